Background: an optimization exercise with open tools, aiming at small area, a short achievable clock period and few clock cycles per item. Do not read the settings as production practice. RTL that was checked went through simulation tests only; none was proved equivalent to the original. Order is by start time. A run may have started before the one above it ended, and the first run may already hold edits. Some runs may be left out. An edit can pass the tests and still lose a function that they never use. The RTL of runs 3 to 6 and 11 was laid out without a check of its function.

==> design/flow/design.v <==
module ghost_mask (
    input  wire       clk,
    input  wire       rst,         
    input  wire       in_valid,
    output wire       in_ready,
    input  wire [7:0] in_cyc,
    input  wire       in_last,     
    input  wire [1:0] in_wsel,     
    input  wire [4:0] in_cols,     
    input  wire [7:0] in_tol,      
    output wire       out_valid,
    input  wire       out_ready,
    output wire       out_mask,
    output wire       out_last     
);
    localparam integer MAXW = 32;
    localparam integer NLB  = 6;    
    reg [7:0] lb [1:NLB][0:MAXW-1];
    reg [7:0] hmax [0:NLB-1];
    reg [7:0] hmin [0:NLB-1];
    reg       hval [0:NLB-1];
    reg [5:0] col;         
    reg [2:0] pass;        
    reg [1:0] vpass;       
    reg       last_seen;   
    reg [1:0] h_r;
    reg [4:0] wm1_r;
    reg [7:0] tol_r;
    reg       out_valid_r;
    reg       out_mask_r;
    reg       out_last_r;
    wire       frame_start = (col == 6'd0) && (pass == 3'd0) && (vpass == 2'd0);
    wire [1:0] h   = frame_start ? in_wsel : h_r;
    wire [4:0] wm1 = frame_start ? in_cols : wm1_r;
    wire [7:0] tol = frame_start ? in_tol  : tol_r;
    wire [5:0] w   = {1'b0, wm1} + 6'd1;
    wire real_pix  = (vpass == 2'd0) && (col < w);   
    wire out_free  = !out_valid_r || out_ready;
    assign in_ready = real_pix && out_free;
    wire tick = out_free && (real_pix ? in_valid : 1'b1);
    wire pass_end = (col == w - 6'd1 + {4'd0, h});
    wire row_last = real_pix ? in_last : last_seen;    
    wire frame_end = pass_end &&
                     ((h == 2'd0) ? row_last : (vpass == h));
    wire [4:0] cidx = col[4:0];
    reg  [7:0] vmax, vmin;
    reg        vval;
    integer k;
    always @(*) begin
        vval = 1'b0;
        vmax = 8'd0;
        vmin = 8'd255;
        if (real_pix) begin
            vval = 1'b1;
            vmax = in_cyc;
            vmin = in_cyc;
        end
        if (col < w) begin
            for (k = 1; k <= NLB; k = k + 1) begin
                if (k <= 2 * h && k <= pass && k >= vpass) begin
                    vval = 1'b1;
                    if (lb[k][cidx] > vmax) vmax = lb[k][cidx];
                    if (lb[k][cidx] < vmin) vmin = lb[k][cidx];
                end
            end
        end
    end
    reg [7:0] wmax, wmin;
    reg       mask;
    integer j;
    always @(*) begin
        wmax = vval ? vmax : 8'd0;
        wmin = vval ? vmin : 8'd255;
        for (j = 0; j < NLB; j = j + 1) begin
            if (j < 2 * h && j < col && hval[j]) begin
                if (hmax[j] > wmax) wmax = hmax[j];
                if (hmin[j] < wmin) wmin = hmin[j];
            end
        end
        mask = (wmax - wmin) > tol;
    end
    wire emit = tick && (pass >= {1'b0, h}) && (col >= {4'd0, h});
    integer a, b;
    always @(posedge clk) begin
        if (rst) begin
            col         <= 6'd0;
            pass        <= 3'd0;
            vpass       <= 2'd0;
            last_seen   <= 1'b0;
            h_r         <= 2'd0;
            wm1_r       <= 5'd0;
            tol_r       <= 8'd0;
            out_valid_r <= 1'b0;
            out_mask_r  <= 1'b0;
            out_last_r  <= 1'b0;
        end else begin
            if (tick) begin
                if (frame_start) begin
                    h_r   <= in_wsel;
                    wm1_r <= in_cols;
                    tol_r <= in_tol;
                end
                if (col < w) begin
                    lb[1][cidx] <= real_pix ? in_cyc : 8'd0;
                    for (a = 2; a <= NLB; a = a + 1)
                        lb[a][cidx] <= lb[a - 1][cidx];
                end
                hmax[0] <= vmax;
                hmin[0] <= vmin;
                hval[0] <= vval;
                for (b = 1; b < NLB; b = b + 1) begin
                    hmax[b] <= hmax[b - 1];
                    hmin[b] <= hmin[b - 1];
                    hval[b] <= hval[b - 1];
                end
                if (real_pix && in_last)
                    last_seen <= 1'b1;
                if (frame_end) begin
                    col       <= 6'd0;
                    pass      <= 3'd0;
                    vpass     <= 2'd0;
                    last_seen <= 1'b0;
                end else if (pass_end) begin
                    col <= 6'd0;
                    if (pass != 3'd7)
                        pass <= pass + 3'd1;
                    if (row_last || vpass != 2'd0)
                        vpass <= vpass + 2'd1;
                end else begin
                    col <= col + 6'd1;
                end
            end
            if (emit) begin
                out_valid_r <= 1'b1;
                out_mask_r  <= mask;
                out_last_r  <= frame_end;
            end else if (out_ready) begin
                out_valid_r <= 1'b0;
            end
        end
    end
    assign out_valid = out_valid_r;
    assign out_mask  = out_mask_r;
    assign out_last  = out_last_r;
endmodule
==> design/flow/run.sh <==
#!/bin/bash
# synth_recipe.tcl (not shown) runs the flow's synth.tcl, then flattens the netlist and writes it again
# the make line also repeats each setting of config.mk as NAME=value (left out here)
make -C /OpenROAD-flow-scripts/flow DESIGN_CONFIG=/design/flow/config.mk WORK_HOME=/design/flow/orfs CLKGATE_MAP_FILE= SYNTH_SCRIPT=/design/flow/synth_recipe.tcl finish
==> design/flow/config.mk <==
export PLATFORM = sky130hd
export DESIGN_NAME = ghost_mask
export DESIGN_NICKNAME = ghost_mask
export VERILOG_FILES = /design/flow/design.v
export SDC_FILE = /design/flow/constraint.sdc
export NUM_CORES = 4
export LEC_CHECK = 0
export CAP_MARGIN = 20
export CORE_MARGIN = 2
export CORE_UTILIZATION = 40
export SLEW_MARGIN = 20
==> design/flow/constraint.sdc <==
create_clock -name core_clock -period 30.0 [get_ports {clk}]
set_input_delay 6.0000 -clock core_clock [delete_from_list [all_inputs] [get_ports {clk}]]
set_output_delay 6.0000 -clock core_clock [all_outputs]
set_load 0.01 [all_outputs]
==> results of run 1 <==
## what timing repair did
action | in CTS | in global routing
gates resized for setup | 34 | 209
hold endpoints to repair | 0 | 0
setup buffers | 11 | 52
pin swaps | 21 | 141
setup endpoints to repair | 1 | 1
## worst min path at each step
stage	from	end	slack [ps]	cells past startpoint
global route	hval[1]	hval[2]	450	0
floorplan	hmin[2][0]	hmin[3][0]	420	0
detailed placement	hval[1]	hval[2]	430	0
finish	hval[1]	hval[2]	430	0
global placement	hval[1]	hval[2]	420	0
CTS	hval[1]	hval[2]	440	0
## per-layer routing
layer / share of wire [%] / wire length, um / vias to the layer above / global-route usage, %
met5: 0 / 0 / - / 0
met4: 2.7 / 5200 / 0 / 6.42
met3: 7.2 / 13700 / 278 / 4.18
met2: 48 / 91600 / 1428 / 33.5
met1: 42 / 79800 / 20500 / 28.5
li1: - / - / 16800 / -
## critical path, delay by kind of cell
family | cells | cell delay, ps
compound gates | 62 | 10200
simple gates | 38 | 4770
fa+ha+maj | 17 | 4110
buf+inv | 17 | 2220
mux | 9 | 2120
xor+xnor | 2 | 360
## stage by stage
stage | cell area [sq um] | setup slack, ps | hold WS [ps] | util [%] | TNS (ps)
final | 85200 | 863 | 432 | 47.9 | 0
after global routing | 85200 | -528 | 451 | 47.9 | -528
after CTS | 83800 | 11.4 | 439 | 47.1 | 0
after detailed placement | 78100 | -1180 | 432 | 43.9 | -1180
after global placement | 78100 | -659 | 424 | 43.9 | -659
after floorplan | 71800 | 7.40 | 418 | - | 0
## state kept, by name (all words and copies together) (netlist names), named ones only
signal / flops
lb: 1536
hmax: 48
hmin: 48
tol_r: 8
col: 6
hval: 6
wm1_r: 5
pass: 3
h_r: 2
vpass: 2
last_seen: 1
out_last_r: 1
out_mask_r: 1
out_valid_r: 1
## cells in the mapped netlist (all sizes together), types with 6 or more instances
cell type and n:
mux2 37, a21oi 125, nand2b 20, nor2 164
a211o 7, a31oi 15, or2 7, clkbuf 80
and3 22, o31ai 8, mux2i 108, nor2b 16
or3 6, edfxtp 1638, xor2 9, and2 14
a22oi 16, o21a 22, a31o 7, a21o 48
mux4 461, nand2 232, nand4 34, inv 145
nor3 13, o21bai 6, ha 206, xnor2 19
buf 78, nand3 37, dfxtp 35, a211oi 28
o21ai 93
## logic make-up after synthesis
group                      synth area share, %
xor gates and xnor gates                 0.354
buffers and inverters                     1.70
adders and majority gates                 3.70
and+or+nand+nor                           3.90
muxes                                     16.6
DFF                                       69.8
AOI/OAI and AO/OA                         3.89
## layout by cell type, fill, tap and decap left out, types with 51 or more instances in the layout
| master | Yosys | routed |
|---|---|---|
| buf_4 | 4 | 508 |
| clkbuf_1 | 80 | 51 |
| nor2_1 | 164 | 128 |
| clkbuf_16 | 0 | 173 |
| mux2i_1 | 107 | 83 |
| inv_1 | 144 | 138 |
| ha_1 | 206 | 177 |
| edfxtp_1 | 1638 | 1638 |
| a21oi_1 | 124 | 92 |
| nand2_1 | 231 | 215 |
| mux4_2 | 461 | 461 |
## cell type report
type / count / area [sq um]
Clock inverter: 78 / 948
Sequential cell: 1673 / 49900
Timing Repair Buffer: 569 / 4520
Multi-Input combinational cell: 1868 / 21800
Fill cell: 14800 / 92800
Clock buffer: 223 / 4500
Antenna cell: 6 / 15.0
Inverter: 146 / 549
Tap cell: 2355 / 2950
==> summary.md, run 1 <==
| Metric | Value |
|---|---|
| Slowest cell on the critical path | `a222oi_1` |
| Worst flop-to-flop path endpoint | `out_mask_r` |
| R2R Setup Slk | `slightly above 4000 ps` |
| Wire per inst | `~28 um` |
| Drt first pass iters | `5` |
| #FFs+latches synth | `about 1700` |
| Core area | `178000 sq um` |
| Root Buffer | `clkbuf_16` |
| Vias per cell | `~5.6` |
| Setup CP Type | `primary input to register` |
| Crit path to | `out_mask_r` |
| CP peak stage delay | `between 400 and 500 ps` |
| Area of the die | `between 150000 and 200000 sq um` |
| # hold bufs at CTS | `0` |
| Final HPWL DP | `around 110000 um` |
| Pins Over Slew Limit | `0` |
| Clock Pin Slew Worst Setup and Hold Paths | `60 ps` |
| Slew headroom | `between 20% and 30%` |
| Distinct cells, synth | `94` |
| CTS Sinks | `1673` |
| Via count | `39000` |
| TritonCTS Buffers | `171` |
| Share of cells above drive strength 1 | `33.6%` |
| Largest net degree at the start of global routing | `83` |
| Critical Path AT | `29860 ps` |
| Post-synthesis sequential area ratio | `69.8%` |
| RSZ-0062 raised after global routing | `true` |
| CTS tree | `done` |
| Final hold vios | `0` |
| Fin cells | `6918` |
| Die height | `about 430 um` |
| Number of synthesized flops with an enable pin | `1638` |
| Max Clock Skew | `between 30 and 40 ps` |
| Setup Viol. Count Final | `0` |
| Syn. warnings | `4` |
| Post-synth top area share | `68.8%` |
| Initial core utilization | `between 40% and 50%` |
| DR DRC count | `0` |
| Worst r2r path cells | `~140` |
| Top post-synthesis cells by area | `edfxtp_1 69%, mux4_2 15%, ha_1 3.6%, mux2i_1 1.5%, nand2_1 1.2%` |
| CP Max Fanout | `6` |
| Port Buffers | `31` |
| Die Span X | `around 430 um` |
| Worst-Skew Late Latency | `830 ps` |
| Yosys top cell by area | `edfxtp_1` |
| Global route total overflow | `0` |
| Final Wtd Congestion | `~0.84` |
| Minimum clock period after layout | `29140 ps` |
| Global-route wire length before repair | `about 270000 um` |
| Avg Synthesized Cell Area | `18.6 sq um` |
| Worst setup path startpoint | `in_cols[1]` |
| Rows | `155` |
| Worst-case clock buffer depth | `3` |
| I/O pins | `32` |
| Synth Flop Type | `edfxtp_1` |
| Dpl cells | `between 6000 and 7000` |
| Cells after synthesis | `3845` |
| GRT Overall Usage | `about a fifth` |
| Fin nets | `around 4700` |
| Area growth syn-to-layout | `19.3%` |
| CP startpoint kind | `primary input` |
| DR iter-0 viols | `between 4000 and 5000` |
| Most common cell on crit path | `a21oi_2` |
| Mapped Area | `roughly 71000 sq um` |
| Status | `timing/DRC/antenna clean` |
| Max cap viols | `0` |
| Htree depth | `4` |
| Initial antenna violation count | `8` |
| WL final | `around 190000 um` |
| Syn_nets | `4081` |
| Hold Crit Class | `register to register` |
| Async set-reset flop share out of synthesis | `0%` |
| F_max | `34.3 MHz` |
| Detail Route Antenna Nets | `0` |
| Via count of the first global-routing pass | `just under 40000` |
| CP required | `30720 ps` |
| Worst-Margin Slew | `around 1100 ps` |
| CP endpoint kind | `register` |
| Period utilisation layout | `a little over nine tenths` |
Testbench counts, summed over its fixed seeds: cycles 37,149, items 32,428.
Power of run 1 is not shown: the default activity estimate is doubtful for this run.
==> inputs of run 2 (changes only) <==
==> design/flow/design.v (replaced) <==
module ghost_mask (
    input  wire       clk,
    input  wire       rst,         
    input  wire       in_valid,
    output wire       in_ready,
    input  wire [7:0] in_cyc,
    input  wire       in_last,     
    input  wire [1:0] in_wsel,     
    input  wire [4:0] in_cols,     
    input  wire [7:0] in_tol,      
    output wire       out_valid,
    input  wire       out_ready,
    output wire       out_mask,
    output wire       out_last     
);
    localparam [1:0] M_IDLE = 2'd0, M_RUN = 2'd1, M_TAIL = 2'd2, M_FLUSH = 2'd3;
    localparam integer QD = 7;     
    reg [1:0] mode;
    reg [1:0] h_r;
    reg [4:0] wm1_r;
    reg [7:0] tol_r;
    reg [4:0] ncol;        
    reg [4:0] dph;         
    reg [2:0] rs;          
    reg [2:0] wb;          
    reg [1:0] vp;          
    reg [1:0] fl;          
    reg       in_ready_r;
    reg       vrdy_r;
    reg       credit_ok;
    reg       ir_v, ir_real, ir_rs, ir_em, ir_last, ir_fst;
    reg [7:0] ir_pix;
    reg [5:0] ir_vm, ir_wm;
    wire first    = (mode == M_IDLE);
    wire acc_real = in_valid && in_ready_r && !rst;
    wire acc_virt = vrdy_r && !rst;
    wire acc      = acc_real || acc_virt;
    wire [1:0] h_e   = first ? in_wsel : h_r;
    wire [4:0] wm1_e = first ? in_cols : wm1_r;
    wire [4:0] col   = first ? 5'd0 : ncol;
    wire [2:0] rs_e  = first ? 3'd0 : rs;
    wire [2:0] wb_e  = first ? 3'd0 : wb;
    wire [1:0] vp_e  = first ? 2'd0 : vp;
    wire       rowend = (col == wm1_e);
    reg  [5:0] vmask;
    reg  [5:0] wmask;
    integer b, kk;
    always @(*) begin
        for (b = 0; b < 6; b = b + 1) begin
            kk = wb_e - b;
            if (kk <= 0) kk = kk + 6;
            vmask[b] = (kk <= 2 * h_e) && (kk <= rs_e) && (kk >= vp_e);
            wmask[b] = acc_real && (wb_e == b);
        end
    end
    wire emit_e = (rs_e >= {1'b0, h_e});
    wire last_e = acc_virt ? (vp == h_r && rowend) : (in_last && h_e == 2'd0);
    reg [1:0] mode_n;
    always @(*) begin
        mode_n = mode;
        if (acc_real) begin
            if (in_last) mode_n = (h_e == 2'd0) ? M_FLUSH : M_TAIL;
            else         mode_n = M_RUN;
        end else if (acc_virt) begin
            if (last_e)  mode_n = M_FLUSH;
        end else if (mode == M_FLUSH && !ir_v && fl == 2'd0) begin
            mode_n = M_IDLE;
        end
    end
    wire w1  = (wm1_r == 5'd0);
    wire eq2 = w1 || (wm1_r == 5'd1 ? (dph == 5'd0) : (dph == 5'd2));
    wire slot_next = acc || eq2;
    wire bubble = (mode == M_FLUSH) && !ir_v && (fl != 2'd0) && credit_ok;
    always @(posedge clk) begin
        ir_pix <= in_cyc;
        ir_rs  <= (col == 5'd0);
        ir_fst <= first;
        ir_vm  <= vmask;
        ir_em  <= emit_e;
        ir_last <= last_e;
        if (rst) begin
            mode       <= M_IDLE;
            in_ready_r <= 1'b1;
            vrdy_r     <= 1'b0;
            ncol       <= 5'd0;
            rs         <= 3'd0;
            wb         <= 3'd0;
            vp         <= 2'd0;
            fl         <= 2'd0;
            ir_v       <= 1'b0;
            ir_real    <= 1'b0;
            ir_wm      <= 6'd0;
        end else begin
            mode    <= mode_n;
            ir_v    <= acc;
            ir_real <= acc_real;
            ir_wm   <= wmask;
            in_ready_r <= credit_ok && ((mode_n == M_IDLE) ||
                                        (mode_n == M_RUN && slot_next));
            vrdy_r     <= credit_ok && (mode_n == M_TAIL && slot_next);
            if (acc) begin
                if (first) begin
                    h_r   <= in_wsel;
                    wm1_r <= in_cols;
                    tol_r <= in_tol;
                    dph   <= (in_cols == 5'd0) ? 5'd0 : 5'd1;
                end
                ncol <= rowend ? 5'd0 : col + 5'd1;
                if (rowend) begin
                    rs <= (rs_e == 3'd6) ? 3'd6 : rs_e + 3'd1;
                    wb <= (wb_e == 3'd5) ? 3'd0 : wb_e + 3'd1;
                    if (acc_real && in_last) vp <= 2'd1;
                    else if (acc_virt)       vp <= vp + 2'd1;
                end
                if (last_e) fl <= h_e;
            end else begin
                dph <= (dph == 5'd0) ? wm1_r : dph - 5'd1;
            end
            if (bubble) fl <= fl - 2'd1;
            if (mode_n == M_IDLE) begin
                ncol <= 5'd0;
                rs   <= 3'd0;
                wb   <= 3'd0;
                vp   <= 2'd0;
            end
        end
    end
    reg  [47:0]     s0;
    reg  [47:0]     g1;
    reg  [2*48-1:0] g2;
    reg  [4*48-1:0] g4;
    reg  [8*48-1:0] g8;
    reg  [16*48-1:0] g16;
    wire [47:0] y1 = wm1_r[0] ? g1 : s0;
    wire [47:0] y2 = wm1_r[1] ? g2[2*48-1 -: 48] : y1;
    wire [47:0] y3 = wm1_r[2] ? g4[4*48-1 -: 48] : y2;
    wire [47:0] y4 = wm1_r[3] ? g8[8*48-1 -: 48] : y3;
    wire [47:0] fb = wm1_r[4] ? g16[16*48-1 -: 48] : y4;
    reg [47:0] s0_d;
    integer q;
    always @(*) begin
        for (q = 0; q < 6; q = q + 1)
            s0_d[8*q +: 8] = ir_wm[q] ? ir_pix : fb[8*q +: 8];
    end
    always @(posedge clk) begin
        s0  <= s0_d;
        g1  <= s0;
        g2  <= {g2[47:0], y1};
        g4  <= {g4[3*48-1:0], y2};
        g8  <= {g8[7*48-1:0], y3};
        g16 <= {g16[15*48-1:0], y4};
    end
    reg [7:0] vmax, vmin, t;
    integer e;
    always @(*) begin
        vmax = ir_real ? ir_pix : 8'd0;
        vmin = ir_real ? ir_pix : 8'd255;
        for (e = 0; e < 6; e = e + 1) begin
            t = fb[8*e +: 8];
            if (ir_vm[e] && t > vmax) vmax = t;
            if (ir_vm[e] && t < vmin) vmin = t;
        end
    end
    reg [7:0] hmax [0:6];
    reg [7:0] hmin [0:6];
    reg [5:0] hrs;
    reg [3:0] hem;
    reg [3:0] hlast;
    reg       hshift;
    wire      shift = ir_v || bubble;
    integer j;
    always @(posedge clk) begin
        if (shift) begin
            hmax[0] <= vmax;
            hmin[0] <= vmin;
            for (j = 1; j < 7; j = j + 1) begin
                hmax[j] <= hmax[j - 1];
                hmin[j] <= hmin[j - 1];
            end
            hrs   <= {hrs[4:0], !ir_v || ir_rs};
            hlast <= {hlast[2:0], ir_v && ir_last};
        end
        if (rst) begin
            hem    <= 4'd0;
            hshift <= 1'b0;
        end else begin
            hshift <= shift;
            if (shift)
                hem <= {hem[2:0] & {3{!(ir_v && ir_fst)}}, ir_v && ir_em};
        end
    end
    reg [6:0] hv;
    always @(*) begin
        hv = 7'd0;
        case (h_r)
            2'd0: hv[0] = 1'b1;
            2'd1: begin
                hv[1] = 1'b1;
                hv[0] = !hrs[0];
                hv[2] = !hrs[1];
            end
            2'd2: begin
                hv[2] = 1'b1;
                hv[1] = !hrs[1];
                hv[0] = !(hrs[0] || hrs[1]);
                hv[3] = !hrs[2];
                hv[4] = !(hrs[2] || hrs[3]);
            end
            default: begin
                hv[3] = 1'b1;
                hv[2] = !hrs[2];
                hv[1] = !(hrs[1] || hrs[2]);
                hv[0] = !(hrs[0] || hrs[1] || hrs[2]);
                hv[4] = !hrs[3];
                hv[5] = !(hrs[3] || hrs[4]);
                hv[6] = !(hrs[3] || hrs[4] || hrs[5]);
            end
        endcase
    end
    reg [7:0] wmax, wmin;
    integer m;
    always @(*) begin
        wmax = 8'd0;
        wmin = 8'd255;
        for (m = 0; m < 7; m = m + 1) begin
            if (hv[m] && hmax[m] > wmax) wmax = hmax[m];
            if (hv[m] && hmin[m] < wmin) wmin = hmin[m];
        end
    end
    reg       c_emit, c_last;
    always @(*) begin
        case (h_r)
            2'd0: begin c_emit = hem[0]; c_last = hlast[0]; end
            2'd1: begin c_emit = hem[1]; c_last = hlast[1]; end
            2'd2: begin c_emit = hem[2]; c_last = hlast[2]; end
            default: begin c_emit = hem[3]; c_last = hlast[3]; end
        endcase
    end
    reg [7:0] pmax, pmin, tolp;
    reg       pv, pl;
    always @(posedge clk) begin
        pmax <= wmax;
        pmin <= wmin;
        pl   <= c_last;
        tolp <= tol_r;
        if (rst) pv <= 1'b0;
        else     pv <= hshift && c_emit;
    end
    wire res = ({1'b0, pmax} - {1'b0, pmin}) > {1'b0, tolp};
    reg [QD-1:0] qv, qm, ql;
    wire deq = qv[0] && out_ready;
    integer i;
    reg cv, pvv;
    always @(posedge clk) begin
        if (rst) begin
            qv <= {QD{1'b0}};
            credit_ok <= 1'b1;
        end else begin
            for (i = 0; i < QD; i = i + 1) begin
                cv  = deq ? ((i < QD - 1) ? qv[i + 1] : 1'b0) : qv[i];
                pvv = (i == 0) ? 1'b1 : (deq ? qv[i] : qv[i - 1]);
                if (pv && !cv && pvv) begin
                    qv[i] <= 1'b1;
                    qm[i] <= res;
                    ql[i] <= pl;
                end else begin
                    qv[i] <= cv;
                    if (deq && i < QD - 1) begin
                        qm[i] <= qm[i + 1];
                        ql[i] <= ql[i + 1];
                    end
                end
            end
            credit_ok <= !qv[1];
        end
    end
    assign in_ready  = in_ready_r;
    assign out_valid = qv[0];
    assign out_mask  = qm[0];
    assign out_last  = ql[0];
endmodule
==> run 2 against run 1 <==
Utilization decreased by 1.2 points. Design area decreased by 31%. Critical path depth decreased by 85. Global-route usage decreased by 7.5 points. Wire length decreased by 55%. Largest cell class unchanged. Via count decreased by 36%. Worst setup slack improved by 17000 ps. Sequential share of layout area increased by 4.5 points. Clock skew decreased by 8.8 ps. Count of clock-buffer cells in the layout increased by 2.
==> summary.md, run 2 <==
| Metric | Value |
|---|---|
| Commonest non-fill, non-tap cell in the layout | `dfxtp_1 (was edfxtp_1)` |
| Post-CTS Resized | `0 (was 34)` |
| WL final | `85400 um (was 190000 um)` |
| Commonest cells in the netlist | `1620 x dfxtp_1, 253 x mux2_2, 247 x ha_1 (was 1638 x edfxtp_1, 461 x mux4_2, 231 x nand2_1)` |
| Drt first pass iters | `5 (unchanged)` |
| CTS tree | `done (unchanged)` |
| Max reg flops | `768 (was 1536)` |
| Final Wtd Congestion | `0.812 (was 0.837)` |
| Most common cell on crit path | `a21oi_1 (was a21oi_2)` |
| Core area | `126000 sq um (was 178000 sq um)` |
| Largest net degree at the start of global routing | `74 (was 83)` |
| DR DRC count | `0 (unchanged)` |
| CP startpoint kind | `register (was primary input)` |
| Setup Viol. Count Final | `0 (unchanged)` |
| Minimum clock period after layout | `12580 ps (was 29140 ps)` |
| Hold Crit Class | `register to register (unchanged)` |
| Area growth syn-to-layout | `15.4% (was 19.3%)` |
| Detail Route Antenna Nets | `0 (unchanged)` |
| CP peak stage delay | `640 ps (was 460 ps)` |
| #FFs+latches synth | `1776 (was 1673)` |
| Die height | `361 um (was 427 um)` |
| # fillers | `11000 (was 14800)` |
| Max Clock Skew | `30.4 ps (was 39.2 ps)` |
| Number of synthesized flops with an enable pin | `156 (was 1638)` |
| Status | `timing/DRC/antenna clean (unchanged)` |
| Async set-reset flop share out of synthesis | `0% (unchanged)` |
| Synth Flop Type | `dfxtp_1 (was edfxtp_1)` |
| Final hold vios | `0 (unchanged)` |
| Cells after synthesis | `3656 (was 3845)` |
| Final HPWL DP | `56100 um (was 106000 um)` |
| Mapped Area | `50900 sq um (was 71400 sq um)` |
| Critical Path AT | `13250 ps (was 29860 ps)` |
| Period utilisation layout | `41.9% (was 97.1%)` |
| Setup CP Type | `register to register (was primary input to register)` |
| Global route total overflow | `0 (unchanged)` |
| Root Buffer | `clkbuf_16 (unchanged)` |
| Worst-Margin Slew | `962 ps (was 1100 ps)` |
| GRT Overall Usage | `13.3% (was 20.8%)` |
| CP endpoint kind | `register (unchanged)` |
| Hold Slack | `300 ps (was 432 ps)` |
| Fin nets | `4067 (was 4665)` |
| RSZ-0062 raised after global routing | `false (was true)` |
| Initial antenna violation count | `1 (was 8)` |
| Top post-synthesis cells by area | `dfxtp_1 64%, edfxtp_1 9.2%, ha_1 6.1%, mux2_2 5.6%, mux2i_1 2.4% (was edfxtp_1 69%, mux4_2 15%, ha_1 3.6%, mux2i_1 1.5%, nand2_1 1.2%)` |
| Biggest register | `g16 (was lb)` |
| Htree depth | `4 (unchanged)` |
| Buffer count from post-CTS setup fixing | `0 (was 11)` |
| Area of the die | `130000 sq um (was 182000 sq um)` |
| CP Max Fanout | `14 (was 6)` |
| Wire per inst | `15.3 um (was 27.5 um)` |
| F_max | `79.5 MHz (was 34.3 MHz)` |
| Global-route wire length before repair | `137000 um (was 272000 um)` |
| Worst-case clock buffer depth | `3 (unchanged)` |
| Most frequent cell after synthesis | `dfxtp_1 (was edfxtp_1)` |
| Initial core utilization | `40.4% (was 40.1%)` |
| Post-synthesis sequential area ratio | `72.9% (was 69.8%)` |
| Final setup TNS | `0 ps (unchanged)` |
| Via count of the first global-routing pass | `25000 (was 39300)` |
| Post-synth top area share | `63.7% (was 68.8%)` |
| Die Span X | `361 um (was 427 um)` |
| Via count | `25100 (was 39000)` |
| Syn_nets | `3933 (was 4081)` |
| Distinct cells, synth | `79 (was 94)` |
| Pins Over Slew Limit | `0 (unchanged)` |
| Port Buffers | `31 (unchanged)` |
| Top flop regs | `g16 (768), g8 (384), g4 (192) (was lb (1536), hmax (48), hmin (48))` |
| I/O pins | `32 (unchanged)` |
| Yosys top cell by area | `dfxtp_1 (was edfxtp_1)` |
| Most frequent cells in the layout | `1620 x dfxtp_1, 253 x mux2_2, 247 x ha_1 (was 1638 x edfxtp_1, 508 x buf_4, 461 x mux4_2)` |
| Worst-Skew Late Latency | `780 ps (was 830 ps)` |
| Max cap viols | `0 (unchanged)` |
| CTS Sinks | `1776 (was 1673)` |
| Rows | `130 (was 155)` |
| Avg Synthesized Cell Area | `13.9 sq um (was 18.6 sq um)` |
| CP required | `30670 ps (was 30720 ps)` |
| Slowest cell on the critical path | `edfxtp_1 (was a222oi_1)` |
| Vias per cell | `4.51 (was 5.64)` |
| Syn. warnings | `5 (was 4)` |
| Share of cells above drive strength 1 | `14.2% (was 33.6%)` |
| # hold bufs at CTS | `0 (unchanged)` |
| Slew headroom | `35.9% (was 25.9%)` |
| Clock Pin Slew Worst Setup and Hold Paths | `60 ps (about the same)` |
| DR iter-0 viols | `1434 (was 4341)` |
| TritonCTS Buffers | `164 (was 171)` |
## run 2: cell types whose count changed in the layout (fill, tap and decap cells not counted), sizes merged, moves of 15 or more
cell    before   now
mux4       461     1
ha         206   247
mux2        37   255
dfxtp       35  1620
mux2i      108   124
a21oi      125   183
a21o        48    63
inv        150   198
buf        536    12
edfxtp    1638   156
nand3       37    19
nand2      232   129
## run 2: layout make-up
cell class                      count  area (sq um)  share of cell area [%]
Antenna cell                        1          2.50                 0.00425
Tap cell                         1650          2060                    3.51
Timing Repair Buffer               43           400                   0.681
Multi-Input combinational cell   1613         12800                    21.8
Clock inverter                     68          1000                    1.70
Clock buffer                      225          4710                    8.00
Sequential cell                  1776         37100                    63.1
Inverter                          192           723                    1.23
## run 2: kinds of logic (layout without fill, tap and decap cells)
logic type | Yosys count | in the layout | share of synthesized area [%]
compound gates | 481 | 481 | 6.02
xor+xnor | 19 | 19 | 0.327
fa+ha+maj | 250 | 250 | 6.17
buf+inv | 267 | 528 | 2.02
flops | 1776 | 1776 | 72.9
mux | 380 | 380 | 8.14
other cells | 0 | 1 | 0
simple gates | 483 | 483 | 4.48
## run 2: worst max-delay path: cells and delay by family, from the launching register on
kind	cells	cell delay (ps)
AOI/OAI and AO/OA	28	5780
buffers and inverters	4	270
adders and majority gates	6	1580
muxes	4	1410
DFF	1	640
and+or+nand+nor	18	2790
## run 2: worst paths after layout
path	startpoint	end	slack (ps)	cells past startpoint
setup reg to reg	h_r[0]	pmax[0]	17420	60
hold / removal	g16[631]	g16[679]	300	0
hold reg to reg	g16[631]	g16[679]	300	0
setup / recovery	h_r[0]	pmax[0]	17420	60
## run 2: layer usage
layer,global-route usage (%),up-vias,routed length [um]
met3,2.65,138,2880
li1,-,12800,-
met4,4.76,0,1700
met1,18.8,11900,44200
met5,0,-,0
met2,20.1,320,36700
## run 2: metrics by stage
step | utilization, % | setup WS (ps) | instance area, sq um | std cells
6_report | 46.7 | 17420 | 58800 | 5568
5_1_grt | 46.7 | 16070 | 58800 | 5567
4_1_cts | 46.7 | 17400 | 58800 | 5567
3_5_place_dp | 42.1 | 17470 | 53100 | 5274
3_3_place_gp | 42.1 | 17560 | 53100 | 5274
2_1_floorplan | - | 18910 | 50900 | 3656
Testbench counts for the RTL of run 2, summed over its fixed seeds: cycles 35,138, items 32,428.
Power of run 2 is not shown: the default activity estimate is doubtful for this run.
==> inputs of run 3 (changes only) <==
==> design/flow/design.v (replaced) <==
module ghost_mask (
    input  wire       clk,
    input  wire       rst,         
    input  wire       in_valid,
    output wire       in_ready,
    input  wire [7:0] in_cyc,
    input  wire       in_last,     
    input  wire [1:0] in_wsel,     
    input  wire [4:0] in_cols,     
    input  wire [7:0] in_tol,      
    output wire       out_valid,
    input  wire       out_ready,
    output wire       out_mask,
    output wire       out_last     
);
    localparam [1:0] M_IDLE = 2'd0, M_RUN = 2'd1, M_TAIL = 2'd2, M_FLUSH = 2'd3;
    localparam integer QD = 9;     
    function gt8;
        input [7:0] a, b;
        reg [7:0] g0, e0;
        reg [3:0] g1, e1;
        reg [1:0] g2, e2;
        integer n;
        begin
            g0 = a & ~b;
            e0 = ~(a ^ b);
            for (n = 0; n < 4; n = n + 1) begin
                g1[n] = g0[2*n+1] | (e0[2*n+1] & g0[2*n]);
                e1[n] = e0[2*n+1] & e0[2*n];
            end
            for (n = 0; n < 2; n = n + 1) begin
                g2[n] = g1[2*n+1] | (e1[2*n+1] & g1[2*n]);
                e2[n] = e1[2*n+1] & e1[2*n];
            end
            gt8 = g2[1] | (e2[1] & g2[0]);
        end
    endfunction
    function [7:0] max8;
        input [7:0] a, b;
        max8 = gt8(a, b) ? a : b;
    endfunction
    function [7:0] min8;
        input [7:0] a, b;
        min8 = gt8(a, b) ? b : a;
    endfunction
    reg       a0;
    reg [7:0] p_pix;
    reg       p_last;
    reg [1:0] p_wsel;
    reg [4:0] p_cols;
    reg [7:0] p_tol;
    reg       in_ready_r;
    reg rst_r;
    wire acc_in = in_valid && in_ready_r && !rst;
    always @(posedge clk) begin
        p_pix  <= in_cyc;
        p_last <= in_last;
        p_wsel <= in_wsel;
        p_cols <= in_cols;
        p_tol  <= in_tol;
        a0     <= acc_in;
        rst_r  <= rst;
    end
    reg [1:0] mode;
    reg [1:0] h_r;
    reg [4:0] wm1_r;
    reg [7:0] tol_r;
    reg [4:0] ncol;        
    reg [4:0] dph;         
    reg [2:0] rs;          
    reg [2:0] wb;          
    reg [1:0] vp;          
    reg [1:0] fl;          
    reg       credit_ok;
    reg       ir_v, ir_real, ir_rs, ir_em, ir_last, ir_fst;
    reg [7:0] ir_pix;
    reg [5:0] ir_vm, ir_wm;
    reg       vv, vrs, vem, vlast, vfst, xv;
    reg [5:0] vm;
    reg [7:0] xold;
    wire first = (mode == M_IDLE);
    wire w1    = (wm1_r == 5'd0);
    wire al1   = w1 || (dph == 5'd1);           
    wire vtick = (mode == M_TAIL) && al1 && credit_ok;
    wire tick  = a0 || vtick;
    wire [1:0] h_e   = first ? p_wsel : h_r;
    wire [4:0] wm1_e = first ? p_cols : wm1_r;
    wire [4:0] col   = first ? 5'd0 : ncol;
    wire [2:0] rs_e  = first ? 3'd0 : rs;
    wire [2:0] wb_e  = first ? 3'd0 : wb;
    wire [1:0] vp_e  = first ? 2'd0 : vp;
    wire       rowend = (col == wm1_e);
    reg  [5:0] vmask;
    reg  [5:0] wmask;
    integer b, kk;
    always @(*) begin
        for (b = 0; b < 6; b = b + 1) begin
            kk = wb_e - b;
            if (kk <= 0) kk = kk + 6;
            vmask[b] = (kk <= 2 * h_e) && (kk <= rs_e) && (kk >= vp_e);
            wmask[b] = a0 && (wb_e == b);
        end
    end
    wire emit_e = (rs_e >= {1'b0, h_e});
    wire last_e = vtick ? (vp == h_r && rowend) : (p_last && h_e == 2'd0);
    reg [1:0] mode_n;
    always @(*) begin
        mode_n = mode;
        if (a0) begin
            if (p_last) mode_n = (h_e == 2'd0) ? M_FLUSH : M_TAIL;
            else        mode_n = M_RUN;
        end else if (vtick) begin
            if (last_e) mode_n = M_FLUSH;
        end else if (mode == M_FLUSH && !ir_v && !vv && fl == 2'd0) begin
            mode_n = M_IDLE;
        end
    end
    wire [4:0] dph_n = (a0 && first) ? ((p_cols == 5'd0) ? 5'd0 : 5'd1) :
                       tick ? dph :
                       (dph == 5'd0) ? wm1_r : dph - 5'd1;
    wire [4:0] wm1_n = first ? p_cols : wm1_r;
    wire       wn1   = (wm1_n == 5'd0);
    wire       e1    = wn1 || (dph_n == 5'd1);
    wire       e2    = wn1 || (wm1_n == 5'd1 ? (dph_n == 5'd0) : (dph_n == 5'd2));
    wire rdy_idle = credit_ok && (mode_n == M_IDLE);
    wire rdy_run1 = credit_ok && (mode_n == M_RUN) && e1;
    wire rdy_run0 = credit_ok && (mode_n == M_RUN) && e2;
    wire rdy_n = acc_in ? (!in_last && (rdy_idle || rdy_run1)) : (rdy_idle || rdy_run0);
    wire bubble = (mode == M_FLUSH) && !ir_v && !vv && (fl != 2'd0) && credit_ok;
    always @(posedge clk) begin
        ir_pix  <= p_pix;
        ir_rs   <= (col == 5'd0);
        ir_vm   <= vmask;
        ir_em   <= emit_e;
        ir_last <= last_e;
        ir_fst  <= first;
        dph     <= dph_n;
        if (rst)
            in_ready_r <= 1'b0;
        else if (rst_r)
            in_ready_r <= 1'b1;
        else
            in_ready_r <= rdy_n;
        if (rst_r) begin
            mode       <= M_IDLE;
            ncol       <= 5'd0;
            rs         <= 3'd0;
            wb         <= 3'd0;
            vp         <= 2'd0;
            fl         <= 2'd0;
            ir_v       <= 1'b0;
            ir_real    <= 1'b0;
            ir_wm      <= 6'd0;
        end else begin
            mode       <= mode_n;
            ir_v       <= tick;
            ir_real    <= a0;
            ir_wm      <= wmask;
            if (tick) begin
                if (first) begin
                    h_r   <= p_wsel;
                    wm1_r <= p_cols;
                    tol_r <= p_tol;
                end
                ncol <= rowend ? 5'd0 : col + 5'd1;
                if (rowend) begin
                    rs <= (rs_e == 3'd6) ? 3'd6 : rs_e + 3'd1;
                    wb <= (wb_e == 3'd5) ? 3'd0 : wb_e + 3'd1;
                    if (a0 && p_last) vp <= 2'd1;
                    else if (vtick)   vp <= vp + 2'd1;
                end
                if (last_e) fl <= h_e;
            end
            if (bubble) fl <= fl - 2'd1;
            if (mode_n == M_IDLE) begin
                ncol <= 5'd0;
                rs   <= 3'd0;
                wb   <= 3'd0;
                vp   <= 2'd0;
            end
        end
    end
    reg  [47:0]      s0;
    reg  [47:0]      g1;
    reg  [2*48-1:0]  g2;
    reg  [4*48-1:0]  g4;
    reg  [8*48-1:0]  g8;
    reg  [16*48-1:0] g16;
    wire [47:0] y1 = wm1_r[0] ? g1 : s0;
    wire [47:0] y2 = wm1_r[1] ? g2[2*48-1 -: 48] : y1;
    wire [47:0] y3 = wm1_r[2] ? g4[4*48-1 -: 48] : y2;
    wire [47:0] y4 = wm1_r[3] ? g8[8*48-1 -: 48] : y3;
    wire [47:0] fb = wm1_r[4] ? g16[16*48-1 -: 48] : y4;
    reg [47:0] s0_d;
    reg [7:0]  old_d;
    integer q;
    always @(*) begin
        old_d = 8'd0;
        for (q = 0; q < 6; q = q + 1) begin
            s0_d[8*q +: 8] = ir_wm[q] ? ir_pix : fb[8*q +: 8];
            old_d = old_d | (fb[8*q +: 8] & {8{ir_wm[q]}});
        end
    end
    always @(posedge clk) begin
        s0  <= s0_d;
        g1  <= s0;
        g2  <= {g2[47:0], y1};
        g4  <= {g4[3*48-1:0], y2};
        g8  <= {g8[7*48-1:0], y3};
        g16 <= {g16[15*48-1:0], y4};
    end
    integer u;
    always @(posedge clk) begin
        xold  <= old_d;
        xv    <= |(ir_wm & ir_vm);
        for (u = 0; u < 6; u = u + 1)
            vm[u] <= ir_wm[u] ? 1'b1 : ir_vm[u];
        vrs   <= ir_rs;
        vem   <= ir_em;
        vlast <= ir_last;
        vfst  <= ir_fst;
        if (rst_r) vv <= 1'b0;
        else       vv <= ir_v;
    end
    reg [7:0] cx [0:6];
    reg [7:0] cn [0:6];
    integer e;
    always @(*) begin
        for (e = 0; e < 6; e = e + 1) begin
            cx[e] = s0[8*e +: 8] & {8{vm[e]}};
            cn[e] = s0[8*e +: 8] | {8{!vm[e]}};
        end
        cx[6] = xold & {8{xv}};
        cn[6] = xold | {8{!xv}};
    end
    wire [7:0] vmax = max8(max8(max8(cx[0], cx[1]), max8(cx[2], cx[3])),
                           max8(max8(cx[4], cx[5]), cx[6]));
    wire [7:0] vmin = min8(min8(min8(cn[0], cn[1]), min8(cn[2], cn[3])),
                           min8(min8(cn[4], cn[5]), cn[6]));
    reg [7:0] hmax [0:6];
    reg [7:0] hmin [0:6];
    reg [5:0] hrs;
    reg [3:0] hem;
    reg [3:0] hlast;
    reg       hshift;
    wire      shift = vv || bubble;
    wire [5:0] hrs_n = shift ? {hrs[4:0], !vv || vrs} : hrs;
    integer j;
    always @(posedge clk) begin
        if (shift) begin
            hmax[0] <= vmax;
            hmin[0] <= vmin;
            for (j = 1; j < 7; j = j + 1) begin
                hmax[j] <= hmax[j - 1];
                hmin[j] <= hmin[j - 1];
            end
            hlast <= {hlast[2:0], vv && vlast};
        end
        hrs <= hrs_n;
        if (rst_r) begin
            hem    <= 4'd0;
            hshift <= 1'b0;
        end else begin
            hshift <= shift;
            if (shift)
                hem <= {hem[2:0] & {3{!(vv && vfst)}}, vv && vem};
        end
    end
    reg [6:0] hv_n, hv;
    always @(*) begin
        hv_n = 7'd0;
        case (h_r)
            2'd0: hv_n[0] = 1'b1;
            2'd1: begin
                hv_n[1] = 1'b1;
                hv_n[0] = !hrs_n[0];
                hv_n[2] = !hrs_n[1];
            end
            2'd2: begin
                hv_n[2] = 1'b1;
                hv_n[1] = !hrs_n[1];
                hv_n[0] = !(hrs_n[0] || hrs_n[1]);
                hv_n[3] = !hrs_n[2];
                hv_n[4] = !(hrs_n[2] || hrs_n[3]);
            end
            default: begin
                hv_n[3] = 1'b1;
                hv_n[2] = !hrs_n[2];
                hv_n[1] = !(hrs_n[1] || hrs_n[2]);
                hv_n[0] = !(hrs_n[0] || hrs_n[1] || hrs_n[2]);
                hv_n[4] = !hrs_n[3];
                hv_n[5] = !(hrs_n[3] || hrs_n[4]);
                hv_n[6] = !(hrs_n[3] || hrs_n[4] || hrs_n[5]);
            end
        endcase
    end
    reg [1:0] hh;       
    always @(posedge clk) begin
        hv <= hv_n;
        hh <= h_r;
    end
    reg [7:0] dx [0:6];
    reg [7:0] dn [0:6];
    integer m;
    always @(*) begin
        for (m = 0; m < 7; m = m + 1) begin
            dx[m] = hmax[m] & {8{hv[m]}};
            dn[m] = hmin[m] | {8{!hv[m]}};
        end
    end
    wire [7:0] wmax = max8(max8(max8(dx[0], dx[1]), max8(dx[2], dx[3])),
                           max8(max8(dx[4], dx[5]), dx[6]));
    wire [7:0] wmin = min8(min8(min8(dn[0], dn[1]), min8(dn[2], dn[3])),
                           min8(min8(dn[4], dn[5]), dn[6]));
    reg c_emit, c_last;
    always @(*) begin
        case (hh)
            2'd0:    begin c_emit = hem[0]; c_last = hlast[0]; end
            2'd1:    begin c_emit = hem[1]; c_last = hlast[1]; end
            2'd2:    begin c_emit = hem[2]; c_last = hlast[2]; end
            default: begin c_emit = hem[3]; c_last = hlast[3]; end
        endcase
    end
    reg [7:0] pmax, pmin, tolp, tolq;
    reg       pv, pl;
    always @(posedge clk) begin
        pmax <= wmax;
        pmin <= wmin;
        pl   <= c_last;
        tolq <= tol_r;
        tolp <= tolq;
        if (rst_r) pv <= 1'b0;
        else       pv <= hshift && c_emit;
    end
    wire res = ({1'b0, pmax} - {1'b0, pmin}) > {1'b0, tolp};
    reg [QD-1:0] qv, qm, ql;
    wire deq = qv[0] && out_ready;
    integer i;
    reg cv, pvv;
    always @(posedge clk) begin
        if (rst_r) begin
            qv <= {QD{1'b0}};
            credit_ok <= 1'b1;
        end else begin
            for (i = 0; i < QD; i = i + 1) begin
                cv  = deq ? ((i < QD - 1) ? qv[i + 1] : 1'b0) : qv[i];
                pvv = (i == 0) ? 1'b1 : (deq ? qv[i] : qv[i - 1]);
                if (pv && !cv && pvv) begin
                    qv[i] <= 1'b1;
                    qm[i] <= res;
                    ql[i] <= pl;
                end else begin
                    qv[i] <= cv;
                    if (deq && i < QD - 1) begin
                        qm[i] <= qm[i + 1];
                        ql[i] <= ql[i + 1];
                    end
                end
            end
            if (rst) qv[0] <= 1'b0;
            credit_ok <= !qv[1];
        end
    end
    assign in_ready  = in_ready_r;
    assign out_valid = qv[0];
    assign out_mask  = qm[0];
    assign out_last  = ql[0];
endmodule
==> run 3 against run 2 <==
Design area is 5.2% higher. Still clean on timing, DRC and antenna. Area after synthesis is 5.2% higher. First-iteration DRC count is 2.9% lower. Count of clock-buffer cells in the layout is 20 higher. Wire length is 8.1% higher. Sequential share of layout area is 1.1 points lower. Clock skew is 35 ps higher. Critical path depth is 59 lower. Non-clock buffer count is 8 higher. Critical path type is now register to output pin. Utilization is 0.18 points lower. Die area is 5.1% higher. Register-to-register slack better by 5700 ps.
==> summary.md, run 3 <==
| Metric | Value |
|---|---|
| Commonest cells in the netlist | `1694 x dfxtp_1, 338 x mux2_2, 230 x ha_1 (was 1620 x dfxtp_1, 253 x mux2_2, 247 x ha_1)` |
| Min-Delay Startpoint | `g2[37] (was g16[631])` |
| Slew headroom | `30.9% (was 35.9%)` |
| Period utilisation layout | `25.9% (was 41.9%)` |
| Max reg flops | `768 (unchanged)` |
| # fillers | `11700 (was 11000)` |
| Synthesized-area fraction occupied by and/or/nand/nor cells | `5.80% (was 4.48%)` |
| Final setup TNS | `0 ps (unchanged)` |
| Avg Synthesized Cell Area | `13.6 sq um (was 13.9 sq um)` |
| Pins Over Slew Limit | `0 (unchanged)` |
| F_max | `129 MHz (was 79.5 MHz)` |
| Final HPWL DP | `60000 um (was 56100 um)` |
| CTS tree | `done (unchanged)` |
| Dpl cells | `5652 (was 5274)` |
| Post-synth top area share | `63.3% (was 63.7%)` |
| Async set-reset flop share out of synthesis | `0% (unchanged)` |
| Syn_nets | `4196 (was 3933)` |
| Top flop regs | `g16 (768), g8 (384), g4 (192) (unchanged)` |
| Htree depth | `4 (unchanged)` |
| Dominant combinational cell family by area after synthesis | `multiplexers (unchanged)` |
| Mapped Area | `53600 sq um (was 50900 sq um)` |
| Post-synthesis xor/xnor area fraction | `0.262% (was 0.327%)` |
| Root Buffer | `clkbuf_16 (unchanged)` |
| Global route total overflow | `0 (unchanged)` |
| Synth Flop Type | `dfxtp_1 (unchanged)` |
| Fin cells | `5973 (was 5568)` |
| Initial antenna violation count | `1 (unchanged)` |
| Slowest cell on the critical path | `clkdlybuf4s50_1 (was edfxtp_1)` |
| Rows | `134 (was 130)` |
| Wire per inst | `15.5 um (was 15.3 um)` |
| Final Wtd Congestion | `0.847 (was 0.812)` |
| CP endpoint kind | `output pin (was register)` |
| Top post-synthesis cells by area | `dfxtp_1 63%, edfxtp_1 8.4%, mux2_2 7.1%, ha_1 5.4%, mux2i_1 1.9% (was dfxtp_1 64%, edfxtp_1 9.2%, ha_1 6.1%, mux2_2 5.6%, mux2i_1 2.4%)` |
| CP Max Fanout | `8 (was 14)` |
| Post-synthesis compound-gate area fraction | `5.50% (was 6.02%)` |
| Top delay family on crit path | `buffers and inverters (was compound AO/OA/AOI/OAI gates)` |
| Setup Viol. Count Final | `0 (unchanged)` |
| Share of cells above drive strength 1 | `16.2% (was 14.2%)` |
| Fin nets | `4318 (was 4067)` |
| Drt first pass iters | `5 (unchanged)` |
| Via count of the first global-routing pass | `27000 (was 25000)` |
| Max Clock Skew | `65.6 ps (was 30.4 ps)` |
| Die Span X | `370 um (was 361 um)` |
| CP required | `24000 ps (was 30670 ps)` |
| Status | `timing/DRC/antenna clean (unchanged)` |
| Final hold vios | `0 (unchanged)` |
| Adder-Cell Fraction of Synth Area | `5.45% (was 6.17%)` |
| Hold Crit Class | `register to register (unchanged)` |
| Area growth syn-to-layout | `15.5% (was 15.4%)` |
| WL final | `92400 um (was 85400 um)` |
| #FFs+latches synth | `1843 (was 1776)` |
| Core area | `133000 sq um (was 126000 sq um)` |
| Setup CP Type | `register to output pin (was register to register)` |
| Final worst slack | `22230 ps (was 17420 ps)` |
| Mux contribution to synthesized area | `9.13% (was 8.14%)` |
| DR DRC count | `0 (unchanged)` |
| Worst Path Buf+Inv | `1 (was 4)` |
| Syn. warnings | `9 (was 5)` |
| Worst setup path startpoint | `qv[0] (was h_r[0])` |
| I/O pins | `32 (unchanged)` |
| Yosys top cell by area | `dfxtp_1 (unchanged)` |
| Cells after synthesis | `3936 (was 3656)` |
| GRT Overall Usage | `13.7% (was 13.3%)` |
| Max cap viols | `0 (unchanged)` |
| Post-CTS Resized | `0 (unchanged)` |
| Biggest register | `g16 (unchanged)` |
| Commonest non-fill, non-tap cell in the layout | `dfxtp_1 (unchanged)` |
| Distinct cells, synth | `78 (was 79)` |
| Post-synthesis sequential area ratio | `71.6% (was 72.9%)` |
| Largest net degree at the start of global routing | `85 (was 74)` |
| Die height | `370 um (was 361 um)` |
| Global-route wire length before repair | `148000 um (was 137000 um)` |
| Detail Route Antenna Nets | `0 (unchanged)` |
| Most frequent cells in the layout | `1693 x dfxtp_1, 338 x mux2_2, 230 x ha_1 (was 1620 x dfxtp_1, 253 x mux2_2, 247 x ha_1)` |
| Most frequent cell after synthesis | `dfxtp_1 (unchanged)` |
| Initial core utilization | `40.2% (was 40.4%)` |
| Port Buffers | `31 (unchanged)` |
| Critical Path AT | `1770 ps (was 13250 ps)` |
| Worst-Skew Late Latency | `800 ps (was 780 ps)` |
| # hold bufs at CTS | `0 (unchanged)` |
| Clock Pin Slew Worst Setup and Hold Paths | `60 ps (about the same)` |
| Buffer count from post-CTS setup fixing | `0 (unchanged)` |
| Vias per cell | `4.55 (was 4.51)` |
| Number of synthesized flops with an enable pin | `149 (was 156)` |
| Worst-case clock buffer depth | `3 (unchanged)` |
| Area of the die | `137000 sq um (was 130000 sq um)` |
| Via count | `27200 (was 25100)` |
| CTS Sinks | `1843 (was 1776)` |
| Worst-Margin Slew | `1030 ps (was 962 ps)` |
| DR iter-0 viols | `1392 (was 1434)` |
| CP startpoint kind | `register (unchanged)` |
| Critical Path, Cell by Cell | `clkdlybuf4s50_1` |
| TritonCTS Buffers | `172 (was 164)` |
| Pre-CTS WS | `21850 ps (was 17470 ps)` |
| RSZ-0062 raised after global routing | `false (unchanged)` |
| Minimum clock period after layout | `7770 ps (was 12580 ps)` |
| R2r startpoint | `vm[2] (was h_r[0])` |
| CP peak stage delay | `580 ps (was 640 ps)` |
==> run 3: final timing paths <==
check,end,depth (start not counted),slack (ps)
setup reg to reg,hmax[0][1],26,23080
hold / removal,g2[85],0,300
setup / recovery,out_valid,1,22230
hold reg to reg,g2[85],0,300
==> run 3: stage by stage <==
step	area [sq um]	hold slack, ps	utilization [%]
detailed placement	55900	312	42.0
floorplan	53600	310	-
global route	61900	294	46.5
global placement	55900	309	42.0
finish	61900	297	46.5
CTS	61900	289	46.5
==> run 3: final cells by class <==
class | instances | area, sq um | area share (%)
flip-flops and latches | 1843 | 38400 | 62.0
multi-input cells | 1780 | 14000 | 22.6
clock buffers | 245 | 4970 | 8.04
well taps | 1768 | 2210 | 3.57
clock inverters | 74 | 1030 | 1.67
inverters | 210 | 790 | 1.28
repair buffers | 51 | 464 | 0.750
diodes | 2 | 5.00 | 0.00809
==> run 3: kinds of logic (layout without fill, tap and decap cells) <==
family,after synthesis,in the layout
buffers and inverters,313,580
other,0,2
flip-flops,1843,1843
multiplexers,444,444
AO/OA/AOI/OAI,467,467
AND/OR/NAND/NOR,621,621
adder cells (fa/ha/maj),232,232
XOR/XNOR,16,16
==> run 3: layer usage <==
metal | vias up | track usage, % | share of wire (%)
li1 | 13700 | - | -
met1 | 13000 | 19.0 | 50
met2 | 399 | 21.1 | 44
met3 | 169 | 2.63 | 3.4
met4 | 0 | 5.14 | 2.5
met5 | - | 0 | 0
Power of run 3 is not shown: the default activity estimate is doubtful for this run.
==> inputs of run 4 (changes only) <==
--- a/design/flow/design.v
+++ b/design/flow/design.v
@@ -14,7 +14,7 @@
     output wire       out_last     
 );
     localparam [1:0] M_IDLE = 2'd0, M_RUN = 2'd1, M_TAIL = 2'd2, M_FLUSH = 2'd3;
-    localparam integer QD = 9;     
+    localparam integer QD = 8;     
     function gt8;
         input [7:0] a, b;
         reg [7:0] g0, e0;
@@ -46,25 +46,25 @@
     reg       a0;
     reg [7:0] p_pix;
     reg       p_last;
-    reg [1:0] p_wsel;
-    reg [4:0] p_cols;
-    reg [7:0] p_tol;
     reg       in_ready_r;
+    reg       waitf;       
+    reg [1:0] h_r;
+    reg [4:0] wm1_r;
+    reg [7:0] tol_r;
     reg rst_r;
     wire acc_in = in_valid && in_ready_r && !rst;
     always @(posedge clk) begin
-        p_pix  <= in_cyc;
+        p_pix <= in_cyc;
         p_last <= in_last;
-        p_wsel <= in_wsel;
-        p_cols <= in_cols;
-        p_tol  <= in_tol;
-        a0     <= acc_in;
-        rst_r  <= rst;
+        a0    <= acc_in;
+        rst_r <= rst;
+        if (waitf) begin
+            h_r   <= in_wsel;
+            wm1_r <= in_cols;
+            tol_r <= in_tol;
+        end
     end
     reg [1:0] mode;
-    reg [1:0] h_r;
-    reg [4:0] wm1_r;
-    reg [7:0] tol_r;
     reg [4:0] ncol;        
     reg [4:0] dph;         
     reg [2:0] rs;          
@@ -72,69 +72,51 @@
     reg [1:0] vp;          
     reg [1:0] fl;          
     reg       credit_ok;
-    reg       ir_v, ir_real, ir_rs, ir_em, ir_last, ir_fst;
-    reg [7:0] ir_pix;
-    reg [5:0] ir_vm, ir_wm;
     reg       vv, vrs, vem, vlast, vfst, xv;
     reg [5:0] vm;
     reg [7:0] xold;
-    wire first = (mode == M_IDLE);
-    wire w1    = (wm1_r == 5'd0);
-    wire al1   = w1 || (dph == 5'd1);           
-    wire vtick = (mode == M_TAIL) && al1 && credit_ok;
-    wire tick  = a0 || vtick;
-    wire [1:0] h_e   = first ? p_wsel : h_r;
-    wire [4:0] wm1_e = first ? p_cols : wm1_r;
-    wire [4:0] col   = first ? 5'd0 : ncol;
-    wire [2:0] rs_e  = first ? 3'd0 : rs;
-    wire [2:0] wb_e  = first ? 3'd0 : wb;
-    wire [1:0] vp_e  = first ? 2'd0 : vp;
-    wire       rowend = (col == wm1_e);
+    wire first  = (mode == M_IDLE);
+    wire w1     = (wm1_r == 5'd0);
+    wire al0    = w1 || (dph == 5'd0);           
+    wire vtick  = (mode == M_TAIL) && al0 && credit_ok;
+    wire tick   = a0 || vtick;
+    wire rowend = (ncol == wm1_r);
     reg  [5:0] vmask;
     reg  [5:0] wmask;
     integer b, kk;
     always @(*) begin
         for (b = 0; b < 6; b = b + 1) begin
-            kk = wb_e - b;
+            kk = wb - b;
             if (kk <= 0) kk = kk + 6;
-            vmask[b] = (kk <= 2 * h_e) && (kk <= rs_e) && (kk >= vp_e);
-            wmask[b] = a0 && (wb_e == b);
+            vmask[b] = (kk <= 2 * h_r) && (kk <= rs) && (kk >= vp);
+            wmask[b] = a0 && (wb == b);
         end
     end
-    wire emit_e = (rs_e >= {1'b0, h_e});
-    wire last_e = vtick ? (vp == h_r && rowend) : (p_last && h_e == 2'd0);
+    wire last_e = vtick ? (vp == h_r && rowend) : (p_last && h_r == 2'd0);
     reg [1:0] mode_n;
     always @(*) begin
         mode_n = mode;
         if (a0) begin
-            if (p_last) mode_n = (h_e == 2'd0) ? M_FLUSH : M_TAIL;
+            if (p_last) mode_n = (h_r == 2'd0) ? M_FLUSH : M_TAIL;
             else        mode_n = M_RUN;
         end else if (vtick) begin
             if (last_e) mode_n = M_FLUSH;
-        end else if (mode == M_FLUSH && !ir_v && !vv && fl == 2'd0) begin
+        end else if (mode == M_FLUSH && !vv && fl == 2'd0) begin
             mode_n = M_IDLE;
         end
     end
-    wire [4:0] dph_n = (a0 && first) ? ((p_cols == 5'd0) ? 5'd0 : 5'd1) :
+    wire [4:0] dph_n = (a0 && first) ? 5'd0 :
                        tick ? dph :
                        (dph == 5'd0) ? wm1_r : dph - 5'd1;
-    wire [4:0] wm1_n = first ? p_cols : wm1_r;
-    wire       wn1   = (wm1_n == 5'd0);
-    wire       e1    = wn1 || (dph_n == 5'd1);
-    wire       e2    = wn1 || (wm1_n == 5'd1 ? (dph_n == 5'd0) : (dph_n == 5'd2));
+    wire       e0n   = w1 || (dph_n == 5'd0);
+    wire       e1n   = w1 || (dph_n == 5'd1);
     wire rdy_idle = credit_ok && (mode_n == M_IDLE);
-    wire rdy_run1 = credit_ok && (mode_n == M_RUN) && e1;
-    wire rdy_run0 = credit_ok && (mode_n == M_RUN) && e2;
+    wire rdy_run1 = credit_ok && (mode_n == M_RUN) && e0n;
+    wire rdy_run0 = credit_ok && (mode_n == M_RUN) && e1n;
     wire rdy_n = acc_in ? (!in_last && (rdy_idle || rdy_run1)) : (rdy_idle || rdy_run0);
-    wire bubble = (mode == M_FLUSH) && !ir_v && !vv && (fl != 2'd0) && credit_ok;
+    wire bubble = (mode == M_FLUSH) && !vv && (fl != 2'd0) && credit_ok;
     always @(posedge clk) begin
-        ir_pix  <= p_pix;
-        ir_rs   <= (col == 5'd0);
-        ir_vm   <= vmask;
-        ir_em   <= emit_e;
-        ir_last <= last_e;
-        ir_fst  <= first;
-        dph     <= dph_n;
+        dph <= dph_n;
         if (rst)
             in_ready_r <= 1'b0;
         else if (rst_r)
@@ -142,41 +124,34 @@
         else
             in_ready_r <= rdy_n;
         if (rst_r) begin
-            mode       <= M_IDLE;
-            ncol       <= 5'd0;
-            rs         <= 3'd0;
-            wb         <= 3'd0;
-            vp         <= 2'd0;
-            fl         <= 2'd0;
-            ir_v       <= 1'b0;
-            ir_real    <= 1'b0;
-            ir_wm      <= 6'd0;
+            mode  <= M_IDLE;
+            waitf <= 1'b1;
+            ncol  <= 5'd0;
+            rs    <= 3'd0;
+            wb    <= 3'd0;
+            vp    <= 2'd0;
+            fl    <= 2'd0;
         end else begin
-            mode       <= mode_n;
-            ir_v       <= tick;
-            ir_real    <= a0;
-            ir_wm      <= wmask;
+            mode <= mode_n;
+            if (acc_in)
+                waitf <= 1'b0;
             if (tick) begin
-                if (first) begin
-                    h_r   <= p_wsel;
-                    wm1_r <= p_cols;
-                    tol_r <= p_tol;
-                end
-                ncol <= rowend ? 5'd0 : col + 5'd1;
+                ncol <= rowend ? 5'd0 : ncol + 5'd1;
                 if (rowend) begin
-                    rs <= (rs_e == 3'd6) ? 3'd6 : rs_e + 3'd1;
-                    wb <= (wb_e == 3'd5) ? 3'd0 : wb_e + 3'd1;
+                    rs <= (rs == 3'd6) ? 3'd6 : rs + 3'd1;
+                    wb <= (wb == 3'd5) ? 3'd0 : wb + 3'd1;
                     if (a0 && p_last) vp <= 2'd1;
                     else if (vtick)   vp <= vp + 2'd1;
                 end
-                if (last_e) fl <= h_e;
+                if (last_e) fl <= h_r;
             end
             if (bubble) fl <= fl - 2'd1;
             if (mode_n == M_IDLE) begin
-                ncol <= 5'd0;
-                rs   <= 3'd0;
-                wb   <= 3'd0;
-                vp   <= 2'd0;
+                waitf <= !acc_in;
+                ncol  <= 5'd0;
+                rs    <= 3'd0;
+                wb    <= 3'd0;
+                vp    <= 2'd0;
             end
         end
     end
@@ -197,8 +172,8 @@
     always @(*) begin
         old_d = 8'd0;
         for (q = 0; q < 6; q = q + 1) begin
-            s0_d[8*q +: 8] = ir_wm[q] ? ir_pix : fb[8*q +: 8];
-            old_d = old_d | (fb[8*q +: 8] & {8{ir_wm[q]}});
+            s0_d[8*q +: 8] = wmask[q] ? p_pix : fb[8*q +: 8];
+            old_d = old_d | (fb[8*q +: 8] & {8{wmask[q]}});
         end
     end
     always @(posedge clk) begin
@@ -209,18 +184,16 @@
         g8  <= {g8[7*48-1:0], y3};
         g16 <= {g16[15*48-1:0], y4};
     end
-    integer u;
     always @(posedge clk) begin
         xold  <= old_d;
-        xv    <= |(ir_wm & ir_vm);
-        for (u = 0; u < 6; u = u + 1)
-            vm[u] <= ir_wm[u] ? 1'b1 : ir_vm[u];
-        vrs   <= ir_rs;
-        vem   <= ir_em;
-        vlast <= ir_last;
-        vfst  <= ir_fst;
+        xv    <= |(wmask & vmask);
+        vm    <= wmask | vmask;
+        vrs   <= (ncol == 5'd0);
+        vem   <= (rs >= {1'b0, h_r});
+        vlast <= last_e;
+        vfst  <= first;
         if (rst_r) vv <= 1'b0;
-        else       vv <= ir_v;
+        else       vv <= tick;
     end
     reg [7:0] cx [0:6];
     reg [7:0] cn [0:6];
@@ -321,18 +294,16 @@
             default: begin c_emit = hem[3]; c_last = hlast[3]; end
         endcase
     end
-    reg [7:0] pmax, pmin, tolp, tolq;
+    reg [7:0] pmax, pmin;
     reg       pv, pl;
     always @(posedge clk) begin
         pmax <= wmax;
         pmin <= wmin;
         pl   <= c_last;
-        tolq <= tol_r;
-        tolp <= tolq;
         if (rst_r) pv <= 1'b0;
         else       pv <= hshift && c_emit;
     end
-    wire res = ({1'b0, pmax} - {1'b0, pmin}) > {1'b0, tolp};
+    wire res = ({1'b0, pmax} - {1'b0, pmin}) > {1'b0, tol_r};
     reg [QD-1:0] qv, qm, ql;
     wire deq = qv[0] && out_ready;
     integer i;
--- a/design/flow/config.mk
+++ b/design/flow/config.mk
@@ -5,6 +5,7 @@
 export SDC_FILE = /design/flow/constraint.sdc
 export NUM_CORES = 4
 export LEC_CHECK = 0
+export ABC_AREA = 1
 export CAP_MARGIN = 20
 export CORE_MARGIN = 2
 export CORE_UTILIZATION = 40
==> run 4 against run 3 <==
Global-route usage is 0.76 points higher. Die area is 3.4% lower. Non-clock buffer count is 3 lower. Register-to-register slack better by 1400 ps. Critical endpoint unchanged. Maximum frequency is 1.6% higher. Critical path depth stayed put. Sequential share of layout area is 0.34 points higher. Final cell count is 9.9% higher. Via count is 7.4% higher.
==> summary.md, run 4 <==
| Metric | Value |
|---|---|
| Status | `timing/DRC/antenna clean (unchanged)` |
| Biggest register | `g16 (unchanged)` |
| Cells after synthesis | `4591 (was 3936)` |
| Area of the die | `132000 sq um (was 137000 sq um)` |
| # hold bufs at CTS | `0 (unchanged)` |
| Min-Delay Startpoint | `g8[282] (was g2[37])` |
| Hold Slack | `265 ps (was 297 ps)` |
| Largest net degree at the start of global routing | `86 (was 85)` |
| DR iter-0 viols | `1767 (was 1392)` |
| Commonest non-fill, non-tap cell in the layout | `dfxtp_1 (unchanged)` |
| RSZ-0062 raised after global routing | `false (unchanged)` |
| CP Max Fanout | `3 (was 8)` |
| Yosys top cell by area | `dfxtp_1 (unchanged)` |
| Syn. warnings | `9 (unchanged)` |
| Gr busiest metal | `met2 (unchanged)` |
| WL final | `93300 um (was 92400 um)` |
| Global route total overflow | `0 (unchanged)` |
| M3 GR Usage | `2.83% (was 2.63%)` |
| Final Util | `46.6% (was 46.5%)` |
| Core area | `128000 sq um (was 133000 sq um)` |
| Synth Flop Type | `dfxtp_1 (unchanged)` |
| Fin nets | `4958 (was 4318)` |
| Fin cells | `6563 (was 5973)` |
| Syn_nets | `4850 (was 4196)` |
| CP required | `24000 ps (about the same)` |
| Max reg flops | `768 (unchanged)` |
| Area growth syn-to-layout | `15.3% (was 15.5%)` |
| GRT Overall Usage | `14.4% (was 13.7%)` |
| Hold Crit Class | `register to register (unchanged)` |
| Post-CTS Resized | `0 (unchanged)` |
| Avg Synthesized Cell Area | `11.3 sq um (was 13.6 sq um)` |
| F_max | `131 MHz (was 129 MHz)` |
| Crit path to | `out_valid (unchanged)` |
| # fillers | `11600 (was 11700)` |
| Via count of the first global-routing pass | `28500 (was 27000)` |
| Async set-reset flop share out of synthesis | `0% (unchanged)` |
| Final hold vios | `0 (unchanged)` |
| Final HPWL DP | `62200 um (was 60000 um)` |
| Pins Over Slew Limit | `0 (unchanged)` |
| Final Wtd Congestion | `0.869 (was 0.847)` |
| Max Clock Skew | `76.5 ps (was 65.6 ps)` |
| Share of cells above drive strength 1 | `7.74% (was 16.2%)` |
| Slew headroom | `35.0% (was 30.9%)` |
| Global-route wire length before repair | `151000 um (was 148000 um)` |
| Worst-Margin Slew | `975 ps (was 1030 ps)` |
| Worst-case clock buffer depth | `3 (unchanged)` |
| Buffer count from post-CTS setup fixing | `0 (unchanged)` |
| R2R Setup Slk | `24460 ps (was 23080 ps)` |
| Number of synthesized flops with an enable pin | `147 (was 149)` |
| Initial antenna violation count | `1 (unchanged)` |
| Routing usage on met1 | `20.3% (was 19.0%)` |
| Most frequent cells in the layout | `1638 x dfxtp_1, 958 x nand2_1, 327 x nor2_1 (was 1693 x dfxtp_1, 338 x mux2_2, 230 x ha_1)` |
| CP endpoint kind | `output pin (unchanged)` |
| CP peak stage delay | `540 ps (was 580 ps)` |
| Post-synthesis sequential area ratio | `71.9% (was 71.6%)` |
| Worst setup path startpoint | `qv[0] (unchanged)` |
| Vias per cell | `4.45 (was 4.55)` |
| CTS Sinks | `1785 (was 1843)` |
| TritonCTS Buffers | `161 (was 172)` |
| Critical Path AT | `1650 ps (was 1770 ps)` |
| Via count | `29200 (was 27200)` |
| Htree depth | `4 (unchanged)` |
| Distinct cells, synth | `57 (was 78)` |
| Top flop regs | `g16 (768), g8 (384), g4 (192) (unchanged)` |
| Die height | `364 um (was 370 um)` |
| Worst-Skew Late Latency | `810 ps (was 800 ps)` |
| Minimum clock period after layout | `7650 ps (was 7770 ps)` |
| Slowest cell on the critical path | `clkdlybuf4s50_1 (unchanged)` |
| R2r startpoint | `vm[2] (unchanged)` |
| #FFs+latches synth | `1785 (was 1843)` |
| Wire per inst | `14.2 um (was 15.5 um)` |
| Drt first pass iters | `5 (unchanged)` |
| I/O pins | `32 (unchanged)` |
| Setup Viol. Count Final | `0 (unchanged)` |
| Max cap viols | `0 (unchanged)` |
| Port Buffers | `31 (unchanged)` |
| Rows | `131 (was 134)` |
| Worst r2r path cells | `21 (was 26)` |
| Worst flop-to-flop path endpoint | `hmax[0][4] (was hmax[0][1])` |
| Dpl cells | `6264 (was 5652)` |
| Worst Path Buf+Inv | `1 (unchanged)` |
| Setup CP Type | `register to output pin (unchanged)` |
| Clock Pin Slew Worst Setup and Hold Paths | `70 ps (was 60 ps)` |
| Final setup TNS | `0 ps (unchanged)` |
| Routing usage on met2 | `22.4% (was 21.1%)` |
| Detail Route Antenna Nets | `0 (unchanged)` |
| Initial core utilization | `40.4% (was 40.2%)` |
| Period utilisation layout | `25.5% (was 25.9%)` |
| DR DRC count | `0 (unchanged)` |
| Root Buffer | `clkbuf_16 (unchanged)` |
| Critical Path, Cell by Cell | `clkdlybuf4s50_1 (unchanged)` |
| Die Span X | `364 um (was 370 um)` |
| Most frequent cell after synthesis | `dfxtp_1 (unchanged)` |
| Commonest cells in the netlist | `1638 x dfxtp_1, 958 x nand2_1, 327 x inv_1, 327 x nor2_1, 242 x o21ai_0 (was 1694 x dfxtp_1, 338 x mux2_2, 230 x ha_1)` |
| CP startpoint kind | `register (unchanged)` |
| Top delay family on crit path | `buffers and inverters (unchanged)` |
| Post-synth top area share | `63.4% (was 63.3%)` |
| Mapped Area | `51700 sq um (was 53600 sq um)` |
| WP depth | `1 (unchanged)` |
| Top post-synthesis cells by area | `dfxtp_1 63%, edfxtp_1 8.5%, nand2_1 7.0%, ha_1 5.6%, inv_1 2.4% (was dfxtp_1 63%, edfxtp_1 8.4%, mux2_2 7.1%, ha_1 5.4%, mux2i_1 1.9%)` |
| CTS tree | `done (unchanged)` |
## run 4: cell types whose count changed in the layout (fill, tap and decap cells not counted), moves of 73 or more
cell	before	now
nor2b_1	108	0
o21ai_0	111	242
nor2_1	86	327
mux2_2	338	3
mux2i_1	103	30
nand2_1	214	958
inv_1	206	325
## run 4: cell families after synthesis
| kind of cell | after synthesis | share of synthesized area (%) |
|---|---|---|
| XOR/XNOR | 19 | 0.322 |
| buffers and inverters | 449 | 3.45 |
| AND/OR/NAND/NOR | 1511 | 11.9 |
| multiplexers | 33 | 0.646 |
| adder cells (fa/ha/maj) | 231 | 5.60 |
| AO/OA/AOI/OAI | 563 | 6.11 |
| flip-flops | 1785 | 71.9 |
## run 4: worst min path at each step
| stage | slack, ps | endpoint | depth (start not counted) |
|---|---|---|---|
| floorplan | 310 | g16[100] | 0 |
| global placement | 310 | g8[179] | 0 |
| detailed placement | 310 | g16[732] | 0 |
| CTS | 260 | g8[330] | 0 |
| global route | 260 | g8[330] | 0 |
| finish | 270 | g8[330] | 0 |
## run 4: per-layer routing
| metal | up-vias | part of all wire, % |
|---|---|---|
| met1 | 13500 | 50 |
| li1 | 15100 | - |
| met3 | 120 | 4.3 |
| met2 | 474 | 43 |
| met4 | 0 | 1.9 |
| met5 | - | 0 |
## run 4: metrics by stage
| step | worst slack [ps] | area, sq um |
|---|---|---|
| floorplan | 22660 | 51700 |
| global placement | 21790 | 53800 |
| detailed placement | 21770 | 53800 |
| CTS | 22280 | 59600 |
| global route | 22270 | 59600 |
| finish | 22350 | 59600 |
## run 4: layout make-up
class | count | area, sq um | share of cell area [%]
timing repair buffer | 48 | 442 | 0.741
multi-input combinational | 2357 | 12700 | 21.4
antenna | 1 | 2.50 | 0.00420
sequential | 1785 | 37200 | 62.4
clock buffer | 225 | 4650 | 7.80
tap | 1729 | 2160 | 3.63
clock inverter | 72 | 1130 | 1.89
inverter | 346 | 1310 | 2.19
Power of run 4 is not shown: the default activity estimate is doubtful for this run.
==> inputs of run 5 (changes only) <==
--- a/design/flow/config.mk
+++ b/design/flow/config.mk
@@ -9,4 +9,7 @@
 export CAP_MARGIN = 20
 export CORE_MARGIN = 2
 export CORE_UTILIZATION = 40
+export CTS_BUF_LIST = sky130_fd_sc_hd__clkbuf_8
+export CTS_CLUSTER_DIAMETER = 40
+export CTS_CLUSTER_SIZE = 12
 export SLEW_MARGIN = 20
==> run 5 against run 4 <==
Still clean. First-iteration DRC count is 1.9% higher. Flip-flop and latch count stayed put. Wire length is 1.4% lower. Clock skew is 9.2 ps lower. Critical path depth stayed put. Maximum frequency is 1.6% lower. Die area stayed put. Non-clock buffer count stayed put. Global-route usage is 0.20 points lower. Worst setup slack worse by 120 ps. Sequential share of layout area is 2.7 points higher. Worst hold slack better by 23 ps. Critical endpoint unchanged.
==> summary.md, run 5 <==
| Metric | Value |
|---|---|
| DR iter-0 viols | `1800 (was 1767)` |
| Mapped Area | `51700 sq um (unchanged)` |
| CP startpoint kind | `register (unchanged)` |
| Buffer count from post-CTS setup fixing | `0 (unchanged)` |
| Area of the die | `132000 sq um (unchanged)` |
| Period utilisation layout | `25.9% (was 25.5%)` |
| I/O pins | `32 (unchanged)` |
| Avg Synthesized Cell Area | `11.3 sq um (unchanged)` |
| Syn_nets | `4850 (unchanged)` |
| Detail Route Antenna Nets | `0 (unchanged)` |
| Synth Flop Type | `dfxtp_1 (unchanged)` |
| Most frequent cells in the layout | `1638 x dfxtp_1, 958 x nand2_1, 337 x inv_1 (was 1638 x dfxtp_1, 958 x nand2_1, 327 x nor2_1)` |
| Area growth syn-to-layout | `10.5% (was 15.3%)` |
| Final setup TNS | `0 ps (unchanged)` |
| RSZ-0062 raised after global routing | `false (unchanged)` |
| Port Buffers | `31 (unchanged)` |
| Post-synthesis sequential area ratio | `71.9% (unchanged)` |
| Final HPWL DP | `62200 um (unchanged)` |
| # fillers | `11900 (was 11600)` |
| Initial core utilization | `40.4% (unchanged)` |
| Final Wtd Congestion | `0.869 (unchanged)` |
| Via count of the first global-routing pass | `28400 (was 28500)` |
| Top delay family on crit path | `buffers and inverters (unchanged)` |
| Via count | `29100 (was 29200)` |
| Max reg flops | `768 (unchanged)` |
| Minimum clock period after layout | `7770 ps (was 7650 ps)` |
| Distinct cells, synth | `57 (unchanged)` |
| Clock Pin Slew Worst Setup and Hold Paths | `80 ps (was 70 ps)` |
| Pins Over Slew Limit | `0 (unchanged)` |
| Max cap viols | `0 (unchanged)` |
| Routing usage on met2 | `21.8% (was 22.4%)` |
| CP endpoint kind | `output pin (unchanged)` |
| GRT Overall Usage | `14.2% (was 14.4%)` |
| Vias per cell | `4.46 (was 4.45)` |
| Register area | `37200 sq um (unchanged)` |
| Die Span X | `364 um (unchanged)` |
| Gr busiest metal | `met2 (unchanged)` |
| Max Clock Skew | `67.3 ps (was 76.5 ps)` |
| Htree depth | `4 (unchanged)` |
| Die height | `364 um (unchanged)` |
| Post-synth top area share | `63.4% (unchanged)` |
| Post-CTS Resized | `0 (unchanged)` |
| Worst-case clock buffer depth | `3 (unchanged)` |
| Yosys top cell by area | `dfxtp_1 (unchanged)` |
| Syn. warnings | `9 (unchanged)` |
| Worst-Margin Slew | `992 ps (was 975 ps)` |
| Drt first pass iters | `8 (was 5)` |
| TritonCTS Buffers | `184 (was 161)` |
| Share of cells above drive strength 1 | `7.33% (was 7.74%)` |
| #FFs+latches synth | `1785 (unchanged)` |
| Global-route wire length before repair | `149000 um (was 151000 um)` |
| Setup Viol. Count Final | `0 (unchanged)` |
| Hold Crit Class | `register to register (unchanged)` |
| Global route total overflow | `0 (unchanged)` |
| CP Max Fanout | `3 (unchanged)` |
| Biggest register | `g16 (unchanged)` |
| Dpl cells | `6264 (unchanged)` |
| CTS tree | `done (unchanged)` |
| # hold bufs at CTS | `0 (unchanged)` |
| Slew headroom | `33.8% (was 35.0%)` |
| Largest net degree at the start of global routing | `86 (unchanged)` |
| CP peak stage delay | `540 ps (about the same)` |
| Async set-reset flop share out of synthesis | `0% (unchanged)` |
| Commonest non-fill, non-tap cell in the layout | `dfxtp_1 (unchanged)` |
| Top flop regs | `g16 (768), g8 (384), g4 (192) (unchanged)` |
| Setup CP Type | `register to output pin (unchanged)` |
| Final worst slack | `22230 ps (was 22350 ps)` |
| Rows | `131 (unchanged)` |
| Slowest cell on the critical path | `clkdlybuf4s50_1 (unchanged)` |
| Top post-synthesis cells by area | `dfxtp_1 63%, edfxtp_1 8.5%, nand2_1 7.0%, ha_1 5.6%, inv_1 2.4% (unchanged)` |
| Worst-Skew Late Latency | `920 ps (was 810 ps)` |
| Cells after synthesis | `4591 (unchanged)` |
| DR DRC count | `0 (unchanged)` |
| Number of synthesized flops with an enable pin | `147 (unchanged)` |
| Status | `timing/DRC/antenna clean (unchanged)` |
| Wire per inst | `14.1 um (was 14.2 um)` |
| Critical Path, Cell by Cell | `clkdlybuf4s50_1 (unchanged)` |
| Most frequent cell after synthesis | `dfxtp_1 (unchanged)` |
| Fin nets | `4981 (was 4958)` |
| Core area | `128000 sq um (unchanged)` |
| WL final | `92000 um (was 93300 um)` |
| Hold Slack | `288 ps (was 265 ps)` |
| Pre-CTS WS | `21770 ps (unchanged)` |
| Commonest cells in the netlist | `1638 x dfxtp_1, 958 x nand2_1, 327 x inv_1, 327 x nor2_1, 242 x o21ai_0 (unchanged)` |
| Worst Path Buf+Inv | `1 (unchanged)` |
| F_max | `129 MHz (was 131 MHz)` |
| Critical Path AT | `1770 ps (was 1650 ps)` |
| CTS Sinks | `1785 (unchanged)` |
| Root Buffer | `clkbuf_8 (was clkbuf_16)` |
| CP required | `24000 ps (about the same)` |
| Multi-input logic area | `12700 sq um (unchanged)` |
| Final hold vios | `0 (unchanged)` |
| M3 GR Usage | `2.73% (was 2.83%)` |
| Initial antenna violation count | `4 (was 1)` |
| Routing usage on met1 | `20.0% (was 20.3%)` |
| Fin cells | `6524 (was 6563)` |
## run 5: cell counts after synthesis
Identical to the previous run, type by type.
## run 5: stage by stage
stage                     instance area (sq um)  util, %
after global placement                    53800     42.1
after floorplan                           51700        -
after CTS                                 57100     44.6
after global routing                      57200     44.7
final                                     57200     44.7
after detailed placement                  53800     42.1
## run 5: final timing paths
path / start / to / slack [ps] / cells past startpoint
max: qv[0] / out_valid / 22230 / 1
min: g16[340] / g16[388] / 290 / 0
max reg2reg: vm[2] / hmax[0][4] / 24460 / 21
min reg2reg: g16[340] / g16[388] / 290 / 0
## run 5: cells by family after synthesis
logic type,synth area share [%]
flip-flops,71.9
AND/OR/NAND/NOR,11.9
XOR/XNOR,0.322
adder cells (fa/ha/maj),5.60
multiplexers,0.646
buffers and inverters,3.45
AO/OA/AOI/OAI,6.11
## run 5: final cells by class
class / instances / area share [%]
diodes: 5 / 0.0219
clock buffers: 193 / 4.65
clock inverters: 61 / 1.10
inverters: 346 / 2.29
multi-input cells: 2357 / 22.3
flip-flops and latches: 1785 / 65.1
well taps: 1729 / 3.78
repair buffers: 48 / 0.773
## run 5: routing by layer
metal / up-vias / wire length (um)
met5: - / 18
met4: 2 / 1970
met3: 144 / 3920
met2: 480 / 39500
met1: 13400 / 46700
li1: 15100 / -
Power of run 5 is not shown: the default activity estimate is doubtful for this run.
==> inputs of run 6 (changes only) <==
--- a/design/flow/config.mk
+++ b/design/flow/config.mk
@@ -10,6 +10,6 @@
 export CORE_MARGIN = 2
 export CORE_UTILIZATION = 40
 export CTS_BUF_LIST = sky130_fd_sc_hd__clkbuf_8
-export CTS_CLUSTER_DIAMETER = 40
-export CTS_CLUSTER_SIZE = 12
+export CTS_CLUSTER_DIAMETER = 60
+export CTS_CLUSTER_SIZE = 16
 export SLEW_MARGIN = 20
==> run 6 against run 5 <==
Sequential share of layout area rose by 1.0 points. Final cell count decreased by 1.1%. Worst setup slack better by 36 ps. Design area decreased by 1.6%. Flip-flop and latch count unchanged. Die area stayed put. Non-clock buffer count is the same. Worst hold slack better by 20 ps. Clock skew is 8.7 ps lower. Maximum frequency increased by 0.46%. Via count fell by 0.98%.
==> summary.md, run 6 <==
| Metric | Value |
|---|---|
| Global route total overflow | `0 (unchanged)` |
| Commonest cells in the netlist | `1638 x dfxtp_1, 958 x nand2_1, 327 x inv_1, 327 x nor2_1, 242 x o21ai_0 (unchanged)` |
| Number of synthesized flops with an enable pin | `147 (unchanged)` |
| Worst Path Buf+Inv | `1 (unchanged)` |
| Pins Over Slew Limit | `0 (unchanged)` |
| Worst-Margin Slew | `990 ps (was 992 ps)` |
| Critical Path, Cell by Cell | `clkdlybuf4s50_1 (unchanged)` |
| Hold Crit Class | `register to register (unchanged)` |
| I/O pins | `32 (unchanged)` |
| M3 GR Usage | `2.65% (was 2.73%)` |
| Global-route wire length before repair | `147000 um (was 149000 um)` |
| Final hold vios | `0 (unchanged)` |
| Clock Pin Slew Worst Setup and Hold Paths | `100 ps (was 80 ps)` |
| Final setup TNS | `0 ps (unchanged)` |
| Fin nets | `4935 (was 4981)` |
| Post-synth top area share | `63.4% (unchanged)` |
| Rows | `131 (unchanged)` |
| Critical Path AT | `1740 ps (was 1770 ps)` |
| Core area | `128000 sq um (unchanged)` |
| RSZ-0062 raised after global routing | `false (unchanged)` |
| Largest net degree at the start of global routing | `86 (unchanged)` |
| F_max | `129 MHz (about the same)` |
| Slew headroom | `34.0% (was 33.8%)` |
| DR iter-0 viols | `1755 (was 1800)` |
| Port Buffers | `31 (unchanged)` |
| TritonCTS Buffers | `138 (was 184)` |
| Commonest non-fill, non-tap cell in the layout | `dfxtp_1 (unchanged)` |
| Syn. warnings | `9 (unchanged)` |
| CTS tree | `done (unchanged)` |
| Mapped Area | `51700 sq um (unchanged)` |
| Worst-case clock buffer depth | `3 (unchanged)` |
| Drt first pass iters | `7 (was 8)` |
| Top flop regs | `g16 (768), g8 (384), g4 (192) (unchanged)` |
| CP Max Fanout | `3 (unchanged)` |
| Die height | `364 um (unchanged)` |
| Top delay family on crit path | `buffers and inverters (unchanged)` |
| Max cap viols | `0 (unchanged)` |
| DR DRC count | `0 (unchanged)` |
| Area growth syn-to-layout | `8.79% (was 10.5%)` |
| Routing usage on met2 | `21.8% (about the same)` |
| Die Span X | `364 um (unchanged)` |
| Initial core utilization | `40.4% (unchanged)` |
| Distinct cells, synth | `57 (unchanged)` |
| Yosys top cell by area | `dfxtp_1 (unchanged)` |
| Synth Flop Type | `dfxtp_1 (unchanged)` |
| Setup CP Type | `register to output pin (unchanged)` |
| Slowest cell on the critical path | `clkdlybuf4s50_1 (unchanged)` |
| Post-synthesis sequential area ratio | `71.9% (unchanged)` |
| Buffer count from post-CTS setup fixing | `0 (unchanged)` |
| #FFs+latches synth | `1785 (unchanged)` |
| # hold bufs at CTS | `0 (unchanged)` |
| Htree depth | `4 (unchanged)` |
| CP endpoint kind | `output pin (unchanged)` |
| CP startpoint kind | `register (unchanged)` |
| Cells after synthesis | `4591 (unchanged)` |
| GRT Overall Usage | `14.1% (was 14.2%)` |
| Setup Viol. Count Final | `0 (unchanged)` |
| Initial antenna violation count | `2 (was 4)` |
| Post-CTS Resized | `0 (unchanged)` |
| Most frequent cells in the layout | `1638 x dfxtp_1, 958 x nand2_1, 335 x inv_1 (was 1638 x dfxtp_1, 958 x nand2_1, 337 x inv_1)` |
| # fillers | `12000 (was 11900)` |
| Minimum clock period after layout | `7740 ps (was 7770 ps)` |
| Via count of the first global-routing pass | `27900 (was 28400)` |
| Area of the die | `132000 sq um (unchanged)` |
| Routing usage on met1 | `19.9% (was 20.0%)` |
| WL final | `91100 um (was 92000 um)` |
| Status | `timing/DRC/antenna clean (unchanged)` |
| Wire per inst | `14.1 um (about the same)` |
| Biggest register | `g16 (unchanged)` |
| CP required | `24000 ps (about the same)` |
| Max reg flops | `768 (unchanged)` |
| Root Buffer | `clkbuf_8 (unchanged)` |
| Period utilisation layout | `25.8% (was 25.9%)` |
| Worst-Skew Late Latency | `880 ps (was 920 ps)` |
| Detail Route Antenna Nets | `0 (unchanged)` |
| Syn_nets | `4850 (unchanged)` |
| Final HPWL DP | `62200 um (unchanged)` |
| CP peak stage delay | `540 ps (about the same)` |
| Vias per cell | `4.47 (was 4.46)` |
| Share of cells above drive strength 1 | `6.00% (was 7.33%)` |
| CTS Sinks | `1785 (unchanged)` |
| Top post-synthesis cells by area | `dfxtp_1 63%, edfxtp_1 8.5%, nand2_1 7.0%, ha_1 5.6%, inv_1 2.4% (unchanged)` |
| Via count | `28800 (was 29100)` |
| Gr busiest metal | `met2 (unchanged)` |
| Most frequent cell after synthesis | `dfxtp_1 (unchanged)` |
| Async set-reset flop share out of synthesis | `0% (unchanged)` |
| Final Wtd Congestion | `0.869 (unchanged)` |
| Max Clock Skew | `58.7 ps (was 67.3 ps)` |
| Avg Synthesized Cell Area | `11.3 sq um (unchanged)` |
-- run 6: cell counts after synthesis --
Identical to the previous run, type by type.
-- run 6: cell type report --
cell class              instances  area (sq um)  share of cell area [%]
flip-flops and latches       1785         37200                    66.1
multi-input cells            2357         12700                    22.6
well taps                    1729          2160                    3.84
clock buffers                 140          1930                    3.42
inverters                     346          1310                    2.33
clock inverters                44           479                   0.852
repair buffers                 48           442                   0.785
diodes                          2          5.00                 0.00889
-- run 6: metal layers --
metal / up-vias / wire (um) / share of wire (%)
met5: - / 0 / 0
met3: 136 / 3770 / 4.1
met4: 0 / 1740 / 1.9
li1: 15000 / - / -
met2: 435 / 39000 / 43
met1: 13300 / 46500 / 51
-- run 6: path summary, 6_finish.rpt --
| check | from | to | slack (ps) | cells past startpoint |
|---|---|---|---|---|
| max | qv[0] | out_valid | 22260 | 1 |
| min | g8[234] | g8[282] | 310 | 0 |
| max reg2reg | vm[2] | hmax[0][4] | 24490 | 21 |
| min reg2reg | g8[234] | g8[282] | 310 | 0 |
-- run 6: stage by stage --
| stage | area, sq um | cells | worst slack, ps | util (%) | hold WS [ps] |
|---|---|---|---|---|---|
| 6_report | 56300 | 6451 | 22260 | 44.0 | 308 |
| 5_1_grt | 56300 | 6450 | 22150 | 44.0 | 306 |
| 4_1_cts | 56300 | 6448 | 22140 | 43.9 | 301 |
| 3_5_place_dp | 53800 | 6264 | 21770 | 42.1 | 312 |
| 3_3_place_gp | 53800 | 6264 | 21790 | 42.1 | 309 |
| 2_1_floorplan | 51700 | 4591 | 22660 | - | 310 |
-- run 6: kinds of logic (layout without fill, tap and decap cells) --
family          count (synthesis)  in the layout  synth area share [%]
compound gates                563            563                  6.11
xor+xnor                       19             19                 0.322
fa+ha+maj                     231            231                  5.60
buf+inv                       449            578                  3.45
flops                        1785           1785                  71.9
mux                            33             33                 0.646
other cells                     0              2                     0
simple gates                 1511           1511                  11.9
Power of run 6 is not shown: the default activity estimate is doubtful for this run.
==> inputs of run 7 (changes only) <==
--- a/design/flow/design.v
+++ b/design/flow/design.v
@@ -14,7 +14,6 @@
     output wire       out_last     
 );
     localparam [1:0] M_IDLE = 2'd0, M_RUN = 2'd1, M_TAIL = 2'd2, M_FLUSH = 2'd3;
-    localparam integer QD = 8;     
     function gt8;
         input [7:0] a, b;
         reg [7:0] g0, e0;
@@ -51,6 +50,7 @@
     reg [1:0] h_r;
     reg [4:0] wm1_r;
     reg [7:0] tol_r;
+    wire [3:0] sel = wm1_r[4] ? wm1_r[3:0] : 4'd0;
     reg rst_r;
     wire acc_in = in_valid && in_ready_r && !rst;
     always @(posedge clk) begin
@@ -71,13 +71,12 @@
     reg [2:0] wb;          
     reg [1:0] vp;          
     reg [1:0] fl;          
-    reg       credit_ok;
+    reg       credit_ok;      
     reg       vv, vrs, vem, vlast, vfst, xv;
     reg [5:0] vm;
     reg [7:0] xold;
     wire first  = (mode == M_IDLE);
-    wire w1     = (wm1_r == 5'd0);
-    wire al0    = w1 || (dph == 5'd0);           
+    wire al0    = (dph == 5'd0);                 
     wire vtick  = (mode == M_TAIL) && al0 && credit_ok;
     wire tick   = a0 || vtick;
     wire rowend = (ncol == wm1_r);
@@ -105,15 +104,19 @@
             mode_n = M_IDLE;
         end
     end
-    wire [4:0] dph_n = (a0 && first) ? 5'd0 :
-                       tick ? dph :
-                       (dph == 5'd0) ? wm1_r : dph - 5'd1;
-    wire       e0n   = w1 || (dph_n == 5'd0);
-    wire       e1n   = w1 || (dph_n == 5'd1);
+    wire [4:0] lm1   = {1'b1, sel};              
+    wire       wshort = !wm1_r[4];               
+    wire [4:0] lmw   = wshort ? 5'd16 - {1'b0, wm1_r[3:0]} : 5'd0;    
+    wire [4:0] dph_n = !tick ? ((dph == 5'd0) ? lm1 : dph - 5'd1) :
+                       rowend ? lmw : 5'd0;
+    wire [4:0] ncol_n = (mode_n == M_IDLE) ? 5'd0 : tick ? (rowend ? 5'd0 : ncol + 5'd1) : ncol;
+    wire       e0n   = !(ncol_n == wm1_r && wshort);
+    wire       e1n   = (dph_n == 5'd1);
     wire rdy_idle = credit_ok && (mode_n == M_IDLE);
     wire rdy_run1 = credit_ok && (mode_n == M_RUN) && e0n;
     wire rdy_run0 = credit_ok && (mode_n == M_RUN) && e1n;
-    wire rdy_n = acc_in ? (!in_last && (rdy_idle || rdy_run1)) : (rdy_idle || rdy_run0);
+    wire rdy_n = acc_in ? (!in_last && ((rdy_idle && in_cols != 5'd0) || rdy_run1)) :
+                          (rdy_idle || rdy_run0);
     wire bubble = (mode == M_FLUSH) && !vv && (fl != 2'd0) && credit_ok;
     always @(posedge clk) begin
         dph <= dph_n;
@@ -135,8 +138,8 @@
             mode <= mode_n;
             if (acc_in)
                 waitf <= 1'b0;
+            ncol <= ncol_n;
             if (tick) begin
-                ncol <= rowend ? 5'd0 : ncol + 5'd1;
                 if (rowend) begin
                     rs <= (rs == 3'd6) ? 3'd6 : rs + 3'd1;
                     wb <= (wb == 3'd5) ? 3'd0 : wb + 3'd1;
@@ -148,7 +151,6 @@
             if (bubble) fl <= fl - 2'd1;
             if (mode_n == M_IDLE) begin
                 waitf <= !acc_in;
-                ncol  <= 5'd0;
                 rs    <= 3'd0;
                 wb    <= 3'd0;
                 vp    <= 2'd0;
@@ -156,16 +158,16 @@
         end
     end
     reg  [47:0]      s0;
+    reg  [16*48-1:0] g16;
     reg  [47:0]      g1;
     reg  [2*48-1:0]  g2;
     reg  [4*48-1:0]  g4;
     reg  [8*48-1:0]  g8;
-    reg  [16*48-1:0] g16;
-    wire [47:0] y1 = wm1_r[0] ? g1 : s0;
-    wire [47:0] y2 = wm1_r[1] ? g2[2*48-1 -: 48] : y1;
-    wire [47:0] y3 = wm1_r[2] ? g4[4*48-1 -: 48] : y2;
-    wire [47:0] y4 = wm1_r[3] ? g8[8*48-1 -: 48] : y3;
-    wire [47:0] fb = wm1_r[4] ? g16[16*48-1 -: 48] : y4;
+    wire [47:0] y0 = g16[16*48-1 -: 48];
+    wire [47:0] y1 = sel[0] ? g1 : y0;
+    wire [47:0] y2 = sel[1] ? g2[2*48-1 -: 48] : y1;
+    wire [47:0] y3 = sel[2] ? g4[4*48-1 -: 48] : y2;
+    wire [47:0] fb = sel[3] ? g8[8*48-1 -: 48] : y3;
     reg [47:0] s0_d;
     reg [7:0]  old_d;
     integer q;
@@ -178,11 +180,11 @@
     end
     always @(posedge clk) begin
         s0  <= s0_d;
-        g1  <= s0;
+        g16 <= {g16[15*48-1:0], s0};
+        g1  <= y0;
         g2  <= {g2[47:0], y1};
         g4  <= {g4[3*48-1:0], y2};
         g8  <= {g8[7*48-1:0], y3};
-        g16 <= {g16[15*48-1:0], y4};
     end
     always @(posedge clk) begin
         xold  <= old_d;
@@ -304,36 +306,49 @@
         else       pv <= hshift && c_emit;
     end
     wire res = ({1'b0, pmax} - {1'b0, pmin}) > {1'b0, tol_r};
-    reg [QD-1:0] qv, qm, ql;
-    wire deq = qv[0] && out_ready;
-    integer i;
-    reg cv, pvv;
+    localparam integer QB = 7;     
+    reg [QB-1:0] bm, bl;
+    reg [2:0]    wp, rp;
+    reg [2:0]    bc;                
+    reg          ov, om, ol;
+    wire [2:0] wp_n = (wp == QB - 1) ? 3'd0 : wp + 3'd1;
+    wire [2:0] rp_n = (rp == QB - 1) ? 3'd0 : rp + 3'd1;
+    wire       bne  = (bc != 3'd0);
+    wire       hm   = bm[rp];
+    wire       hl   = bl[rp];
+    wire       fr_load = bne;
+    wire [2:0] bc_fr = bc + {2'd0, pv} - {2'd0, bne};
+    wire [2:0] bc_hd = bc + {2'd0, pv};
+    wire       free  = out_ready || !ov;
     always @(posedge clk) begin
+        if (pv) begin
+            bm[wp] <= res;
+            bl[wp] <= pl;
+        end
+        if (free && fr_load) begin
+            om <= hm;
+            ol <= hl;
+        end
         if (rst_r) begin
-            qv <= {QD{1'b0}};
-            credit_ok <= 1'b1;
+            wp <= 3'd0;
+            rp <= 3'd0;
+            bc <= 3'd0;
+            ov <= 1'b0;
         end else begin
-            for (i = 0; i < QD; i = i + 1) begin
-                cv  = deq ? ((i < QD - 1) ? qv[i + 1] : 1'b0) : qv[i];
-                pvv = (i == 0) ? 1'b1 : (deq ? qv[i] : qv[i - 1]);
-                if (pv && !cv && pvv) begin
-                    qv[i] <= 1'b1;
-                    qm[i] <= res;
-                    ql[i] <= pl;
-                end else begin
-                    qv[i] <= cv;
-                    if (deq && i < QD - 1) begin
-                        qm[i] <= qm[i + 1];
-                        ql[i] <= ql[i + 1];
-                    end
-                end
+            if (pv) wp <= wp_n;
+            if (free) begin
+                ov <= fr_load;
+                if (fr_load) rp <= rp_n;
+                bc <= bc_fr;
+            end else begin
+                bc <= bc_hd;
             end
-            if (rst) qv[0] <= 1'b0;
-            credit_ok <= !qv[1];
+            if (rst) ov <= 1'b0;
         end
     end
+    always @(*) credit_ok = ({1'b0, bc} + {3'd0, ov}) <= 4'd2;
     assign in_ready  = in_ready_r;
-    assign out_valid = qv[0];
-    assign out_mask  = qm[0];
-    assign out_last  = ql[0];
+    assign out_valid = ov;
+    assign out_mask  = om;
+    assign out_last  = ol;
 endmodule
==> design/flow/flow/run.sh (new file) <==
#!/bin/bash
# The standard layout, except that the port buffers are plain buf_2
# cells instead of the delay buffers buffer_ports picks by default.
set -euo pipefail
bash standard.sh BUFFER_PORTS_ARGS="-buffer_cell sky130_fd_sc_hd__buf_2" finish > standard.log 2>&1
==> design/flow/standard.sh (new file) <==
#!/bin/bash
# synth_recipe.tcl (not shown) runs the flow's synth.tcl, then flattens the netlist and writes it again
# the make line also repeats each setting of config.mk as NAME=value (left out here)
make -C /OpenROAD-flow-scripts/flow DESIGN_CONFIG=/design/flow/config.mk WORK_HOME=/design/flow/orfs CLKGATE_MAP_FILE= SYNTH_SCRIPT=/design/flow/synth_recipe.tcl "${@:-finish}"
--- a/design/flow/config.mk
+++ b/design/flow/config.mk
@@ -10,6 +10,6 @@
 export CORE_MARGIN = 2
 export CORE_UTILIZATION = 40
 export CTS_BUF_LIST = sky130_fd_sc_hd__clkbuf_8
-export CTS_CLUSTER_DIAMETER = 60
-export CTS_CLUSTER_SIZE = 16
+export CTS_CLUSTER_DIAMETER = 40
+export CTS_CLUSTER_SIZE = 12
 export SLEW_MARGIN = 20
removed: design/flow/run.sh
==> run 7 against run 6 <==
Register-to-register slack worse by 240 ps. Synthesized cell count fell by 3.3%. Die area hardly changed. Worst hold slack got worse by 2.5 ps. Design area is 1.7% higher. Wire length fell by 0.79%. Sequential share of layout area down 1.1 points. Utilization increased by 0.80 points. Worst setup slack improved by 360 ps. Non-clock buffer count decreased by 7. Critical endpoint is now out_mask.
==> summary.md, run 7 <==
| Metric | Value |
|---|---|
| Period utilisation layout | `24.6% (was 25.8%)` |
| Setup Viol. Count Final | `0 (unchanged)` |
| Top delay family on crit path | `flip-flops (was buffers and inverters)` |
| I/O pins | `32 (unchanged)` |
| Worst Path Buf+Inv | `1 (unchanged)` |
| Commonest cells in the netlist | `1639 x dfxtp_1, 799 x nand2_1, 346 x inv_1 (was 1638 x dfxtp_1, 958 x nand2_1, 327 x inv_1, 327 x nor2_1, 242 x o21ai_0)` |
| CP peak stage delay | `370 ps (was 540 ps)` |
| Syn_nets | `4711 (was 4850)` |
| Pins Over Slew Limit | `0 (unchanged)` |
| Initial antenna violation count | `7 (was 2)` |
| Synth Flop Type | `dfxtp_1 (unchanged)` |
| Biggest register | `g16 (unchanged)` |
| Post-CTS Resized | `0 (unchanged)` |
| Die Span X | `363 um (was 364 um)` |
| Worst-case clock buffer depth | `3 (unchanged)` |
| R2r startpoint | `vm[2] (unchanged)` |
| CP Max Fanout | `1 (was 3)` |
| TritonCTS Buffers | `196 (was 138)` |
| Cells after synthesis | `4441 (was 4591)` |
| Final Wtd Congestion | `0.862 (was 0.869)` |
| Slew headroom | `22.1% (was 34.0%)` |
| Most frequent cells in the layout | `1639 x dfxtp_1, 795 x nand2_1, 359 x inv_1 (was 1638 x dfxtp_1, 958 x nand2_1, 335 x inv_1)` |
| Core area | `128000 sq um (about the same)` |
| Top post-synthesis cells by area | `dfxtp_1 63%, edfxtp_1 8.5%, ha_1 5.8%, nand2_1 5.8%, inv_1 2.5% (was dfxtp_1 63%, edfxtp_1 8.5%, nand2_1 7.0%, ha_1 5.6%, inv_1 2.4%)` |
| Root Buffer | `clkbuf_8 (unchanged)` |
| CTS Sinks | `1786 (was 1785)` |
| Critical Path AT | `1380 ps (was 1740 ps)` |
| Final setup TNS | `0 ps (unchanged)` |
| Via count | `28400 (was 28800)` |
| Most frequent cell after synthesis | `dfxtp_1 (unchanged)` |
| RSZ-0062 raised after global routing | `false (unchanged)` |
| Area growth syn-to-layout | `10.7% (was 8.79%)` |
| Hold Crit Class | `register to register (unchanged)` |
| Commonest non-fill, non-tap cell in the layout | `dfxtp_1 (unchanged)` |
| Distinct cells, synth | `56 (was 57)` |
| Critical Path, Cell by Cell | `buf_2 (was clkdlybuf4s50_1)` |
| CP required | `24000 ps (about the same)` |
| Avg Synthesized Cell Area | `11.6 sq um (was 11.3 sq um)` |
| Max cap viols | `0 (unchanged)` |
| Initial core utilization | `40.4% (about the same)` |
| Drt first pass iters | `5 (was 7)` |
| Mapped Area | `51700 sq um (about the same)` |
| Post-synth top area share | `63.5% (was 63.4%)` |
| Minimum clock period after layout | `7380 ps (was 7740 ps)` |
| Die height | `363 um (was 364 um)` |
| Via count of the first global-routing pass | `27200 (was 27900)` |
| Number of synthesized flops with an enable pin | `147 (unchanged)` |
| Min-Delay Startpoint | `g16[328] (was g8[234])` |
| Top flop regs | `g16 (768), g8 (384), g4 (192) (unchanged)` |
| WL final | `90400 um (was 91100 um)` |
| Worst-Skew Late Latency | `880 ps (about the same)` |
| Syn. warnings | `7 (was 9)` |
| Port Buffers | `31 (unchanged)` |
| Slowest cell on the critical path | `edfxtp_1 (was clkdlybuf4s50_1)` |
| Yosys top cell by area | `dfxtp_1 (unchanged)` |
| F_max | `136 MHz (was 129 MHz)` |
| Max reg flops | `768 (unchanged)` |
| Clock Pin Slew Worst Setup and Hold Paths | `70 ps (was 100 ps)` |
| #FFs+latches synth | `1786 (was 1785)` |
| # hold bufs at CTS | `0 (unchanged)` |
| Worst setup path startpoint | `om (was qv[0])` |
| Async set-reset flop share out of synthesis | `0% (unchanged)` |
| Max Clock Skew | `34.0 ps (was 58.7 ps)` |
| CP endpoint kind | `output pin (unchanged)` |
| Pre-CTS WS | `22930 ps (was 21770 ps)` |
| Global-route wire length before repair | `143000 um (was 147000 um)` |
| Share of cells above drive strength 1 | `9.53% (was 6.00%)` |
| Area of the die | `132000 sq um (about the same)` |
| Worst-Margin Slew | `1160 ps (was 990 ps)` |
| Htree depth | `4 (unchanged)` |
| Fin nets | `4865 (was 4935)` |
| Global route total overflow | `0 (unchanged)` |
| Rows | `131 (unchanged)` |
| Buffer count from post-CTS setup fixing | `0 (unchanged)` |
| Wire per inst | `14.2 um (was 14.1 um)` |
| Vias per cell | `4.48 (was 4.47)` |
| Detail Route Antenna Nets | `0 (unchanged)` |
| CTS tree | `done (unchanged)` |
| Setup CP Type | `register to output pin (unchanged)` |
| CP startpoint kind | `register (unchanged)` |
| Post-synthesis sequential area ratio | `72.0% (was 71.9%)` |
| GRT Overall Usage | `13.8% (was 14.1%)` |
| DR iter-0 viols | `1648 (was 1755)` |
| Largest net degree at the start of global routing | `75 (was 86)` |
| Status | `timing/DRC/antenna clean (unchanged)` |
| Final worst slack | `22620 ps (was 22260 ps)` |
| DR DRC count | `0 (unchanged)` |
| Final HPWL DP | `61400 um (was 62200 um)` |
| Final hold vios | `0 (unchanged)` |
==> run 7: logic make-up (layout without fill, tap and decap cells) <==
logic type      count (synthesis)  count (layout)  share of synthesized area (%)
compound gates                514             514                           5.60
xor+xnor                       18              18                          0.305
fa+ha+maj                     242             242                           5.87
buf+inv                       443             684                           3.43
flops                        1786            1786                           72.0
mux                            97              97                           1.99
other cells                     0               1                              0
simple gates                 1341            1341                           10.8
==> run 7: path summary, 6_finish.rpt <==
kind / end / slack [ps] / depth (start not counted)
max: out_mask / 22620 / 1
min: g16[376] / 310 / 0
max reg2reg: hmin[0][0] / 24250 / 22
min reg2reg: g16[376] / 310 / 0
==> run 7: routing by layer <==
metal,wire [um],vias up,track usage [%],part of all wire [%]
li1,-,14700,-,-
met5,0,-,0,0
met1,44000,13000,18.4,49
met2,39100,540,21.3,43
met3,4650,163,3.20,5.1
met4,2540,0,5.72,2.8
==> run 7: metrics by stage <==
stage / hold WS, ps / util (%) / std cells / area [sq um]
2_1_floorplan: 310 / - / 4441 / 51700
3_3_place_gp: 310 / 41.9 / 6059 / 53600
3_5_place_dp: 312 / 41.9 / 6059 / 53600
4_1_cts: 304 / 44.8 / 6344 / 57200
5_1_grt: 305 / 44.8 / 6345 / 57200
6_report: 305 / 44.8 / 6345 / 57200
==> run 7: cell type report <==
class,count,area (sq um)
fill,11800,70600
sequential,1786,37200
multi-input combinational,2212,12700
clock buffer,204,2810
tap,1662,2080
inverter,358,1350
clock inverter,81,802
timing repair buffer,41,230
antenna,1,2.50
Testbench counts for the RTL of run 7, summed over its fixed seeds: cycles 35,275, items 32,428.
Power of run 7 is not shown: the default activity estimate is doubtful for this run.
==> inputs of run 8 (changes only) <==
--- a/design/flow/config.mk
+++ b/design/flow/config.mk
@@ -8,7 +8,7 @@
 export ABC_AREA = 1
 export CAP_MARGIN = 20
 export CORE_MARGIN = 2
-export CORE_UTILIZATION = 40
+export CORE_UTILIZATION = 55
 export CTS_BUF_LIST = sky130_fd_sc_hd__clkbuf_8
 export CTS_CLUSTER_DIAMETER = 40
 export CTS_CLUSTER_SIZE = 12
==> run 8 against run 7 <==
Area after synthesis stayed put. Final cell count is 6.8% lower. Non-clock buffer count up 1. Worst hold slack gained 2.7 ps. First-iteration DRC count is 5.6% higher. Critical endpoint is now out_valid.
==> summary.md, run 8 <==
| Metric | Value |
|---|---|
| Status | `timing/DRC/antenna clean (unchanged)` |
| Fin cells | `5914 (was 6345)` |
| Worst r2r path cells | `23 (was 22)` |
| RSZ-0062 raised after global routing | `false (unchanged)` |
| Commonest non-fill, non-tap cell in the layout | `dfxtp_1 (unchanged)` |
| Number of synthesized flops with an enable pin | `147 (unchanged)` |
| Via count of the first global-routing pass | `27400 (was 27200)` |
| WP depth | `1 (unchanged)` |
| Final hold vios | `0 (unchanged)` |
| Clock Pin Slew Worst Setup and Hold Paths | `80 ps (was 70 ps)` |
| Largest net degree at the start of global routing | `73 (was 75)` |
| Avg Synthesized Cell Area | `11.6 sq um (unchanged)` |
| DR DRC count | `0 (unchanged)` |
| Slowest cell on the critical path | `dfxtp_1 (was edfxtp_1)` |
| Area of the die | `96400 sq um (was 132000 sq um)` |
| Mapped Area | `51700 sq um (unchanged)` |
| Commonest cells in the netlist | `1639 x dfxtp_1, 799 x nand2_1, 346 x inv_1 (unchanged)` |
| Most frequent cell after synthesis | `dfxtp_1 (unchanged)` |
| Top flop regs | `g16 (768), g8 (384), g4 (192) (unchanged)` |
| Worst-Skew Late Latency | `860 ps (was 880 ps)` |
| Root Buffer | `clkbuf_8 (unchanged)` |
| Async set-reset flop share out of synthesis | `0% (unchanged)` |
| Wire per inst | `15.2 um (was 14.2 um)` |
| Yosys top cell by area | `dfxtp_1 (unchanged)` |
| Minimum clock period after layout | `7370 ps (was 7380 ps)` |
| Biggest register | `g16 (unchanged)` |
| CP Max Fanout | `3 (was 1)` |
| Final HPWL DP | `61000 um (was 61400 um)` |
| #FFs+latches synth | `1786 (unchanged)` |
| Max cap viols | `0 (unchanged)` |
| Final Wtd Congestion | `0.894 (was 0.862)` |
| R2R Setup Slk | `24570 ps (was 24250 ps)` |
| Core area | `93200 sq um (was 128000 sq um)` |
| Critical Path, Cell by Cell | `buf_2 (unchanged)` |
| Setup CP Type | `register to output pin (unchanged)` |
| Pins Over Slew Limit | `0 (unchanged)` |
| Max Clock Skew | `27.2 ps (was 34.0 ps)` |
| Period utilisation layout | `24.6% (about the same)` |
| Final setup TNS | `0 ps (unchanged)` |
| Worst-case clock buffer depth | `3 (unchanged)` |
| Rows | `112 (was 131)` |
| Top post-synthesis cells by area | `dfxtp_1 63%, edfxtp_1 8.5%, ha_1 5.8%, nand2_1 5.8%, inv_1 2.5% (unchanged)` |
| Cells after synthesis | `4441 (unchanged)` |
| Initial core utilization | `55.5% (was 40.4%)` |
| GRT Overall Usage | `18.8% (was 13.8%)` |
| Syn_nets | `4711 (unchanged)` |
| Dpl cells | `5652 (was 6059)` |
| Hold Slack | `308 ps (was 305 ps)` |
| Post-route cell area | `56400 sq um (was 57200 sq um)` |
| Setup Viol. Count Final | `0 (unchanged)` |
| CP required | `24000 ps (about the same)` |
| Syn. warnings | `7 (unchanged)` |
| Vias per cell | `4.79 (was 4.48)` |
| CP peak stage delay | `360 ps (was 370 ps)` |
| Htree depth | `4 (unchanged)` |
| Worst flop-to-flop path endpoint | `hmin[0][4] (was hmin[0][0])` |
| WL final | `89600 um (was 90400 um)` |
| Drt first pass iters | `7 (was 5)` |
| TritonCTS Buffers | `188 (was 196)` |
| Max reg flops | `768 (unchanged)` |
| Distinct cells, synth | `56 (unchanged)` |
| Crit path to | `out_valid (was out_mask)` |
| Port Buffers | `31 (unchanged)` |
| # hold bufs at CTS | `0 (unchanged)` |
| CTS tree | `done (unchanged)` |
| Initial antenna violation count | `2 (was 7)` |
| Post-synth top area share | `63.5% (unchanged)` |
| CTS Sinks | `1786 (unchanged)` |
| Share of cells above drive strength 1 | `9.04% (was 9.53%)` |
| I/O pins | `32 (unchanged)` |
| R2r startpoint | `vm[4] (was vm[2])` |
| Placement Cell Area | `53100 sq um (was 53600 sq um)` |
| Post-CTS Resized | `0 (unchanged)` |
| Slew headroom | `38.2% (was 22.1%)` |
| CP endpoint kind | `output pin (unchanged)` |
| Area growth syn-to-layout | `9.21% (was 10.7%)` |
| Top delay family on crit path | `flip-flops (unchanged)` |
| Worst-Margin Slew | `928 ps (was 1160 ps)` |
| Worst Path Buf+Inv | `1 (unchanged)` |
| Min-Delay Path Depth | `0 (unchanged)` |
| Worst setup path startpoint | `ov (was om)` |
| Buffer count from post-CTS setup fixing | `0 (unchanged)` |
| Fin nets | `4858 (was 4865)` |
| Post-synthesis sequential area ratio | `72.0% (unchanged)` |
| Hold Crit Class | `register to register (unchanged)` |
| CP startpoint kind | `register (unchanged)` |
| Die Span X | `311 um (was 363 um)` |
| F_max | `136 MHz (about the same)` |
| Most frequent cells in the layout | `1639 x dfxtp_1, 795 x nand2_1, 360 x inv_1 (was 1639 x dfxtp_1, 795 x nand2_1, 359 x inv_1)` |
| Detail Route Antenna Nets | `0 (unchanged)` |
| Global-route wire length before repair | `144000 um (was 143000 um)` |
| Die height | `311 um (was 363 um)` |
| Critical Path AT | `1370 ps (was 1380 ps)` |
| Via count | `28300 (was 28400)` |
| Global route total overflow | `0 (unchanged)` |
| Synth Flop Type | `dfxtp_1 (unchanged)` |
| DR iter-0 viols | `1740 (was 1648)` |
run 8: worst min path at each step:
| stage | from | to | slack [ps] |
|---|---|---|---|
| floorplan | g16[52] | g16[100] | 310 |
| global route | g16[247] | g16[295] | 310 |
| finish | g8[20] | g8[68] | 310 |
| CTS | g8[250] | g8[298] | 310 |
| global placement | g16[513] | g16[561] | 310 |
| detailed placement | g16[122] | g16[170] | 310 |
run 8: per-layer routing:
layer / wire length, um / global-route usage, % / vias to the layer above
li1: - / - / 14700
met1: 43600 / 25.7 / 12900
met2: 39600 / 29.4 / 512
met3: 3660 / 3.68 / 197
met4: 2780 / 7.83 / 2
met5: 11 / 0 / -
run 8: metrics by stage:
step           util, %  setup slack (ps)
2_1_floorplan        -             23090
3_3_place_gp      57.0             22880
3_5_place_dp      57.0             22890
4_1_cts           60.6             22530
5_1_grt           60.6             22540
6_report          60.6             22630
run 8: cell type report:
cell class | count | area (sq um)
antenna | 2 | 5.00
clock buffer | 197 | 2710
clock inverter | 63 | 626
fill | 7560 | 36700
inverter | 358 | 1350
multi-input combinational | 2212 | 12700
sequential | 1786 | 37200
tap | 1254 | 1570
timing repair buffer | 42 | 238
run 8: cells by family (layout without fill, tap and decap cells):
| logic type | after synthesis | in the layout | share of synthesized area, % |
|---|---|---|---|
| AO/OA/AOI/OAI | 514 | 514 | 5.60 |
| XOR/XNOR | 18 | 18 | 0.305 |
| adder cells (fa/ha/maj) | 242 | 242 | 5.87 |
| buffers and inverters | 443 | 660 | 3.43 |
| flip-flops | 1786 | 1786 | 72.0 |
| multiplexers | 97 | 97 | 1.99 |
| other | 0 | 2 | 0 |
| AND/OR/NAND/NOR | 1341 | 1341 | 10.8 |
Power of run 8 is not shown: the default activity estimate is doubtful for this run.
==> inputs of run 9 (changes only) <==
--- a/design/flow/config.mk
+++ b/design/flow/config.mk
@@ -10,6 +10,6 @@
 export CORE_MARGIN = 2
 export CORE_UTILIZATION = 55
 export CTS_BUF_LIST = sky130_fd_sc_hd__clkbuf_8
-export CTS_CLUSTER_DIAMETER = 40
-export CTS_CLUSTER_SIZE = 12
+export CTS_CLUSTER_DIAMETER = 60
+export CTS_CLUSTER_SIZE = 16
 export SLEW_MARGIN = 20
==> run 9 against run 8 <==
Area after synthesis unchanged. Critical endpoint is now out_mask. Non-clock buffer count unchanged. Via count down 1.4%. Utilization decreased by 1.1 points. Critical path depth stayed put. Highest routed layer unchanged. Worst hold slack worse by 16 ps. Global-route usage down 0.14 points. First-iteration DRC count up 3.5%.
==> summary.md, run 9 <==
| Metric | Value |
|---|---|
| WHS Endpoint | `g8[130] (was g8[68])` |
| Min-Delay Path Depth | `0 (unchanged)` |
| Post-route cell area | `55500 sq um (was 56400 sq um)` |
| Final hold vios | `0 (unchanged)` |
| Multi-input logic area | `12700 sq um (unchanged)` |
| Cells after synthesis | `4441 (unchanged)` |
| Port Buffers | `31 (unchanged)` |
| DR iter-0 viols | `1801 (was 1740)` |
| Mapped Area | `51700 sq um (unchanged)` |
| Commonest non-fill, non-tap cell in the layout | `dfxtp_1 (unchanged)` |
| Hold Crit Class | `register to register (unchanged)` |
| Post-CTS Resized | `0 (unchanged)` |
| R2r startpoint | `vm[2] (was vm[4])` |
| Max reg flops | `768 (unchanged)` |
| Global-route wire length before repair | `142000 um (was 144000 um)` |
| Detail Route Antenna Nets | `0 (unchanged)` |
| Worst flop-to-flop path endpoint | `hmin[0][5] (was hmin[0][4])` |
| Critical Path AT | `1340 ps (was 1370 ps)` |
| Avg Synthesized Cell Area | `11.6 sq um (unchanged)` |
| GRT Overall Usage | `18.7% (was 18.8%)` |
| CP peak stage delay | `360 ps (about the same)` |
| Max Clock Skew | `39.4 ps (was 27.2 ps)` |
| Final HPWL DP | `61000 um (unchanged)` |
| Initial core utilization | `55.5% (unchanged)` |
| Syn_nets | `4711 (unchanged)` |
| Area growth syn-to-layout | `7.31% (was 9.21%)` |
| Max cap viols | `0 (unchanged)` |
| CP required | `24000 ps (about the same)` |
| Share of cells above drive strength 1 | `7.55% (was 9.04%)` |
| WL final | `88900 um (was 89600 um)` |
| Period utilisation layout | `24.5% (was 24.6%)` |
| Slowest cell on the critical path | `edfxtp_1 (was dfxtp_1)` |
| Largest net degree at the start of global routing | `73 (unchanged)` |
| Top post-synthesis cells by area | `dfxtp_1 63%, edfxtp_1 8.5%, ha_1 5.8%, nand2_1 5.8%, inv_1 2.5% (unchanged)` |
| Top delay family on crit path | `flip-flops (unchanged)` |
| Setup CP Type | `register to output pin (unchanged)` |
| Worst Path Buf+Inv | `1 (unchanged)` |
| DR DRC count | `0 (unchanged)` |
| Synth Flop Type | `dfxtp_1 (unchanged)` |
| Via count of the first global-routing pass | `26800 (was 27400)` |
| Syn. warnings | `7 (unchanged)` |
| Pins Over Slew Limit | `0 (unchanged)` |
| Slew headroom | `39.0% (was 38.2%)` |
| Global route total overflow | `0 (unchanged)` |
| Post-synthesis sequential area ratio | `72.0% (unchanged)` |
| Vias per cell | `4.79 (about the same)` |
| # hold bufs at CTS | `0 (unchanged)` |
| Worst-Margin Slew | `916 ps (was 928 ps)` |
| R2R Setup Slk | `24560 ps (was 24570 ps)` |
| Minimum clock period after layout | `7340 ps (was 7370 ps)` |
| RSZ-0062 raised after global routing | `false (unchanged)` |
| Critical Path, Cell by Cell | `buf_2 (unchanged)` |
| Distinct cells, synth | `56 (unchanged)` |
| Die Span X | `311 um (unchanged)` |
| F_max | `136 MHz (about the same)` |
| Worst r2r path cells | `22 (was 23)` |
| Rows | `112 (unchanged)` |
| Initial antenna violation count | `3 (was 2)` |
| CP Max Fanout | `1 (was 3)` |
| Setup Viol. Count Final | `0 (unchanged)` |
| Area of the die | `96400 sq um (unchanged)` |
| Yosys top cell by area | `dfxtp_1 (unchanged)` |
| Biggest register | `g16 (unchanged)` |
| Final setup TNS | `0 ps (unchanged)` |
| #FFs+latches synth | `1786 (unchanged)` |
| Placement Cell Area | `53100 sq um (unchanged)` |
| Drt first pass iters | `7 (unchanged)` |
| Most frequent cells in the layout | `1639 x dfxtp_1, 795 x nand2_1, 356 x inv_1 (was 1639 x dfxtp_1, 795 x nand2_1, 360 x inv_1)` |
| Clock Pin Slew Worst Setup and Hold Paths | `100 ps (was 80 ps)` |
| Worst-Skew Late Latency | `840 ps (was 860 ps)` |
| # fillers | `7627 (was 7560)` |
| Fin nets | `4806 (was 4858)` |
| CP endpoint kind | `output pin (unchanged)` |
| I/O pins | `32 (unchanged)` |
| Die height | `311 um (unchanged)` |
| Most frequent cell after synthesis | `dfxtp_1 (unchanged)` |
| Number of synthesized flops with an enable pin | `147 (unchanged)` |
| Async set-reset flop share out of synthesis | `0% (unchanged)` |
| CTS tree | `done (unchanged)` |
| Buffer count from post-CTS setup fixing | `0 (unchanged)` |
| CTS Sinks | `1786 (unchanged)` |
| Worst-case clock buffer depth | `3 (unchanged)` |
| Root Buffer | `clkbuf_8 (unchanged)` |
| Top flop regs | `g16 (768), g8 (384), g4 (192) (unchanged)` |
| Core area | `93200 sq um (unchanged)` |
| Htree depth | `4 (unchanged)` |
| Final Wtd Congestion | `0.894 (unchanged)` |
| Wire per inst | `15.2 um (about the same)` |
| Register area | `37200 sq um (unchanged)` |
| CP startpoint kind | `register (unchanged)` |
| TritonCTS Buffers | `136 (was 188)` |
| Status | `timing/DRC/antenna clean (unchanged)` |
| Via count | `27900 (was 28300)` |
| Min-Delay Startpoint | `g8[82] (was g8[20])` |
| Post-synth top area share | `63.5% (unchanged)` |
| Commonest cells in the netlist | `1639 x dfxtp_1, 799 x nand2_1, 346 x inv_1 (unchanged)` |
## run 9: cell counts after synthesis
No cell type changed its count.
## run 9: worst max path at each step
stage               startpoint    endpoint  depth (start not counted)
floorplan           in_cols[1]  in_ready_r                          5
CTS                         ov   out_valid                          1
finish                      om    out_mask                          1
global placement    in_cols[1]  in_ready_r                          6
detailed placement  in_cols[1]  in_ready_r                          6
global route                om    out_mask                          1
## run 9: cells by family after synthesis
group	Yosys count	synth area share, %
AO/OA/AOI/OAI	514	5.60
adder cells (fa/ha/maj)	242	5.87
XOR/XNOR	18	0.305
buffers and inverters	443	3.43
flip-flops	1786	72.0
AND/OR/NAND/NOR	1341	10.8
multiplexers	97	1.99
## run 9: metal layers
metal | GRT usage [%] | wire [um] | share of wire [%]
met1 | 25.8 | 43500 | 49
met2 | 29.2 | 39000 | 44
met3 | 3.43 | 3670 | 4.1
met4 | 7.48 | 2770 | 3.1
met5 | 0 | 8 | 0.0090
## run 9: stage by stage
stage	setup WS [ps]	utilization [%]	hold WS [ps]	instances
final	22660	59.5	292	5836
after global routing	22540	59.5	303	5835
after CTS	22550	59.5	290	5834
after detailed placement	22890	57.0	312	5652
after global placement	22880	57.0	310	5652
after floorplan	23090	-	310	4441
## run 9: layout make-up
class / instances / share of cell area, %
Clock inverter: 40 / 0.724
Tap cell: 1254 / 2.83
Inverter: 358 / 2.44
Antenna cell: 2 / 0.00902
Multi-Input combinational cell: 2212 / 22.9
Timing Repair Buffer: 42 / 0.429
Sequential cell: 1786 / 67.1
Clock buffer: 142 / 3.52
Power of run 9 is not shown: the default activity estimate is doubtful for this run.
==> inputs of run 10 (changes only) <==
--- a/design/flow/config.mk
+++ b/design/flow/config.mk
@@ -8,8 +8,8 @@
 export ABC_AREA = 1
 export CAP_MARGIN = 20
 export CORE_MARGIN = 2
-export CORE_UTILIZATION = 55
+export CORE_UTILIZATION = 65
 export CTS_BUF_LIST = sky130_fd_sc_hd__clkbuf_8
-export CTS_CLUSTER_DIAMETER = 60
-export CTS_CLUSTER_SIZE = 16
+export CTS_CLUSTER_DIAMETER = 80
+export CTS_CLUSTER_SIZE = 20
 export SLEW_MARGIN = 20
==> run 10 against run 9 <==
Still clean on timing, DRC and antenna. Synthesized cell count stayed put. Non-clock buffer count is 3 lower. Global-route usage is 2.8 points higher. First-iteration DRC count is 11% lower. Utilization is 9.6 points higher. Critical path type unchanged.
==> summary.md, run 10 <==
| Metric | Value |
|---|---|
| GRT Overall Usage | `21.5% (was 18.7%)` |
| Commonest non-fill, non-tap cell in the layout | `dfxtp_1 (unchanged)` |
| Worst-Skew Late Latency | `770 ps (was 840 ps)` |
| R2r startpoint | `vm[2] (unchanged)` |
| Commonest cells in the netlist | `1639 x dfxtp_1, 799 x nand2_1, 346 x inv_1 (unchanged)` |
| Syn. warnings | `7 (unchanged)` |
| Share of cells above drive strength 1 | `6.37% (was 7.55%)` |
| Largest net degree at the start of global routing | `73 (unchanged)` |
| Top post-synthesis cells by area | `dfxtp_1 63%, edfxtp_1 8.5%, ha_1 5.8%, nand2_1 5.8%, inv_1 2.5% (unchanged)` |
| Worst-case clock buffer depth | `3 (unchanged)` |
| CTS Sinks | `1786 (unchanged)` |
| Initial core utilization | `65.5% (was 55.5%)` |
| Worst Path Buf+Inv | `1 (unchanged)` |
| Final hold vios | `0 (unchanged)` |
| Port Buffers | `31 (unchanged)` |
| Most frequent cells in the layout | `1639 x dfxtp_1, 795 x nand2_1, 360 x inv_1 (was 1639 x dfxtp_1, 795 x nand2_1, 356 x inv_1)` |
| Via count | `27800 (was 27900)` |
| CP endpoint kind | `output pin (unchanged)` |
| Global route total overflow | `0 (unchanged)` |
| Global-route wire length before repair | `138000 um (was 142000 um)` |
| Async set-reset flop share out of synthesis | `0% (unchanged)` |
| Area growth syn-to-layout | `5.42% (was 7.31%)` |
| Yosys top cell by area | `dfxtp_1 (unchanged)` |
| Top delay family on crit path | `flip-flops (unchanged)` |
| Critical Path, Cell by Cell | `buf_2 (unchanged)` |
| Most frequent cell after synthesis | `dfxtp_1 (unchanged)` |
| Slew headroom | `38.7% (was 39.0%)` |
| I/O pins | `32 (unchanged)` |
| Setup CP Type | `register to output pin (unchanged)` |
| Pins Over Slew Limit | `0 (unchanged)` |
| TritonCTS Buffers | `101 (was 136)` |
| WHS Endpoint | `g16[369] (was g8[130])` |
| # hold bufs at CTS | `0 (unchanged)` |
| Distinct cells, synth | `56 (unchanged)` |
| DR iter-0 viols | `1594 (was 1801)` |
| Max cap viols | `0 (unchanged)` |
| Max Clock Skew | `52.2 ps (was 39.4 ps)` |
| Buffer count from post-CTS setup fixing | `0 (unchanged)` |
| Area of the die | `81800 sq um (was 96400 sq um)` |
| Final Wtd Congestion | `0.898 (was 0.894)` |
| Post-synthesis sequential area ratio | `72.0% (unchanged)` |
| Setup Viol. Count Final | `0 (unchanged)` |
| DR DRC count | `0 (unchanged)` |
| CP peak stage delay | `380 ps (was 360 ps)` |
| Core area | `78900 sq um (was 93200 sq um)` |
| Drt first pass iters | `6 (was 7)` |
| Critical Path AT | `1280 ps (was 1340 ps)` |
| Min-Delay Startpoint | `g16[321] (was g8[82])` |
| CP startpoint kind | `register (unchanged)` |
| Status | `timing/DRC/antenna clean (unchanged)` |
| Rows | `103 (was 112)` |
| Max reg flops | `768 (unchanged)` |
| Clock Pin Slew Worst Setup and Hold Paths | `120 ps (was 100 ps)` |
| Vias per cell | `4.99 (was 4.79)` |
| CP Max Fanout | `3 (was 1)` |
| Post-CTS Resized | `0 (unchanged)` |
| Mapped Area | `51700 sq um (unchanged)` |
| R2R Setup Slk | `24470 ps (was 24560 ps)` |
| Syn_nets | `4711 (unchanged)` |
| Worst flop-to-flop path endpoint | `hmin[0][7] (was hmin[0][5])` |
| CP required | `24000 ps (about the same)` |
| Period utilisation layout | `24.3% (was 24.5%)` |
| Fin nets | `4768 (was 4806)` |
| Minimum clock period after layout | `7280 ps (was 7340 ps)` |
| Detail Route Antenna Nets | `0 (unchanged)` |
| RSZ-0062 raised after global routing | `false (unchanged)` |
| Worst r2r path cells | `22 (unchanged)` |
| Cells after synthesis | `4441 (unchanged)` |
| Final setup TNS | `0 ps (unchanged)` |
| F_max | `137 MHz (was 136 MHz)` |
| Worst-Margin Slew | `919 ps (was 916 ps)` |
| Number of synthesized flops with an enable pin | `147 (unchanged)` |
| Die height | `286 um (was 311 um)` |
| WL final | `87200 um (was 88900 um)` |
| Via count of the first global-routing pass | `26600 (was 26800)` |
| Top flop regs | `g16 (768), g8 (384), g4 (192) (unchanged)` |
| #FFs+latches synth | `1786 (unchanged)` |
| Final HPWL DP | `60400 um (was 61000 um)` |
| Root Buffer | `clkbuf_8 (unchanged)` |
| Htree depth | `3 (was 4)` |
| Post-synth top area share | `63.5% (unchanged)` |
| Synth Flop Type | `dfxtp_1 (unchanged)` |
| Slowest cell on the critical path | `dfxtp_1 (was edfxtp_1)` |
| Wire per inst | `15.6 um (was 15.2 um)` |
| Die Span X | `286 um (was 311 um)` |
| Hold Crit Class | `register to register (unchanged)` |
| Initial antenna violation count | `5 (was 3)` |
| Biggest register | `g16 (unchanged)` |
| CTS tree | `done (unchanged)` |
| Avg Synthesized Cell Area | `11.6 sq um (unchanged)` |
| Min-Delay Path Depth | `0 (unchanged)` |
==> run 10: metrics by stage <==
| stage | instances | hold WS, ps | util, % | setup WS (ps) | area, sq um |
|---|---|---|---|---|---|
| floorplan | 4441 | 310 | - | 23090 | 51700 |
| global placement | 5445 | 309 | 67.0 | 22890 | 52800 |
| detailed placement | 5445 | 312 | 67.0 | 22880 | 52800 |
| CTS | 5574 | 288 | 69.1 | 22670 | 54500 |
| global route | 5577 | 285 | 69.1 | 22630 | 54500 |
| finish | 5578 | 301 | 69.1 | 22720 | 54500 |
==> run 10: routing by layer <==
layer,part of all wire [%],global-route usage [%],up-vias
met1,49,30.5,12800
met2,44,34.0,454
met3,3.8,3.24,152
met5,0,0,-
met4,3.2,7.09,0
li1,-,-,14500
==> run 10: cells by family (layout without fill, tap and decap cells) <==
kind of cell	count (synthesis)	in the layout	share of synthesized area (%)
mux	97	97	1.99
xor+xnor	18	18	0.305
other cells	0	4	0
compound gates	514	514	5.60
buf+inv	443	526	3.43
flops	1786	1786	72.0
simple gates	1341	1341	10.8
fa+ha+maj	242	242	5.87
==> run 10: layout make-up <==
cell class,count,area (sq um)
Antenna cell,4,10.0
Multi-Input combinational cell,2212,12700
Clock buffer,102,1400
Inverter,358,1350
Tap cell,1050,1310
Fill cell,5851,24400
Clock inverter,27,243
Timing Repair Buffer,39,215
Sequential cell,1786,37200
==> run 10: worst max-delay path by stage <==
stage | from | endpoint | slack (ps) | cells after the start
2_1_floorplan | in_cols[1] | in_ready_r | 23090 | 5
3_3_place_gp | in_cols[1] | in_ready_r | 22890 | 6
6_report | ov | out_valid | 22720 | 1
5_1_grt | ov | out_valid | 22630 | 1
3_5_place_dp | in_cols[1] | in_ready_r | 22880 | 6
4_1_cts | ol | out_last | 22670 | 1
Power of run 10 is not shown: the default activity estimate is doubtful for this run.
==> inputs of run 11 (changes only) <==
--- a/design/flow/design.v
+++ b/design/flow/design.v
@@ -212,88 +212,80 @@
                            max8(max8(cx[4], cx[5]), cx[6]));
     wire [7:0] vmin = min8(min8(min8(cn[0], cn[1]), min8(cn[2], cn[3])),
                            min8(min8(cn[4], cn[5]), cn[6]));
-    reg [7:0] hmax [0:6];
-    reg [7:0] hmin [0:6];
-    reg [5:0] hrs;
-    reg [3:0] hem;
-    reg [3:0] hlast;
-    reg       hshift;
+    reg [7:0] hmax [1:6];
+    reg [7:0] hmin [1:6];
+    reg [5:1] hrs;
+    reg [3:1] hem;
+    reg [3:1] hlast;
     wire      shift = vv || bubble;
-    wire [5:0] hrs_n = shift ? {hrs[4:0], !vv || vrs} : hrs;
+    wire [5:0] rsn = {hrs[5:1], !vv || vrs};
+    wire [3:0] emn = {hem[3:1] & {3{!(vv && vfst)}}, vv && vem};
+    wire [3:0] lsn = {hlast[3:1], vv && vlast};
     integer j;
     always @(posedge clk) begin
         if (shift) begin
-            hmax[0] <= vmax;
-            hmin[0] <= vmin;
-            for (j = 1; j < 7; j = j + 1) begin
+            hmax[1] <= vmax;
+            hmin[1] <= vmin;
+            for (j = 2; j < 7; j = j + 1) begin
                 hmax[j] <= hmax[j - 1];
                 hmin[j] <= hmin[j - 1];
             end
-            hlast <= {hlast[2:0], vv && vlast};
-        end
-        hrs <= hrs_n;
-        if (rst_r) begin
-            hem    <= 4'd0;
-            hshift <= 1'b0;
-        end else begin
-            hshift <= shift;
-            if (shift)
-                hem <= {hem[2:0] & {3{!(vv && vfst)}}, vv && vem};
+            hrs   <= rsn[4:0];
+            hlast <= lsn[2:0];
         end
+        if (rst_r)
+            hem <= 3'd0;
+        else if (shift)
+            hem <= emn[2:0];
     end
-    reg [6:0] hv_n, hv;
+    reg [6:0] hv;
     always @(*) begin
-        hv_n = 7'd0;
+        hv = 7'd0;
         case (h_r)
-            2'd0: hv_n[0] = 1'b1;
+            2'd0: hv[0] = 1'b1;
             2'd1: begin
-                hv_n[1] = 1'b1;
-                hv_n[0] = !hrs_n[0];
-                hv_n[2] = !hrs_n[1];
+                hv[1] = 1'b1;
+                hv[0] = !rsn[0];
+                hv[2] = !rsn[1];
             end
             2'd2: begin
-                hv_n[2] = 1'b1;
-                hv_n[1] = !hrs_n[1];
-                hv_n[0] = !(hrs_n[0] || hrs_n[1]);
-                hv_n[3] = !hrs_n[2];
-                hv_n[4] = !(hrs_n[2] || hrs_n[3]);
+                hv[2] = 1'b1;
+                hv[1] = !rsn[1];
+                hv[0] = !(rsn[0] || rsn[1]);
+                hv[3] = !rsn[2];
+                hv[4] = !(rsn[2] || rsn[3]);
             end
             default: begin
-                hv_n[3] = 1'b1;
-                hv_n[2] = !hrs_n[2];
-                hv_n[1] = !(hrs_n[1] || hrs_n[2]);
-                hv_n[0] = !(hrs_n[0] || hrs_n[1] || hrs_n[2]);
-                hv_n[4] = !hrs_n[3];
-                hv_n[5] = !(hrs_n[3] || hrs_n[4]);
-                hv_n[6] = !(hrs_n[3] || hrs_n[4] || hrs_n[5]);
+                hv[3] = 1'b1;
+                hv[2] = !rsn[2];
+                hv[1] = !(rsn[1] || rsn[2]);
+                hv[0] = !(rsn[0] || rsn[1] || rsn[2]);
+                hv[4] = !rsn[3];
+                hv[5] = !(rsn[3] || rsn[4]);
+                hv[6] = !(rsn[3] || rsn[4] || rsn[5]);
             end
         endcase
     end
-    reg [1:0] hh;       
-    always @(posedge clk) begin
-        hv <= hv_n;
-        hh <= h_r;
-    end
-    reg [7:0] dx [0:6];
-    reg [7:0] dn [0:6];
+    reg [7:0] dx [1:6];
+    reg [7:0] dn [1:6];
     integer m;
     always @(*) begin
-        for (m = 0; m < 7; m = m + 1) begin
+        for (m = 1; m < 7; m = m + 1) begin
             dx[m] = hmax[m] & {8{hv[m]}};
             dn[m] = hmin[m] | {8{!hv[m]}};
         end
     end
-    wire [7:0] wmax = max8(max8(max8(dx[0], dx[1]), max8(dx[2], dx[3])),
-                           max8(max8(dx[4], dx[5]), dx[6]));
-    wire [7:0] wmin = min8(min8(min8(dn[0], dn[1]), min8(dn[2], dn[3])),
-                           min8(min8(dn[4], dn[5]), dn[6]));
+    wire [7:0] qmax = max8(max8(max8(dx[1], dx[2]), dx[3]), max8(max8(dx[4], dx[5]), dx[6]));
+    wire [7:0] qmin = min8(min8(min8(dn[1], dn[2]), dn[3]), min8(min8(dn[4], dn[5]), dn[6]));
+    wire [7:0] wmax = max8(qmax, vmax & {8{hv[0]}});
+    wire [7:0] wmin = min8(qmin, vmin | {8{!hv[0]}});
     reg c_emit, c_last;
     always @(*) begin
-        case (hh)
-            2'd0:    begin c_emit = hem[0]; c_last = hlast[0]; end
-            2'd1:    begin c_emit = hem[1]; c_last = hlast[1]; end
-            2'd2:    begin c_emit = hem[2]; c_last = hlast[2]; end
-            default: begin c_emit = hem[3]; c_last = hlast[3]; end
+        case (h_r)
+            2'd0:    begin c_emit = emn[0]; c_last = lsn[0]; end
+            2'd1:    begin c_emit = emn[1]; c_last = lsn[1]; end
+            2'd2:    begin c_emit = emn[2]; c_last = lsn[2]; end
+            default: begin c_emit = emn[3]; c_last = lsn[3]; end
         endcase
     end
     reg [7:0] pmax, pmin;
@@ -303,10 +295,10 @@
         pmin <= wmin;
         pl   <= c_last;
         if (rst_r) pv <= 1'b0;
-        else       pv <= hshift && c_emit;
+        else       pv <= shift && c_emit;
     end
     wire res = ({1'b0, pmax} - {1'b0, pmin}) > {1'b0, tol_r};
-    localparam integer QB = 7;     
+    localparam integer QB = 6;     
     reg [QB-1:0] bm, bl;
     reg [2:0]    wp, rp;
     reg [2:0]    bc;                
--- a/design/flow/config.mk
+++ b/design/flow/config.mk
@@ -10,6 +10,6 @@
 export CORE_MARGIN = 2
 export CORE_UTILIZATION = 65
 export CTS_BUF_LIST = sky130_fd_sc_hd__clkbuf_8
-export CTS_CLUSTER_DIAMETER = 80
-export CTS_CLUSTER_SIZE = 20
+export CTS_CLUSTER_DIAMETER = 60
+export CTS_CLUSTER_SIZE = 16
 export SLEW_MARGIN = 20
==> run 11 against run 10 <==
Register-to-register slack lost 2000 ps. Design area shrank 0.84%. Global-route usage grew 1.5 points. Die area shrank 2.0%. Critical path type is now register to register. Count of clock-buffer cells in the layout grew 34. Flip-flop and latch count shrank 31.
==> summary.md, run 11 <==
| Metric | Value |
|---|---|
| Status | `timing/DRC/antenna clean (unchanged)` |
| CTS tree | `done (unchanged)` |
| F_max | `132 MHz (was 137 MHz)` |
| Register area | `36500 sq um (was 37200 sq um)` |
| Worst setup path startpoint | `h_r[1] (was ov)` |
| R2R Setup Slk | `22450 ps (was 24470 ps)` |
| GRT Overall Usage | `23.0% (was 21.5%)` |
| Wire per inst | `16.2 um (was 15.6 um)` |
| CP startpoint kind | `register (unchanged)` |
| Buffer count from post-CTS setup fixing | `0 (unchanged)` |
| Largest net degree at the start of global routing | `85 (was 73)` |
| Initial core utilization | `65.5% (about the same)` |
| Initial antenna violation count | `2 (was 5)` |
| Detail Route Antenna Nets | `0 (unchanged)` |
| Final hold vios | `0 (unchanged)` |
| Via count of the first global-routing pass | `27300 (was 26600)` |
| CP required | `30690 ps (was 24000 ps)` |
| Yosys top cell by area | `dfxtp_1 (unchanged)` |
| Global route total overflow | `0 (unchanged)` |
| Global-route wire length before repair | `145000 um (was 138000 um)` |
| Die height | `283 um (was 286 um)` |
| DR DRC count | `0 (unchanged)` |
| Worst-case clock buffer depth | `3 (unchanged)` |
| Drt first pass iters | `6 (unchanged)` |
| Setup CP Type | `register to register (was register to output pin)` |
| Worst r2r path cells | `35 (was 22)` |
| Root Buffer | `clkbuf_8 (unchanged)` |
| Minimum clock period after layout | `7550 ps (was 7280 ps)` |
| Number of synthesized flops with an enable pin | `133 (was 147)` |
| RSZ-0062 raised after global routing | `false (unchanged)` |
| Period utilisation layout | `25.2% (was 24.3%)` |
| Worst-Skew Late Latency | `800 ps (was 770 ps)` |
| Mapped Area | `50600 sq um (was 51700 sq um)` |
| Syn_nets | `4778 (was 4711)` |
| Share of cells above drive strength 1 | `6.22% (was 6.37%)` |
| Worst flop-to-flop path endpoint | `pmin[1] (was hmin[0][7])` |
| Core area | `77300 sq um (was 78900 sq um)` |
| Final HPWL DP | `63300 um (was 60400 um)` |
| Via count | `28500 (was 27800)` |
| CP peak stage delay | `650 ps (was 380 ps)` |
| Top post-synthesis cells by area | `dfxtp_1 64%, edfxtp_1 7.9%, nand2_1 6.6%, ha_1 6.2%, o21ai_0 2.6% (was dfxtp_1 63%, edfxtp_1 8.5%, ha_1 5.8%, nand2_1 5.8%, inv_1 2.5%)` |
| Slowest cell on the critical path | `edfxtp_1 (was dfxtp_1)` |
| Most frequent cells in the layout | `1622 x dfxtp_1, 891 x nand2_1, 339 x nor2_1 (was 1639 x dfxtp_1, 795 x nand2_1, 360 x inv_1)` |
| Final Wtd Congestion | `0.913 (was 0.898)` |
| Cells after synthesis | `4499 (was 4441)` |
| Setup Viol. Count Final | `0 (unchanged)` |
| Multi-input logic area | `12500 sq um (was 12700 sq um)` |
| Max Clock Skew | `44.7 ps (was 52.2 ps)` |
| WHS Endpoint | `g2[81] (was g16[369])` |
| DR iter-0 viols | `1930 (was 1594)` |
| Distinct cells, synth | `55 (was 56)` |
| Syn. warnings | `7 (unchanged)` |
| I/O pins | `32 (unchanged)` |
| CP endpoint kind | `register (was output pin)` |
| Commonest non-fill, non-tap cell in the layout | `dfxtp_1 (unchanged)` |
| Die Span X | `283 um (was 286 um)` |
| Final setup TNS | `0 ps (unchanged)` |
| # fillers | `5748 (was 5851)` |
| Commonest cells in the netlist | `1622 x dfxtp_1, 896 x nand2_1, 339 x nor2_1 (was 1639 x dfxtp_1, 799 x nand2_1, 346 x inv_1)` |
| Htree depth | `4 (was 3)` |
| Post-CTS Resized | `0 (unchanged)` |
| Critical Path AT | `8240 ps (was 1280 ps)` |
| Min-Delay Path Depth | `0 (unchanged)` |
| Rows | `102 (was 103)` |
| Fin nets | `4859 (was 4768)` |
| Vias per cell | `5.04 (was 4.99)` |
| Area growth syn-to-layout | `6.70% (was 5.42%)` |
| Min-Delay Startpoint | `g2[33] (was g16[321])` |
| Worst-Margin Slew | `1100 ps (was 919 ps)` |
| # hold bufs at CTS | `0 (unchanged)` |
| CTS Sinks | `1755 (was 1786)` |
| Async set-reset flop share out of synthesis | `0% (unchanged)` |
| CP Max Fanout | `15 (was 3)` |
| Port Buffers | `31 (unchanged)` |
| Top flop regs | `g16 (768), g8 (384), g4 (192) (unchanged)` |
| R2r startpoint | `h_r[1] (was vm[2])` |
| Area of the die | `80100 sq um (was 81800 sq um)` |
| Max reg flops | `768 (unchanged)` |
| Most frequent cell after synthesis | `dfxtp_1 (unchanged)` |
| Hold Crit Class | `register to register (unchanged)` |
| Avg Synthesized Cell Area | `11.3 sq um (was 11.6 sq um)` |
| Max cap viols | `0 (unchanged)` |
| #FFs+latches synth | `1755 (was 1786)` |
| WL final | `91300 um (was 87200 um)` |
| Clock Pin Slew Worst Setup and Hold Paths | `100 ps (was 120 ps)` |
| Pins Over Slew Limit | `0 (unchanged)` |
| Biggest register | `g16 (unchanged)` |
| Post-synthesis sequential area ratio | `72.0% (about the same)` |
| TritonCTS Buffers | `132 (was 101)` |
| Post-synth top area share | `64.1% (was 63.5%)` |
| Synth Flop Type | `dfxtp_1 (unchanged)` |
| Slew headroom | `25.6% (was 38.7%)` |
| Most common cell on crit path | `nor2_1` |
run 11: changes by cell type after synthesis, moves of 35 or more:
cell     previous run  this run
mux2_2             48         0
nor2_1            304       339
o21ai_0           221       261
mux2i_1            49         1
nand2_1           799       896
run 11: how the worst max path moves through the flow:
stage | to | slack (ps)
final | pmin[1] | 22450
after detailed placement | pmin[0] | 22510
after global routing | pmax[3] | 21500
after floorplan | rp[0] | 23330
after CTS | pmax[4] | 22470
after global placement | pmin[0] | 22630
run 11: through the flow:
| step | hold slack (ps) | cell area [sq um] | utilization [%] | std cells | worst slack, ps |
|---|---|---|---|---|---|
| detailed placement | 312 | 51800 | 67.0 | 5485 | 22510 |
| finish | 287 | 54000 | 69.9 | 5654 | 22450 |
| global placement | 309 | 51800 | 67.0 | 5485 | 22630 |
| floorplan | 310 | 50600 | - | 4499 | 23330 |
| global route | 286 | 54000 | 69.9 | 5654 | 21500 |
| CTS | 287 | 54000 | 69.8 | 5652 | 22470 |
run 11: final cells by class:
type	instances	area share, %
multi-input combinational	2309	23.2
clock buffer	136	3.46
tap	1040	2.41
clock inverter	31	0.644
inverter	340	2.37
antenna	1	0.00463
timing repair buffer	42	0.440
sequential	1755	67.5
run 11: critical path: cells and delay by family, from the launching register on:
| family | cells | cell delay [ps] |
|---|---|---|
| buf+inv | 5 | 940 |
| simple gates | 14 | 1620 |
| fa+ha+maj | 4 | 1270 |
| compound gates | 12 | 2950 |
| flops | 1 | 650 |
run 11: cells by family (layout without fill, tap and decap cells):
kind of cell	after synthesis	in the layout	share of synthesized area, %
flip-flops	1755	1755	72.0
AND/OR/NAND/NOR	1482	1482	11.9
XOR/XNOR	19	19	0.329
AO/OA/AOI/OAI	556	556	6.15
other	0	1	0
adder cells (fa/ha/maj)	251	251	6.22
multiplexers	1	1	0.0198
buffers and inverters	435	549	3.32
run 11: layer usage:
metal / vias to the layer above / part of all wire (%) / wire length (um) / track usage, %
li1: 14600 / - / - / -
met1: 13200 / 49 / 45100 / 33.2
met2: 559 / 44 / 40000 / 35.7
met3: 152 / 4.5 / 4080 / 3.98
met4: 0 / 2.3 / 2140 / 7.28
met5: - / 0 / 0 / 0
Power of run 11 is not shown: the default activity estimate is doubtful for this run.
==> inputs of run 12 (changes only) <==
==> design/flow/design.v: back to that of run 7 <==
==> run 12 against run 11 <==
Still clean. Wire length decreased by 3.6%. Via count fell by 1.2%. Worst hold slack gained 9.7 ps. Clock skew is 5.7 ps higher. Area after synthesis rose by 2.1%. Design area up 2.1%. Count of clock-buffer cells in the layout up 3. First-iteration DRC count down 22%. Sequential share of layout area barely moved. Register-to-register slack better by 2000 ps. Critical endpoint is now out_valid.
==> summary.md, run 12 <==
| Metric | Value |
|---|---|
| WL final | `88000 um (was 91300 um)` |
| Vias per cell | `5.00 (was 5.04)` |
| Slew headroom | `37.8% (was 25.6%)` |
| Worst setup path startpoint | `ov (was h_r[1])` |
| Final worst slack | `22680 ps (was 22450 ps)` |
| Pins Over Slew Limit | `0 (unchanged)` |
| Dominant combinational cell family by area after synthesis | `simple AND/OR/NAND/NOR gates (unchanged)` |
| Cells after synthesis | `4441 (was 4499)` |
| Minimum clock period after layout | `7320 ps (was 7550 ps)` |
| Dpl cells | `5445 (was 5485)` |
| Worst Path Buf+Inv | `1 (was 5)` |
| Post-synthesis compound-gate area fraction | `5.60% (was 6.15%)` |
| Buffer count from post-CTS setup fixing | `0 (unchanged)` |
| Post-route cell area | `55200 sq um (was 54000 sq um)` |
| Die height | `286 um (was 283 um)` |
| Initial antenna violation count | `4 (was 2)` |
| Final setup TNS | `0 ps (unchanged)` |
| Biggest register | `g16 (unchanged)` |
| F_max | `137 MHz (was 132 MHz)` |
| R2r startpoint | `vm[2] (was h_r[1])` |
| Final HPWL DP | `60400 um (was 63300 um)` |
| Period utilisation layout | `24.4% (was 25.2%)` |
| Drt first pass iters | `6 (unchanged)` |
| Slowest cell on the critical path | `dfxtp_1 (was edfxtp_1)` |
| CP startpoint kind | `register (unchanged)` |
| Worst-case clock buffer depth | `3 (unchanged)` |
| I/O pins | `32 (unchanged)` |
| CP endpoint kind | `output pin (was register)` |
| Fin cells | `5630 (was 5654)` |
| Setup Viol. Count Final | `0 (unchanged)` |
| Mapped Area | `51700 sq um (was 50600 sq um)` |
| Top post-synthesis cells by area | `dfxtp_1 63%, edfxtp_1 8.5%, ha_1 5.8%, nand2_1 5.8%, inv_1 2.5% (was dfxtp_1 64%, edfxtp_1 7.9%, nand2_1 6.6%, ha_1 6.2%, o21ai_0 2.6%)` |
| Die Span X | `286 um (was 283 um)` |
| Area of the die | `81800 sq um (was 80100 sq um)` |
| Critical Path, Cell by Cell | `buf_2` |
| Status | `timing/DRC/antenna clean (unchanged)` |
| Clock Pin Slew Worst Setup and Hold Paths | `100 ps (about the same)` |
| Post-synthesis xor/xnor area fraction | `0.305% (was 0.329%)` |
| Share of cells above drive strength 1 | `7.47% (was 6.22%)` |
| Most frequent cell after synthesis | `dfxtp_1 (unchanged)` |
| Most frequent cells in the layout | `1639 x dfxtp_1, 795 x nand2_1, 359 x inv_1 (was 1622 x dfxtp_1, 891 x nand2_1, 339 x nor2_1)` |
| Syn_nets | `4711 (was 4778)` |
| Commonest non-fill, non-tap cell in the layout | `dfxtp_1 (unchanged)` |
| Post-synthesis sequential area ratio | `72.0% (about the same)` |
| Worst-Margin Slew | `933 ps (was 1100 ps)` |
| Min-Delay Startpoint | `g8[87] (was g2[33])` |
| CP peak stage delay | `370 ps (was 650 ps)` |
| RSZ-0062 raised after global routing | `false (unchanged)` |
| Rows | `103 (was 102)` |
| CTS Sinks | `1786 (was 1755)` |
| Initial core utilization | `65.5% (about the same)` |
| GRT Overall Usage | `21.9% (was 23.0%)` |
| Root Buffer | `clkbuf_8 (unchanged)` |
| DR iter-0 viols | `1512 (was 1930)` |
| Hold Crit Class | `register to register (unchanged)` |
| Area growth syn-to-layout | `6.77% (was 6.70%)` |
| Wire per inst | `15.6 um (was 16.2 um)` |
| TritonCTS Buffers | `136 (was 132)` |
| Adder-Cell Fraction of Synth Area | `5.87% (was 6.22%)` |
| DR DRC count | `0 (unchanged)` |
| Max reg flops | `768 (unchanged)` |
| Synthesized-area fraction occupied by and/or/nand/nor cells | `10.8% (was 11.9%)` |
| Largest net degree at the start of global routing | `73 (was 85)` |
| CP required | `24000 ps (was 30690 ps)` |
| Core area | `78900 sq um (was 77300 sq um)` |
| Avg Synthesized Cell Area | `11.6 sq um (was 11.3 sq um)` |
| Final hold vios | `0 (unchanged)` |
| Detail Route Antenna Nets | `0 (unchanged)` |
| Placement Cell Area | `52800 sq um (was 51800 sq um)` |
| Yosys top cell by area | `dfxtp_1 (unchanged)` |
| Pre-CTS WS | `22880 ps (was 22510 ps)` |
| #FFs+latches synth | `1786 (was 1755)` |
| Port Buffers | `31 (unchanged)` |
| Max Clock Skew | `50.5 ps (was 44.7 ps)` |
| Number of synthesized flops with an enable pin | `147 (was 133)` |
| Final Wtd Congestion | `0.898 (was 0.913)` |
| Synth Flop Type | `dfxtp_1 (unchanged)` |
| Fin nets | `4803 (was 4859)` |
| CTS tree | `done (unchanged)` |
| Post-CTS Resized | `0 (unchanged)` |
| Top flop regs | `g16 (768), g8 (384), g4 (192) (unchanged)` |
| CP Max Fanout | `3 (was 15)` |
| Top delay family on crit path | `flip-flops (was compound AO/OA/AOI/OAI gates)` |
| Setup CP Type | `register to output pin (was register to register)` |
| Via count | `28200 (was 28500)` |
| Syn. warnings | `7 (unchanged)` |
| Htree depth | `4 (unchanged)` |
| Global route total overflow | `0 (unchanged)` |
| Async set-reset flop share out of synthesis | `0% (unchanged)` |
| Distinct cells, synth | `56 (was 55)` |
| Post-synth top area share | `63.5% (was 64.1%)` |
| Mux contribution to synthesized area | `1.99% (was 0.0198%)` |
| Critical Path AT | `1320 ps (was 8240 ps)` |
| # fillers | `5763 (was 5748)` |
| Max cap viols | `0 (unchanged)` |
| Commonest cells in the netlist | `1639 x dfxtp_1, 799 x nand2_1, 346 x inv_1 (was 1622 x dfxtp_1, 896 x nand2_1, 339 x nor2_1)` |
| Worst-Skew Late Latency | `820 ps (was 800 ps)` |
| Global-route wire length before repair | `141000 um (was 145000 um)` |
| # hold bufs at CTS | `0 (unchanged)` |
| Via count of the first global-routing pass | `27100 (was 27300)` |
run 12: cell count changes in the layout (fill, tap and decap cells not counted), moves of 9 or more:
cell	before	now
nand2_1	891	795
mux2_2	0	48
mux2i_1	1	49
o21ai_0	261	221
nor2_1	339	304
inv_1	331	359
nand3_1	141	120
dfxtp_1	1622	1639
edfxtp_1	133	147
ha_1	250	241
run 12: layer usage:
metal / GRT usage, % / vias up / part of all wire, %
li1: - / 14500 / -
met2: 34.7 / 479 / 44
met1: 30.7 / 13000 / 49
met3: 3.72 / 173 / 4.0
met4: 7.88 / 0 / 2.8
met5: 0 / - / 0
run 12: cell families after synthesis:
group,Yosys count
AO/OA/AOI/OAI,514
XOR/XNOR,18
adder cells (fa/ha/maj),242
buffers and inverters,443
flip-flops,1786
multiplexers,97
AND/OR/NAND/NOR,1341
run 12: worst paths after layout:
kind                              endpoint  cells after the start  slack [ps]
worst max register to register  hmin[0][2]                     22       24450
worst min register to register     g8[135]                      0         300
worst min-delay path               g8[135]                      0         300
worst max-delay path             out_valid                      1       22680
run 12: final cells by class:
cell class | instances | area (sq um) | share of cell area (%)
Sequential cell | 1786 | 37200 | 67.5
Multi-Input combinational cell | 2212 | 12700 | 23.1
Clock buffer | 139 | 1910 | 3.47
Inverter | 358 | 1350 | 2.45
Tap cell | 1050 | 1310 | 2.38
Clock inverter | 43 | 434 | 0.787
Timing Repair Buffer | 39 | 215 | 0.390
Antenna cell | 3 | 7.51 | 0.0136
run 12: through the flow:
| stage | hold slack [ps] | util (%) |
|---|---|---|
| 2_1_floorplan | 310 | - |
| 6_report | 296 | 70.0 |
| 4_1_cts | 296 | 69.9 |
| 5_1_grt | 304 | 70.0 |
| 3_5_place_dp | 312 | 67.0 |
| 3_3_place_gp | 309 | 67.0 |
Testbench counts for the RTL of run 12, summed over its fixed seeds: cycles 35,275, items 32,428.
Power of run 12 is not shown: the default activity estimate is doubtful for this run.
==> inputs of run 13 (changes only) <==
--- a/design/flow/design.v
+++ b/design/flow/design.v
@@ -212,88 +212,83 @@
                            max8(max8(cx[4], cx[5]), cx[6]));
     wire [7:0] vmin = min8(min8(min8(cn[0], cn[1]), min8(cn[2], cn[3])),
                            min8(min8(cn[4], cn[5]), cn[6]));
-    reg [7:0] hmax [0:6];
-    reg [7:0] hmin [0:6];
-    reg [5:0] hrs;
-    reg [3:0] hem;
-    reg [3:0] hlast;
-    reg       hshift;
+    reg [7:0] hmax [1:6];
+    reg [7:0] hmin [1:6];
+    reg [5:1] hrs;
+    reg [3:1] hem;
+    reg [3:1] hlast;
     wire      shift = vv || bubble;
-    wire [5:0] hrs_n = shift ? {hrs[4:0], !vv || vrs} : hrs;
+    wire [5:0] rsn = {hrs[5:1], !vv || vrs};
+    wire [3:0] emn = {hem[3:1] & {3{!(vv && vfst)}}, vv && vem};
+    wire [3:0] lsn = {hlast[3:1], vv && vlast};
     integer j;
     always @(posedge clk) begin
         if (shift) begin
-            hmax[0] <= vmax;
-            hmin[0] <= vmin;
-            for (j = 1; j < 7; j = j + 1) begin
+            hmax[1] <= vmax;
+            hmin[1] <= vmin;
+            for (j = 2; j < 7; j = j + 1) begin
                 hmax[j] <= hmax[j - 1];
                 hmin[j] <= hmin[j - 1];
             end
-            hlast <= {hlast[2:0], vv && vlast};
+            hrs   <= rsn[4:0];
+            hlast <= lsn[2:0];
         end
-        hrs <= hrs_n;
-        if (rst_r) begin
-            hem    <= 4'd0;
-            hshift <= 1'b0;
-        end else begin
-            hshift <= shift;
-            if (shift)
-                hem <= {hem[2:0] & {3{!(vv && vfst)}}, vv && vem};
-        end
-    end
-    reg [6:0] hv_n, hv;
+        if (rst_r)
+            hem <= 3'd0;
+        else if (shift)
+            hem <= emn[2:0];
+    end
+    wire [5:0] hrs_nx = shift ? {rsn[4:0], 1'b0} : {hrs[5:1], 1'b0};
+    wire [5:0] rsx    = {hrs_nx[5:1], !tick || (ncol == 5'd0)};
+    reg  [6:0] hv_n, hv;
     always @(*) begin
         hv_n = 7'd0;
         case (h_r)
             2'd0: hv_n[0] = 1'b1;
             2'd1: begin
                 hv_n[1] = 1'b1;
-                hv_n[0] = !hrs_n[0];
-                hv_n[2] = !hrs_n[1];
+                hv_n[0] = !rsx[0];
+                hv_n[2] = !rsx[1];
             end
             2'd2: begin
                 hv_n[2] = 1'b1;
-                hv_n[1] = !hrs_n[1];
-                hv_n[0] = !(hrs_n[0] || hrs_n[1]);
-                hv_n[3] = !hrs_n[2];
-                hv_n[4] = !(hrs_n[2] || hrs_n[3]);
+                hv_n[1] = !rsx[1];
+                hv_n[0] = !(rsx[0] || rsx[1]);
+                hv_n[3] = !rsx[2];
+                hv_n[4] = !(rsx[2] || rsx[3]);
             end
             default: begin
                 hv_n[3] = 1'b1;
-                hv_n[2] = !hrs_n[2];
-                hv_n[1] = !(hrs_n[1] || hrs_n[2]);
-                hv_n[0] = !(hrs_n[0] || hrs_n[1] || hrs_n[2]);
-                hv_n[4] = !hrs_n[3];
-                hv_n[5] = !(hrs_n[3] || hrs_n[4]);
-                hv_n[6] = !(hrs_n[3] || hrs_n[4] || hrs_n[5]);
+                hv_n[2] = !rsx[2];
+                hv_n[1] = !(rsx[1] || rsx[2]);
+                hv_n[0] = !(rsx[0] || rsx[1] || rsx[2]);
+                hv_n[4] = !rsx[3];
+                hv_n[5] = !(rsx[3] || rsx[4]);
+                hv_n[6] = !(rsx[3] || rsx[4] || rsx[5]);
             end
         endcase
     end
-    reg [1:0] hh;       
-    always @(posedge clk) begin
-        hv <= hv_n;
-        hh <= h_r;
-    end
-    reg [7:0] dx [0:6];
-    reg [7:0] dn [0:6];
+    always @(posedge clk) hv <= hv_n;
+    reg [7:0] dx [1:6];
+    reg [7:0] dn [1:6];
     integer m;
     always @(*) begin
-        for (m = 0; m < 7; m = m + 1) begin
+        for (m = 1; m < 7; m = m + 1) begin
             dx[m] = hmax[m] & {8{hv[m]}};
             dn[m] = hmin[m] | {8{!hv[m]}};
         end
     end
-    wire [7:0] wmax = max8(max8(max8(dx[0], dx[1]), max8(dx[2], dx[3])),
-                           max8(max8(dx[4], dx[5]), dx[6]));
-    wire [7:0] wmin = min8(min8(min8(dn[0], dn[1]), min8(dn[2], dn[3])),
-                           min8(min8(dn[4], dn[5]), dn[6]));
+    wire [7:0] qmax = max8(max8(max8(dx[1], dx[2]), dx[3]), max8(max8(dx[4], dx[5]), dx[6]));
+    wire [7:0] qmin = min8(min8(min8(dn[1], dn[2]), dn[3]), min8(min8(dn[4], dn[5]), dn[6]));
+    wire [7:0] wmax = max8(qmax, vmax & {8{hv[0]}});
+    wire [7:0] wmin = min8(qmin, vmin | {8{!hv[0]}});
     reg c_emit, c_last;
     always @(*) begin
-        case (hh)
-            2'd0:    begin c_emit = hem[0]; c_last = hlast[0]; end
-            2'd1:    begin c_emit = hem[1]; c_last = hlast[1]; end
-            2'd2:    begin c_emit = hem[2]; c_last = hlast[2]; end
-            default: begin c_emit = hem[3]; c_last = hlast[3]; end
+        case (h_r)
+            2'd0:    begin c_emit = emn[0]; c_last = lsn[0]; end
+            2'd1:    begin c_emit = emn[1]; c_last = lsn[1]; end
+            2'd2:    begin c_emit = emn[2]; c_last = lsn[2]; end
+            default: begin c_emit = emn[3]; c_last = lsn[3]; end
         endcase
     end
     reg [7:0] pmax, pmin;
@@ -303,10 +298,10 @@
         pmin <= wmin;
         pl   <= c_last;
         if (rst_r) pv <= 1'b0;
-        else       pv <= hshift && c_emit;
+        else       pv <= shift && c_emit;
     end
     wire res = ({1'b0, pmax} - {1'b0, pmin}) > {1'b0, tol_r};
-    localparam integer QB = 7;     
+    localparam integer QB = 6;     
     reg [QB-1:0] bm, bl;
     reg [2:0]    wp, rp;
     reg [2:0]    bc;                
--- a/design/flow/config.mk
+++ b/design/flow/config.mk
@@ -10,6 +10,6 @@
 export CORE_MARGIN = 2
 export CORE_UTILIZATION = 65
 export CTS_BUF_LIST = sky130_fd_sc_hd__clkbuf_8
-export CTS_CLUSTER_DIAMETER = 60
-export CTS_CLUSTER_SIZE = 16
+export CTS_CLUSTER_DIAMETER = 70
+export CTS_CLUSTER_SIZE = 18
 export SLEW_MARGIN = 20
==> run 13 against run 12 <==
Critical endpoint unchanged. Area after synthesis decreased by 1.9%. Flip-flop and latch count shrank 24. Largest cell class unchanged. Still clean on timing, DRC and antenna. Wire length rose by 2.0%. Non-clock buffer count rose by 1.
==> summary.md, run 13 <==
| Metric | Value |
|---|---|
| Slew headroom | `27.2% (was 37.8%)` |
| Yosys top cell by area | `dfxtp_1 (unchanged)` |
| Cells after synthesis | `4472 (was 4441)` |
| Distinct cells, synth | `58 (was 56)` |
| Top sig layer | `met4 (unchanged)` |
| Critical Path AT | `1300 ps (was 1320 ps)` |
| Vias per cell | `5.03 (was 5.00)` |
| # hold bufs at CTS | `0 (unchanged)` |
| Minimum clock period after layout | `7300 ps (was 7320 ps)` |
| Slowest cell on the critical path | `dfxtp_1 (unchanged)` |
| RSZ-0062 raised after global routing | `false (unchanged)` |
| M1 WL | `44400 um (was 42900 um)` |
| WHS Endpoint | `g8[287] (was g8[135])` |
| Hold Crit Class | `register to register (unchanged)` |
| Global route total overflow | `0 (unchanged)` |
| Worst Path Buf+Inv | `1 (unchanged)` |
| Via count | `28200 (about the same)` |
| Wire per inst | `16.0 um (was 15.6 um)` |
| Die height | `283 um (was 286 um)` |
| Htree depth | `3 (was 4)` |
| Initial core utilization | `65.5% (about the same)` |
| Biggest register | `g16 (unchanged)` |
| Post-synth top area share | `64.4% (was 63.5%)` |
| Commonest cells in the netlist | `1629 x dfxtp_1, 921 x nand2_1, 313 x nor2_1 (was 1639 x dfxtp_1, 799 x nand2_1, 346 x inv_1)` |
| Number of synthesized flops with an enable pin | `133 (was 147)` |
| Area of the die | `80200 sq um (was 81800 sq um)` |
| Min-Delay Path Depth | `0 (unchanged)` |
| Final HPWL DP | `62000 um (was 60400 um)` |
| F_max | `137 MHz (about the same)` |
| Syn. warnings | `7 (unchanged)` |
| CP endpoint kind | `output pin (unchanged)` |
| Die Span X | `283 um (was 286 um)` |
| Detail Route Antenna Nets | `0 (unchanged)` |
| CP Max Fanout | `3 (unchanged)` |
| Min-Delay Startpoint | `g8[239] (was g8[87])` |
| CTS Sinks | `1762 (was 1786)` |
| TritonCTS Buffers | `111 (was 136)` |
| Max Clock Skew | `68.9 ps (was 50.5 ps)` |
| Root Buffer | `clkbuf_8 (unchanged)` |
| CP required | `24000 ps (about the same)` |
| GRT Overall Usage | `22.5% (was 21.9%)` |
| Area growth syn-to-layout | `5.84% (was 6.77%)` |
| Rows | `102 (was 103)` |
| Mapped Area | `50700 sq um (was 51700 sq um)` |
| Clock Pin Slew Worst Setup and Hold Paths | `110 ps (was 100 ps)` |
| R2r startpoint | `vm[3] (was vm[2])` |
| CP peak stage delay | `370 ps (about the same)` |
| Worst-Skew Late Latency | `800 ps (was 820 ps)` |
| I/O pins | `32 (unchanged)` |
| Worst-Margin Slew | `1080 ps (was 933 ps)` |
| Worst flop-to-flop path endpoint | `pmax[2] (was hmin[0][2])` |
| Setup CP Type | `register to output pin (unchanged)` |
| Top flop regs | `g16 (768), g8 (384), g4 (192) (unchanged)` |
| Most frequent cell after synthesis | `dfxtp_1 (unchanged)` |
| Most frequent cells in the layout | `1629 x dfxtp_1, 916 x nand2_1, 313 x nor2_1 (was 1639 x dfxtp_1, 795 x nand2_1, 359 x inv_1)` |
| Syn_nets | `4746 (was 4711)` |
| Final Wtd Congestion | `0.873 (was 0.898)` |
| DR DRC count | `0 (unchanged)` |
| Period utilisation layout | `24.3% (was 24.4%)` |
| Initial antenna violation count | `4 (unchanged)` |
| WL final | `89800 um (was 88000 um)` |
| Commonest non-fill, non-tap cell in the layout | `dfxtp_1 (unchanged)` |
| Post-synthesis sequential area ratio | `72.2% (was 72.0%)` |
| Core area | `77300 sq um (was 78900 sq um)` |
| Fin nets | `4801 (was 4803)` |
| DR iter-0 viols | `1660 (was 1512)` |
| Max cap viols | `0 (unchanged)` |
| Worst r2r path cells | `33 (was 22)` |
| Port Buffers | `31 (unchanged)` |
| Final hold vios | `0 (unchanged)` |
| Avg Synthesized Cell Area | `11.3 sq um (was 11.6 sq um)` |
| Worst-case clock buffer depth | `3 (unchanged)` |
| Buffer count from post-CTS setup fixing | `0 (unchanged)` |
| Global-route wire length before repair | `142000 um (was 141000 um)` |
| Final Util | `69.4% (was 70.0%)` |
| Largest net degree at the start of global routing | `78 (was 73)` |
| Post-CTS Resized | `0 (unchanged)` |
| Worst setup path startpoint | `ov (unchanged)` |
| WL met2 | `39700 um (was 39100 um)` |
| Top post-synthesis cells by area | `dfxtp_1 64%, edfxtp_1 7.9%, nand2_1 6.8%, ha_1 6.0%, o21ai_0 2.4% (was dfxtp_1 63%, edfxtp_1 8.5%, ha_1 5.8%, nand2_1 5.8%, inv_1 2.5%)` |
| Drt first pass iters | `6 (unchanged)` |
| Pins Over Slew Limit | `0 (unchanged)` |
| Status | `timing/DRC/antenna clean (unchanged)` |
| CP startpoint kind | `register (unchanged)` |
| Synth Flop Type | `dfxtp_1 (unchanged)` |
| Setup Viol. Count Final | `0 (unchanged)` |
| Share of cells above drive strength 1 | `5.53% (was 7.47%)` |
| Async set-reset flop share out of synthesis | `0% (unchanged)` |
| R2R Setup Slk | `23260 ps (was 24450 ps)` |
| CTS tree | `done (unchanged)` |
| Top delay family on crit path | `flip-flops (unchanged)` |
| #FFs+latches synth | `1762 (was 1786)` |
| Met3 wire length | `3050 um (was 3530 um)` |
| Via count of the first global-routing pass | `26700 (was 27100)` |
| Critical Path, Cell by Cell | `buf_2 (unchanged)` |
| Final setup TNS | `0 ps (unchanged)` |
| Max reg flops | `768 (unchanged)` |
==> run 13: changes by cell type after synthesis, sizes merged, moves of 12 or more <==
cell,change
nand2,+104
mux2,-48
mux2i,-46
inv,-44
o21ai,+38
clkbuf,+21
nand3,+19
edfxtp,-14
nor2,+12
==> run 13: per-layer routing <==
metal / vias to the layer above / global-route usage (%)
met5: - / 0
met4: 0 / 7.24
met3: 151 / 2.71
met2: 484 / 35.9
met1: 13000 / 32.1
li1: 14500 / -
==> run 13: worst register-to-register path: cells and delay by family, from the launching register on <==
kind,cells,cell delay (ps)
fa+ha+maj,4,1230
compound gates,9,2360
buf+inv,4,480
flops,1,610
simple gates,16,1920
==> run 13: cells by family (layout without fill, tap and decap cells) <==
| family | count (synthesis) | after routing | share of synthesized area (%) |
|---|---|---|---|
| flops | 1762 | 1762 | 72.2 |
| simple gates | 1480 | 1480 | 11.9 |
| compound gates | 549 | 549 | 6.14 |
| buf+inv | 411 | 492 | 3.18 |
| fa+ha+maj | 246 | 246 | 6.09 |
| xor+xnor | 21 | 21 | 0.363 |
| mux | 3 | 3 | 0.0593 |
| other cells | 0 | 3 | 0 |
==> run 13: metrics by stage <==
step | std cells | cell area, sq um | hold WS (ps) | setup slack (ps)
final | 5596 | 53600 | 278 | 22700
after global routing | 5595 | 53600 | 270 | 22530
after CTS | 5593 | 53600 | 267 | 22610
after detailed placement | 5454 | 51800 | 312 | 23050
after global placement | 5454 | 51800 | 310 | 23060
after floorplan | 4472 | 50700 | 310 | 23270
==> run 13: worst max path at each step <==
| stage | endpoint | slack (ps) | cells past startpoint |
|---|---|---|---|
| 4_1_cts | out_valid | 22610 | 1 |
| 3_5_place_dp | rp[1] | 23050 | 8 |
| 2_1_floorplan | rp[1] | 23270 | 7 |
| 6_report | out_valid | 22700 | 1 |
| 5_1_grt | pmax[4] | 22530 | 33 |
| 3_3_place_gp | rp[1] | 23060 | 8 |
==> run 13: area by class of cell <==
cell class	count	area [sq um]
diodes	3	7.51
fillers	5802	23700
clock inverters	26	277
multi-input cells	2299	12500
flip-flops and latches	1762	36600
clock buffers	113	1560
inverters	313	1170
well taps	1040	1300
repair buffers	40	223
Testbench counts for the RTL of run 13, summed over its fixed seeds: cycles 35,269, items 32,428.
Power of run 13 is not shown: the default activity estimate is doubtful for this run.
==> inputs of run 14 (changes only) <==
--- a/design/flow/config.mk
+++ b/design/flow/config.mk
@@ -10,6 +10,6 @@
 export CORE_MARGIN = 2
 export CORE_UTILIZATION = 65
 export CTS_BUF_LIST = sky130_fd_sc_hd__clkbuf_8
-export CTS_CLUSTER_DIAMETER = 70
-export CTS_CLUSTER_SIZE = 18
+export CTS_CLUSTER_DIAMETER = 60
+export CTS_CLUSTER_SIZE = 16
 export SLEW_MARGIN = 20
==> run 14 against run 13 <==
Still clean on timing, DRC and antenna. First-iteration DRC count rose by 16%. Worst setup slack got worse by 24 ps. Wire length rose by 0.68%. Maximum frequency fell by 0.33%. Final cell count rose by 0.52%. Utilization rose by 0.51 points. Synthesized cell count did not move. Design area rose by 0.73%. Clock skew fell by 25 ps. Die area did not move. Critical path depth did not move. Non-clock buffer count did not move.
==> summary.md, run 14 <==
| Metric | Value |
|---|---|
| Most frequent cells in the layout | `1629 x dfxtp_1, 916 x nand2_1, 313 x nor2_1 (unchanged)` |
| Max Clock Skew | `43.4 ps (was 68.9 ps)` |
| Mapped Area | `50700 sq um (unchanged)` |
| Fin cells | `5625 (was 5596)` |
| Setup CP Type | `register to output pin (unchanged)` |
| Port Buffers | `31 (unchanged)` |
| Max cap viols | `0 (unchanged)` |
| Syn. warnings | `7 (unchanged)` |
| Pins Over Slew Limit | `0 (unchanged)` |
| Most frequent cell after synthesis | `dfxtp_1 (unchanged)` |
| Minimum clock period after layout | `7330 ps (was 7300 ps)` |
| Max reg flops | `768 (unchanged)` |
| Die height | `283 um (unchanged)` |
| Via count of the first global-routing pass | `27000 (was 26700)` |
| Detail Route Antenna Nets | `0 (unchanged)` |
| CP peak stage delay | `360 ps (was 370 ps)` |
| Share of cells above drive strength 1 | `6.09% (was 5.53%)` |
| Slew headroom | `23.9% (was 27.2%)` |
| Commonest cells in the netlist | `1629 x dfxtp_1, 921 x nand2_1, 313 x nor2_1 (unchanged)` |
| RSZ-0062 raised after global routing | `false (unchanged)` |
| WP depth | `1 (unchanged)` |
| Placement Cell Area | `51800 sq um (unchanged)` |
| Root Buffer | `clkbuf_8 (unchanged)` |
| DR DRC count | `0 (unchanged)` |
| Dpl cells | `5454 (unchanged)` |
| F_max | `136 MHz (was 137 MHz)` |
| Critical Path, Cell by Cell | `buf_2 (unchanged)` |
| Largest net degree at the start of global routing | `78 (unchanged)` |
| Post-synthesis sequential area ratio | `72.2% (unchanged)` |
| Commonest non-fill, non-tap cell in the layout | `dfxtp_1 (unchanged)` |
| Area of the die | `80200 sq um (unchanged)` |
| Worst flop-to-flop path endpoint | `pmin[1] (was pmax[2])` |
| Core area | `77300 sq um (unchanged)` |
| Rows | `102 (unchanged)` |
| # fillers | `5765 (was 5802)` |
| WHS Endpoint | `g8[259] (was g8[287])` |
| #FFs+latches synth | `1762 (unchanged)` |
| Distinct cells, synth | `58 (unchanged)` |
| DR iter-0 viols | `1928 (was 1660)` |
| Post-synth top area share | `64.4% (unchanged)` |
| Syn_nets | `4746 (unchanged)` |
| Final Wtd Congestion | `0.873 (unchanged)` |
| Hold Crit Class | `register to register (unchanged)` |
| CP Max Fanout | `1 (was 3)` |
| Final setup TNS | `0 ps (unchanged)` |
| Period utilisation layout | `24.4% (was 24.3%)` |
| WL final | `90400 um (was 89800 um)` |
| Worst-case clock buffer depth | `3 (unchanged)` |
| Final hold vios | `0 (unchanged)` |
| R2R Setup Slk | `23270 ps (was 23260 ps)` |
| Number of synthesized flops with an enable pin | `133 (unchanged)` |
| Synth Flop Type | `dfxtp_1 (unchanged)` |
| Final HPWL DP | `62000 um (unchanged)` |
| Biggest register | `g16 (unchanged)` |
| Vias per cell | `5.04 (was 5.03)` |
| Yosys top cell by area | `dfxtp_1 (unchanged)` |
| Worst-Skew Late Latency | `820 ps (was 800 ps)` |
| GRT Overall Usage | `22.7% (was 22.5%)` |
| Global route total overflow | `0 (unchanged)` |
| Top delay family on crit path | `flip-flops (unchanged)` |
| R2r startpoint | `vm[2] (was vm[3])` |
| Worst r2r path cells | `31 (was 33)` |
| CP endpoint kind | `output pin (unchanged)` |
| Min-Delay Startpoint | `g8[211] (was g8[239])` |
| # hold bufs at CTS | `0 (unchanged)` |
| Top flop regs | `g16 (768), g8 (384), g4 (192) (unchanged)` |
| Drt first pass iters | `6 (unchanged)` |
| Status | `timing/DRC/antenna clean (unchanged)` |
| Slowest cell on the critical path | `edfxtp_1 (was dfxtp_1)` |
| Wire per inst | `16.1 um (was 16.0 um)` |
| Buffer count from post-CTS setup fixing | `0 (unchanged)` |
| CP required | `24000 ps (about the same)` |
| Fin nets | `4821 (was 4801)` |
| Worst setup path startpoint | `ol (was ov)` |
| Initial core utilization | `65.5% (unchanged)` |
| CTS Sinks | `1762 (unchanged)` |
| Worst-Margin Slew | `1130 ps (was 1080 ps)` |
| Post-route cell area | `54000 sq um (was 53600 sq um)` |
| Initial antenna violation count | `2 (was 4)` |
| Cells after synthesis | `4472 (unchanged)` |
| Worst Path Buf+Inv | `1 (unchanged)` |
| Area growth syn-to-layout | `6.61% (was 5.84%)` |
| CTS tree | `done (unchanged)` |
| Async set-reset flop share out of synthesis | `0% (unchanged)` |
| Htree depth | `4 (was 3)` |
| CP startpoint kind | `register (unchanged)` |
| Min-Delay Path Depth | `0 (unchanged)` |
| Critical Path AT | `1330 ps (was 1300 ps)` |
| Global-route wire length before repair | `143000 um (was 142000 um)` |
| Via count | `28400 (was 28200)` |
| Post-CTS Resized | `0 (unchanged)` |
| TritonCTS Buffers | `131 (was 111)` |
| Top post-synthesis cells by area | `dfxtp_1 64%, edfxtp_1 7.9%, nand2_1 6.8%, ha_1 6.0%, o21ai_0 2.4% (unchanged)` |
| Avg Synthesized Cell Area | `11.3 sq um (unchanged)` |
| I/O pins | `32 (unchanged)` |
| Clock Pin Slew Worst Setup and Hold Paths | `100 ps (was 110 ps)` |
| Die Span X | `283 um (unchanged)` |
| Setup Viol. Count Final | `0 (unchanged)` |
==> run 14: cell counts after synthesis <==
Identical to the previous run, type by type.
==> run 14: layout make-up <==
| class | instances | area, sq um | area share (%) |
|---|---|---|---|
| Antenna cell | 4 | 10.0 | 0.0185 |
| Clock buffer | 132 | 1820 | 3.36 |
| Clock inverter | 35 | 404 | 0.748 |
| Inverter | 313 | 1170 | 2.17 |
| Multi-Input combinational cell | 2299 | 12500 | 23.1 |
| Sequential cell | 1762 | 36600 | 67.8 |
| Tap cell | 1040 | 1300 | 2.41 |
| Timing Repair Buffer | 40 | 223 | 0.412 |
==> run 14: cell families after synthesis <==
kind of cell             after synthesis  synth area share (%)
AO/OA/AOI/OAI                        549                  6.14
buffers and inverters                411                  3.18
AND/OR/NAND/NOR                     1480                  11.9
multiplexers                           3                0.0593
flip-flops                          1762                  72.2
adder cells (fa/ha/maj)              246                  6.09
XOR/XNOR                              21                 0.363
==> run 14: worst max-delay path by stage <==
| stage | slack [ps] | end |
|---|---|---|
| detailed placement | 23050 | rp[1] |
| finish | 22670 | out_last |
| global route | 22530 | pmax[6] |
| CTS | 22600 | out_last |
| floorplan | 23270 | rp[1] |
| global placement | 23060 | rp[1] |
==> run 14: metal layers <==
| metal | vias to the layer above | wire length (um) | GRT usage (%) |
|---|---|---|---|
| li1 | 14600 | - | - |
| met1 | 13100 | 44000 | 32.1 |
| met2 | 510 | 39900 | 36.0 |
| met3 | 171 | 3880 | 3.62 |
| met4 | 0 | 2550 | 7.82 |
| met5 | - | 0 | 0 |
==> run 14: worst register-to-register path: cells and delay by family, from the launching register on <==
| family | cells | cell delay, ps |
|---|---|---|
| buffers and inverters | 3 | 630 |
| flip-flops | 1 | 580 |
| adder cells (fa/ha/maj) | 4 | 1280 |
| AO/OA/AOI/OAI | 11 | 2650 |
| AND/OR/NAND/NOR | 13 | 1500 |
==> run 14: through the flow <==
step           hold WS (ps)  utilization (%)  setup WS [ps]
2_1_floorplan           310                -          23270
3_3_place_gp            310             67.0          23060
5_1_grt                 311             69.8          22530
4_1_cts                 292             69.8          22600
3_5_place_dp            312             67.0          23050
6_report                296             69.9          22670
Power of run 14 is not shown: the default activity estimate is doubtful for this run.
==> inputs of run 15 (changes only) <==
--- a/design/flow/config.mk
+++ b/design/flow/config.mk
@@ -8,8 +8,8 @@
 export ABC_AREA = 1
 export CAP_MARGIN = 20
 export CORE_MARGIN = 2
-export CORE_UTILIZATION = 65
+export CORE_UTILIZATION = 75
 export CTS_BUF_LIST = sky130_fd_sc_hd__clkbuf_8
-export CTS_CLUSTER_DIAMETER = 60
-export CTS_CLUSTER_SIZE = 16
+export CTS_CLUSTER_DIAMETER = 70
+export CTS_CLUSTER_SIZE = 18
 export SLEW_MARGIN = 20
==> run 15 against run 14 <==
Maximum frequency rose by 0.52%. Highest routed layer unchanged. Clock skew grew 14 ps. Critical endpoint unchanged. Flip-flop and latch count unchanged. Critical path type unchanged. First-iteration DRC count grew 2.2%. Global-route usage increased by 5.4 points. Die area is 13% lower. Wire length increased by 8.6%. Critical path depth stayed put. Non-clock buffer count grew 2.
==> summary.md, run 15 <==
| Metric | Value |
|---|---|
| Status | `timing/DRC/antenna clean (unchanged)` |
| Most frequent cell after synthesis | `dfxtp_1 (unchanged)` |
| Final HPWL DP | `65800 um (was 62000 um)` |
| Die Span X | `264 um (was 283 um)` |
| Via count | `29300 (was 28400)` |
| # hold bufs at CTS | `0 (unchanged)` |
| Dpl cells | `5289 (was 5454)` |
| Hold Slack | `285 ps (was 296 ps)` |
| Commonest non-fill, non-tap cell in the layout | `dfxtp_1 (unchanged)` |
| Cells after synthesis | `4472 (unchanged)` |
| Most frequent cells in the layout | `1629 x dfxtp_1, 916 x nand2_1, 313 x nor2_1 (unchanged)` |
| Critical Path AT | `1290 ps (was 1330 ps)` |
| Post-synthesis sequential area ratio | `72.2% (unchanged)` |
| Wire per inst | `18.1 um (was 16.1 um)` |
| Via count of the first global-routing pass | `28700 (was 27000)` |
| Worst-Skew Late Latency | `790 ps (was 820 ps)` |
| Fin nets | `4801 (was 4821)` |
| Top flop regs | `g16 (768), g8 (384), g4 (192) (unchanged)` |
| Final Util | `79.5% (was 69.9%)` |
| Top post-synthesis cells by area | `dfxtp_1 64%, edfxtp_1 7.9%, nand2_1 6.8%, ha_1 6.0%, o21ai_0 2.4% (unchanged)` |
| Share of cells above drive strength 1 | `5.43% (was 6.09%)` |
| Slowest cell on the critical path | `edfxtp_1 (unchanged)` |
| GRT Overall Usage | `28.1% (was 22.7%)` |
| Post-synth top area share | `64.4% (unchanged)` |
| Final Wtd Congestion | `0.887 (was 0.873)` |
| Minimum clock period after layout | `7290 ps (was 7330 ps)` |
| Htree depth | `3 (was 4)` |
| Buffer count from post-CTS setup fixing | `0 (unchanged)` |
| Fin cells | `5429 (was 5625)` |
| Setup Viol. Count Final | `0 (unchanged)` |
| DR iter-0 viols | `1971 (was 1928)` |
| Clock Pin Slew Worst Setup and Hold Paths | `110 ps (was 100 ps)` |
| Top delay family on crit path | `flip-flops (unchanged)` |
| Initial antenna violation count | `1 (was 2)` |
| Worst-Margin Slew | `1100 ps (was 1130 ps)` |
| Root Buffer | `clkbuf_8 (unchanged)` |
| DR DRC count | `0 (unchanged)` |
| CP peak stage delay | `380 ps (was 360 ps)` |
| Drt first pass iters | `5 (was 6)` |
| Syn. warnings | `7 (unchanged)` |
| Area of the die | `69700 sq um (was 80200 sq um)` |
| Critical Path, Cell by Cell | `buf_2 (unchanged)` |
| Slew headroom | `26.2% (was 23.9%)` |
| Core area | `67000 sq um (was 77300 sq um)` |
| Max cap viols | `0 (unchanged)` |
| Mapped Area | `50700 sq um (unchanged)` |
| Die height | `264 um (was 283 um)` |
| Hold Crit Class | `register to register (unchanged)` |
| Initial core utilization | `75.6% (was 65.5%)` |
| CTS Sinks | `1762 (unchanged)` |
| Avg Synthesized Cell Area | `11.3 sq um (unchanged)` |
| Max Clock Skew | `57.8 ps (was 43.4 ps)` |
| I/O pins | `32 (unchanged)` |
| Worst Path Buf+Inv | `1 (unchanged)` |
| Pins Over Slew Limit | `0 (unchanged)` |
| CP Max Fanout | `1 (unchanged)` |
| Global route total overflow | `0 (unchanged)` |
| Post-CTS Resized | `0 (unchanged)` |
| Global-route wire length before repair | `152000 um (was 143000 um)` |
| Rows | `95 (was 102)` |
| Port Buffers | `31 (unchanged)` |
| WL final | `98100 um (was 90400 um)` |
| Yosys top cell by area | `dfxtp_1 (unchanged)` |
| Detail Route Antenna Nets | `0 (unchanged)` |
| RSZ-0062 raised after global routing | `false (unchanged)` |
| Commonest cells in the netlist | `1629 x dfxtp_1, 921 x nand2_1, 313 x nor2_1 (unchanged)` |
| Worst-case clock buffer depth | `3 (unchanged)` |
| F_max | `137 MHz (was 136 MHz)` |
| CP required | `24000 ps (about the same)` |
| CP startpoint kind | `register (unchanged)` |
| Synth Flop Type | `dfxtp_1 (unchanged)` |
| Largest net degree at the start of global routing | `76 (was 78)` |
| Async set-reset flop share out of synthesis | `0% (unchanged)` |
| Final setup TNS | `0 ps (unchanged)` |
| Number of synthesized flops with an enable pin | `133 (unchanged)` |
| Period utilisation layout | `24.3% (was 24.4%)` |
| Final hold vios | `0 (unchanged)` |
| Area growth syn-to-layout | `5.23% (was 6.61%)` |
| Vias per cell | `5.39 (was 5.04)` |
| TritonCTS Buffers | `109 (was 131)` |
| Syn_nets | `4746 (unchanged)` |
| #FFs+latches synth | `1762 (unchanged)` |
| Max reg flops | `768 (unchanged)` |
| Distinct cells, synth | `58 (unchanged)` |
| CTS tree | `done (unchanged)` |
| Setup CP Type | `register to output pin (unchanged)` |
| Biggest register | `g16 (unchanged)` |
| CP endpoint kind | `output pin (unchanged)` |
==> run 15: cell counts after synthesis <==
No cell type changed its count.
==> run 15: final cells by class <==
cell class | count | area [sq um]
Antenna cell | 4 | 10.0
Clock buffer | 110 | 1510
Clock inverter | 26 | 199
Fill cell | 3967 | 13700
Inverter | 313 | 1170
Multi-Input combinational cell | 2299 | 12500
Sequential cell | 1762 | 36600
Tap cell | 873 | 1090
Timing Repair Buffer | 42 | 238
==> run 15: worst paths after layout <==
kind         depth (start not counted)     from  slack, ps       end
max                                  1       ol      22710  out_last
min                                  0  g16[45]        290   g16[93]
max reg2reg                         30    vm[4]      23270   pmin[7]
min reg2reg                          0  g16[45]        290   g16[93]
==> run 15: per-stage QoR <==
step                      area [sq um]  worst slack, ps
after floorplan                  50700            23270
after global placement           51600            23090
after detailed placement         51600            23050
after CTS                        53300            22640
after global routing             53300            22640
final                            53300            22710
==> run 15: kinds of logic after synthesis <==
family,count (synthesis),synth area share (%)
multiplexers,3,0.0593
flip-flops,1762,72.2
AND/OR/NAND/NOR,1480,11.9
AO/OA/AOI/OAI,549,6.14
XOR/XNOR,21,0.363
buffers and inverters,411,3.18
adder cells (fa/ha/maj),246,6.09
==> run 15: layer usage <==
| metal | up-vias | part of all wire (%) | track usage (%) |
|---|---|---|---|
| met1 | 13900 | 44 | 37.3 |
| li1 | 14500 | - | - |
| met2 | 649 | 48 | 47.7 |
| met5 | - | 0 | 0 |
| met3 | 213 | 4.1 | 3.09 |
| met4 | 0 | 3.7 | 11.2 |
Power of run 15 is not shown: the default activity estimate is doubtful for this run.
==> inputs of run 16 (changes only) <==
--- a/design/flow/design.v
+++ b/design/flow/design.v
@@ -100,7 +100,7 @@
             else        mode_n = M_RUN;
         end else if (vtick) begin
             if (last_e) mode_n = M_FLUSH;
-        end else if (mode == M_FLUSH && !vv && fl == 2'd0) begin
+        end else if (mode == M_FLUSH && (fl == 2'd0 || (bubble && fl == 2'd1))) begin
             mode_n = M_IDLE;
         end
     end
--- a/design/flow/config.mk
+++ b/design/flow/config.mk
@@ -10,6 +10,6 @@
 export CORE_MARGIN = 2
 export CORE_UTILIZATION = 75
 export CTS_BUF_LIST = sky130_fd_sc_hd__clkbuf_8
-export CTS_CLUSTER_DIAMETER = 70
-export CTS_CLUSTER_SIZE = 18
+export CTS_CLUSTER_DIAMETER = 60
+export CTS_CLUSTER_SIZE = 16
 export SLEW_MARGIN = 20
==> run 16 against run 15 <==
Still clean on timing, DRC and antenna. Worst setup slack worse by 27 ps. Design area up 1.2%. First-iteration DRC count up 7.0%. Clock skew down 7.9 ps. Maximum frequency down 0.37%. Synthesized cell count up 0.36%. Non-clock buffer count up 2. Count of clock-buffer cells in the layout up 25. Flip-flop and latch count unchanged. Sequential share of layout area down 0.83 points. Critical path type unchanged. Largest cell class unchanged.
==> summary.md, run 16 <==
| Metric | Value |
|---|---|
| Status | `timing/DRC/antenna clean (unchanged)` |
| Initial antenna violation count | `3 (was 1)` |
| WL final | `98800 um (was 98100 um)` |
| Slowest cell on the critical path | `dfxtp_1 (was edfxtp_1)` |
| Top flop regs | `g16 (768), g8 (384), g4 (192) (unchanged)` |
| RSZ-0062 raised after global routing | `false (unchanged)` |
| Hold Crit Class | `register to register (unchanged)` |
| Dpl cells | `5307 (was 5289)` |
| DR DRC count | `0 (unchanged)` |
| Syn. warnings | `7 (unchanged)` |
| Area of the die | `69900 sq um (was 69700 sq um)` |
| Fin cells | `5483 (was 5429)` |
| TritonCTS Buffers | `132 (was 109)` |
| Post-synth top area share | `64.2% (was 64.4%)` |
| Synth Flop Type | `dfxtp_1 (unchanged)` |
| Clock Pin Slew Worst Setup and Hold Paths | `100 ps (was 110 ps)` |
| Pins Over Slew Limit | `0 (unchanged)` |
| Critical Path AT | `1320 ps (was 1290 ps)` |
| Period utilisation layout | `24.4% (was 24.3%)` |
| Share of cells above drive strength 1 | `6.86% (was 5.43%)` |
| Detail Route Antenna Nets | `0 (unchanged)` |
| GRT Overall Usage | `28.6% (was 28.1%)` |
| Fin nets | `4844 (was 4801)` |
| Final Wtd Congestion | `0.919 (was 0.887)` |
| Distinct cells, synth | `62 (was 58)` |
| Worst-Skew Late Latency | `840 ps (was 790 ps)` |
| Most frequent cell after synthesis | `dfxtp_1 (unchanged)` |
| Largest net degree at the start of global routing | `59 (was 76)` |
| Final hold vios | `0 (unchanged)` |
| Yosys top cell by area | `dfxtp_1 (unchanged)` |
| Global-route wire length before repair | `155000 um (was 152000 um)` |
| Commonest non-fill, non-tap cell in the layout | `dfxtp_1 (unchanged)` |
| Vias per cell | `5.38 (was 5.39)` |
| Minimum clock period after layout | `7320 ps (was 7290 ps)` |
| Async set-reset flop share out of synthesis | `0% (unchanged)` |
| DR iter-0 viols | `2109 (was 1971)` |
| # hold bufs at CTS | `0 (unchanged)` |
| Top delay family on crit path | `flip-flops (unchanged)` |
| Top post-synthesis cells by area | `dfxtp_1 64%, edfxtp_1 7.9%, nand2_1 6.8%, ha_1 6.1%, o21ai_0 2.6% (was dfxtp_1 64%, edfxtp_1 7.9%, nand2_1 6.8%, ha_1 6.0%, o21ai_0 2.4%)` |
| Drt first pass iters | `6 (was 5)` |
| Avg Synthesized Cell Area | `11.3 sq um (about the same)` |
| Htree depth | `4 (was 3)` |
| CP peak stage delay | `370 ps (was 380 ps)` |
| Commonest cells in the netlist | `1629 x dfxtp_1, 914 x nand2_1, 308 x nor2_1 (was 1629 x dfxtp_1, 921 x nand2_1, 313 x nor2_1)` |
| Slew headroom | `30.4% (was 26.2%)` |
| Biggest register | `g16 (unchanged)` |
| Setup CP Type | `register to output pin (unchanged)` |
| Final setup TNS | `0 ps (unchanged)` |
| Worst-case clock buffer depth | `3 (unchanged)` |
| Cells after synthesis | `4488 (was 4472)` |
| Max reg flops | `768 (unchanged)` |
| Critical Path, Cell by Cell | `buf_2 (unchanged)` |
| Wire per inst | `18.0 um (was 18.1 um)` |
| Buffer count from post-CTS setup fixing | `0 (unchanged)` |
| Rows | `95 (unchanged)` |
| Max cap viols | `0 (unchanged)` |
| #FFs+latches synth | `1762 (unchanged)` |
| Global route total overflow | `0 (unchanged)` |
| Worst Path Buf+Inv | `1 (unchanged)` |
| Mapped Area | `50800 sq um (was 50700 sq um)` |
| Via count | `29500 (was 29300)` |
| F_max | `137 MHz (about the same)` |
| CP required | `24000 ps (about the same)` |
| Syn_nets | `4763 (was 4746)` |
| Area growth syn-to-layout | `6.22% (was 5.23%)` |
| Post-synthesis sequential area ratio | `72.0% (was 72.2%)` |
| Root Buffer | `clkbuf_8 (unchanged)` |
| Initial core utilization | `75.7% (was 75.6%)` |
| CTS tree | `done (unchanged)` |
| Setup Viol. Count Final | `0 (unchanged)` |
| Final HPWL DP | `65500 um (was 65800 um)` |
| Post-CTS Resized | `0 (unchanged)` |
| Die height | `264 um (about the same)` |
| CP startpoint kind | `register (unchanged)` |
| CP Max Fanout | `3 (was 1)` |
| CP endpoint kind | `output pin (unchanged)` |
| Worst-Margin Slew | `1030 ps (was 1100 ps)` |
| CTS Sinks | `1762 (unchanged)` |
| I/O pins | `32 (unchanged)` |
| Via count of the first global-routing pass | `29500 (was 28700)` |
| Core area | `67200 sq um (was 67000 sq um)` |
| Number of synthesized flops with an enable pin | `133 (unchanged)` |
| Most frequent cells in the layout | `1629 x dfxtp_1, 909 x nand2_1, 312 x inv_1 (was 1629 x dfxtp_1, 916 x nand2_1, 313 x nor2_1)` |
| Die Span X | `264 um (about the same)` |
| Max Clock Skew | `49.9 ps (was 57.8 ps)` |
| # fillers | `3856 (was 3967)` |
| Port Buffers | `31 (unchanged)` |
## run 16: changes by cell type in the layout (fill, tap and decap cells not counted), sizes merged, moves of 6 or more
cell and delta:
o21ai +14, nor3 -10, inv +15, nand3 -6, o22ai -9, clkbuf +26, o221ai +7, nand2 +9
## run 16: path summary, 6_finish.rpt
kind / from / endpoint / slack, ps / depth (start not counted)
max: ov / out_valid / 22680 / 1
min reg2reg: g8[102] / g8[150] / 310 / 0
max reg2reg: vm[0] / pmin[7] / 23060 / 33
min: g8[102] / g8[150] / 310 / 0
## run 16: kinds of logic (layout without fill, tap and decap cells)
logic type               count (synthesis)  after routing  share of synthesized area [%]
multiplexers                             1              1                         0.0197
flip-flops                            1762           1762                           72.0
AND/OR/NAND/NOR                       1477           1477                           12.0
other                                    0              2                              0
adder cells (fa/ha/maj)                247            247                           6.10
AO/OA/AOI/OAI                          564            564                           6.33
XOR/XNOR                                19             19                          0.327
buffers and inverters                  418            538                           3.24
## run 16: layout make-up
cell class	instances	area (sq um)	area share, %
flip-flops and latches	1762	36600	67.8
inverters	321	1200	2.23
well taps	873	1090	2.02
multi-input cells	2308	12600	23.3
clock buffers	135	1860	3.44
diodes	2	5.00	0.00927
clock inverters	38	364	0.675
repair buffers	44	253	0.468
## run 16: metrics by stage
| stage | utilization [%] | hold slack [ps] | worst slack [ps] | instance area (sq um) |
|---|---|---|---|---|
| 2_1_floorplan | - | 310 | 23060 | 50800 |
| 3_3_place_gp | 77.0 | 310 | 22880 | 51700 |
| 3_5_place_dp | 77.0 | 312 | 22900 | 51700 |
| 4_1_cts | 80.4 | 306 | 22620 | 54000 |
| 5_1_grt | 80.4 | 314 | 22460 | 54000 |
| 6_report | 80.4 | 311 | 22680 | 54000 |
## run 16: metal layers
metal	share of wire, %	GRT usage (%)
met1	45	37.8
met2	48	47.9
met3	4.9	4.96
met4	2.7	10.1
met5	0	0
Testbench counts for the RTL of run 16, summed over its fixed seeds: cycles 35,203, items 32,428.
Power of run 16 is not shown: the default activity estimate is doubtful for this run.
==> inputs of run 17 (changes only) <==
--- a/design/flow/config.mk
+++ b/design/flow/config.mk
@@ -9,7 +9,7 @@
 export CAP_MARGIN = 20
 export CORE_MARGIN = 2
 export CORE_UTILIZATION = 75
-export CTS_BUF_LIST = sky130_fd_sc_hd__clkbuf_8
+export CTS_BUF_LIST = sky130_fd_sc_hd__clkbuf_8 sky130_fd_sc_hd__clkbuf_16
 export CTS_CLUSTER_DIAMETER = 60
 export CTS_CLUSTER_SIZE = 16
 export SLEW_MARGIN = 20
==> run 17 against run 16 <==
Critical endpoint unchanged. Still clean. Clock skew decreased by 16 ps. Largest cell class unchanged. Count of clock-buffer cells in the layout increased by 1. Utilization increased by 2.4 points.
==> summary.md, run 17 <==
| Metric | Value |
|---|---|
| Status | `timing/DRC/antenna clean (unchanged)` |
| Commonest non-fill, non-tap cell in the layout | `dfxtp_1 (unchanged)` |
| Cells after synthesis | `4488 (unchanged)` |
| Via count of the first global-routing pass | `32200 (was 29500)` |
| Die Span X | `264 um (unchanged)` |
| Initial core utilization | `75.7% (unchanged)` |
| Biggest register | `g16 (unchanged)` |
| Final hold vios | `0 (unchanged)` |
| Multi-input logic area | `12600 sq um (unchanged)` |
| Most frequent cells in the layout | `1629 x dfxtp_1, 909 x nand2_1, 312 x inv_1 (unchanged)` |
| Setup CP Type | `register to output pin (unchanged)` |
| WL final | `113000 um (was 98800 um)` |
| Period utilisation layout | `24.1% (was 24.4%)` |
| Core area | `67200 sq um (unchanged)` |
| Buffer count from post-CTS setup fixing | `0 (unchanged)` |
| Area of the die | `69900 sq um (unchanged)` |
| Async set-reset flop share out of synthesis | `0% (unchanged)` |
| CP required | `24000 ps (about the same)` |
| Yosys top cell by area | `dfxtp_1 (unchanged)` |
| # hold bufs at CTS | `0 (unchanged)` |
| Hold Crit Class | `register to register (unchanged)` |
| Via count | `30900 (was 29500)` |
| Pins Over Slew Limit | `0 (unchanged)` |
| CP Max Fanout | `3 (unchanged)` |
| Worst Path Buf+Inv | `1 (unchanged)` |
| CP peak stage delay | `360 ps (was 370 ps)` |
| Worst-Margin Slew | `1020 ps (was 1030 ps)` |
| Clock Pin Slew Worst Setup and Hold Paths | `70 ps (was 100 ps)` |
| N_diodes | `0 (was 2)` |
| Slowest cell on the critical path | `dfxtp_1 (unchanged)` |
| Final HPWL DP | `65500 um (unchanged)` |
| #FFs+latches synth | `1762 (unchanged)` |
| Syn. warnings | `7 (unchanged)` |
| Critical Path, Cell by Cell | `buf_2 (unchanged)` |
| Worst-Skew Late Latency | `740 ps (was 840 ps)` |
| # fillers | `3413 (was 3856)` |
| Post-synth top area share | `64.2% (unchanged)` |
| Post-synthesis sequential area ratio | `72.0% (unchanged)` |
| Drt first pass iters | `8 (was 6)` |
| Commonest cells in the netlist | `1629 x dfxtp_1, 914 x nand2_1, 308 x nor2_1 (unchanged)` |
| Most frequent cell after synthesis | `dfxtp_1 (unchanged)` |
| TritonCTS Buffers | `132 (unchanged)` |
| DR iter-0 viols | `2532 (was 2109)` |
| Top flop regs | `g16 (768), g8 (384), g4 (192) (unchanged)` |
| Final setup TNS | `0 ps (unchanged)` |
| Area growth syn-to-layout | `9.42% (was 6.22%)` |
| Largest net degree at the start of global routing | `59 (unchanged)` |
| Detail Route Antenna Nets | `0 (unchanged)` |
| Die height | `264 um (unchanged)` |
| Post-CTS Resized | `0 (unchanged)` |
| CTS Sinks | `1762 (unchanged)` |
| I/O pins | `32 (unchanged)` |
| Root Buffer | `clkbuf_16 (was clkbuf_8)` |
| Minimum clock period after layout | `7230 ps (was 7320 ps)` |
| Rows | `95 (unchanged)` |
| Synth Flop Type | `dfxtp_1 (unchanged)` |
| Distinct cells, synth | `62 (unchanged)` |
| RSZ-0062 raised after global routing | `false (unchanged)` |
| CP endpoint kind | `output pin (unchanged)` |
| Top post-synthesis cells by area | `dfxtp_1 64%, edfxtp_1 7.9%, nand2_1 6.8%, ha_1 6.1%, o21ai_0 2.6% (unchanged)` |
| Worst-case clock buffer depth | `3 (unchanged)` |
| Wire per inst | `20.5 um (was 18.0 um)` |
| CP startpoint kind | `register (unchanged)` |
| Global route total overflow | `0 (unchanged)` |
| Max reg flops | `768 (unchanged)` |
| F_max | `138 MHz (was 137 MHz)` |
| Final Wtd Congestion | `0.919 (unchanged)` |
| Max cap viols | `0 (unchanged)` |
| Slew headroom | `31.5% (was 30.4%)` |
| Vias per cell | `5.64 (was 5.38)` |
| Global-route wire length before repair | `176000 um (was 155000 um)` |
| Htree depth | `4 (unchanged)` |
| Number of synthesized flops with an enable pin | `133 (unchanged)` |
| CTS tree | `done (unchanged)` |
| Syn_nets | `4763 (unchanged)` |
| Initial antenna violation count | `3 (unchanged)` |
| GRT Overall Usage | `32.7% (was 28.6%)` |
| Max Clock Skew | `33.6 ps (was 49.9 ps)` |
| Top delay family on crit path | `flip-flops (unchanged)` |
| Mapped Area | `50800 sq um (unchanged)` |
| Avg Synthesized Cell Area | `11.3 sq um (unchanged)` |
| Critical Path AT | `1230 ps (was 1320 ps)` |
| Setup Viol. Count Final | `0 (unchanged)` |
| Port Buffers | `31 (unchanged)` |
| Share of cells above drive strength 1 | `6.84% (was 6.86%)` |
| DR DRC count | `0 (unchanged)` |
| Register area | `36600 sq um (unchanged)` |
| Fin nets | `4843 (was 4844)` |
## run 17: cell counts after synthesis
No cell type changed its count.
## run 17: cell type report
cell class	instances	area share (%)
Clock buffer	136	6.10
Clock inverter	37	0.844
Inverter	321	2.17
Multi-Input combinational cell	2308	22.6
Sequential cell	1762	65.8
Tap cell	873	1.96
Timing Repair Buffer	43	0.441
## run 17: logic make-up after synthesis
logic type / share of synthesized area [%]
flops: 72.0
simple gates: 12.0
compound gates: 6.33
buf+inv: 3.24
fa+ha+maj: 6.10
xor+xnor: 0.327
mux: 0.0197
## run 17: path summary, 6_finish.rpt
path                 from         to  slack, ps  depth (start not counted)
setup / recovery       ov  out_valid      22770                          1
hold / removal    g8[136]    g8[184]        310                          0
setup reg to reg    hv[1]    pmin[7]      23000                         30
hold reg to reg   g8[136]    g8[184]        310                          0
## run 17: routing by layer
layer / GRT usage, % / part of all wire [%] / up-vias
met5: 0 / 0.012 / -
met2: 56.8 / 50 / 1217
met4: 14.7 / 4.2 / 2
met3: 5.62 / 6.1 / 381
met1: 40.2 / 40 / 14700
li1: - / - / 14700
## run 17: worst register-to-register path: cells and delay by family, from the launching register on
family | cells | cell delay, ps
flip-flops | 1 | 630
AND/OR/NAND/NOR | 12 | 1280
AO/OA/AOI/OAI | 10 | 2670
adder cells (fa/ha/maj) | 4 | 1360
buffers and inverters | 4 | 960
## run 17: through the flow
stage / util (%) / hold WS (ps) / setup slack [ps] / instances / instance area (sq um)
CTS: 82.8 / 299 / 22740 / 5480 / 55600
floorplan: - / 310 / 23060 / 4488 / 50800
global placement: 77.0 / 310 / 22880 / 5307 / 51700
finish: 82.8 / 311 / 22770 / 5480 / 55600
detailed placement: 77.0 / 312 / 22900 / 5307 / 51700
global route: 82.8 / 310 / 22410 / 5480 / 55600
Power of run 17 is not shown: the default activity estimate is doubtful for this run.
==> inputs of run 18 (changes only) <==
--- a/design/flow/config.mk
+++ b/design/flow/config.mk
@@ -9,7 +9,7 @@
 export CAP_MARGIN = 20
 export CORE_MARGIN = 2
 export CORE_UTILIZATION = 75
-export CTS_BUF_LIST = sky130_fd_sc_hd__clkbuf_8 sky130_fd_sc_hd__clkbuf_16
-export CTS_CLUSTER_DIAMETER = 60
-export CTS_CLUSTER_SIZE = 16
+export CTS_BUF_LIST = sky130_fd_sc_hd__clkbuf_8
+export CTS_CLUSTER_DIAMETER = 70
+export CTS_CLUSTER_SIZE = 18
 export SLEW_MARGIN = 20
==> run 18 against run 17 <==
Flip-flop and latch count is the same. Critical path depth unchanged. Die area stayed put. Area after synthesis is the same. Maximum frequency fell by 0.55%. Design area is 3.9% lower. Highest routed layer is now met4. Largest cell class unchanged. Clock skew increased by 23 ps. Count of clock-buffer cells in the layout is 26 lower.
==> summary.md, run 18 <==
| Metric | Value |
|---|---|
| Status | `timing/DRC/antenna clean (unchanged)` |
| WP depth | `1 (unchanged)` |
| Worst r2r path cells | `32 (was 30)` |
| Worst setup path startpoint | `ov (unchanged)` |
| F_max | `138 MHz (about the same)` |
| Wire per inst | `17.5 um (was 20.5 um)` |
| Root Buffer | `clkbuf_8 (was clkbuf_16)` |
| Cells after synthesis | `4488 (unchanged)` |
| Post-CTS Resized | `0 (unchanged)` |
| Yosys top cell by area | `dfxtp_1 (unchanged)` |
| R2r startpoint | `vm[2] (was hv[1])` |
| Biggest register | `g16 (unchanged)` |
| Pins Over Slew Limit | `0 (unchanged)` |
| Global-route wire length before repair | `151000 um (was 176000 um)` |
| Share of cells above drive strength 1 | `6.04% (was 6.84%)` |
| Final setup TNS | `0 ps (unchanged)` |
| Area of the die | `69900 sq um (unchanged)` |
| Commonest cells in the netlist | `1629 x dfxtp_1, 914 x nand2_1, 308 x nor2_1 (unchanged)` |
| Syn_nets | `4763 (unchanged)` |
| Placement Cell Area | `51700 sq um (unchanged)` |
| Dpl cells | `5307 (unchanged)` |
| Initial antenna violation count | `4 (was 3)` |
| CP peak stage delay | `380 ps (was 360 ps)` |
| Setup Viol. Count Final | `0 (unchanged)` |
| Via count of the first global-routing pass | `28800 (was 32200)` |
| CTS tree | `done (unchanged)` |
| Fin nets | `4820 (was 4843)` |
| DR iter-0 viols | `2021 (was 2532)` |
| Final hold vios | `0 (unchanged)` |
| I/O pins | `32 (unchanged)` |
| Min-Delay Path Depth | `0 (unchanged)` |
| WL final | `95400 um (was 113000 um)` |
| Port Buffers | `31 (unchanged)` |
| Fin cells | `5443 (was 5480)` |
| Area growth syn-to-layout | `5.17% (was 9.42%)` |
| Most frequent cell after synthesis | `dfxtp_1 (unchanged)` |
| Crit path to | `out_valid (unchanged)` |
| Htree depth | `3 (was 4)` |
| Max cap viols | `0 (unchanged)` |
| Max Clock Skew | `57.0 ps (was 33.6 ps)` |
| Drt first pass iters | `5 (was 8)` |
| CP startpoint kind | `register (unchanged)` |
| Worst flop-to-flop path endpoint | `pmin[0] (was pmin[7])` |
| Post-synth top area share | `64.2% (unchanged)` |
| Vias per cell | `5.34 (was 5.64)` |
| Top flop regs | `g16 (768), g8 (384), g4 (192) (unchanged)` |
| Routing usage on met2 | `45.9% (was 56.8%)` |
| Commonest non-fill, non-tap cell in the layout | `dfxtp_1 (unchanged)` |
| Async set-reset flop share out of synthesis | `0% (unchanged)` |
| Post-synthesis sequential area ratio | `72.0% (unchanged)` |
| Number of synthesized flops with an enable pin | `133 (unchanged)` |
| # hold bufs at CTS | `0 (unchanged)` |
| Post-route cell area | `53400 sq um (was 55600 sq um)` |
| Setup CP Type | `register to output pin (unchanged)` |
| Clock Pin Slew Worst Setup and Hold Paths | `110 ps (was 70 ps)` |
| Avg Synthesized Cell Area | `11.3 sq um (unchanged)` |
| Max reg flops | `768 (unchanged)` |
| Routing usage on met1 | `37.4% (was 40.2%)` |
| M3 GR Usage | `4.05% (was 5.62%)` |
| #FFs+latches synth | `1762 (unchanged)` |
| Most frequent cells in the layout | `1629 x dfxtp_1, 909 x nand2_1, 313 x inv_1 (was 1629 x dfxtp_1, 909 x nand2_1, 312 x inv_1)` |
| Largest net degree at the start of global routing | `59 (unchanged)` |
| CP endpoint kind | `output pin (unchanged)` |
| Via count | `29100 (was 30900)` |
| Core area | `67200 sq um (unchanged)` |
| CP required | `24000 ps (about the same)` |
| Minimum clock period after layout | `7270 ps (was 7230 ps)` |
| Final HPWL DP | `65500 um (unchanged)` |
| Critical Path AT | `1270 ps (was 1230 ps)` |
| Period utilisation layout | `24.2% (was 24.1%)` |
| RSZ-0062 raised after global routing | `false (unchanged)` |
| Gr busiest metal | `met2 (unchanged)` |
| Detail Route Antenna Nets | `0 (unchanged)` |
| Synth Flop Type | `dfxtp_1 (unchanged)` |
| GRT Overall Usage | `27.5% (was 32.7%)` |
| Mapped Area | `50800 sq um (unchanged)` |
| Distinct cells, synth | `62 (unchanged)` |
| Initial core utilization | `75.7% (unchanged)` |
| Syn. warnings | `7 (unchanged)` |
| Slowest cell on the critical path | `dfxtp_1 (unchanged)` |
| Final Wtd Congestion | `0.919 (unchanged)` |
| CTS Sinks | `1762 (unchanged)` |
| Buffer count from post-CTS setup fixing | `0 (unchanged)` |
| Hold Crit Class | `register to register (unchanged)` |
| # fillers | `4006 (was 3413)` |
| Top delay family on crit path | `flip-flops (unchanged)` |
| Global route total overflow | `0 (unchanged)` |
| Worst-case clock buffer depth | `3 (unchanged)` |
| Die Span X | `264 um (unchanged)` |
| TritonCTS Buffers | `109 (was 132)` |
| Slew headroom | `21.2% (was 31.5%)` |
| DR DRC count | `0 (unchanged)` |
| R2R Setup Slk | `23090 ps (was 23000 ps)` |
| Top post-synthesis cells by area | `dfxtp_1 64%, edfxtp_1 7.9%, nand2_1 6.8%, ha_1 6.1%, o21ai_0 2.6% (unchanged)` |
| Worst-Skew Late Latency | `760 ps (was 740 ps)` |
| CP Max Fanout | `3 (unchanged)` |
| Worst Path Buf+Inv | `1 (unchanged)` |
| Rows | `95 (unchanged)` |
| Die height | `264 um (unchanged)` |
| Critical Path, Cell by Cell | `buf_2 (unchanged)` |
| Worst-Margin Slew | `1170 ps (was 1020 ps)` |
run 18: layer usage:
metal  up-vias  share of wire (%)
met5         -                  0
met3       185                4.8
met1     13700                 45
met2       670                 47
li1      14600                  -
met4         0                2.9
run 18: per-stage QoR:
| step | util (%) | hold slack [ps] | setup slack (ps) |
|---|---|---|---|
| finish | 79.6 | 317 | 22730 |
| global route | 79.6 | 311 | 22440 |
| CTS | 79.6 | 297 | 22670 |
| detailed placement | 77.0 | 312 | 22900 |
| global placement | 77.0 | 310 | 22880 |
| floorplan | - | 310 | 23060 |
run 18: worst min path at each step:
stage / startpoint / slack (ps) / end
6_report: g16[246] / 320 / g16[294]
4_1_cts: g16[246] / 300 / g16[294]
2_1_floorplan: g16[52] / 310 / g16[100]
3_3_place_gp: g16[15] / 310 / g16[63]
5_1_grt: g16[109] / 310 / g16[157]
3_5_place_dp: g16[260] / 310 / g16[308]
run 18: cell families after synthesis:
| family | Yosys count | synth area share (%) |
|---|---|---|
| flip-flops | 1762 | 72.0 |
| AND/OR/NAND/NOR | 1477 | 12.0 |
| AO/OA/AOI/OAI | 564 | 6.33 |
| buffers and inverters | 418 | 3.24 |
| adder cells (fa/ha/maj) | 247 | 6.10 |
| XOR/XNOR | 19 | 0.327 |
| multiplexers | 1 | 0.0197 |
run 18: cell type report:
| type | instances | area (sq um) | share of cell area, % |
|---|---|---|---|
| Antenna cell | 2 | 5.00 | 0.00937 |
| Multi-Input combinational cell | 2308 | 12600 | 23.6 |
| Timing Repair Buffer | 43 | 245 | 0.459 |
| Tap cell | 873 | 1090 | 2.04 |
| Clock buffer | 110 | 1510 | 2.83 |
| Clock inverter | 24 | 181 | 0.339 |
| Inverter | 321 | 1200 | 2.25 |
| Sequential cell | 1762 | 36600 | 68.5 |
Power of run 18 is not shown: the default activity estimate is doubtful for this run.
==> inputs of run 19 (changes only) <==
--- a/design/flow/design.v
+++ b/design/flow/design.v
@@ -72,9 +72,8 @@
     reg [1:0] vp;          
     reg [1:0] fl;          
     reg       credit_ok;      
-    reg       vv, vrs, vem, vlast, vfst, xv;
+    reg       vv, vrs, vem, vlast, vfst;
     reg [5:0] vm;
-    reg [7:0] xold;
     wire first  = (mode == M_IDLE);
     wire al0    = (dph == 5'd0);                 
     wire vtick  = (mode == M_TAIL) && al0 && credit_ok;
@@ -168,34 +167,38 @@
     wire [47:0] y2 = sel[1] ? g2[2*48-1 -: 48] : y1;
     wire [47:0] y3 = sel[2] ? g4[4*48-1 -: 48] : y2;
     wire [47:0] fb = sel[3] ? g8[8*48-1 -: 48] : y3;
-    reg [47:0] s0_d;
-    reg [7:0]  old_d;
+    reg [5:0]  wmd;        
+    reg [7:0]  rf;         
+    reg        vreal;
+    reg [47:0] s0_w;
     integer q;
     always @(*) begin
-        old_d = 8'd0;
-        for (q = 0; q < 6; q = q + 1) begin
-            s0_d[8*q +: 8] = wmask[q] ? p_pix : fb[8*q +: 8];
-            old_d = old_d | (fb[8*q +: 8] & {8{wmask[q]}});
-        end
+        for (q = 0; q < 6; q = q + 1)
+            s0_w[8*q +: 8] = wmd[q] ? rf : s0[8*q +: 8];
     end
     always @(posedge clk) begin
-        s0  <= s0_d;
-        g16 <= {g16[15*48-1:0], s0};
+        s0  <= fb;
+        g16 <= {g16[15*48-1:0], s0_w};
         g1  <= y0;
         g2  <= {g2[47:0], y1};
         g4  <= {g4[3*48-1:0], y2};
         g8  <= {g8[7*48-1:0], y3};
     end
     always @(posedge clk) begin
-        xold  <= old_d;
-        xv    <= |(wmask & vmask);
-        vm    <= wmask | vmask;
+        rf    <= p_pix;
+        vreal <= a0;
+        vm    <= vmask;
         vrs   <= (ncol == 5'd0);
         vem   <= (rs >= {1'b0, h_r});
         vlast <= last_e;
         vfst  <= first;
-        if (rst_r) vv <= 1'b0;
-        else       vv <= tick;
+        if (rst_r) begin
+            vv  <= 1'b0;
+            wmd <= 6'd0;
+        end else begin
+            vv  <= tick;
+            wmd <= wmask;
+        end
     end
     reg [7:0] cx [0:6];
     reg [7:0] cn [0:6];
@@ -205,8 +208,8 @@
             cx[e] = s0[8*e +: 8] & {8{vm[e]}};
             cn[e] = s0[8*e +: 8] | {8{!vm[e]}};
         end
-        cx[6] = xold & {8{xv}};
-        cn[6] = xold | {8{!xv}};
+        cx[6] = rf & {8{vreal}};
+        cn[6] = rf | {8{!vreal}};
     end
     wire [7:0] vmax = max8(max8(max8(cx[0], cx[1]), max8(cx[2], cx[3])),
                            max8(max8(cx[4], cx[5]), cx[6]));
--- a/design/flow/config.mk
+++ b/design/flow/config.mk
@@ -8,7 +8,7 @@
 export ABC_AREA = 1
 export CAP_MARGIN = 20
 export CORE_MARGIN = 2
-export CORE_UTILIZATION = 75
+export CORE_UTILIZATION = 70
 export CTS_BUF_LIST = sky130_fd_sc_hd__clkbuf_8
 export CTS_CLUSTER_DIAMETER = 70
 export CTS_CLUSTER_SIZE = 18
==> run 19 against run 18 <==
Still clean. Worst hold slack lost 20 ps. First-iteration DRC count shrank 17%. Critical path depth is the same. Maximum frequency shrank 0.33%. Critical endpoint unchanged. Largest cell class unchanged. Highest routed layer unchanged.
==> summary.md, run 19 <==
| Metric | Value |
|---|---|
| Slowest cell on the critical path | `dfxtp_1 (unchanged)` |
| Critical Path AT | `1300 ps (was 1270 ps)` |
| Final setup TNS | `0 ps (unchanged)` |
| Commonest non-fill, non-tap cell in the layout | `dfxtp_1 (unchanged)` |
| I/O pins | `32 (unchanged)` |
| Setup CP Type | `register to output pin (unchanged)` |
| Worst-Skew Late Latency | `770 ps (was 760 ps)` |
| Placement Cell Area | `51700 sq um (about the same)` |
| Period utilisation layout | `24.3% (was 24.2%)` |
| Final HPWL DP | `59200 um (was 65500 um)` |
| Post-synthesis sequential area ratio | `72.5% (was 72.0%)` |
| Max Clock Skew | `42.9 ps (was 57.0 ps)` |
| Post-route cell area | `53400 sq um (about the same)` |
| Initial core utilization | `70.7% (was 75.7%)` |
| DR iter-0 viols | `1669 (was 2021)` |
| CP Max Fanout | `3 (unchanged)` |
| R2R Setup Slk | `23200 ps (was 23090 ps)` |
| Share of cells above drive strength 1 | `6.05% (was 6.04%)` |
| Synth Flop Type | `dfxtp_1 (unchanged)` |
| Via count | `28000 (was 29100)` |
| Max reg flops | `768 (unchanged)` |
| Minimum clock period after layout | `7300 ps (was 7270 ps)` |
| Most frequent cell after synthesis | `dfxtp_1 (unchanged)` |
| Worst Path Buf+Inv | `1 (unchanged)` |
| Final Wtd Congestion | `0.883 (was 0.919)` |
| Global route total overflow | `0 (unchanged)` |
| Routing usage on met2 | `38.3% (was 45.9%)` |
| CP required | `24000 ps (about the same)` |
| Worst-case clock buffer depth | `3 (unchanged)` |
| Syn. warnings | `7 (unchanged)` |
| Htree depth | `3 (unchanged)` |
| Post-synth top area share | `64.6% (was 64.2%)` |
| Rows | `98 (was 95)` |
| Number of synthesized flops with an enable pin | `133 (unchanged)` |
| Worst r2r path cells | `32 (unchanged)` |
| Cells after synthesis | `4407 (was 4488)` |
| Distinct cells, synth | `61 (was 62)` |
| Die height | `273 um (was 264 um)` |
| Global-route wire length before repair | `140000 um (was 151000 um)` |
| Core area | `71600 sq um (was 67200 sq um)` |
| # hold bufs at CTS | `0 (unchanged)` |
| Vias per cell | `5.15 (was 5.34)` |
| Fin cells | `5445 (was 5443)` |
| Fin nets | `4743 (was 4820)` |
| Min-Delay Startpoint | `g2[41] (was g16[246])` |
| Largest net degree at the start of global routing | `79 (was 59)` |
| #FFs+latches synth | `1768 (was 1762)` |
| Worst-Margin Slew | `1030 ps (was 1170 ps)` |
| Die Span X | `273 um (was 264 um)` |
| Status | `timing/DRC/antenna clean (unchanged)` |
| M3 GR Usage | `3.54% (was 4.05%)` |
| Critical Path, Cell by Cell | `buf_2 (unchanged)` |
| F_max | `137 MHz (was 138 MHz)` |
| Post-CTS Resized | `0 (unchanged)` |
| Worst flop-to-flop path endpoint | `pmin[3] (was pmin[0])` |
| DR DRC count | `0 (unchanged)` |
| Initial antenna violation count | `1 (was 4)` |
| Final hold vios | `0 (unchanged)` |
| Slew headroom | `31.1% (was 21.2%)` |
| Pins Over Slew Limit | `0 (unchanged)` |
| Biggest register | `g16 (unchanged)` |
| GRT Overall Usage | `23.9% (was 27.5%)` |
| Async set-reset flop share out of synthesis | `0% (unchanged)` |
| CP peak stage delay | `380 ps (about the same)` |
| Detail Route Antenna Nets | `0 (unchanged)` |
| Setup Viol. Count Final | `0 (unchanged)` |
| Port Buffers | `31 (unchanged)` |
| Top flop regs | `g16 (768), g8 (384), g4 (192) (unchanged)` |
| Min-Delay Path Depth | `0 (unchanged)` |
| Routing usage on met1 | `34.5% (was 37.4%)` |
| Dpl cells | `5307 (unchanged)` |
| Commonest cells in the netlist | `1635 x dfxtp_1, 899 x nand2_1, 339 x nor2_1 (was 1629 x dfxtp_1, 914 x nand2_1, 308 x nor2_1)` |
| Syn_nets | `4682 (was 4763)` |
| CP startpoint kind | `register (unchanged)` |
| Yosys top cell by area | `dfxtp_1 (unchanged)` |
| Avg Synthesized Cell Area | `11.5 sq um (was 11.3 sq um)` |
| Drt first pass iters | `6 (was 5)` |
| WHS Endpoint | `g2[89] (was g16[294])` |
| R2r startpoint | `vm[4] (was vm[2])` |
| Root Buffer | `clkbuf_8 (unchanged)` |
| RSZ-0062 raised after global routing | `false (unchanged)` |
| Max cap viols | `0 (unchanged)` |
| Clock Pin Slew Worst Setup and Hold Paths | `110 ps (about the same)` |
| CTS Sinks | `1768 (was 1762)` |
| CP endpoint kind | `output pin (unchanged)` |
| Mapped Area | `50600 sq um (was 50800 sq um)` |
| Area growth syn-to-layout | `5.55% (was 5.17%)` |
| Top post-synthesis cells by area | `dfxtp_1 65%, edfxtp_1 7.9%, nand2_1 6.7%, ha_1 6.1%, nor2_1 2.5% (was dfxtp_1 64%, edfxtp_1 7.9%, nand2_1 6.8%, ha_1 6.1%, o21ai_0 2.6%)` |
| CTS tree | `done (unchanged)` |
| Final Util | `74.6% (was 79.6%)` |
| Most frequent cells in the layout | `1635 x dfxtp_1, 894 x nand2_1, 339 x nor2_1 (was 1629 x dfxtp_1, 909 x nand2_1, 313 x inv_1)` |
| Area of the die | `74500 sq um (was 69900 sq um)` |
| Gr busiest metal | `met2 (unchanged)` |
| WL final | `87900 um (was 95400 um)` |
| Via count of the first global-routing pass | `27000 (was 28800)` |
| TritonCTS Buffers | `109 (unchanged)` |
| Top delay family on crit path | `flip-flops (unchanged)` |
| Buffer count from post-CTS setup fixing | `0 (unchanged)` |
| Wire per inst | `16.1 um (was 17.5 um)` |
| Hold Crit Class | `register to register (unchanged)` |
-- run 19: cell count changes in the layout (fill, tap and decap cells not counted), moves of 15 or more --
cell,delta
nor2_1,+31
nand2_1,-15
nand2_2,-17
o21ai_0,-91
nand3_1,-47
mux2_2,+36
a31oi_1,+44
-- run 19: final cells by class --
class                           instances  area, sq um
Fill cell                            4795        18200
Antenna cell                            2         5.00
Sequential cell                      1768        36700
Inverter                              321         1200
Timing Repair Buffer                   45          260
Clock inverter                         22          176
Tap cell                              950         1190
Multi-Input combinational cell       2223        12300
Clock buffer                          114         1570
-- run 19: routing by layer --
| layer | vias to the layer above | share of wire [%] |
|---|---|---|
| li1 | 14300 | - |
| met5 | - | 0 |
| met4 | 0 | 1.8 |
| met3 | 119 | 4.2 |
| met2 | 507 | 45 |
| met1 | 13100 | 49 |
-- run 19: how the worst max path moves through the flow --
stage | from | to | slack, ps | cells past startpoint
6_report | ov | out_valid | 22700 | 1
5_1_grt | vm[4] | pmin[5] | 22590 | 32
4_1_cts | ov | out_valid | 22630 | 1
3_5_place_dp | out_ready | rp[1] | 23030 | 8
3_3_place_gp | out_ready | rp[1] | 23050 | 8
2_1_floorplan | out_ready | rp[1] | 23270 | 7
-- run 19: cell families (layout without fill, tap and decap cells) --
kind of cell	count (synthesis)	after routing	synth area share (%)
XOR/XNOR	20	20	0.346
AO/OA/AOI/OAI	504	504	5.71
other	0	2	0
multiplexers	40	40	0.880
flip-flops	1768	1768	72.5
AND/OR/NAND/NOR	1412	1412	11.2
buffers and inverters	416	502	3.20
adder cells (fa/ha/maj)	247	247	6.12
-- run 19: per-stage QoR --
step / hold WS (ps) / worst slack [ps]
6_report: 296 / 22700
5_1_grt: 303 / 22590
4_1_cts: 276 / 22630
3_5_place_dp: 312 / 23030
3_3_place_gp: 310 / 23050
2_1_floorplan: 310 / 23270
Testbench counts for the RTL of run 19, summed over its fixed seeds: cycles 35,203, items 32,428.
Power of run 19 is not shown: the default activity estimate is doubtful for this run.
==> inputs of run 20 (changes only) <==
--- a/design/flow/config.mk
+++ b/design/flow/config.mk
@@ -8,7 +8,7 @@
 export ABC_AREA = 1
 export CAP_MARGIN = 20
 export CORE_MARGIN = 2
-export CORE_UTILIZATION = 70
+export CORE_UTILIZATION = 75
 export CTS_BUF_LIST = sky130_fd_sc_hd__clkbuf_8
 export CTS_CLUSTER_DIAMETER = 70
 export CTS_CLUSTER_SIZE = 18
==> run 20 against run 19 <==
Worst hold slack gained 8.9 ps. Final cell count shrank 1.5%. Worst setup slack lost 8.8 ps. Via count grew 1.4%. First-iteration DRC count grew 14%. Clock skew shrank 5.2 ps. Wire length grew 4.3%. Critical path depth is the same. Area after synthesis is the same. Register-to-register slack gained 60 ps. Maximum frequency shrank 0.12%.
==> summary.md, run 20 <==
| Metric | Value |
|---|---|
| Status | `timing/DRC/antenna clean (unchanged)` |
| Most frequent cells in the layout | `1635 x dfxtp_1, 894 x nand2_1, 339 x nor2_1 (unchanged)` |
| Drt first pass iters | `8 (was 6)` |
| CP Max Fanout | `1 (was 3)` |
| Post-CTS Resized | `0 (unchanged)` |
| Hold Crit Class | `register to register (unchanged)` |
| Clock Pin Slew Worst Setup and Hold Paths | `110 ps (about the same)` |
| CP endpoint kind | `output pin (unchanged)` |
| Slowest cell on the critical path | `edfxtp_1 (was dfxtp_1)` |
| DR iter-0 viols | `1906 (was 1669)` |
| R2r startpoint | `hv[4] (was vm[4])` |
| Mapped Area | `50600 sq um (unchanged)` |
| TritonCTS Buffers | `109 (unchanged)` |
| Yosys top cell by area | `dfxtp_1 (unchanged)` |
| RSZ-0062 raised after global routing | `false (unchanged)` |
| Worst-Skew Late Latency | `770 ps (about the same)` |
| # fillers | `3981 (was 4795)` |
| Worst flop-to-flop path endpoint | `pmin[1] (was pmin[3])` |
| CP required | `24000 ps (about the same)` |
| Critical Path AT | `1300 ps (about the same)` |
| Syn. warnings | `7 (unchanged)` |
| F_max | `137 MHz (about the same)` |
| Area of the die | `69600 sq um (was 74500 sq um)` |
| Global-route wire length before repair | `144000 um (was 140000 um)` |
| Pins Over Slew Limit | `0 (unchanged)` |
| Max Clock Skew | `37.7 ps (was 42.9 ps)` |
| Core area | `67000 sq um (was 71600 sq um)` |
| Commonest non-fill, non-tap cell in the layout | `dfxtp_1 (unchanged)` |
| Worst Path Buf+Inv | `1 (unchanged)` |
| Final hold vios | `0 (unchanged)` |
| Setup CP Type | `register to output pin (unchanged)` |
| Biggest register | `g16 (unchanged)` |
| Most frequent cell after synthesis | `dfxtp_1 (unchanged)` |
| Post-synthesis sequential area ratio | `72.5% (unchanged)` |
| WHS Endpoint | `g16[720] (was g2[89])` |
| Via count of the first global-routing pass | `27700 (was 27000)` |
| Worst r2r path cells | `30 (was 32)` |
| Max reg flops | `768 (unchanged)` |
| Dpl cells | `5226 (was 5307)` |
| Wire per inst | `17.1 um (was 16.1 um)` |
| Minimum clock period after layout | `7300 ps (about the same)` |
| Final setup TNS | `0 ps (unchanged)` |
| Pre-CTS WS | `23030 ps (about the same)` |
| GRT Overall Usage | `26.3% (was 23.9%)` |
| Htree depth | `3 (unchanged)` |
| Avg Synthesized Cell Area | `11.5 sq um (unchanged)` |
| Buffer count from post-CTS setup fixing | `0 (unchanged)` |
| CP startpoint kind | `register (unchanged)` |
| Cells after synthesis | `4407 (unchanged)` |
| Worst-Margin Slew | `950 ps (was 1030 ps)` |
| I/O pins | `32 (unchanged)` |
| WL final | `91600 um (was 87900 um)` |
| # hold bufs at CTS | `0 (unchanged)` |
| Die height | `264 um (was 273 um)` |
| Top delay family on crit path | `flip-flops (unchanged)` |
| Die Span X | `264 um (was 273 um)` |
| Period utilisation layout | `24.3% (about the same)` |
| Initial antenna violation count | `3 (was 1)` |
| Final Wtd Congestion | `0.883 (about the same)` |
| Port Buffers | `31 (unchanged)` |
| Syn_nets | `4682 (unchanged)` |
| Top post-synthesis cells by area | `dfxtp_1 65%, edfxtp_1 7.9%, nand2_1 6.7%, ha_1 6.1%, nor2_1 2.5% (unchanged)` |
| Min-Delay Path Depth | `0 (unchanged)` |
| Number of synthesized flops with an enable pin | `133 (unchanged)` |
| Via count | `28400 (was 28000)` |
| DR DRC count | `0 (unchanged)` |
| Vias per cell | `5.30 (was 5.15)` |
| Synth Flop Type | `dfxtp_1 (unchanged)` |
| Initial core utilization | `75.5% (was 70.7%)` |
| CTS tree | `done (unchanged)` |
| Largest net degree at the start of global routing | `60 (was 79)` |
| Min-Delay Startpoint | `g16[672] (was g2[41])` |
| Max cap viols | `0 (unchanged)` |
| CTS Sinks | `1768 (unchanged)` |
| Setup Viol. Count Final | `0 (unchanged)` |
| Area growth syn-to-layout | `5.23% (was 5.55%)` |
| Worst-case clock buffer depth | `3 (unchanged)` |
| Slew headroom | `35.0% (was 31.1%)` |
| Rows | `95 (was 98)` |
| Critical Path, Cell by Cell | `buf_2 (unchanged)` |
| Fin cells | `5366 (was 5445)` |
| Top flop regs | `g16 (768), g8 (384), g4 (192) (unchanged)` |
| Final worst slack | `22700 ps (about the same)` |
| Post-route cell area | `53300 sq um (was 53400 sq um)` |
| Placement Cell Area | `51600 sq um (was 51700 sq um)` |
| R2R Setup Slk | `23260 ps (was 23200 ps)` |
| Final HPWL DP | `61800 um (was 59200 um)` |
| Global route total overflow | `0 (unchanged)` |
| Detail Route Antenna Nets | `0 (unchanged)` |
| #FFs+latches synth | `1768 (unchanged)` |
| Async set-reset flop share out of synthesis | `0% (unchanged)` |
| CP peak stage delay | `380 ps (about the same)` |
| Distinct cells, synth | `61 (unchanged)` |
| Post-synth top area share | `64.6% (unchanged)` |
| Share of cells above drive strength 1 | `5.90% (was 6.05%)` |
| Fin nets | `4739 (was 4743)` |
| Root Buffer | `clkbuf_8 (unchanged)` |
| Commonest cells in the netlist | `1635 x dfxtp_1, 899 x nand2_1, 339 x nor2_1 (unchanged)` |
[run 20: cell counts after synthesis]
No cell type changed its count.
[run 20: final cells by class]
cell class                      count  area, sq um  area share, %
Antenna cell                        2         5.00        0.00939
Clock buffer                      111         1530           2.87
Clock inverter                     27          178          0.333
Inverter                          321         1200           2.26
Multi-Input combinational cell   2223        12300           23.1
Sequential cell                  1768        36700           68.9
Tap cell                          873         1090           2.05
Timing Repair Buffer               41          230          0.432
[run 20: cells by family after synthesis]
family | synth area share [%]
buffers and inverters | 3.20
adders and majority gates | 6.12
muxes | 0.880
and+or+nand+nor | 11.2
DFF | 72.5
xor gates and xnor gates | 0.346
AOI/OAI and AO/OA | 5.71
[run 20: worst max-delay path by stage]
| stage | from | end | cells past startpoint |
|---|---|---|---|
| after floorplan | out_ready | rp[1] | 7 |
| after global placement | out_ready | rp[1] | 8 |
| after detailed placement | out_ready | rp[1] | 8 |
| after CTS | om | out_mask | 1 |
| after global routing | om | out_mask | 1 |
| final | om | out_mask | 1 |
[run 20: metal layers]
layer / share of wire (%) / GRT usage [%] / vias up
li1: - / - / 14300
met1: 46 / 36.4 / 13400
met2: 47 / 44.3 / 578
met3: 4.1 / 3.08 / 169
met4: 2.4 / 7.85 / 0
met5: 0 / 0 / -
[run 20: per-stage QoR]
step,utilization [%],hold WS (ps)
after floorplan,-,310
after global placement,76.9,310
after detailed placement,76.9,312
after CTS,79.5,299
after global routing,79.5,309
final,79.5,305
Power of run 20 is not shown: the default activity estimate is doubtful for this run.
==> inputs of run 21 (changes only) <==
--- a/design/flow/config.mk
+++ b/design/flow/config.mk
@@ -10,6 +10,6 @@
 export CORE_MARGIN = 2
 export CORE_UTILIZATION = 75
 export CTS_BUF_LIST = sky130_fd_sc_hd__clkbuf_8
-export CTS_CLUSTER_DIAMETER = 70
+export CTS_CLUSTER_DIAMETER = 45
 export CTS_CLUSTER_SIZE = 18
 export SLEW_MARGIN = 20
==> run 21 against run 20 <==
Wire length is 2.5% higher. Maximum frequency hardly changed. Highest routed layer unchanged. Die area stayed put. Critical endpoint unchanged. Utilization is 1.3 points higher. Count of clock-buffer cells in the layout is 34 higher.
==> summary.md, run 21 <==
| Metric | Value |
|---|---|
| Setup CP Type | `register to output pin (unchanged)` |
| Post-CTS Resized | `0 (unchanged)` |
| #FFs+latches synth | `1768 (unchanged)` |
| Worst-case clock buffer depth | `3 (unchanged)` |
| Most frequent cell after synthesis | `dfxtp_1 (unchanged)` |
| Vias per cell | `5.30 (about the same)` |
| Rows | `95 (unchanged)` |
| Pins Over Slew Limit | `0 (unchanged)` |
| CP peak stage delay | `370 ps (was 380 ps)` |
| # fillers | `3816 (was 3981)` |
| Buffer count from post-CTS setup fixing | `0 (unchanged)` |
| Critical Path AT | `1310 ps (was 1300 ps)` |
| Worst-Skew Late Latency | `810 ps (was 770 ps)` |
| Max cap viols | `0 (unchanged)` |
| Port Buffers | `31 (unchanged)` |
| GRT Overall Usage | `27.1% (was 26.3%)` |
| Hold Crit Class | `register to register (unchanged)` |
| Fin cells | `5424 (was 5366)` |
| Root Buffer | `clkbuf_8 (unchanged)` |
| # hold bufs at CTS | `0 (unchanged)` |
| Most frequent cells in the layout | `1635 x dfxtp_1, 894 x nand2_1, 339 x nor2_1 (unchanged)` |
| Die height | `264 um (unchanged)` |
| Routing usage on met1 | `36.7% (was 36.4%)` |
| Setup Viol. Count Final | `0 (unchanged)` |
| Period utilisation layout | `24.4% (was 24.3%)` |
| Routing usage on met2 | `45.7% (was 44.3%)` |
| Post-synthesis sequential area ratio | `72.5% (unchanged)` |
| Final Wtd Congestion | `0.883 (unchanged)` |
| Max reg flops | `768 (unchanged)` |
| Dpl cells | `5226 (unchanged)` |
| Yosys top cell by area | `dfxtp_1 (unchanged)` |
| CP required | `24000 ps (about the same)` |
| Number of synthesized flops with an enable pin | `133 (unchanged)` |
| F_max | `137 MHz (about the same)` |
| Commonest cells in the netlist | `1635 x dfxtp_1, 899 x nand2_1, 339 x nor2_1 (unchanged)` |
| Drt first pass iters | `6 (was 8)` |
| Syn_nets | `4682 (unchanged)` |
| Final hold vios | `0 (unchanged)` |
| Via count of the first global-routing pass | `28300 (was 27700)` |
| RSZ-0062 raised after global routing | `false (unchanged)` |
| Top delay family on crit path | `flip-flops (unchanged)` |
| Core area | `67000 sq um (unchanged)` |
| Avg Synthesized Cell Area | `11.5 sq um (unchanged)` |
| CTS tree | `done (unchanged)` |
| Clock Pin Slew Worst Setup and Hold Paths | `100 ps (was 110 ps)` |
| Initial antenna violation count | `3 (unchanged)` |
| Cells after synthesis | `4407 (unchanged)` |
| Global route total overflow | `0 (unchanged)` |
| Final Util | `80.8% (was 79.5%)` |
| CP startpoint kind | `register (unchanged)` |
| Initial core utilization | `75.5% (unchanged)` |
| Async set-reset flop share out of synthesis | `0% (unchanged)` |
| Fin nets | `4764 (was 4739)` |
| Max Clock Skew | `51.9 ps (was 37.7 ps)` |
| Final HPWL DP | `61800 um (unchanged)` |
| Worst Path Buf+Inv | `1 (unchanged)` |
| Area growth syn-to-layout | `6.95% (was 5.23%)` |
| DR DRC count | `0 (unchanged)` |
| Critical Path, Cell by Cell | `buf_2 (unchanged)` |
| Post-route cell area | `54200 sq um (was 53300 sq um)` |
| Mapped Area | `50600 sq um (unchanged)` |
| Detail Route Antenna Nets | `0 (unchanged)` |
| I/O pins | `32 (unchanged)` |
| Post-synth top area share | `64.6% (unchanged)` |
| Final setup TNS | `0 ps (unchanged)` |
| Status | `timing/DRC/antenna clean (unchanged)` |
| Slowest cell on the critical path | `edfxtp_1 (unchanged)` |
| CTS Sinks | `1768 (unchanged)` |
| Minimum clock period after layout | `7310 ps (was 7300 ps)` |
| Area of the die | `69600 sq um (unchanged)` |
| Via count | `28800 (was 28400)` |
| Htree depth | `4 (was 3)` |
| Placement Cell Area | `51600 sq um (unchanged)` |
| DR iter-0 viols | `2156 (was 1906)` |
| Commonest non-fill, non-tap cell in the layout | `dfxtp_1 (unchanged)` |
| Slew headroom | `20.4% (was 35.0%)` |
| TritonCTS Buffers | `134 (was 109)` |
| Top post-synthesis cells by area | `dfxtp_1 65%, edfxtp_1 7.9%, nand2_1 6.7%, ha_1 6.1%, nor2_1 2.5% (unchanged)` |
| M3 GR Usage | `3.96% (was 3.08%)` |
| Die Span X | `264 um (unchanged)` |
| Worst-Margin Slew | `1160 ps (was 950 ps)` |
| Distinct cells, synth | `61 (unchanged)` |
| WL final | `93900 um (was 91600 um)` |
| Syn. warnings | `7 (unchanged)` |
| Synth Flop Type | `dfxtp_1 (unchanged)` |
| Largest net degree at the start of global routing | `60 (unchanged)` |
| Wire per inst | `17.3 um (was 17.1 um)` |
| Gr busiest metal | `met2 (unchanged)` |
| Top flop regs | `g16 (768), g8 (384), g4 (192) (unchanged)` |
| Global-route wire length before repair | `148000 um (was 144000 um)` |
| Biggest register | `g16 (unchanged)` |
| Share of cells above drive strength 1 | `7.32% (was 5.90%)` |
| CP endpoint kind | `output pin (unchanged)` |
| CP Max Fanout | `1 (unchanged)` |
==> run 21: cell counts after synthesis <==
No cell type changed its count.
==> run 21: final cells by class <==
class / instances / area, sq um / share of cell area, %
clock buffers: 145 / 2000 / 3.69
flip-flops and latches: 1768 / 36700 / 67.8
inverters: 321 / 1200 / 2.23
clock inverters: 52 / 583 / 1.08
repair buffers: 41 / 230 / 0.425
well taps: 873 / 1090 / 2.02
multi-input cells: 2223 / 12300 / 22.7
diodes: 1 / 2.50 / 0.00462
==> run 21: final timing paths <==
kind | depth (start not counted) | start | slack [ps] | end
setup / recovery | 1 | om | 22690 | out_mask
hold / removal | 0 | g8[222] | 280 | g8[270]
setup reg to reg | 32 | vm[4] | 23240 | pmin[6]
hold reg to reg | 0 | g8[222] | 280 | g8[270]
==> run 21: per-stage QoR <==
step	worst slack, ps	hold slack, ps
floorplan	23270	310
global placement	23060	310
detailed placement	23030	312
CTS	22620	295
global route	22610	305
finish	22690	282
==> run 21: logic make-up after synthesis <==
group	share of synthesized area [%]
fa+ha+maj	6.12
simple gates	11.2
compound gates	5.71
mux	0.880
xor+xnor	0.346
flops	72.5
buf+inv	3.20
==> run 21: layer usage <==
layer  wire length, um  part of all wire (%)
met5                 0                     0
met2             44600                    48
met1             43000                    46
met3              4030                   4.3
met4              2250                   2.4
Power of run 21 is not shown: the default activity estimate is doubtful for this run.
==> inputs of run 22 (changes only) <==
--- a/design/flow/config.mk
+++ b/design/flow/config.mk
@@ -6,10 +6,10 @@
 export NUM_CORES = 4
 export LEC_CHECK = 0
 export ABC_AREA = 1
-export CAP_MARGIN = 20
+export CAP_MARGIN = 5
 export CORE_MARGIN = 2
 export CORE_UTILIZATION = 75
 export CTS_BUF_LIST = sky130_fd_sc_hd__clkbuf_8
-export CTS_CLUSTER_DIAMETER = 45
+export CTS_CLUSTER_DIAMETER = 70
 export CTS_CLUSTER_SIZE = 18
-export SLEW_MARGIN = 20
+export SLEW_MARGIN = 5
==> run 22 against run 21 <==
Register-to-register slack better by 20 ps. Area after synthesis stayed put. First-iteration DRC count is 12% lower. Global-route usage is 0.80 points lower. Synthesized cell count stayed put. Wire length is 2.4% lower. Critical path depth stayed put. Non-clock buffer count stayed put. Worst hold slack better by 24 ps.
==> summary.md, run 22 <==
| Metric | Value |
|---|---|
| Max cap viols | `0 (unchanged)` |
| Minimum clock period after layout | `7300 ps (was 7310 ps)` |
| Post-synthesis sequential area ratio | `72.5% (unchanged)` |
| Commonest cells in the netlist | `1635 x dfxtp_1, 899 x nand2_1, 339 x nor2_1 (unchanged)` |
| CTS tree | `done (unchanged)` |
| Post-synth top area share | `64.6% (unchanged)` |
| Biggest register | `g16 (unchanged)` |
| Worst-Skew Late Latency | `770 ps (was 810 ps)` |
| Via count of the first global-routing pass | `27700 (was 28300)` |
| Die Span X | `264 um (unchanged)` |
| Mapped Area | `50600 sq um (unchanged)` |
| Largest net degree at the start of global routing | `60 (unchanged)` |
| WL final | `91600 um (was 93900 um)` |
| Syn_nets | `4682 (unchanged)` |
| Root Buffer | `clkbuf_8 (unchanged)` |
| CTS Sinks | `1768 (unchanged)` |
| Distinct cells, synth | `61 (unchanged)` |
| Htree depth | `3 (was 4)` |
| Global-route wire length before repair | `144000 um (was 148000 um)` |
| Setup CP Type | `register to output pin (unchanged)` |
| Commonest non-fill, non-tap cell in the layout | `dfxtp_1 (unchanged)` |
| # hold bufs at CTS | `0 (unchanged)` |
| Worst-Margin Slew | `950 ps (was 1160 ps)` |
| Max Clock Skew | `37.7 ps (was 51.9 ps)` |
| Top delay family on crit path | `flip-flops (unchanged)` |
| Most frequent cells in the layout | `1635 x dfxtp_1, 894 x nand2_1, 339 x nor2_1 (unchanged)` |
| I/O pins | `32 (unchanged)` |
| Worst-case clock buffer depth | `3 (unchanged)` |
| Clock Pin Slew Worst Setup and Hold Paths | `110 ps (was 100 ps)` |
| Critical Path AT | `1300 ps (was 1310 ps)` |
| Final hold vios | `0 (unchanged)` |
| Most frequent cell after synthesis | `dfxtp_1 (unchanged)` |
| Final setup TNS | `0 ps (unchanged)` |
| Multi-input logic area | `12300 sq um (unchanged)` |
| DR DRC count | `0 (unchanged)` |
| Final HPWL DP | `61800 um (unchanged)` |
| Period utilisation layout | `24.3% (was 24.4%)` |
| Pins Over Slew Limit | `0 (unchanged)` |
| Critical Path, Cell by Cell | `buf_2 (unchanged)` |
| Drt first pass iters | `8 (was 6)` |
| DR iter-0 viols | `1906 (was 2156)` |
| Number of synthesized flops with an enable pin | `133 (unchanged)` |
| # fillers | `3981 (was 3816)` |
| CP peak stage delay | `380 ps (was 370 ps)` |
| Cells after synthesis | `4407 (unchanged)` |
| CP startpoint kind | `register (unchanged)` |
| Max reg flops | `768 (unchanged)` |
| Yosys top cell by area | `dfxtp_1 (unchanged)` |
| Slowest cell on the critical path | `edfxtp_1 (unchanged)` |
| Syn. warnings | `7 (unchanged)` |
| Async set-reset flop share out of synthesis | `0% (unchanged)` |
| GRT Overall Usage | `26.3% (was 27.1%)` |
| CP required | `24000 ps (about the same)` |
| Top post-synthesis cells by area | `dfxtp_1 65%, edfxtp_1 7.9%, nand2_1 6.7%, ha_1 6.1%, nor2_1 2.5% (unchanged)` |
| Setup Viol. Count Final | `0 (unchanged)` |
| Global route total overflow | `0 (unchanged)` |
| Avg Synthesized Cell Area | `11.5 sq um (unchanged)` |
| Wire per inst | `17.1 um (was 17.3 um)` |
| Share of cells above drive strength 1 | `5.90% (was 7.32%)` |
| Status | `timing/DRC/antenna clean (unchanged)` |
| Initial antenna violation count | `3 (unchanged)` |
| Worst Path Buf+Inv | `1 (unchanged)` |
| Port Buffers | `31 (unchanged)` |
| Area of the die | `69600 sq um (unchanged)` |
| Rows | `95 (unchanged)` |
| CP endpoint kind | `output pin (unchanged)` |
| Register area | `36700 sq um (unchanged)` |
| Slew headroom | `35.0% (was 20.4%)` |
| Final Wtd Congestion | `0.883 (unchanged)` |
| Detail Route Antenna Nets | `0 (unchanged)` |
| Top flop regs | `g16 (768), g8 (384), g4 (192) (unchanged)` |
| RSZ-0062 raised after global routing | `false (unchanged)` |
| Die height | `264 um (unchanged)` |
| Area growth syn-to-layout | `5.23% (was 6.95%)` |
| Via count | `28400 (was 28800)` |
| Hold Crit Class | `register to register (unchanged)` |
| Core area | `67000 sq um (unchanged)` |
| Vias per cell | `5.30 (about the same)` |
| TritonCTS Buffers | `109 (was 134)` |
| F_max | `137 MHz (about the same)` |
| Post-CTS Resized | `0 (unchanged)` |
| Initial core utilization | `75.5% (unchanged)` |
| #FFs+latches synth | `1768 (unchanged)` |
| Buffer count from post-CTS setup fixing | `0 (unchanged)` |
| Fin nets | `4739 (was 4764)` |
| CP Max Fanout | `1 (unchanged)` |
| Synth Flop Type | `dfxtp_1 (unchanged)` |
run 22: cell types whose count changed in the layout (fill, tap and decap cells not counted), sizes merged:
cell | previous run | this run
bufinv | 5 | 0
clkbuf | 145 | 111
clkinv | 17 | 8
clkinvlp | 5 | 1
diode | 1 | 2
inv | 346 | 339
run 22: path summary, 6_finish.rpt:
check | start | to | slack [ps] | depth (start not counted)
worst max-delay path | om | out_mask | 22700 | 1
worst min-delay path | g16[672] | g16[720] | 310 | 0
worst max register to register | hv[4] | pmin[1] | 23260 | 30
worst min register to register | g16[672] | g16[720] | 310 | 0
run 22: stage by stage:
stage | utilization [%] | area (sq um) | hold slack [ps] | setup slack, ps | instances
after floorplan | - | 50600 | 310 | 23270 | 4407
after global placement | 76.9 | 51600 | 310 | 23060 | 5226
after detailed placement | 76.9 | 51600 | 312 | 23030 | 5226
after CTS | 79.5 | 53300 | 299 | 22630 | 5364
after global routing | 79.5 | 53300 | 309 | 22620 | 5365
final | 79.5 | 53300 | 305 | 22700 | 5366
run 22: cell families after synthesis:
family | Yosys count | share of synthesized area [%]
flip-flops | 1768 | 72.5
adder cells (fa/ha/maj) | 247 | 6.12
AO/OA/AOI/OAI | 504 | 5.71
AND/OR/NAND/NOR | 1412 | 11.2
buffers and inverters | 416 | 3.20
XOR/XNOR | 20 | 0.346
multiplexers | 40 | 0.880
run 22: final cells by class:
cell class	count	share of cell area, %
tap	873	2.05
inverter	321	2.26
antenna	2	0.00939
timing repair buffer	41	0.432
multi-input combinational	2223	23.1
sequential	1768	68.9
clock buffer	111	2.87
clock inverter	27	0.333
run 22: worst reg2reg max path, delay by kind of cell (launching register included):
family / cells / cell delay [ps]
adders and majority gates: 4 / 1310
DFF: 1 / 630
AOI/OAI and AO/OA: 10 / 2510
buffers and inverters: 3 / 600
and+or+nand+nor: 13 / 1580
run 22: per-layer routing:
layer | GRT usage [%] | vias to the layer above | wire, um
met5 | 0 | - | 0
met4 | 7.85 | 0 | 2240
met3 | 3.08 | 169 | 3800
met2 | 44.3 | 578 | 43100
met1 | 36.4 | 13400 | 42500
li1 | - | 14300 | -
Power of run 22 is not shown: the default activity estimate is doubtful for this run.
==> inputs of run 23 (changes only) <==
--- a/design/flow/config.mk
+++ b/design/flow/config.mk
@@ -6,10 +6,11 @@
 export NUM_CORES = 4
 export LEC_CHECK = 0
 export ABC_AREA = 1
-export CAP_MARGIN = 5
+export CAP_MARGIN = 20
+export CORE_ASPECT_RATIO = 0.6
 export CORE_MARGIN = 2
 export CORE_UTILIZATION = 75
 export CTS_BUF_LIST = sky130_fd_sc_hd__clkbuf_8
 export CTS_CLUSTER_DIAMETER = 70
 export CTS_CLUSTER_SIZE = 18
-export SLEW_MARGIN = 5
+export SLEW_MARGIN = 20
==> run 23 against run 22 <==
Area after synthesis unchanged. Utilization increased by 0.63 points. Clock skew increased by 15 ps. Via count increased by 0.56%. Still clean on timing, DRC and antenna. Register-to-register slack got worse by 300 ps. Final cell count increased by 0.39%. Worst setup slack improved by 15 ps. Sequential share of layout area about the same. First-iteration DRC count increased by 14%. Largest cell class unchanged.
==> summary.md, run 23 <==
| Metric | Value |
|---|---|
| Status | `timing/DRC/antenna clean (unchanged)` |
| Max reg flops | `768 (unchanged)` |
| Hold Crit Class | `register to register (unchanged)` |
| CP endpoint kind | `output pin (unchanged)` |
| Setup Viol. Count Final | `0 (unchanged)` |
| Final hold vios | `0 (unchanged)` |
| Yosys top cell by area | `dfxtp_1 (unchanged)` |
| Post-CTS Resized | `0 (unchanged)` |
| CP peak stage delay | `380 ps (about the same)` |
| Buffer count from post-CTS setup fixing | `0 (unchanged)` |
| Via count | `28600 (was 28400)` |
| Top flop regs | `g16 (768), g8 (384), g4 (192) (unchanged)` |
| N_diodes | `0 (was 2)` |
| Fin cells | `5387 (was 5366)` |
| Final HPWL DP | `63900 um (was 61800 um)` |
| F_max | `137 MHz (about the same)` |
| Number of synthesized flops with an enable pin | `133 (unchanged)` |
| RSZ-0062 raised after global routing | `false (unchanged)` |
| Pins Over Slew Limit | `0 (unchanged)` |
| CTS Sinks | `1768 (unchanged)` |
| Top post-synthesis cells by area | `dfxtp_1 65%, edfxtp_1 7.9%, nand2_1 6.7%, ha_1 6.1%, nor2_1 2.5% (unchanged)` |
| Commonest non-fill, non-tap cell in the layout | `dfxtp_1 (unchanged)` |
| Die height | `205 um (was 264 um)` |
| Core area | `66500 sq um (was 67000 sq um)` |
| Area growth syn-to-layout | `5.19% (was 5.23%)` |
| Max Clock Skew | `53.1 ps (was 37.7 ps)` |
| Synth Flop Type | `dfxtp_1 (unchanged)` |
| Vias per cell | `5.30 (about the same)` |
| Rows | `73 (was 95)` |
| Post-route cell area | `53300 sq um (about the same)` |
| Dpl cells | `5253 (was 5226)` |
| I/O pins | `32 (unchanged)` |
| Root Buffer | `clkbuf_8 (unchanged)` |
| Cells after synthesis | `4407 (unchanged)` |
| Worst Path Buf+Inv | `1 (unchanged)` |
| DR iter-0 viols | `2170 (was 1906)` |
| Share of cells above drive strength 1 | `5.79% (was 5.90%)` |
| Slowest cell on the critical path | `dfxtp_1 (was edfxtp_1)` |
| # hold bufs at CTS | `0 (unchanged)` |
| Final Wtd Congestion | `0.907 (was 0.883)` |
| Wire per inst | `17.4 um (was 17.1 um)` |
| Most frequent cells in the layout | `1635 x dfxtp_1, 894 x nand2_1, 339 x nor2_1 (unchanged)` |
| Worst-Margin Slew | `988 ps (was 950 ps)` |
| Minimum clock period after layout | `7290 ps (was 7300 ps)` |
| Mapped Area | `50600 sq um (unchanged)` |
| Largest net degree at the start of global routing | `60 (unchanged)` |
| Worst-Skew Late Latency | `790 ps (was 770 ps)` |
| DR DRC count | `0 (unchanged)` |
| Period utilisation layout | `24.3% (about the same)` |
| Global route total overflow | `0 (unchanged)` |
| CP Max Fanout | `3 (was 1)` |
| Commonest cells in the netlist | `1635 x dfxtp_1, 899 x nand2_1, 339 x nor2_1 (unchanged)` |
| Detail Route Antenna Nets | `0 (unchanged)` |
| Syn_nets | `4682 (unchanged)` |
| Global-route wire length before repair | `146000 um (was 144000 um)` |
| Distinct cells, synth | `61 (unchanged)` |
| CTS tree | `done (unchanged)` |
| #FFs+latches synth | `1768 (unchanged)` |
| Most frequent cell after synthesis | `dfxtp_1 (unchanged)` |
| Avg Synthesized Cell Area | `11.5 sq um (unchanged)` |
| Die Span X | `339 um (was 264 um)` |
| Slew headroom | `32.5% (was 35.0%)` |
| Syn. warnings | `7 (unchanged)` |
| Critical Path, Cell by Cell | `buf_2 (unchanged)` |
| Htree depth | `3 (unchanged)` |
| Top delay family on crit path | `flip-flops (unchanged)` |
| # fillers | `3922 (was 3981)` |
| Fin nets | `4738 (was 4739)` |
| Critical Path AT | `1290 ps (was 1300 ps)` |
| Final setup TNS | `0 ps (unchanged)` |
| Worst-case clock buffer depth | `3 (unchanged)` |
| Via count of the first global-routing pass | `27200 (was 27700)` |
| Placement Cell Area | `51600 sq um (about the same)` |
| Setup CP Type | `register to output pin (unchanged)` |
| CP required | `24000 ps (about the same)` |
| Post-synthesis sequential area ratio | `72.5% (unchanged)` |
| Biggest register | `g16 (unchanged)` |
| Clock Pin Slew Worst Setup and Hold Paths | `120 ps (was 110 ps)` |
| Initial antenna violation count | `2 (was 3)` |
| TritonCTS Buffers | `108 (was 109)` |
| Drt first pass iters | `5 (was 8)` |
| CP startpoint kind | `register (unchanged)` |
| WL final | `93700 um (was 91600 um)` |
| Area of the die | `69700 sq um (was 69600 sq um)` |
| Port Buffers | `31 (unchanged)` |
| Async set-reset flop share out of synthesis | `0% (unchanged)` |
| Initial core utilization | `76.1% (was 75.5%)` |
| Post-synth top area share | `64.6% (unchanged)` |
| Max cap viols | `0 (unchanged)` |
| GRT Overall Usage | `27.0% (was 26.3%)` |
-- run 23: cell counts after synthesis --
Identical to the previous run, type by type.
-- run 23: cells by family after synthesis --
| family | synth area share [%] |
|---|---|
| buffers and inverters | 3.20 |
| multiplexers | 0.880 |
| adder cells (fa/ha/maj) | 6.12 |
| AND/OR/NAND/NOR | 11.2 |
| AO/OA/AOI/OAI | 5.71 |
| XOR/XNOR | 0.346 |
| flip-flops | 72.5 |
-- run 23: metrics by stage --
| stage | util, % | hold slack, ps | setup slack, ps |
|---|---|---|---|
| global placement | 77.6 | 309 | 22960 |
| detailed placement | 77.6 | 312 | 22820 |
| CTS | 80.1 | 303 | 22640 |
| global route | 80.1 | 308 | 22230 |
| finish | 80.1 | 296 | 22710 |
| floorplan | - | 310 | 23270 |
-- run 23: area by class of cell --
| cell class | count | area (sq um) | area share (%) |
|---|---|---|---|
| multi-input cells | 2223 | 12300 | 23.1 |
| clock inverters | 24 | 146 | 0.275 |
| flip-flops and latches | 1768 | 36700 | 68.9 |
| repair buffers | 41 | 230 | 0.432 |
| inverters | 321 | 1200 | 2.26 |
| clock buffers | 110 | 1510 | 2.84 |
| well taps | 900 | 1130 | 2.11 |
-- run 23: path summary, 6_finish.rpt --
kind | startpoint | to | slack (ps) | cells after the start
max | ov | out_valid | 22710 | 1
min | g8[33] | g8[81] | 300 | 0
max reg2reg | hv[1] | pmin[1] | 22960 | 31
min reg2reg | g8[33] | g8[81] | 300 | 0
-- run 23: metal layers --
metal  part of all wire (%)  vias up  GRT usage, %
met1                     49    13400          41.1
met3                    6.8      144          4.92
met2                     42      804          40.2
met5                      0        -        0.0694
met4                    2.1        0          6.65
li1                       -    14300             -
Power of run 23 is not shown: the default activity estimate is doubtful for this run.

[re-timing with driven ports]
The results above use ideal ports. As a check the final layouts listed here were re-extracted and re-timed, cells and wires unchanged.
Step 1 (the two cells are an assumption about what drives the block):
set clk [get_ports {clk}]
set_driving_cell -lib_cell sky130_fd_sc_hd__clkbuf_16 $clk
set_driving_cell -lib_cell sky130_fd_sc_hd__buf_2 [delete_from_list [all_inputs] $clk]
Step 2 adds t to the input delays and takes it off the output delays; t is the mean of the earliest and latest rising clock arrival at the registers after step 1. Input paths then give back, and output paths get back, about the clock's delay inside the block.
Slacks: ideal ports / drivers / drivers and shift; pairs: ideal ports / drivers.
run	t (ns)	setup WS [ns]	latest minus earliest clock arrival (ns)	worst register clock-pin slew, ns	cell pins on the clock port's net
run 1	0.885	0.863 / 0.919 / 0.034	0.043 / 0.043	0.07 / 0.07	1
run 2	0.836	17.421 / 17.421 / 17.421	0.034 / 0.034	0.07 / 0.07	1
run 3	0.841	22.231 / 22.158 / 21.809	0.067 / 0.068	0.07 / 0.07	1
run 4	0.843	22.351 / 22.281 / 21.720	0.081 / 0.082	0.07 / 0.07	1
run 5	0.956	22.229 / 22.159 / 21.704	0.068 / 0.068	0.08 / 0.08	1
run 6	0.923	22.265 / 22.196 / 21.749	0.061 / 0.060	0.10 / 0.10	1
run 7	0.929	22.625 / 22.556 / 22.910	0.042 / 0.042	0.08 / 0.08	1
run 8	0.911	22.631 / 22.568 / 22.919	0.032 / 0.033	0.08 / 0.08	1
run 9	0.885	22.658 / 22.596 / 22.912	0.044 / 0.044	0.10 / 0.10	1
run 10	0.802	22.719 / 22.657 / 22.918	0.053 / 0.052	0.12 / 0.12	1
run 11	0.849	22.450 / 22.450 / 22.450	0.054 / 0.053	0.10 / 0.10	1
run 12	0.863	22.683 / 22.614 / 22.894	0.060 / 0.060	0.10 / 0.10	1
run 13	0.823	22.695 / 22.632 / 23.074	0.071 / 0.072	0.12 / 0.12	1
run 14	0.865	22.671 / 22.609 / 23.033	0.046 / 0.047	0.11 / 0.11	1
run 15	0.832	22.709 / 22.642 / 23.047	0.060 / 0.060	0.12 / 0.12	1
run 16	0.879	22.682 / 22.614 / 22.909	0.055 / 0.055	0.11 / 0.11	1
run 17	0.798	22.768 / 22.695 / 22.896	0.038 / 0.038	0.08 / 0.08	1
run 18	0.803	22.728 / 22.660 / 22.927	0.066 / 0.066	0.12 / 0.12	1
run 19	0.804	22.705 / 22.647 / 23.015	0.044 / 0.044	0.12 / 0.12	1
run 20	0.810	22.696 / 22.636 / 23.024	0.045 / 0.044	0.11 / 0.11	1
run 21	0.845	22.693 / 22.627 / 23.006	0.055 / 0.055	0.10 / 0.10	1
run 22	0.810	22.696 / 22.636 / 23.024	0.045 / 0.044	0.11 / 0.11	1
run 23	0.825	22.710 / 22.649 / 22.824	0.054 / 0.054	0.12 / 0.12	1
After both steps every run listed still meets setup and hold. The setup slack of run 1, which loses most, moves by +0.056 ns with the drivers and by -0.829 ns with both steps.
